From an optimization exercise on the open Yosys and OpenROAD flow, aimed at small area, a short achievable clock period and few clock cycles per item; shortcuts taken in it are not production practice.
The RTL was checked by simulation tests, not by an equivalence proof against the original design.
Runs are listed by start time; runs that overlapped did not see each other's results, and the first one shown may already differ from the original design.
The series may have gaps, and a smaller design here may also do less where the tests do not look.

===== run.sh =====
#!/bin/bash
# synth_recipe.tcl (not shown) runs the flow's synth.tcl, then flattens the netlist and writes it again
# the make line also repeats each setting of config.mk as NAME=value (left out here)
make -C /OpenROAD-flow-scripts/flow DESIGN_CONFIG=/design/flow/config.mk WORK_HOME=/design/flow/orfs CLKGATE_MAP_FILE= SYNTH_SCRIPT=/design/flow/synth_recipe.tcl finish

===== config.mk =====
export PLATFORM = sky130hd
export DESIGN_NAME = wavegen
export DESIGN_NICKNAME = wavegen
export VERILOG_FILES = /design/flow/design.v
export SDC_FILE = /design/flow/constraint.sdc
export NUM_CORES = 4
export LEC_CHECK = 0
export CAP_MARGIN = 20
export CORE_MARGIN = 2
export CORE_UTILIZATION = 40
export SLEW_MARGIN = 20
export SYNTH_MEMORY_MAX_BITS = 65536

===== constraint.sdc =====
create_clock -name core_clock -period 12.0 [get_ports {clk}]
set_input_delay 2.4000 -clock core_clock [delete_from_list [all_inputs] [get_ports {clk}]]
set_output_delay 2.4000 -clock core_clock [all_outputs]
set_load 0.01 [all_outputs]

===== design.v =====
module wg_divu (
  input  wire        clk,
  input  wire        rst,
  input  wire        start,
  input  wire [63:0] dividend,
  input  wire [47:0] divisor,
  output reg         done,
  output wire [63:0] quotient,
  output wire [47:0] remainder
);
  reg [63:0] q;
  reg [47:0] rem;
  reg [47:0] dvs;
  reg [6:0]  cnt;
  reg        busy;
  wire [48:0] shifted = {rem, q[63]};
  wire [48:0] diff    = shifted - {1'b0, dvs};
  wire        fits    = ~diff[48];
  assign quotient  = q;
  assign remainder = rem;
  always @(posedge clk) begin
    if (rst) begin
      busy <= 1'b0;
      done <= 1'b0;
      cnt  <= 7'd0;
    end else begin
      done <= 1'b0;
      if (start) begin
        q    <= dividend;
        rem  <= 48'd0;
        dvs  <= divisor;
        cnt  <= 7'd64;
        busy <= 1'b1;
      end else if (busy) begin
        rem <= fits ? diff[47:0] : shifted[47:0];
        q   <= {q[62:0], fits};
        cnt <= cnt - 7'd1;
        if (cnt == 7'd1) begin
          busy <= 1'b0;
          done <= 1'b1;
        end
      end
    end
  end
endmodule
module wg_sine_quarter (
  input  wire [11:0] q,
  output reg  [6:0]  v
);
  always @* begin
    case (q)
      12'd0: v = 7'd0;
      12'd1: v = 7'd0;
      12'd2: v = 7'd0;
      12'd3: v = 7'd0;
      12'd4: v = 7'd0;
      12'd5: v = 7'd0;
      12'd6: v = 7'd0;
      12'd7: v = 7'd1;
      12'd8: v = 7'd1;
      12'd9: v = 7'd1;
      12'd10: v = 7'd1;
      12'd11: v = 7'd1;
      12'd12: v = 7'd1;
      12'd13: v = 7'd1;
      12'd14: v = 7'd1;
      12'd15: v = 7'd1;
      12'd16: v = 7'd1;
      12'd17: v = 7'd1;
      12'd18: v = 7'd1;
      12'd19: v = 7'd2;
      12'd20: v = 7'd2;
      12'd21: v = 7'd2;
      12'd22: v = 7'd2;
      12'd23: v = 7'd2;
      12'd24: v = 7'd2;
      12'd25: v = 7'd2;
      12'd26: v = 7'd2;
      12'd27: v = 7'd2;
      12'd28: v = 7'd2;
      12'd29: v = 7'd2;
      12'd30: v = 7'd2;
      12'd31: v = 7'd2;
      12'd32: v = 7'd3;
      12'd33: v = 7'd3;
      12'd34: v = 7'd3;
      12'd35: v = 7'd3;
      12'd36: v = 7'd3;
      12'd37: v = 7'd3;
      12'd38: v = 7'd3;
      12'd39: v = 7'd3;
      12'd40: v = 7'd3;
      12'd41: v = 7'd3;
      12'd42: v = 7'd3;
      12'd43: v = 7'd3;
      12'd44: v = 7'd4;
      12'd45: v = 7'd4;
      12'd46: v = 7'd4;
      12'd47: v = 7'd4;
      12'd48: v = 7'd4;
      12'd49: v = 7'd4;
      12'd50: v = 7'd4;
      12'd51: v = 7'd4;
      12'd52: v = 7'd4;
      12'd53: v = 7'd4;
      12'd54: v = 7'd4;
      12'd55: v = 7'd4;
      12'd56: v = 7'd4;
      12'd57: v = 7'd5;
      12'd58: v = 7'd5;
      12'd59: v = 7'd5;
      12'd60: v = 7'd5;
      12'd61: v = 7'd5;
      12'd62: v = 7'd5;
      12'd63: v = 7'd5;
      12'd64: v = 7'd5;
      12'd65: v = 7'd5;
      12'd66: v = 7'd5;
      12'd67: v = 7'd5;
      12'd68: v = 7'd5;
      12'd69: v = 7'd6;
      12'd70: v = 7'd6;
      12'd71: v = 7'd6;
      12'd72: v = 7'd6;
      12'd73: v = 7'd6;
      12'd74: v = 7'd6;
      12'd75: v = 7'd6;
      12'd76: v = 7'd6;
      12'd77: v = 7'd6;
      12'd78: v = 7'd6;
      12'd79: v = 7'd6;
      12'd80: v = 7'd6;
      12'd81: v = 7'd6;
      12'd82: v = 7'd7;
      12'd83: v = 7'd7;
      12'd84: v = 7'd7;
      12'd85: v = 7'd7;
      12'd86: v = 7'd7;
      12'd87: v = 7'd7;
      12'd88: v = 7'd7;
      12'd89: v = 7'd7;
      12'd90: v = 7'd7;
      12'd91: v = 7'd7;
      12'd92: v = 7'd7;
      12'd93: v = 7'd7;
      12'd94: v = 7'd7;
      12'd95: v = 7'd8;
      12'd96: v = 7'd8;
      12'd97: v = 7'd8;
      12'd98: v = 7'd8;
      12'd99: v = 7'd8;
      12'd100: v = 7'd8;
      12'd101: v = 7'd8;
      12'd102: v = 7'd8;
      12'd103: v = 7'd8;
      12'd104: v = 7'd8;
      12'd105: v = 7'd8;
      12'd106: v = 7'd8;
      12'd107: v = 7'd9;
      12'd108: v = 7'd9;
      12'd109: v = 7'd9;
      12'd110: v = 7'd9;
      12'd111: v = 7'd9;
      12'd112: v = 7'd9;
      12'd113: v = 7'd9;
      12'd114: v = 7'd9;
      12'd115: v = 7'd9;
      12'd116: v = 7'd9;
      12'd117: v = 7'd9;
      12'd118: v = 7'd9;
      12'd119: v = 7'd9;
      12'd120: v = 7'd10;
      12'd121: v = 7'd10;
      12'd122: v = 7'd10;
      12'd123: v = 7'd10;
      12'd124: v = 7'd10;
      12'd125: v = 7'd10;
      12'd126: v = 7'd10;
      12'd127: v = 7'd10;
      12'd128: v = 7'd10;
      12'd129: v = 7'd10;
      12'd130: v = 7'd10;
      12'd131: v = 7'd10;
      12'd132: v = 7'd11;
      12'd133: v = 7'd11;
      12'd134: v = 7'd11;
      12'd135: v = 7'd11;
      12'd136: v = 7'd11;
      12'd137: v = 7'd11;
      12'd138: v = 7'd11;
      12'd139: v = 7'd11;
      12'd140: v = 7'd11;
      12'd141: v = 7'd11;
      12'd142: v = 7'd11;
      12'd143: v = 7'd11;
      12'd144: v = 7'd11;
      12'd145: v = 7'd12;
      12'd146: v = 7'd12;
      12'd147: v = 7'd12;
      12'd148: v = 7'd12;
      12'd149: v = 7'd12;
      12'd150: v = 7'd12;
      12'd151: v = 7'd12;
      12'd152: v = 7'd12;
      12'd153: v = 7'd12;
      12'd154: v = 7'd12;
      12'd155: v = 7'd12;
      12'd156: v = 7'd12;
      12'd157: v = 7'd13;
      12'd158: v = 7'd13;
      12'd159: v = 7'd13;
      12'd160: v = 7'd13;
      12'd161: v = 7'd13;
      12'd162: v = 7'd13;
      12'd163: v = 7'd13;
      12'd164: v = 7'd13;
      12'd165: v = 7'd13;
      12'd166: v = 7'd13;
      12'd167: v = 7'd13;
      12'd168: v = 7'd13;
      12'd169: v = 7'd13;
      12'd170: v = 7'd14;
      12'd171: v = 7'd14;
      12'd172: v = 7'd14;
      12'd173: v = 7'd14;
      12'd174: v = 7'd14;
      12'd175: v = 7'd14;
      12'd176: v = 7'd14;
      12'd177: v = 7'd14;
      12'd178: v = 7'd14;
      12'd179: v = 7'd14;
      12'd180: v = 7'd14;
      12'd181: v = 7'd14;
      12'd182: v = 7'd14;
      12'd183: v = 7'd15;
      12'd184: v = 7'd15;
      12'd185: v = 7'd15;
      12'd186: v = 7'd15;
      12'd187: v = 7'd15;
      12'd188: v = 7'd15;
      12'd189: v = 7'd15;
      12'd190: v = 7'd15;
      12'd191: v = 7'd15;
      12'd192: v = 7'd15;
      12'd193: v = 7'd15;
      12'd194: v = 7'd15;
      12'd195: v = 7'd16;
      12'd196: v = 7'd16;
      12'd197: v = 7'd16;
      12'd198: v = 7'd16;
      12'd199: v = 7'd16;
      12'd200: v = 7'd16;
      12'd201: v = 7'd16;
      12'd202: v = 7'd16;
      12'd203: v = 7'd16;
      12'd204: v = 7'd16;
      12'd205: v = 7'd16;
      12'd206: v = 7'd16;
      12'd207: v = 7'd16;
      12'd208: v = 7'd17;
      12'd209: v = 7'd17;
      12'd210: v = 7'd17;
      12'd211: v = 7'd17;
      12'd212: v = 7'd17;
      12'd213: v = 7'd17;
      12'd214: v = 7'd17;
      12'd215: v = 7'd17;
      12'd216: v = 7'd17;
      12'd217: v = 7'd17;
      12'd218: v = 7'd17;
      12'd219: v = 7'd17;
      12'd220: v = 7'd17;
      12'd221: v = 7'd18;
      12'd222: v = 7'd18;
      12'd223: v = 7'd18;
      12'd224: v = 7'd18;
      12'd225: v = 7'd18;
      12'd226: v = 7'd18;
      12'd227: v = 7'd18;
      12'd228: v = 7'd18;
      12'd229: v = 7'd18;
      12'd230: v = 7'd18;
      12'd231: v = 7'd18;
      12'd232: v = 7'd18;
      12'd233: v = 7'd19;
      12'd234: v = 7'd19;
      12'd235: v = 7'd19;
      12'd236: v = 7'd19;
      12'd237: v = 7'd19;
      12'd238: v = 7'd19;
      12'd239: v = 7'd19;
      12'd240: v = 7'd19;
      12'd241: v = 7'd19;
      12'd242: v = 7'd19;
      12'd243: v = 7'd19;
      12'd244: v = 7'd19;
      12'd245: v = 7'd19;
      12'd246: v = 7'd20;
      12'd247: v = 7'd20;
      12'd248: v = 7'd20;
      12'd249: v = 7'd20;
      12'd250: v = 7'd20;
      12'd251: v = 7'd20;
      12'd252: v = 7'd20;
      12'd253: v = 7'd20;
      12'd254: v = 7'd20;
      12'd255: v = 7'd20;
      12'd256: v = 7'd20;
      12'd257: v = 7'd20;
      12'd258: v = 7'd20;
      12'd259: v = 7'd21;
      12'd260: v = 7'd21;
      12'd261: v = 7'd21;
      12'd262: v = 7'd21;
      12'd263: v = 7'd21;
      12'd264: v = 7'd21;
      12'd265: v = 7'd21;
      12'd266: v = 7'd21;
      12'd267: v = 7'd21;
      12'd268: v = 7'd21;
      12'd269: v = 7'd21;
      12'd270: v = 7'd21;
      12'd271: v = 7'd22;
      12'd272: v = 7'd22;
      12'd273: v = 7'd22;
      12'd274: v = 7'd22;
      12'd275: v = 7'd22;
      12'd276: v = 7'd22;
      12'd277: v = 7'd22;
      12'd278: v = 7'd22;
      12'd279: v = 7'd22;
      12'd280: v = 7'd22;
      12'd281: v = 7'd22;
      12'd282: v = 7'd22;
      12'd283: v = 7'd22;
      12'd284: v = 7'd23;
      12'd285: v = 7'd23;
      12'd286: v = 7'd23;
      12'd287: v = 7'd23;
      12'd288: v = 7'd23;
      12'd289: v = 7'd23;
      12'd290: v = 7'd23;
      12'd291: v = 7'd23;
      12'd292: v = 7'd23;
      12'd293: v = 7'd23;
      12'd294: v = 7'd23;
      12'd295: v = 7'd23;
      12'd296: v = 7'd23;
      12'd297: v = 7'd24;
      12'd298: v = 7'd24;
      12'd299: v = 7'd24;
      12'd300: v = 7'd24;
      12'd301: v = 7'd24;
      12'd302: v = 7'd24;
      12'd303: v = 7'd24;
      12'd304: v = 7'd24;
      12'd305: v = 7'd24;
      12'd306: v = 7'd24;
      12'd307: v = 7'd24;
      12'd308: v = 7'd24;
      12'd309: v = 7'd25;
      12'd310: v = 7'd25;
      12'd311: v = 7'd25;
      12'd312: v = 7'd25;
      12'd313: v = 7'd25;
      12'd314: v = 7'd25;
      12'd315: v = 7'd25;
      12'd316: v = 7'd25;
      12'd317: v = 7'd25;
      12'd318: v = 7'd25;
      12'd319: v = 7'd25;
      12'd320: v = 7'd25;
      12'd321: v = 7'd25;
      12'd322: v = 7'd26;
      12'd323: v = 7'd26;
      12'd324: v = 7'd26;
      12'd325: v = 7'd26;
      12'd326: v = 7'd26;
      12'd327: v = 7'd26;
      12'd328: v = 7'd26;
      12'd329: v = 7'd26;
      12'd330: v = 7'd26;
      12'd331: v = 7'd26;
      12'd332: v = 7'd26;
      12'd333: v = 7'd26;
      12'd334: v = 7'd26;
      12'd335: v = 7'd27;
      12'd336: v = 7'd27;
      12'd337: v = 7'd27;
      12'd338: v = 7'd27;
      12'd339: v = 7'd27;
      12'd340: v = 7'd27;
      12'd341: v = 7'd27;
      12'd342: v = 7'd27;
      12'd343: v = 7'd27;
      12'd344: v = 7'd27;
      12'd345: v = 7'd27;
      12'd346: v = 7'd27;
      12'd347: v = 7'd27;
      12'd348: v = 7'd28;
      12'd349: v = 7'd28;
      12'd350: v = 7'd28;
      12'd351: v = 7'd28;
      12'd352: v = 7'd28;
      12'd353: v = 7'd28;
      12'd354: v = 7'd28;
      12'd355: v = 7'd28;
      12'd356: v = 7'd28;
      12'd357: v = 7'd28;
      12'd358: v = 7'd28;
      12'd359: v = 7'd28;
      12'd360: v = 7'd28;
      12'd361: v = 7'd29;
      12'd362: v = 7'd29;
      12'd363: v = 7'd29;
      12'd364: v = 7'd29;
      12'd365: v = 7'd29;
      12'd366: v = 7'd29;
      12'd367: v = 7'd29;
      12'd368: v = 7'd29;
      12'd369: v = 7'd29;
      12'd370: v = 7'd29;
      12'd371: v = 7'd29;
      12'd372: v = 7'd29;
      12'd373: v = 7'd29;
      12'd374: v = 7'd30;
      12'd375: v = 7'd30;
      12'd376: v = 7'd30;
      12'd377: v = 7'd30;
      12'd378: v = 7'd30;
      12'd379: v = 7'd30;
      12'd380: v = 7'd30;
      12'd381: v = 7'd30;
      12'd382: v = 7'd30;
      12'd383: v = 7'd30;
      12'd384: v = 7'd30;
      12'd385: v = 7'd30;
      12'd386: v = 7'd31;
      12'd387: v = 7'd31;
      12'd388: v = 7'd31;
      12'd389: v = 7'd31;
      12'd390: v = 7'd31;
      12'd391: v = 7'd31;
      12'd392: v = 7'd31;
      12'd393: v = 7'd31;
      12'd394: v = 7'd31;
      12'd395: v = 7'd31;
      12'd396: v = 7'd31;
      12'd397: v = 7'd31;
      12'd398: v = 7'd31;
      12'd399: v = 7'd32;
      12'd400: v = 7'd32;
      12'd401: v = 7'd32;
      12'd402: v = 7'd32;
      12'd403: v = 7'd32;
      12'd404: v = 7'd32;
      12'd405: v = 7'd32;
      12'd406: v = 7'd32;
      12'd407: v = 7'd32;
      12'd408: v = 7'd32;
      12'd409: v = 7'd32;
      12'd410: v = 7'd32;
      12'd411: v = 7'd32;
      12'd412: v = 7'd33;
      12'd413: v = 7'd33;
      12'd414: v = 7'd33;
      12'd415: v = 7'd33;
      12'd416: v = 7'd33;
      12'd417: v = 7'd33;
      12'd418: v = 7'd33;
      12'd419: v = 7'd33;
      12'd420: v = 7'd33;
      12'd421: v = 7'd33;
      12'd422: v = 7'd33;
      12'd423: v = 7'd33;
      12'd424: v = 7'd33;
      12'd425: v = 7'd34;
      12'd426: v = 7'd34;
      12'd427: v = 7'd34;
      12'd428: v = 7'd34;
      12'd429: v = 7'd34;
      12'd430: v = 7'd34;
      12'd431: v = 7'd34;
      12'd432: v = 7'd34;
      12'd433: v = 7'd34;
      12'd434: v = 7'd34;
      12'd435: v = 7'd34;
      12'd436: v = 7'd34;
      12'd437: v = 7'd34;
      12'd438: v = 7'd35;
      12'd439: v = 7'd35;
      12'd440: v = 7'd35;
      12'd441: v = 7'd35;
      12'd442: v = 7'd35;
      12'd443: v = 7'd35;
      12'd444: v = 7'd35;
      12'd445: v = 7'd35;
      12'd446: v = 7'd35;
      12'd447: v = 7'd35;
      12'd448: v = 7'd35;
      12'd449: v = 7'd35;
      12'd450: v = 7'd35;
      12'd451: v = 7'd36;
      12'd452: v = 7'd36;
      12'd453: v = 7'd36;
      12'd454: v = 7'd36;
      12'd455: v = 7'd36;
      12'd456: v = 7'd36;
      12'd457: v = 7'd36;
      12'd458: v = 7'd36;
      12'd459: v = 7'd36;
      12'd460: v = 7'd36;
      12'd461: v = 7'd36;
      12'd462: v = 7'd36;
      12'd463: v = 7'd36;
      12'd464: v = 7'd37;
      12'd465: v = 7'd37;
      12'd466: v = 7'd37;
      12'd467: v = 7'd37;
      12'd468: v = 7'd37;
      12'd469: v = 7'd37;
      12'd470: v = 7'd37;
      12'd471: v = 7'd37;
      12'd472: v = 7'd37;
      12'd473: v = 7'd37;
      12'd474: v = 7'd37;
      12'd475: v = 7'd37;
      12'd476: v = 7'd37;
      12'd477: v = 7'd37;
      12'd478: v = 7'd38;
      12'd479: v = 7'd38;
      12'd480: v = 7'd38;
      12'd481: v = 7'd38;
      12'd482: v = 7'd38;
      12'd483: v = 7'd38;
      12'd484: v = 7'd38;
      12'd485: v = 7'd38;
      12'd486: v = 7'd38;
      12'd487: v = 7'd38;
      12'd488: v = 7'd38;
      12'd489: v = 7'd38;
      12'd490: v = 7'd38;
      12'd491: v = 7'd39;
      12'd492: v = 7'd39;
      12'd493: v = 7'd39;
      12'd494: v = 7'd39;
      12'd495: v = 7'd39;
      12'd496: v = 7'd39;
      12'd497: v = 7'd39;
      12'd498: v = 7'd39;
      12'd499: v = 7'd39;
      12'd500: v = 7'd39;
      12'd501: v = 7'd39;
      12'd502: v = 7'd39;
      12'd503: v = 7'd39;
      12'd504: v = 7'd40;
      12'd505: v = 7'd40;
      12'd506: v = 7'd40;
      12'd507: v = 7'd40;
      12'd508: v = 7'd40;
      12'd509: v = 7'd40;
      12'd510: v = 7'd40;
      12'd511: v = 7'd40;
      12'd512: v = 7'd40;
      12'd513: v = 7'd40;
      12'd514: v = 7'd40;
      12'd515: v = 7'd40;
      12'd516: v = 7'd40;
      12'd517: v = 7'd41;
      12'd518: v = 7'd41;
      12'd519: v = 7'd41;
      12'd520: v = 7'd41;
      12'd521: v = 7'd41;
      12'd522: v = 7'd41;
      12'd523: v = 7'd41;
      12'd524: v = 7'd41;
      12'd525: v = 7'd41;
      12'd526: v = 7'd41;
      12'd527: v = 7'd41;
      12'd528: v = 7'd41;
      12'd529: v = 7'd41;
      12'd530: v = 7'd42;
      12'd531: v = 7'd42;
      12'd532: v = 7'd42;
      12'd533: v = 7'd42;
      12'd534: v = 7'd42;
      12'd535: v = 7'd42;
      12'd536: v = 7'd42;
      12'd537: v = 7'd42;
      12'd538: v = 7'd42;
      12'd539: v = 7'd42;
      12'd540: v = 7'd42;
      12'd541: v = 7'd42;
      12'd542: v = 7'd42;
      12'd543: v = 7'd42;
      12'd544: v = 7'd43;
      12'd545: v = 7'd43;
      12'd546: v = 7'd43;
      12'd547: v = 7'd43;
      12'd548: v = 7'd43;
      12'd549: v = 7'd43;
      12'd550: v = 7'd43;
      12'd551: v = 7'd43;
      12'd552: v = 7'd43;
      12'd553: v = 7'd43;
      12'd554: v = 7'd43;
      12'd555: v = 7'd43;
      12'd556: v = 7'd43;
      12'd557: v = 7'd44;
      12'd558: v = 7'd44;
      12'd559: v = 7'd44;
      12'd560: v = 7'd44;
      12'd561: v = 7'd44;
      12'd562: v = 7'd44;
      12'd563: v = 7'd44;
      12'd564: v = 7'd44;
      12'd565: v = 7'd44;
      12'd566: v = 7'd44;
      12'd567: v = 7'd44;
      12'd568: v = 7'd44;
      12'd569: v = 7'd44;
      12'd570: v = 7'd45;
      12'd571: v = 7'd45;
      12'd572: v = 7'd45;
      12'd573: v = 7'd45;
      12'd574: v = 7'd45;
      12'd575: v = 7'd45;
      12'd576: v = 7'd45;
      12'd577: v = 7'd45;
      12'd578: v = 7'd45;
      12'd579: v = 7'd45;
      12'd580: v = 7'd45;
      12'd581: v = 7'd45;
      12'd582: v = 7'd45;
      12'd583: v = 7'd45;
      12'd584: v = 7'd46;
      12'd585: v = 7'd46;
      12'd586: v = 7'd46;
      12'd587: v = 7'd46;
      12'd588: v = 7'd46;
      12'd589: v = 7'd46;
      12'd590: v = 7'd46;
      12'd591: v = 7'd46;
      12'd592: v = 7'd46;
      12'd593: v = 7'd46;
      12'd594: v = 7'd46;
      12'd595: v = 7'd46;
      12'd596: v = 7'd46;
      12'd597: v = 7'd47;
      12'd598: v = 7'd47;
      12'd599: v = 7'd47;
      12'd600: v = 7'd47;
      12'd601: v = 7'd47;
      12'd602: v = 7'd47;
      12'd603: v = 7'd47;
      12'd604: v = 7'd47;
      12'd605: v = 7'd47;
      12'd606: v = 7'd47;
      12'd607: v = 7'd47;
      12'd608: v = 7'd47;
      12'd609: v = 7'd47;
      12'd610: v = 7'd47;
      12'd611: v = 7'd48;
      12'd612: v = 7'd48;
      12'd613: v = 7'd48;
      12'd614: v = 7'd48;
      12'd615: v = 7'd48;
      12'd616: v = 7'd48;
      12'd617: v = 7'd48;
      12'd618: v = 7'd48;
      12'd619: v = 7'd48;
      12'd620: v = 7'd48;
      12'd621: v = 7'd48;
      12'd622: v = 7'd48;
      12'd623: v = 7'd48;
      12'd624: v = 7'd49;
      12'd625: v = 7'd49;
      12'd626: v = 7'd49;
      12'd627: v = 7'd49;
      12'd628: v = 7'd49;
      12'd629: v = 7'd49;
      12'd630: v = 7'd49;
      12'd631: v = 7'd49;
      12'd632: v = 7'd49;
      12'd633: v = 7'd49;
      12'd634: v = 7'd49;
      12'd635: v = 7'd49;
      12'd636: v = 7'd49;
      12'd637: v = 7'd49;
      12'd638: v = 7'd50;
      12'd639: v = 7'd50;
      12'd640: v = 7'd50;
      12'd641: v = 7'd50;
      12'd642: v = 7'd50;
      12'd643: v = 7'd50;
      12'd644: v = 7'd50;
      12'd645: v = 7'd50;
      12'd646: v = 7'd50;
      12'd647: v = 7'd50;
      12'd648: v = 7'd50;
      12'd649: v = 7'd50;
      12'd650: v = 7'd50;
      12'd651: v = 7'd51;
      12'd652: v = 7'd51;
      12'd653: v = 7'd51;
      12'd654: v = 7'd51;
      12'd655: v = 7'd51;
      12'd656: v = 7'd51;
      12'd657: v = 7'd51;
      12'd658: v = 7'd51;
      12'd659: v = 7'd51;
      12'd660: v = 7'd51;
      12'd661: v = 7'd51;
      12'd662: v = 7'd51;
      12'd663: v = 7'd51;
      12'd664: v = 7'd51;
      12'd665: v = 7'd52;
      12'd666: v = 7'd52;
      12'd667: v = 7'd52;
      12'd668: v = 7'd52;
      12'd669: v = 7'd52;
      12'd670: v = 7'd52;
      12'd671: v = 7'd52;
      12'd672: v = 7'd52;
      12'd673: v = 7'd52;
      12'd674: v = 7'd52;
      12'd675: v = 7'd52;
      12'd676: v = 7'd52;
      12'd677: v = 7'd52;
      12'd678: v = 7'd52;
      12'd679: v = 7'd53;
      12'd680: v = 7'd53;
      12'd681: v = 7'd53;
      12'd682: v = 7'd53;
      12'd683: v = 7'd53;
      12'd684: v = 7'd53;
      12'd685: v = 7'd53;
      12'd686: v = 7'd53;
      12'd687: v = 7'd53;
      12'd688: v = 7'd53;
      12'd689: v = 7'd53;
      12'd690: v = 7'd53;
      12'd691: v = 7'd53;
      12'd692: v = 7'd53;
      12'd693: v = 7'd54;
      12'd694: v = 7'd54;
      12'd695: v = 7'd54;
      12'd696: v = 7'd54;
      12'd697: v = 7'd54;
      12'd698: v = 7'd54;
      12'd699: v = 7'd54;
      12'd700: v = 7'd54;
      12'd701: v = 7'd54;
      12'd702: v = 7'd54;
      12'd703: v = 7'd54;
      12'd704: v = 7'd54;
      12'd705: v = 7'd54;
      12'd706: v = 7'd55;
      12'd707: v = 7'd55;
      12'd708: v = 7'd55;
      12'd709: v = 7'd55;
      12'd710: v = 7'd55;
      12'd711: v = 7'd55;
      12'd712: v = 7'd55;
      12'd713: v = 7'd55;
      12'd714: v = 7'd55;
      12'd715: v = 7'd55;
      12'd716: v = 7'd55;
      12'd717: v = 7'd55;
      12'd718: v = 7'd55;
      12'd719: v = 7'd55;
      12'd720: v = 7'd56;
      12'd721: v = 7'd56;
      12'd722: v = 7'd56;
      12'd723: v = 7'd56;
      12'd724: v = 7'd56;
      12'd725: v = 7'd56;
      12'd726: v = 7'd56;
      12'd727: v = 7'd56;
      12'd728: v = 7'd56;
      12'd729: v = 7'd56;
      12'd730: v = 7'd56;
      12'd731: v = 7'd56;
      12'd732: v = 7'd56;
      12'd733: v = 7'd56;
      12'd734: v = 7'd57;
      12'd735: v = 7'd57;
      12'd736: v = 7'd57;
      12'd737: v = 7'd57;
      12'd738: v = 7'd57;
      12'd739: v = 7'd57;
      12'd740: v = 7'd57;
      12'd741: v = 7'd57;
      12'd742: v = 7'd57;
      12'd743: v = 7'd57;
      12'd744: v = 7'd57;
      12'd745: v = 7'd57;
      12'd746: v = 7'd57;
      12'd747: v = 7'd57;
      12'd748: v = 7'd58;
      12'd749: v = 7'd58;
      12'd750: v = 7'd58;
      12'd751: v = 7'd58;
      12'd752: v = 7'd58;
      12'd753: v = 7'd58;
      12'd754: v = 7'd58;
      12'd755: v = 7'd58;
      12'd756: v = 7'd58;
      12'd757: v = 7'd58;
      12'd758: v = 7'd58;
      12'd759: v = 7'd58;
      12'd760: v = 7'd58;
      12'd761: v = 7'd58;
      12'd762: v = 7'd59;
      12'd763: v = 7'd59;
      12'd764: v = 7'd59;
      12'd765: v = 7'd59;
      12'd766: v = 7'd59;
      12'd767: v = 7'd59;
      12'd768: v = 7'd59;
      12'd769: v = 7'd59;
      12'd770: v = 7'd59;
      12'd771: v = 7'd59;
      12'd772: v = 7'd59;
      12'd773: v = 7'd59;
      12'd774: v = 7'd59;
      12'd775: v = 7'd59;
      12'd776: v = 7'd59;
      12'd777: v = 7'd60;
      12'd778: v = 7'd60;
      12'd779: v = 7'd60;
      12'd780: v = 7'd60;
      12'd781: v = 7'd60;
      12'd782: v = 7'd60;
      12'd783: v = 7'd60;
      12'd784: v = 7'd60;
      12'd785: v = 7'd60;
      12'd786: v = 7'd60;
      12'd787: v = 7'd60;
      12'd788: v = 7'd60;
      12'd789: v = 7'd60;
      12'd790: v = 7'd60;
      12'd791: v = 7'd61;
      12'd792: v = 7'd61;
      12'd793: v = 7'd61;
      12'd794: v = 7'd61;
      12'd795: v = 7'd61;
      12'd796: v = 7'd61;
      12'd797: v = 7'd61;
      12'd798: v = 7'd61;
      12'd799: v = 7'd61;
      12'd800: v = 7'd61;
      12'd801: v = 7'd61;
      12'd802: v = 7'd61;
      12'd803: v = 7'd61;
      12'd804: v = 7'd61;
      12'd805: v = 7'd62;
      12'd806: v = 7'd62;
      12'd807: v = 7'd62;
      12'd808: v = 7'd62;
      12'd809: v = 7'd62;
      12'd810: v = 7'd62;
      12'd811: v = 7'd62;
      12'd812: v = 7'd62;
      12'd813: v = 7'd62;
      12'd814: v = 7'd62;
      12'd815: v = 7'd62;
      12'd816: v = 7'd62;
      12'd817: v = 7'd62;
      12'd818: v = 7'd62;
      12'd819: v = 7'd63;
      12'd820: v = 7'd63;
      12'd821: v = 7'd63;
      12'd822: v = 7'd63;
      12'd823: v = 7'd63;
      12'd824: v = 7'd63;
      12'd825: v = 7'd63;
      12'd826: v = 7'd63;
      12'd827: v = 7'd63;
      12'd828: v = 7'd63;
      12'd829: v = 7'd63;
      12'd830: v = 7'd63;
      12'd831: v = 7'd63;
      12'd832: v = 7'd63;
      12'd833: v = 7'd63;
      12'd834: v = 7'd64;
      12'd835: v = 7'd64;
      12'd836: v = 7'd64;
      12'd837: v = 7'd64;
      12'd838: v = 7'd64;
      12'd839: v = 7'd64;
      12'd840: v = 7'd64;
      12'd841: v = 7'd64;
      12'd842: v = 7'd64;
      12'd843: v = 7'd64;
      12'd844: v = 7'd64;
      12'd845: v = 7'd64;
      12'd846: v = 7'd64;
      12'd847: v = 7'd64;
      12'd848: v = 7'd65;
      12'd849: v = 7'd65;
      12'd850: v = 7'd65;
      12'd851: v = 7'd65;
      12'd852: v = 7'd65;
      12'd853: v = 7'd65;
      12'd854: v = 7'd65;
      12'd855: v = 7'd65;
      12'd856: v = 7'd65;
      12'd857: v = 7'd65;
      12'd858: v = 7'd65;
      12'd859: v = 7'd65;
      12'd860: v = 7'd65;
      12'd861: v = 7'd65;
      12'd862: v = 7'd65;
      12'd863: v = 7'd66;
      12'd864: v = 7'd66;
      12'd865: v = 7'd66;
      12'd866: v = 7'd66;
      12'd867: v = 7'd66;
      12'd868: v = 7'd66;
      12'd869: v = 7'd66;
      12'd870: v = 7'd66;
      12'd871: v = 7'd66;
      12'd872: v = 7'd66;
      12'd873: v = 7'd66;
      12'd874: v = 7'd66;
      12'd875: v = 7'd66;
      12'd876: v = 7'd66;
      12'd877: v = 7'd66;
      12'd878: v = 7'd67;
      12'd879: v = 7'd67;
      12'd880: v = 7'd67;
      12'd881: v = 7'd67;
      12'd882: v = 7'd67;
      12'd883: v = 7'd67;
      12'd884: v = 7'd67;
      12'd885: v = 7'd67;
      12'd886: v = 7'd67;
      12'd887: v = 7'd67;
      12'd888: v = 7'd67;
      12'd889: v = 7'd67;
      12'd890: v = 7'd67;
      12'd891: v = 7'd67;
      12'd892: v = 7'd68;
      12'd893: v = 7'd68;
      12'd894: v = 7'd68;
      12'd895: v = 7'd68;
      12'd896: v = 7'd68;
      12'd897: v = 7'd68;
      12'd898: v = 7'd68;
      12'd899: v = 7'd68;
      12'd900: v = 7'd68;
      12'd901: v = 7'd68;
      12'd902: v = 7'd68;
      12'd903: v = 7'd68;
      12'd904: v = 7'd68;
      12'd905: v = 7'd68;
      12'd906: v = 7'd68;
      12'd907: v = 7'd69;
      12'd908: v = 7'd69;
      12'd909: v = 7'd69;
      12'd910: v = 7'd69;
      12'd911: v = 7'd69;
      12'd912: v = 7'd69;
      12'd913: v = 7'd69;
      12'd914: v = 7'd69;
      12'd915: v = 7'd69;
      12'd916: v = 7'd69;
      12'd917: v = 7'd69;
      12'd918: v = 7'd69;
      12'd919: v = 7'd69;
      12'd920: v = 7'd69;
      12'd921: v = 7'd69;
      12'd922: v = 7'd70;
      12'd923: v = 7'd70;
      12'd924: v = 7'd70;
      12'd925: v = 7'd70;
      12'd926: v = 7'd70;
      12'd927: v = 7'd70;
      12'd928: v = 7'd70;
      12'd929: v = 7'd70;
      12'd930: v = 7'd70;
      12'd931: v = 7'd70;
      12'd932: v = 7'd70;
      12'd933: v = 7'd70;
      12'd934: v = 7'd70;
      12'd935: v = 7'd70;
      12'd936: v = 7'd70;
      12'd937: v = 7'd71;
      12'd938: v = 7'd71;
      12'd939: v = 7'd71;
      12'd940: v = 7'd71;
      12'd941: v = 7'd71;
      12'd942: v = 7'd71;
      12'd943: v = 7'd71;
      12'd944: v = 7'd71;
      12'd945: v = 7'd71;
      12'd946: v = 7'd71;
      12'd947: v = 7'd71;
      12'd948: v = 7'd71;
      12'd949: v = 7'd71;
      12'd950: v = 7'd71;
      12'd951: v = 7'd71;
      12'd952: v = 7'd72;
      12'd953: v = 7'd72;
      12'd954: v = 7'd72;
      12'd955: v = 7'd72;
      12'd956: v = 7'd72;
      12'd957: v = 7'd72;
      12'd958: v = 7'd72;
      12'd959: v = 7'd72;
      12'd960: v = 7'd72;
      12'd961: v = 7'd72;
      12'd962: v = 7'd72;
      12'd963: v = 7'd72;
      12'd964: v = 7'd72;
      12'd965: v = 7'd72;
      12'd966: v = 7'd72;
      12'd967: v = 7'd73;
      12'd968: v = 7'd73;
      12'd969: v = 7'd73;
      12'd970: v = 7'd73;
      12'd971: v = 7'd73;
      12'd972: v = 7'd73;
      12'd973: v = 7'd73;
      12'd974: v = 7'd73;
      12'd975: v = 7'd73;
      12'd976: v = 7'd73;
      12'd977: v = 7'd73;
      12'd978: v = 7'd73;
      12'd979: v = 7'd73;
      12'd980: v = 7'd73;
      12'd981: v = 7'd73;
      12'd982: v = 7'd73;
      12'd983: v = 7'd74;
      12'd984: v = 7'd74;
      12'd985: v = 7'd74;
      12'd986: v = 7'd74;
      12'd987: v = 7'd74;
      12'd988: v = 7'd74;
      12'd989: v = 7'd74;
      12'd990: v = 7'd74;
      12'd991: v = 7'd74;
      12'd992: v = 7'd74;
      12'd993: v = 7'd74;
      12'd994: v = 7'd74;
      12'd995: v = 7'd74;
      12'd996: v = 7'd74;
      12'd997: v = 7'd74;
      12'd998: v = 7'd75;
      12'd999: v = 7'd75;
      12'd1000: v = 7'd75;
      12'd1001: v = 7'd75;
      12'd1002: v = 7'd75;
      12'd1003: v = 7'd75;
      12'd1004: v = 7'd75;
      12'd1005: v = 7'd75;
      12'd1006: v = 7'd75;
      12'd1007: v = 7'd75;
      12'd1008: v = 7'd75;
      12'd1009: v = 7'd75;
      12'd1010: v = 7'd75;
      12'd1011: v = 7'd75;
      12'd1012: v = 7'd75;
      12'd1013: v = 7'd75;
      12'd1014: v = 7'd76;
      12'd1015: v = 7'd76;
      12'd1016: v = 7'd76;
      12'd1017: v = 7'd76;
      12'd1018: v = 7'd76;
      12'd1019: v = 7'd76;
      12'd1020: v = 7'd76;
      12'd1021: v = 7'd76;
      12'd1022: v = 7'd76;
      12'd1023: v = 7'd76;
      12'd1024: v = 7'd76;
      12'd1025: v = 7'd76;
      12'd1026: v = 7'd76;
      12'd1027: v = 7'd76;
      12'd1028: v = 7'd76;
      12'd1029: v = 7'd77;
      12'd1030: v = 7'd77;
      12'd1031: v = 7'd77;
      12'd1032: v = 7'd77;
      12'd1033: v = 7'd77;
      12'd1034: v = 7'd77;
      12'd1035: v = 7'd77;
      12'd1036: v = 7'd77;
      12'd1037: v = 7'd77;
      12'd1038: v = 7'd77;
      12'd1039: v = 7'd77;
      12'd1040: v = 7'd77;
      12'd1041: v = 7'd77;
      12'd1042: v = 7'd77;
      12'd1043: v = 7'd77;
      12'd1044: v = 7'd77;
      12'd1045: v = 7'd78;
      12'd1046: v = 7'd78;
      12'd1047: v = 7'd78;
      12'd1048: v = 7'd78;
      12'd1049: v = 7'd78;
      12'd1050: v = 7'd78;
      12'd1051: v = 7'd78;
      12'd1052: v = 7'd78;
      12'd1053: v = 7'd78;
      12'd1054: v = 7'd78;
      12'd1055: v = 7'd78;
      12'd1056: v = 7'd78;
      12'd1057: v = 7'd78;
      12'd1058: v = 7'd78;
      12'd1059: v = 7'd78;
      12'd1060: v = 7'd78;
      12'd1061: v = 7'd79;
      12'd1062: v = 7'd79;
      12'd1063: v = 7'd79;
      12'd1064: v = 7'd79;
      12'd1065: v = 7'd79;
      12'd1066: v = 7'd79;
      12'd1067: v = 7'd79;
      12'd1068: v = 7'd79;
      12'd1069: v = 7'd79;
      12'd1070: v = 7'd79;
      12'd1071: v = 7'd79;
      12'd1072: v = 7'd79;
      12'd1073: v = 7'd79;
      12'd1074: v = 7'd79;
      12'd1075: v = 7'd79;
      12'd1076: v = 7'd79;
      12'd1077: v = 7'd80;
      12'd1078: v = 7'd80;
      12'd1079: v = 7'd80;
      12'd1080: v = 7'd80;
      12'd1081: v = 7'd80;
      12'd1082: v = 7'd80;
      12'd1083: v = 7'd80;
      12'd1084: v = 7'd80;
      12'd1085: v = 7'd80;
      12'd1086: v = 7'd80;
      12'd1087: v = 7'd80;
      12'd1088: v = 7'd80;
      12'd1089: v = 7'd80;
      12'd1090: v = 7'd80;
      12'd1091: v = 7'd80;
      12'd1092: v = 7'd80;
      12'd1093: v = 7'd81;
      12'd1094: v = 7'd81;
      12'd1095: v = 7'd81;
      12'd1096: v = 7'd81;
      12'd1097: v = 7'd81;
      12'd1098: v = 7'd81;
      12'd1099: v = 7'd81;
      12'd1100: v = 7'd81;
      12'd1101: v = 7'd81;
      12'd1102: v = 7'd81;
      12'd1103: v = 7'd81;
      12'd1104: v = 7'd81;
      12'd1105: v = 7'd81;
      12'd1106: v = 7'd81;
      12'd1107: v = 7'd81;
      12'd1108: v = 7'd81;
      12'd1109: v = 7'd82;
      12'd1110: v = 7'd82;
      12'd1111: v = 7'd82;
      12'd1112: v = 7'd82;
      12'd1113: v = 7'd82;
      12'd1114: v = 7'd82;
      12'd1115: v = 7'd82;
      12'd1116: v = 7'd82;
      12'd1117: v = 7'd82;
      12'd1118: v = 7'd82;
      12'd1119: v = 7'd82;
      12'd1120: v = 7'd82;
      12'd1121: v = 7'd82;
      12'd1122: v = 7'd82;
      12'd1123: v = 7'd82;
      12'd1124: v = 7'd82;
      12'd1125: v = 7'd82;
      12'd1126: v = 7'd83;
      12'd1127: v = 7'd83;
      12'd1128: v = 7'd83;
      12'd1129: v = 7'd83;
      12'd1130: v = 7'd83;
      12'd1131: v = 7'd83;
      12'd1132: v = 7'd83;
      12'd1133: v = 7'd83;
      12'd1134: v = 7'd83;
      12'd1135: v = 7'd83;
      12'd1136: v = 7'd83;
      12'd1137: v = 7'd83;
      12'd1138: v = 7'd83;
      12'd1139: v = 7'd83;
      12'd1140: v = 7'd83;
      12'd1141: v = 7'd83;
      12'd1142: v = 7'd84;
      12'd1143: v = 7'd84;
      12'd1144: v = 7'd84;
      12'd1145: v = 7'd84;
      12'd1146: v = 7'd84;
      12'd1147: v = 7'd84;
      12'd1148: v = 7'd84;
      12'd1149: v = 7'd84;
      12'd1150: v = 7'd84;
      12'd1151: v = 7'd84;
      12'd1152: v = 7'd84;
      12'd1153: v = 7'd84;
      12'd1154: v = 7'd84;
      12'd1155: v = 7'd84;
      12'd1156: v = 7'd84;
      12'd1157: v = 7'd84;
      12'd1158: v = 7'd84;
      12'd1159: v = 7'd85;
      12'd1160: v = 7'd85;
      12'd1161: v = 7'd85;
      12'd1162: v = 7'd85;
      12'd1163: v = 7'd85;
      12'd1164: v = 7'd85;
      12'd1165: v = 7'd85;
      12'd1166: v = 7'd85;
      12'd1167: v = 7'd85;
      12'd1168: v = 7'd85;
      12'd1169: v = 7'd85;
      12'd1170: v = 7'd85;
      12'd1171: v = 7'd85;
      12'd1172: v = 7'd85;
      12'd1173: v = 7'd85;
      12'd1174: v = 7'd85;
      12'd1175: v = 7'd85;
      12'd1176: v = 7'd86;
      12'd1177: v = 7'd86;
      12'd1178: v = 7'd86;
      12'd1179: v = 7'd86;
      12'd1180: v = 7'd86;
      12'd1181: v = 7'd86;
      12'd1182: v = 7'd86;
      12'd1183: v = 7'd86;
      12'd1184: v = 7'd86;
      12'd1185: v = 7'd86;
      12'd1186: v = 7'd86;
      12'd1187: v = 7'd86;
      12'd1188: v = 7'd86;
      12'd1189: v = 7'd86;
      12'd1190: v = 7'd86;
      12'd1191: v = 7'd86;
      12'd1192: v = 7'd86;
      12'd1193: v = 7'd87;
      12'd1194: v = 7'd87;
      12'd1195: v = 7'd87;
      12'd1196: v = 7'd87;
      12'd1197: v = 7'd87;
      12'd1198: v = 7'd87;
      12'd1199: v = 7'd87;
      12'd1200: v = 7'd87;
      12'd1201: v = 7'd87;
      12'd1202: v = 7'd87;
      12'd1203: v = 7'd87;
      12'd1204: v = 7'd87;
      12'd1205: v = 7'd87;
      12'd1206: v = 7'd87;
      12'd1207: v = 7'd87;
      12'd1208: v = 7'd87;
      12'd1209: v = 7'd87;
      12'd1210: v = 7'd88;
      12'd1211: v = 7'd88;
      12'd1212: v = 7'd88;
      12'd1213: v = 7'd88;
      12'd1214: v = 7'd88;
      12'd1215: v = 7'd88;
      12'd1216: v = 7'd88;
      12'd1217: v = 7'd88;
      12'd1218: v = 7'd88;
      12'd1219: v = 7'd88;
      12'd1220: v = 7'd88;
      12'd1221: v = 7'd88;
      12'd1222: v = 7'd88;
      12'd1223: v = 7'd88;
      12'd1224: v = 7'd88;
      12'd1225: v = 7'd88;
      12'd1226: v = 7'd88;
      12'd1227: v = 7'd88;
      12'd1228: v = 7'd89;
      12'd1229: v = 7'd89;
      12'd1230: v = 7'd89;
      12'd1231: v = 7'd89;
      12'd1232: v = 7'd89;
      12'd1233: v = 7'd89;
      12'd1234: v = 7'd89;
      12'd1235: v = 7'd89;
      12'd1236: v = 7'd89;
      12'd1237: v = 7'd89;
      12'd1238: v = 7'd89;
      12'd1239: v = 7'd89;
      12'd1240: v = 7'd89;
      12'd1241: v = 7'd89;
      12'd1242: v = 7'd89;
      12'd1243: v = 7'd89;
      12'd1244: v = 7'd89;
      12'd1245: v = 7'd90;
      12'd1246: v = 7'd90;
      12'd1247: v = 7'd90;
      12'd1248: v = 7'd90;
      12'd1249: v = 7'd90;
      12'd1250: v = 7'd90;
      12'd1251: v = 7'd90;
      12'd1252: v = 7'd90;
      12'd1253: v = 7'd90;
      12'd1254: v = 7'd90;
      12'd1255: v = 7'd90;
      12'd1256: v = 7'd90;
      12'd1257: v = 7'd90;
      12'd1258: v = 7'd90;
      12'd1259: v = 7'd90;
      12'd1260: v = 7'd90;
      12'd1261: v = 7'd90;
      12'd1262: v = 7'd90;
      12'd1263: v = 7'd91;
      12'd1264: v = 7'd91;
      12'd1265: v = 7'd91;
      12'd1266: v = 7'd91;
      12'd1267: v = 7'd91;
      12'd1268: v = 7'd91;
      12'd1269: v = 7'd91;
      12'd1270: v = 7'd91;
      12'd1271: v = 7'd91;
      12'd1272: v = 7'd91;
      12'd1273: v = 7'd91;
      12'd1274: v = 7'd91;
      12'd1275: v = 7'd91;
      12'd1276: v = 7'd91;
      12'd1277: v = 7'd91;
      12'd1278: v = 7'd91;
      12'd1279: v = 7'd91;
      12'd1280: v = 7'd91;
      12'd1281: v = 7'd92;
      12'd1282: v = 7'd92;
      12'd1283: v = 7'd92;
      12'd1284: v = 7'd92;
      12'd1285: v = 7'd92;
      12'd1286: v = 7'd92;
      12'd1287: v = 7'd92;
      12'd1288: v = 7'd92;
      12'd1289: v = 7'd92;
      12'd1290: v = 7'd92;
      12'd1291: v = 7'd92;
      12'd1292: v = 7'd92;
      12'd1293: v = 7'd92;
      12'd1294: v = 7'd92;
      12'd1295: v = 7'd92;
      12'd1296: v = 7'd92;
      12'd1297: v = 7'd92;
      12'd1298: v = 7'd92;
      12'd1299: v = 7'd93;
      12'd1300: v = 7'd93;
      12'd1301: v = 7'd93;
      12'd1302: v = 7'd93;
      12'd1303: v = 7'd93;
      12'd1304: v = 7'd93;
      12'd1305: v = 7'd93;
      12'd1306: v = 7'd93;
      12'd1307: v = 7'd93;
      12'd1308: v = 7'd93;
      12'd1309: v = 7'd93;
      12'd1310: v = 7'd93;
      12'd1311: v = 7'd93;
      12'd1312: v = 7'd93;
      12'd1313: v = 7'd93;
      12'd1314: v = 7'd93;
      12'd1315: v = 7'd93;
      12'd1316: v = 7'd93;
      12'd1317: v = 7'd94;
      12'd1318: v = 7'd94;
      12'd1319: v = 7'd94;
      12'd1320: v = 7'd94;
      12'd1321: v = 7'd94;
      12'd1322: v = 7'd94;
      12'd1323: v = 7'd94;
      12'd1324: v = 7'd94;
      12'd1325: v = 7'd94;
      12'd1326: v = 7'd94;
      12'd1327: v = 7'd94;
      12'd1328: v = 7'd94;
      12'd1329: v = 7'd94;
      12'd1330: v = 7'd94;
      12'd1331: v = 7'd94;
      12'd1332: v = 7'd94;
      12'd1333: v = 7'd94;
      12'd1334: v = 7'd94;
      12'd1335: v = 7'd94;
      12'd1336: v = 7'd95;
      12'd1337: v = 7'd95;
      12'd1338: v = 7'd95;
      12'd1339: v = 7'd95;
      12'd1340: v = 7'd95;
      12'd1341: v = 7'd95;
      12'd1342: v = 7'd95;
      12'd1343: v = 7'd95;
      12'd1344: v = 7'd95;
      12'd1345: v = 7'd95;
      12'd1346: v = 7'd95;
      12'd1347: v = 7'd95;
      12'd1348: v = 7'd95;
      12'd1349: v = 7'd95;
      12'd1350: v = 7'd95;
      12'd1351: v = 7'd95;
      12'd1352: v = 7'd95;
      12'd1353: v = 7'd95;
      12'd1354: v = 7'd95;
      12'd1355: v = 7'd96;
      12'd1356: v = 7'd96;
      12'd1357: v = 7'd96;
      12'd1358: v = 7'd96;
      12'd1359: v = 7'd96;
      12'd1360: v = 7'd96;
      12'd1361: v = 7'd96;
      12'd1362: v = 7'd96;
      12'd1363: v = 7'd96;
      12'd1364: v = 7'd96;
      12'd1365: v = 7'd96;
      12'd1366: v = 7'd96;
      12'd1367: v = 7'd96;
      12'd1368: v = 7'd96;
      12'd1369: v = 7'd96;
      12'd1370: v = 7'd96;
      12'd1371: v = 7'd96;
      12'd1372: v = 7'd96;
      12'd1373: v = 7'd96;
      12'd1374: v = 7'd97;
      12'd1375: v = 7'd97;
      12'd1376: v = 7'd97;
      12'd1377: v = 7'd97;
      12'd1378: v = 7'd97;
      12'd1379: v = 7'd97;
      12'd1380: v = 7'd97;
      12'd1381: v = 7'd97;
      12'd1382: v = 7'd97;
      12'd1383: v = 7'd97;
      12'd1384: v = 7'd97;
      12'd1385: v = 7'd97;
      12'd1386: v = 7'd97;
      12'd1387: v = 7'd97;
      12'd1388: v = 7'd97;
      12'd1389: v = 7'd97;
      12'd1390: v = 7'd97;
      12'd1391: v = 7'd97;
      12'd1392: v = 7'd97;
      12'd1393: v = 7'd97;
      12'd1394: v = 7'd98;
      12'd1395: v = 7'd98;
      12'd1396: v = 7'd98;
      12'd1397: v = 7'd98;
      12'd1398: v = 7'd98;
      12'd1399: v = 7'd98;
      12'd1400: v = 7'd98;
      12'd1401: v = 7'd98;
      12'd1402: v = 7'd98;
      12'd1403: v = 7'd98;
      12'd1404: v = 7'd98;
      12'd1405: v = 7'd98;
      12'd1406: v = 7'd98;
      12'd1407: v = 7'd98;
      12'd1408: v = 7'd98;
      12'd1409: v = 7'd98;
      12'd1410: v = 7'd98;
      12'd1411: v = 7'd98;
      12'd1412: v = 7'd98;
      12'd1413: v = 7'd99;
      12'd1414: v = 7'd99;
      12'd1415: v = 7'd99;
      12'd1416: v = 7'd99;
      12'd1417: v = 7'd99;
      12'd1418: v = 7'd99;
      12'd1419: v = 7'd99;
      12'd1420: v = 7'd99;
      12'd1421: v = 7'd99;
      12'd1422: v = 7'd99;
      12'd1423: v = 7'd99;
      12'd1424: v = 7'd99;
      12'd1425: v = 7'd99;
      12'd1426: v = 7'd99;
      12'd1427: v = 7'd99;
      12'd1428: v = 7'd99;
      12'd1429: v = 7'd99;
      12'd1430: v = 7'd99;
      12'd1431: v = 7'd99;
      12'd1432: v = 7'd99;
      12'd1433: v = 7'd100;
      12'd1434: v = 7'd100;
      12'd1435: v = 7'd100;
      12'd1436: v = 7'd100;
      12'd1437: v = 7'd100;
      12'd1438: v = 7'd100;
      12'd1439: v = 7'd100;
      12'd1440: v = 7'd100;
      12'd1441: v = 7'd100;
      12'd1442: v = 7'd100;
      12'd1443: v = 7'd100;
      12'd1444: v = 7'd100;
      12'd1445: v = 7'd100;
      12'd1446: v = 7'd100;
      12'd1447: v = 7'd100;
      12'd1448: v = 7'd100;
      12'd1449: v = 7'd100;
      12'd1450: v = 7'd100;
      12'd1451: v = 7'd100;
      12'd1452: v = 7'd100;
      12'd1453: v = 7'd100;
      12'd1454: v = 7'd101;
      12'd1455: v = 7'd101;
      12'd1456: v = 7'd101;
      12'd1457: v = 7'd101;
      12'd1458: v = 7'd101;
      12'd1459: v = 7'd101;
      12'd1460: v = 7'd101;
      12'd1461: v = 7'd101;
      12'd1462: v = 7'd101;
      12'd1463: v = 7'd101;
      12'd1464: v = 7'd101;
      12'd1465: v = 7'd101;
      12'd1466: v = 7'd101;
      12'd1467: v = 7'd101;
      12'd1468: v = 7'd101;
      12'd1469: v = 7'd101;
      12'd1470: v = 7'd101;
      12'd1471: v = 7'd101;
      12'd1472: v = 7'd101;
      12'd1473: v = 7'd101;
      12'd1474: v = 7'd102;
      12'd1475: v = 7'd102;
      12'd1476: v = 7'd102;
      12'd1477: v = 7'd102;
      12'd1478: v = 7'd102;
      12'd1479: v = 7'd102;
      12'd1480: v = 7'd102;
      12'd1481: v = 7'd102;
      12'd1482: v = 7'd102;
      12'd1483: v = 7'd102;
      12'd1484: v = 7'd102;
      12'd1485: v = 7'd102;
      12'd1486: v = 7'd102;
      12'd1487: v = 7'd102;
      12'd1488: v = 7'd102;
      12'd1489: v = 7'd102;
      12'd1490: v = 7'd102;
      12'd1491: v = 7'd102;
      12'd1492: v = 7'd102;
      12'd1493: v = 7'd102;
      12'd1494: v = 7'd102;
      12'd1495: v = 7'd103;
      12'd1496: v = 7'd103;
      12'd1497: v = 7'd103;
      12'd1498: v = 7'd103;
      12'd1499: v = 7'd103;
      12'd1500: v = 7'd103;
      12'd1501: v = 7'd103;
      12'd1502: v = 7'd103;
      12'd1503: v = 7'd103;
      12'd1504: v = 7'd103;
      12'd1505: v = 7'd103;
      12'd1506: v = 7'd103;
      12'd1507: v = 7'd103;
      12'd1508: v = 7'd103;
      12'd1509: v = 7'd103;
      12'd1510: v = 7'd103;
      12'd1511: v = 7'd103;
      12'd1512: v = 7'd103;
      12'd1513: v = 7'd103;
      12'd1514: v = 7'd103;
      12'd1515: v = 7'd103;
      12'd1516: v = 7'd103;
      12'd1517: v = 7'd104;
      12'd1518: v = 7'd104;
      12'd1519: v = 7'd104;
      12'd1520: v = 7'd104;
      12'd1521: v = 7'd104;
      12'd1522: v = 7'd104;
      12'd1523: v = 7'd104;
      12'd1524: v = 7'd104;
      12'd1525: v = 7'd104;
      12'd1526: v = 7'd104;
      12'd1527: v = 7'd104;
      12'd1528: v = 7'd104;
      12'd1529: v = 7'd104;
      12'd1530: v = 7'd104;
      12'd1531: v = 7'd104;
      12'd1532: v = 7'd104;
      12'd1533: v = 7'd104;
      12'd1534: v = 7'd104;
      12'd1535: v = 7'd104;
      12'd1536: v = 7'd104;
      12'd1537: v = 7'd104;
      12'd1538: v = 7'd104;
      12'd1539: v = 7'd105;
      12'd1540: v = 7'd105;
      12'd1541: v = 7'd105;
      12'd1542: v = 7'd105;
      12'd1543: v = 7'd105;
      12'd1544: v = 7'd105;
      12'd1545: v = 7'd105;
      12'd1546: v = 7'd105;
      12'd1547: v = 7'd105;
      12'd1548: v = 7'd105;
      12'd1549: v = 7'd105;
      12'd1550: v = 7'd105;
      12'd1551: v = 7'd105;
      12'd1552: v = 7'd105;
      12'd1553: v = 7'd105;
      12'd1554: v = 7'd105;
      12'd1555: v = 7'd105;
      12'd1556: v = 7'd105;
      12'd1557: v = 7'd105;
      12'd1558: v = 7'd105;
      12'd1559: v = 7'd105;
      12'd1560: v = 7'd105;
      12'd1561: v = 7'd106;
      12'd1562: v = 7'd106;
      12'd1563: v = 7'd106;
      12'd1564: v = 7'd106;
      12'd1565: v = 7'd106;
      12'd1566: v = 7'd106;
      12'd1567: v = 7'd106;
      12'd1568: v = 7'd106;
      12'd1569: v = 7'd106;
      12'd1570: v = 7'd106;
      12'd1571: v = 7'd106;
      12'd1572: v = 7'd106;
      12'd1573: v = 7'd106;
      12'd1574: v = 7'd106;
      12'd1575: v = 7'd106;
      12'd1576: v = 7'd106;
      12'd1577: v = 7'd106;
      12'd1578: v = 7'd106;
      12'd1579: v = 7'd106;
      12'd1580: v = 7'd106;
      12'd1581: v = 7'd106;
      12'd1582: v = 7'd106;
      12'd1583: v = 7'd106;
      12'd1584: v = 7'd107;
      12'd1585: v = 7'd107;
      12'd1586: v = 7'd107;
      12'd1587: v = 7'd107;
      12'd1588: v = 7'd107;
      12'd1589: v = 7'd107;
      12'd1590: v = 7'd107;
      12'd1591: v = 7'd107;
      12'd1592: v = 7'd107;
      12'd1593: v = 7'd107;
      12'd1594: v = 7'd107;
      12'd1595: v = 7'd107;
      12'd1596: v = 7'd107;
      12'd1597: v = 7'd107;
      12'd1598: v = 7'd107;
      12'd1599: v = 7'd107;
      12'd1600: v = 7'd107;
      12'd1601: v = 7'd107;
      12'd1602: v = 7'd107;
      12'd1603: v = 7'd107;
      12'd1604: v = 7'd107;
      12'd1605: v = 7'd107;
      12'd1606: v = 7'd107;
      12'd1607: v = 7'd108;
      12'd1608: v = 7'd108;
      12'd1609: v = 7'd108;
      12'd1610: v = 7'd108;
      12'd1611: v = 7'd108;
      12'd1612: v = 7'd108;
      12'd1613: v = 7'd108;
      12'd1614: v = 7'd108;
      12'd1615: v = 7'd108;
      12'd1616: v = 7'd108;
      12'd1617: v = 7'd108;
      12'd1618: v = 7'd108;
      12'd1619: v = 7'd108;
      12'd1620: v = 7'd108;
      12'd1621: v = 7'd108;
      12'd1622: v = 7'd108;
      12'd1623: v = 7'd108;
      12'd1624: v = 7'd108;
      12'd1625: v = 7'd108;
      12'd1626: v = 7'd108;
      12'd1627: v = 7'd108;
      12'd1628: v = 7'd108;
      12'd1629: v = 7'd108;
      12'd1630: v = 7'd108;
      12'd1631: v = 7'd109;
      12'd1632: v = 7'd109;
      12'd1633: v = 7'd109;
      12'd1634: v = 7'd109;
      12'd1635: v = 7'd109;
      12'd1636: v = 7'd109;
      12'd1637: v = 7'd109;
      12'd1638: v = 7'd109;
      12'd1639: v = 7'd109;
      12'd1640: v = 7'd109;
      12'd1641: v = 7'd109;
      12'd1642: v = 7'd109;
      12'd1643: v = 7'd109;
      12'd1644: v = 7'd109;
      12'd1645: v = 7'd109;
      12'd1646: v = 7'd109;
      12'd1647: v = 7'd109;
      12'd1648: v = 7'd109;
      12'd1649: v = 7'd109;
      12'd1650: v = 7'd109;
      12'd1651: v = 7'd109;
      12'd1652: v = 7'd109;
      12'd1653: v = 7'd109;
      12'd1654: v = 7'd109;
      12'd1655: v = 7'd110;
      12'd1656: v = 7'd110;
      12'd1657: v = 7'd110;
      12'd1658: v = 7'd110;
      12'd1659: v = 7'd110;
      12'd1660: v = 7'd110;
      12'd1661: v = 7'd110;
      12'd1662: v = 7'd110;
      12'd1663: v = 7'd110;
      12'd1664: v = 7'd110;
      12'd1665: v = 7'd110;
      12'd1666: v = 7'd110;
      12'd1667: v = 7'd110;
      12'd1668: v = 7'd110;
      12'd1669: v = 7'd110;
      12'd1670: v = 7'd110;
      12'd1671: v = 7'd110;
      12'd1672: v = 7'd110;
      12'd1673: v = 7'd110;
      12'd1674: v = 7'd110;
      12'd1675: v = 7'd110;
      12'd1676: v = 7'd110;
      12'd1677: v = 7'd110;
      12'd1678: v = 7'd110;
      12'd1679: v = 7'd110;
      12'd1680: v = 7'd111;
      12'd1681: v = 7'd111;
      12'd1682: v = 7'd111;
      12'd1683: v = 7'd111;
      12'd1684: v = 7'd111;
      12'd1685: v = 7'd111;
      12'd1686: v = 7'd111;
      12'd1687: v = 7'd111;
      12'd1688: v = 7'd111;
      12'd1689: v = 7'd111;
      12'd1690: v = 7'd111;
      12'd1691: v = 7'd111;
      12'd1692: v = 7'd111;
      12'd1693: v = 7'd111;
      12'd1694: v = 7'd111;
      12'd1695: v = 7'd111;
      12'd1696: v = 7'd111;
      12'd1697: v = 7'd111;
      12'd1698: v = 7'd111;
      12'd1699: v = 7'd111;
      12'd1700: v = 7'd111;
      12'd1701: v = 7'd111;
      12'd1702: v = 7'd111;
      12'd1703: v = 7'd111;
      12'd1704: v = 7'd111;
      12'd1705: v = 7'd111;
      12'd1706: v = 7'd112;
      12'd1707: v = 7'd112;
      12'd1708: v = 7'd112;
      12'd1709: v = 7'd112;
      12'd1710: v = 7'd112;
      12'd1711: v = 7'd112;
      12'd1712: v = 7'd112;
      12'd1713: v = 7'd112;
      12'd1714: v = 7'd112;
      12'd1715: v = 7'd112;
      12'd1716: v = 7'd112;
      12'd1717: v = 7'd112;
      12'd1718: v = 7'd112;
      12'd1719: v = 7'd112;
      12'd1720: v = 7'd112;
      12'd1721: v = 7'd112;
      12'd1722: v = 7'd112;
      12'd1723: v = 7'd112;
      12'd1724: v = 7'd112;
      12'd1725: v = 7'd112;
      12'd1726: v = 7'd112;
      12'd1727: v = 7'd112;
      12'd1728: v = 7'd112;
      12'd1729: v = 7'd112;
      12'd1730: v = 7'd112;
      12'd1731: v = 7'd112;
      12'd1732: v = 7'd112;
      12'd1733: v = 7'd113;
      12'd1734: v = 7'd113;
      12'd1735: v = 7'd113;
      12'd1736: v = 7'd113;
      12'd1737: v = 7'd113;
      12'd1738: v = 7'd113;
      12'd1739: v = 7'd113;
      12'd1740: v = 7'd113;
      12'd1741: v = 7'd113;
      12'd1742: v = 7'd113;
      12'd1743: v = 7'd113;
      12'd1744: v = 7'd113;
      12'd1745: v = 7'd113;
      12'd1746: v = 7'd113;
      12'd1747: v = 7'd113;
      12'd1748: v = 7'd113;
      12'd1749: v = 7'd113;
      12'd1750: v = 7'd113;
      12'd1751: v = 7'd113;
      12'd1752: v = 7'd113;
      12'd1753: v = 7'd113;
      12'd1754: v = 7'd113;
      12'd1755: v = 7'd113;
      12'd1756: v = 7'd113;
      12'd1757: v = 7'd113;
      12'd1758: v = 7'd113;
      12'd1759: v = 7'd113;
      12'd1760: v = 7'd114;
      12'd1761: v = 7'd114;
      12'd1762: v = 7'd114;
      12'd1763: v = 7'd114;
      12'd1764: v = 7'd114;
      12'd1765: v = 7'd114;
      12'd1766: v = 7'd114;
      12'd1767: v = 7'd114;
      12'd1768: v = 7'd114;
      12'd1769: v = 7'd114;
      12'd1770: v = 7'd114;
      12'd1771: v = 7'd114;
      12'd1772: v = 7'd114;
      12'd1773: v = 7'd114;
      12'd1774: v = 7'd114;
      12'd1775: v = 7'd114;
      12'd1776: v = 7'd114;
      12'd1777: v = 7'd114;
      12'd1778: v = 7'd114;
      12'd1779: v = 7'd114;
      12'd1780: v = 7'd114;
      12'd1781: v = 7'd114;
      12'd1782: v = 7'd114;
      12'd1783: v = 7'd114;
      12'd1784: v = 7'd114;
      12'd1785: v = 7'd114;
      12'd1786: v = 7'd114;
      12'd1787: v = 7'd114;
      12'd1788: v = 7'd115;
      12'd1789: v = 7'd115;
      12'd1790: v = 7'd115;
      12'd1791: v = 7'd115;
      12'd1792: v = 7'd115;
      12'd1793: v = 7'd115;
      12'd1794: v = 7'd115;
      12'd1795: v = 7'd115;
      12'd1796: v = 7'd115;
      12'd1797: v = 7'd115;
      12'd1798: v = 7'd115;
      12'd1799: v = 7'd115;
      12'd1800: v = 7'd115;
      12'd1801: v = 7'd115;
      12'd1802: v = 7'd115;
      12'd1803: v = 7'd115;
      12'd1804: v = 7'd115;
      12'd1805: v = 7'd115;
      12'd1806: v = 7'd115;
      12'd1807: v = 7'd115;
      12'd1808: v = 7'd115;
      12'd1809: v = 7'd115;
      12'd1810: v = 7'd115;
      12'd1811: v = 7'd115;
      12'd1812: v = 7'd115;
      12'd1813: v = 7'd115;
      12'd1814: v = 7'd115;
      12'd1815: v = 7'd115;
      12'd1816: v = 7'd115;
      12'd1817: v = 7'd115;
      12'd1818: v = 7'd116;
      12'd1819: v = 7'd116;
      12'd1820: v = 7'd116;
      12'd1821: v = 7'd116;
      12'd1822: v = 7'd116;
      12'd1823: v = 7'd116;
      12'd1824: v = 7'd116;
      12'd1825: v = 7'd116;
      12'd1826: v = 7'd116;
      12'd1827: v = 7'd116;
      12'd1828: v = 7'd116;
      12'd1829: v = 7'd116;
      12'd1830: v = 7'd116;
      12'd1831: v = 7'd116;
      12'd1832: v = 7'd116;
      12'd1833: v = 7'd116;
      12'd1834: v = 7'd116;
      12'd1835: v = 7'd116;
      12'd1836: v = 7'd116;
      12'd1837: v = 7'd116;
      12'd1838: v = 7'd116;
      12'd1839: v = 7'd116;
      12'd1840: v = 7'd116;
      12'd1841: v = 7'd116;
      12'd1842: v = 7'd116;
      12'd1843: v = 7'd116;
      12'd1844: v = 7'd116;
      12'd1845: v = 7'd116;
      12'd1846: v = 7'd116;
      12'd1847: v = 7'd116;
      12'd1848: v = 7'd116;
      12'd1849: v = 7'd117;
      12'd1850: v = 7'd117;
      12'd1851: v = 7'd117;
      12'd1852: v = 7'd117;
      12'd1853: v = 7'd117;
      12'd1854: v = 7'd117;
      12'd1855: v = 7'd117;
      12'd1856: v = 7'd117;
      12'd1857: v = 7'd117;
      12'd1858: v = 7'd117;
      12'd1859: v = 7'd117;
      12'd1860: v = 7'd117;
      12'd1861: v = 7'd117;
      12'd1862: v = 7'd117;
      12'd1863: v = 7'd117;
      12'd1864: v = 7'd117;
      12'd1865: v = 7'd117;
      12'd1866: v = 7'd117;
      12'd1867: v = 7'd117;
      12'd1868: v = 7'd117;
      12'd1869: v = 7'd117;
      12'd1870: v = 7'd117;
      12'd1871: v = 7'd117;
      12'd1872: v = 7'd117;
      12'd1873: v = 7'd117;
      12'd1874: v = 7'd117;
      12'd1875: v = 7'd117;
      12'd1876: v = 7'd117;
      12'd1877: v = 7'd117;
      12'd1878: v = 7'd117;
      12'd1879: v = 7'd117;
      12'd1880: v = 7'd117;
      12'd1881: v = 7'd118;
      12'd1882: v = 7'd118;
      12'd1883: v = 7'd118;
      12'd1884: v = 7'd118;
      12'd1885: v = 7'd118;
      12'd1886: v = 7'd118;
      12'd1887: v = 7'd118;
      12'd1888: v = 7'd118;
      12'd1889: v = 7'd118;
      12'd1890: v = 7'd118;
      12'd1891: v = 7'd118;
      12'd1892: v = 7'd118;
      12'd1893: v = 7'd118;
      12'd1894: v = 7'd118;
      12'd1895: v = 7'd118;
      12'd1896: v = 7'd118;
      12'd1897: v = 7'd118;
      12'd1898: v = 7'd118;
      12'd1899: v = 7'd118;
      12'd1900: v = 7'd118;
      12'd1901: v = 7'd118;
      12'd1902: v = 7'd118;
      12'd1903: v = 7'd118;
      12'd1904: v = 7'd118;
      12'd1905: v = 7'd118;
      12'd1906: v = 7'd118;
      12'd1907: v = 7'd118;
      12'd1908: v = 7'd118;
      12'd1909: v = 7'd118;
      12'd1910: v = 7'd118;
      12'd1911: v = 7'd118;
      12'd1912: v = 7'd118;
      12'd1913: v = 7'd118;
      12'd1914: v = 7'd118;
      12'd1915: v = 7'd119;
      12'd1916: v = 7'd119;
      12'd1917: v = 7'd119;
      12'd1918: v = 7'd119;
      12'd1919: v = 7'd119;
      12'd1920: v = 7'd119;
      12'd1921: v = 7'd119;
      12'd1922: v = 7'd119;
      12'd1923: v = 7'd119;
      12'd1924: v = 7'd119;
      12'd1925: v = 7'd119;
      12'd1926: v = 7'd119;
      12'd1927: v = 7'd119;
      12'd1928: v = 7'd119;
      12'd1929: v = 7'd119;
      12'd1930: v = 7'd119;
      12'd1931: v = 7'd119;
      12'd1932: v = 7'd119;
      12'd1933: v = 7'd119;
      12'd1934: v = 7'd119;
      12'd1935: v = 7'd119;
      12'd1936: v = 7'd119;
      12'd1937: v = 7'd119;
      12'd1938: v = 7'd119;
      12'd1939: v = 7'd119;
      12'd1940: v = 7'd119;
      12'd1941: v = 7'd119;
      12'd1942: v = 7'd119;
      12'd1943: v = 7'd119;
      12'd1944: v = 7'd119;
      12'd1945: v = 7'd119;
      12'd1946: v = 7'd119;
      12'd1947: v = 7'd119;
      12'd1948: v = 7'd119;
      12'd1949: v = 7'd119;
      12'd1950: v = 7'd119;
      12'd1951: v = 7'd120;
      12'd1952: v = 7'd120;
      12'd1953: v = 7'd120;
      12'd1954: v = 7'd120;
      12'd1955: v = 7'd120;
      12'd1956: v = 7'd120;
      12'd1957: v = 7'd120;
      12'd1958: v = 7'd120;
      12'd1959: v = 7'd120;
      12'd1960: v = 7'd120;
      12'd1961: v = 7'd120;
      12'd1962: v = 7'd120;
      12'd1963: v = 7'd120;
      12'd1964: v = 7'd120;
      12'd1965: v = 7'd120;
      12'd1966: v = 7'd120;
      12'd1967: v = 7'd120;
      12'd1968: v = 7'd120;
      12'd1969: v = 7'd120;
      12'd1970: v = 7'd120;
      12'd1971: v = 7'd120;
      12'd1972: v = 7'd120;
      12'd1973: v = 7'd120;
      12'd1974: v = 7'd120;
      12'd1975: v = 7'd120;
      12'd1976: v = 7'd120;
      12'd1977: v = 7'd120;
      12'd1978: v = 7'd120;
      12'd1979: v = 7'd120;
      12'd1980: v = 7'd120;
      12'd1981: v = 7'd120;
      12'd1982: v = 7'd120;
      12'd1983: v = 7'd120;
      12'd1984: v = 7'd120;
      12'd1985: v = 7'd120;
      12'd1986: v = 7'd120;
      12'd1987: v = 7'd120;
      12'd1988: v = 7'd120;
      12'd1989: v = 7'd121;
      12'd1990: v = 7'd121;
      12'd1991: v = 7'd121;
      12'd1992: v = 7'd121;
      12'd1993: v = 7'd121;
      12'd1994: v = 7'd121;
      12'd1995: v = 7'd121;
      12'd1996: v = 7'd121;
      12'd1997: v = 7'd121;
      12'd1998: v = 7'd121;
      12'd1999: v = 7'd121;
      12'd2000: v = 7'd121;
      12'd2001: v = 7'd121;
      12'd2002: v = 7'd121;
      12'd2003: v = 7'd121;
      12'd2004: v = 7'd121;
      12'd2005: v = 7'd121;
      12'd2006: v = 7'd121;
      12'd2007: v = 7'd121;
      12'd2008: v = 7'd121;
      12'd2009: v = 7'd121;
      12'd2010: v = 7'd121;
      12'd2011: v = 7'd121;
      12'd2012: v = 7'd121;
      12'd2013: v = 7'd121;
      12'd2014: v = 7'd121;
      12'd2015: v = 7'd121;
      12'd2016: v = 7'd121;
      12'd2017: v = 7'd121;
      12'd2018: v = 7'd121;
      12'd2019: v = 7'd121;
      12'd2020: v = 7'd121;
      12'd2021: v = 7'd121;
      12'd2022: v = 7'd121;
      12'd2023: v = 7'd121;
      12'd2024: v = 7'd121;
      12'd2025: v = 7'd121;
      12'd2026: v = 7'd121;
      12'd2027: v = 7'd121;
      12'd2028: v = 7'd121;
      12'd2029: v = 7'd121;
      12'd2030: v = 7'd122;
      12'd2031: v = 7'd122;
      12'd2032: v = 7'd122;
      12'd2033: v = 7'd122;
      12'd2034: v = 7'd122;
      12'd2035: v = 7'd122;
      12'd2036: v = 7'd122;
      12'd2037: v = 7'd122;
      12'd2038: v = 7'd122;
      12'd2039: v = 7'd122;
      12'd2040: v = 7'd122;
      12'd2041: v = 7'd122;
      12'd2042: v = 7'd122;
      12'd2043: v = 7'd122;
      12'd2044: v = 7'd122;
      12'd2045: v = 7'd122;
      12'd2046: v = 7'd122;
      12'd2047: v = 7'd122;
      12'd2048: v = 7'd122;
      12'd2049: v = 7'd122;
      12'd2050: v = 7'd122;
      12'd2051: v = 7'd122;
      12'd2052: v = 7'd122;
      12'd2053: v = 7'd122;
      12'd2054: v = 7'd122;
      12'd2055: v = 7'd122;
      12'd2056: v = 7'd122;
      12'd2057: v = 7'd122;
      12'd2058: v = 7'd122;
      12'd2059: v = 7'd122;
      12'd2060: v = 7'd122;
      12'd2061: v = 7'd122;
      12'd2062: v = 7'd122;
      12'd2063: v = 7'd122;
      12'd2064: v = 7'd122;
      12'd2065: v = 7'd122;
      12'd2066: v = 7'd122;
      12'd2067: v = 7'd122;
      12'd2068: v = 7'd122;
      12'd2069: v = 7'd122;
      12'd2070: v = 7'd122;
      12'd2071: v = 7'd122;
      12'd2072: v = 7'd122;
      12'd2073: v = 7'd122;
      12'd2074: v = 7'd122;
      12'd2075: v = 7'd122;
      12'd2076: v = 7'd123;
      12'd2077: v = 7'd123;
      12'd2078: v = 7'd123;
      12'd2079: v = 7'd123;
      12'd2080: v = 7'd123;
      12'd2081: v = 7'd123;
      12'd2082: v = 7'd123;
      12'd2083: v = 7'd123;
      12'd2084: v = 7'd123;
      12'd2085: v = 7'd123;
      12'd2086: v = 7'd123;
      12'd2087: v = 7'd123;
      12'd2088: v = 7'd123;
      12'd2089: v = 7'd123;
      12'd2090: v = 7'd123;
      12'd2091: v = 7'd123;
      12'd2092: v = 7'd123;
      12'd2093: v = 7'd123;
      12'd2094: v = 7'd123;
      12'd2095: v = 7'd123;
      12'd2096: v = 7'd123;
      12'd2097: v = 7'd123;
      12'd2098: v = 7'd123;
      12'd2099: v = 7'd123;
      12'd2100: v = 7'd123;
      12'd2101: v = 7'd123;
      12'd2102: v = 7'd123;
      12'd2103: v = 7'd123;
      12'd2104: v = 7'd123;
      12'd2105: v = 7'd123;
      12'd2106: v = 7'd123;
      12'd2107: v = 7'd123;
      12'd2108: v = 7'd123;
      12'd2109: v = 7'd123;
      12'd2110: v = 7'd123;
      12'd2111: v = 7'd123;
      12'd2112: v = 7'd123;
      12'd2113: v = 7'd123;
      12'd2114: v = 7'd123;
      12'd2115: v = 7'd123;
      12'd2116: v = 7'd123;
      12'd2117: v = 7'd123;
      12'd2118: v = 7'd123;
      12'd2119: v = 7'd123;
      12'd2120: v = 7'd123;
      12'd2121: v = 7'd123;
      12'd2122: v = 7'd123;
      12'd2123: v = 7'd123;
      12'd2124: v = 7'd123;
      12'd2125: v = 7'd123;
      12'd2126: v = 7'd124;
      12'd2127: v = 7'd124;
      12'd2128: v = 7'd124;
      12'd2129: v = 7'd124;
      12'd2130: v = 7'd124;
      12'd2131: v = 7'd124;
      12'd2132: v = 7'd124;
      12'd2133: v = 7'd124;
      12'd2134: v = 7'd124;
      12'd2135: v = 7'd124;
      12'd2136: v = 7'd124;
      12'd2137: v = 7'd124;
      12'd2138: v = 7'd124;
      12'd2139: v = 7'd124;
      12'd2140: v = 7'd124;
      12'd2141: v = 7'd124;
      12'd2142: v = 7'd124;
      12'd2143: v = 7'd124;
      12'd2144: v = 7'd124;
      12'd2145: v = 7'd124;
      12'd2146: v = 7'd124;
      12'd2147: v = 7'd124;
      12'd2148: v = 7'd124;
      12'd2149: v = 7'd124;
      12'd2150: v = 7'd124;
      12'd2151: v = 7'd124;
      12'd2152: v = 7'd124;
      12'd2153: v = 7'd124;
      12'd2154: v = 7'd124;
      12'd2155: v = 7'd124;
      12'd2156: v = 7'd124;
      12'd2157: v = 7'd124;
      12'd2158: v = 7'd124;
      12'd2159: v = 7'd124;
      12'd2160: v = 7'd124;
      12'd2161: v = 7'd124;
      12'd2162: v = 7'd124;
      12'd2163: v = 7'd124;
      12'd2164: v = 7'd124;
      12'd2165: v = 7'd124;
      12'd2166: v = 7'd124;
      12'd2167: v = 7'd124;
      12'd2168: v = 7'd124;
      12'd2169: v = 7'd124;
      12'd2170: v = 7'd124;
      12'd2171: v = 7'd124;
      12'd2172: v = 7'd124;
      12'd2173: v = 7'd124;
      12'd2174: v = 7'd124;
      12'd2175: v = 7'd124;
      12'd2176: v = 7'd124;
      12'd2177: v = 7'd124;
      12'd2178: v = 7'd124;
      12'd2179: v = 7'd124;
      12'd2180: v = 7'd124;
      12'd2181: v = 7'd124;
      12'd2182: v = 7'd124;
      12'd2183: v = 7'd124;
      12'd2184: v = 7'd125;
      12'd2185: v = 7'd125;
      12'd2186: v = 7'd125;
      12'd2187: v = 7'd125;
      12'd2188: v = 7'd125;
      12'd2189: v = 7'd125;
      12'd2190: v = 7'd125;
      12'd2191: v = 7'd125;
      12'd2192: v = 7'd125;
      12'd2193: v = 7'd125;
      12'd2194: v = 7'd125;
      12'd2195: v = 7'd125;
      12'd2196: v = 7'd125;
      12'd2197: v = 7'd125;
      12'd2198: v = 7'd125;
      12'd2199: v = 7'd125;
      12'd2200: v = 7'd125;
      12'd2201: v = 7'd125;
      12'd2202: v = 7'd125;
      12'd2203: v = 7'd125;
      12'd2204: v = 7'd125;
      12'd2205: v = 7'd125;
      12'd2206: v = 7'd125;
      12'd2207: v = 7'd125;
      12'd2208: v = 7'd125;
      12'd2209: v = 7'd125;
      12'd2210: v = 7'd125;
      12'd2211: v = 7'd125;
      12'd2212: v = 7'd125;
      12'd2213: v = 7'd125;
      12'd2214: v = 7'd125;
      12'd2215: v = 7'd125;
      12'd2216: v = 7'd125;
      12'd2217: v = 7'd125;
      12'd2218: v = 7'd125;
      12'd2219: v = 7'd125;
      12'd2220: v = 7'd125;
      12'd2221: v = 7'd125;
      12'd2222: v = 7'd125;
      12'd2223: v = 7'd125;
      12'd2224: v = 7'd125;
      12'd2225: v = 7'd125;
      12'd2226: v = 7'd125;
      12'd2227: v = 7'd125;
      12'd2228: v = 7'd125;
      12'd2229: v = 7'd125;
      12'd2230: v = 7'd125;
      12'd2231: v = 7'd125;
      12'd2232: v = 7'd125;
      12'd2233: v = 7'd125;
      12'd2234: v = 7'd125;
      12'd2235: v = 7'd125;
      12'd2236: v = 7'd125;
      12'd2237: v = 7'd125;
      12'd2238: v = 7'd125;
      12'd2239: v = 7'd125;
      12'd2240: v = 7'd125;
      12'd2241: v = 7'd125;
      12'd2242: v = 7'd125;
      12'd2243: v = 7'd125;
      12'd2244: v = 7'd125;
      12'd2245: v = 7'd125;
      12'd2246: v = 7'd125;
      12'd2247: v = 7'd125;
      12'd2248: v = 7'd125;
      12'd2249: v = 7'd125;
      12'd2250: v = 7'd125;
      12'd2251: v = 7'd125;
      12'd2252: v = 7'd125;
      12'd2253: v = 7'd125;
      12'd2254: v = 7'd125;
      12'd2255: v = 7'd125;
      12'd2256: v = 7'd126;
      12'd2257: v = 7'd126;
      12'd2258: v = 7'd126;
      12'd2259: v = 7'd126;
      12'd2260: v = 7'd126;
      12'd2261: v = 7'd126;
      12'd2262: v = 7'd126;
      12'd2263: v = 7'd126;
      12'd2264: v = 7'd126;
      12'd2265: v = 7'd126;
      12'd2266: v = 7'd126;
      12'd2267: v = 7'd126;
      12'd2268: v = 7'd126;
      12'd2269: v = 7'd126;
      12'd2270: v = 7'd126;
      12'd2271: v = 7'd126;
      12'd2272: v = 7'd126;
      12'd2273: v = 7'd126;
      12'd2274: v = 7'd126;
      12'd2275: v = 7'd126;
      12'd2276: v = 7'd126;
      12'd2277: v = 7'd126;
      12'd2278: v = 7'd126;
      12'd2279: v = 7'd126;
      12'd2280: v = 7'd126;
      12'd2281: v = 7'd126;
      12'd2282: v = 7'd126;
      12'd2283: v = 7'd126;
      12'd2284: v = 7'd126;
      12'd2285: v = 7'd126;
      12'd2286: v = 7'd126;
      12'd2287: v = 7'd126;
      12'd2288: v = 7'd126;
      12'd2289: v = 7'd126;
      12'd2290: v = 7'd126;
      12'd2291: v = 7'd126;
      12'd2292: v = 7'd126;
      12'd2293: v = 7'd126;
      12'd2294: v = 7'd126;
      12'd2295: v = 7'd126;
      12'd2296: v = 7'd126;
      12'd2297: v = 7'd126;
      12'd2298: v = 7'd126;
      12'd2299: v = 7'd126;
      12'd2300: v = 7'd126;
      12'd2301: v = 7'd126;
      12'd2302: v = 7'd126;
      12'd2303: v = 7'd126;
      12'd2304: v = 7'd126;
      12'd2305: v = 7'd126;
      12'd2306: v = 7'd126;
      12'd2307: v = 7'd126;
      12'd2308: v = 7'd126;
      12'd2309: v = 7'd126;
      12'd2310: v = 7'd126;
      12'd2311: v = 7'd126;
      12'd2312: v = 7'd126;
      12'd2313: v = 7'd126;
      12'd2314: v = 7'd126;
      12'd2315: v = 7'd126;
      12'd2316: v = 7'd126;
      12'd2317: v = 7'd126;
      12'd2318: v = 7'd126;
      12'd2319: v = 7'd126;
      12'd2320: v = 7'd126;
      12'd2321: v = 7'd126;
      12'd2322: v = 7'd126;
      12'd2323: v = 7'd126;
      12'd2324: v = 7'd126;
      12'd2325: v = 7'd126;
      12'd2326: v = 7'd126;
      12'd2327: v = 7'd126;
      12'd2328: v = 7'd126;
      12'd2329: v = 7'd126;
      12'd2330: v = 7'd126;
      12'd2331: v = 7'd126;
      12'd2332: v = 7'd126;
      12'd2333: v = 7'd126;
      12'd2334: v = 7'd126;
      12'd2335: v = 7'd126;
      12'd2336: v = 7'd126;
      12'd2337: v = 7'd126;
      12'd2338: v = 7'd126;
      12'd2339: v = 7'd126;
      12'd2340: v = 7'd126;
      12'd2341: v = 7'd126;
      12'd2342: v = 7'd126;
      12'd2343: v = 7'd126;
      12'd2344: v = 7'd126;
      12'd2345: v = 7'd126;
      12'd2346: v = 7'd126;
      12'd2347: v = 7'd126;
      12'd2348: v = 7'd126;
      12'd2349: v = 7'd126;
      12'd2350: v = 7'd126;
      12'd2351: v = 7'd126;
      12'd2352: v = 7'd126;
      12'd2353: v = 7'd126;
      12'd2354: v = 7'd126;
      12'd2355: v = 7'd126;
      12'd2356: v = 7'd126;
      12'd2357: v = 7'd126;
      12'd2358: v = 7'd126;
      12'd2359: v = 7'd127;
      12'd2360: v = 7'd127;
      12'd2361: v = 7'd127;
      12'd2362: v = 7'd127;
      12'd2363: v = 7'd127;
      12'd2364: v = 7'd127;
      12'd2365: v = 7'd127;
      12'd2366: v = 7'd127;
      12'd2367: v = 7'd127;
      12'd2368: v = 7'd127;
      12'd2369: v = 7'd127;
      12'd2370: v = 7'd127;
      12'd2371: v = 7'd127;
      12'd2372: v = 7'd127;
      12'd2373: v = 7'd127;
      12'd2374: v = 7'd127;
      12'd2375: v = 7'd127;
      12'd2376: v = 7'd127;
      12'd2377: v = 7'd127;
      12'd2378: v = 7'd127;
      12'd2379: v = 7'd127;
      12'd2380: v = 7'd127;
      12'd2381: v = 7'd127;
      12'd2382: v = 7'd127;
      12'd2383: v = 7'd127;
      12'd2384: v = 7'd127;
      12'd2385: v = 7'd127;
      12'd2386: v = 7'd127;
      12'd2387: v = 7'd127;
      12'd2388: v = 7'd127;
      12'd2389: v = 7'd127;
      12'd2390: v = 7'd127;
      12'd2391: v = 7'd127;
      12'd2392: v = 7'd127;
      12'd2393: v = 7'd127;
      12'd2394: v = 7'd127;
      12'd2395: v = 7'd127;
      12'd2396: v = 7'd127;
      12'd2397: v = 7'd127;
      12'd2398: v = 7'd127;
      12'd2399: v = 7'd127;
      12'd2400: v = 7'd127;
      12'd2401: v = 7'd127;
      12'd2402: v = 7'd127;
      12'd2403: v = 7'd127;
      12'd2404: v = 7'd127;
      12'd2405: v = 7'd127;
      12'd2406: v = 7'd127;
      12'd2407: v = 7'd127;
      12'd2408: v = 7'd127;
      12'd2409: v = 7'd127;
      12'd2410: v = 7'd127;
      12'd2411: v = 7'd127;
      12'd2412: v = 7'd127;
      12'd2413: v = 7'd127;
      12'd2414: v = 7'd127;
      12'd2415: v = 7'd127;
      12'd2416: v = 7'd127;
      12'd2417: v = 7'd127;
      12'd2418: v = 7'd127;
      12'd2419: v = 7'd127;
      12'd2420: v = 7'd127;
      12'd2421: v = 7'd127;
      12'd2422: v = 7'd127;
      12'd2423: v = 7'd127;
      12'd2424: v = 7'd127;
      12'd2425: v = 7'd127;
      12'd2426: v = 7'd127;
      12'd2427: v = 7'd127;
      12'd2428: v = 7'd127;
      12'd2429: v = 7'd127;
      12'd2430: v = 7'd127;
      12'd2431: v = 7'd127;
      12'd2432: v = 7'd127;
      12'd2433: v = 7'd127;
      12'd2434: v = 7'd127;
      12'd2435: v = 7'd127;
      12'd2436: v = 7'd127;
      12'd2437: v = 7'd127;
      12'd2438: v = 7'd127;
      12'd2439: v = 7'd127;
      12'd2440: v = 7'd127;
      12'd2441: v = 7'd127;
      12'd2442: v = 7'd127;
      12'd2443: v = 7'd127;
      12'd2444: v = 7'd127;
      12'd2445: v = 7'd127;
      12'd2446: v = 7'd127;
      12'd2447: v = 7'd127;
      12'd2448: v = 7'd127;
      12'd2449: v = 7'd127;
      12'd2450: v = 7'd127;
      12'd2451: v = 7'd127;
      12'd2452: v = 7'd127;
      12'd2453: v = 7'd127;
      12'd2454: v = 7'd127;
      12'd2455: v = 7'd127;
      12'd2456: v = 7'd127;
      12'd2457: v = 7'd127;
      12'd2458: v = 7'd127;
      12'd2459: v = 7'd127;
      12'd2460: v = 7'd127;
      12'd2461: v = 7'd127;
      12'd2462: v = 7'd127;
      12'd2463: v = 7'd127;
      12'd2464: v = 7'd127;
      12'd2465: v = 7'd127;
      12'd2466: v = 7'd127;
      12'd2467: v = 7'd127;
      12'd2468: v = 7'd127;
      12'd2469: v = 7'd127;
      12'd2470: v = 7'd127;
      12'd2471: v = 7'd127;
      12'd2472: v = 7'd127;
      12'd2473: v = 7'd127;
      12'd2474: v = 7'd127;
      12'd2475: v = 7'd127;
      12'd2476: v = 7'd127;
      12'd2477: v = 7'd127;
      12'd2478: v = 7'd127;
      12'd2479: v = 7'd127;
      12'd2480: v = 7'd127;
      12'd2481: v = 7'd127;
      12'd2482: v = 7'd127;
      12'd2483: v = 7'd127;
      12'd2484: v = 7'd127;
      12'd2485: v = 7'd127;
      12'd2486: v = 7'd127;
      12'd2487: v = 7'd127;
      12'd2488: v = 7'd127;
      12'd2489: v = 7'd127;
      12'd2490: v = 7'd127;
      12'd2491: v = 7'd127;
      12'd2492: v = 7'd127;
      12'd2493: v = 7'd127;
      12'd2494: v = 7'd127;
      12'd2495: v = 7'd127;
      12'd2496: v = 7'd127;
      12'd2497: v = 7'd127;
      12'd2498: v = 7'd127;
      12'd2499: v = 7'd127;
      12'd2500: v = 7'd127;
      default: v = 7'd0;
    endcase
  end
endmodule
module wavegen (
  input  wire        clk,
  input  wire        rst,
  input  wire        cmd_valid,
  output wire        cmd_ready,
  input  wire [7:0]  cmd_op,
  input  wire [63:0] cmd_arg,
  output reg         resp_valid,
  output reg  [7:0]  resp_status,
  output reg  [63:0] resp_data,
  output reg         smp_valid,
  output reg  [7:0]  smp_data,
  output reg  [2:0]  smp_lanes
);
  localparam [31:0] SAMPLE_RATE  = 32'd150000000;
  localparam [47:0] D            = 48'd9830400000000;    
  localparam [47:0] HALF_D       = 48'd4915200000000;    
  localparam [47:0] RESET_FREQ   = 48'd65536000000;      
  localparam [47:0] RESET_PERIOD = 48'd150;              
  localparam [30:0] CHUNK_MIN    = 31'd1024;
  localparam [30:0] SCRATCH_CAP  = 31'd4096;
  localparam [7:0] OP_SET_FREQ  = 8'h01;
  localparam [7:0] OP_SET_WAVE  = 8'h02;
  localparam [7:0] OP_SET_CHAN  = 8'h03;
  localparam [7:0] OP_SET_PACK  = 8'h04;
  localparam [7:0] OP_SHUTDOWN  = 8'h05;
  localparam [7:0] OP_RD_REG    = 8'h06;
  localparam [7:0] OP_SUPPLY    = 8'h10;
  localparam [7:0] OP_DEVERR    = 8'h11;
  localparam [7:0] OP_SET_INDEX = 8'h12;
  localparam [7:0] ST_OK       = 8'd0;
  localparam [7:0] ST_RANGE    = 8'd1;
  localparam [7:0] ST_ILLEGAL  = 8'd3;
  localparam [7:0] ST_STOPPED  = 8'd4;
  localparam [7:0] ST_BADLEN   = 8'd5;
  localparam [1:0] W_SAW = 2'd0;
  localparam [1:0] W_SIN = 2'd1;
  localparam [1:0] W_SQR = 2'd2;
  localparam [1:0] W_TRI = 2'd3;
  localparam [3:0] S_IDLE    = 4'd0;
  localparam [3:0] S_PDIV_GO = 4'd1;
  localparam [3:0] S_PDIV    = 4'd2;
  localparam [3:0] S_RDIV_GO = 4'd3;
  localparam [3:0] S_RDIV    = 4'd4;
  localparam [3:0] S_MUL     = 4'd5;
  localparam [3:0] S_SMP_GO  = 4'd6;
  localparam [3:0] S_SMP_DIV = 4'd7;
  localparam [3:0] S_SMP_OUT = 4'd8;
  reg [47:0] freq;         
  reg [47:0] period;       
  reg [1:0]  wave;
  reg [1:0]  chan;
  reg        pack;
  reg [63:0] sidx;         
  reg        run;
  reg [1:0]  stop_cause;
  reg        act_bank;
  reg [47:0] r;
  reg [47:0] n_ph;
  reg [3:0]  state;
  reg        is_freq;      
  reg        is_supply;    
  reg        wrapped;      
  reg [47:0] pend_freq;
  reg [47:0] pend_period;
  reg [63:0] pend_idx;
  reg [47:0] pend_r;
  reg [30:0] remaining;    
  reg [47:0] mul_a;        
  reg [47:0] mul_b;        
  reg [47:0] mul_acc;
  reg [5:0]  mul_cnt;
  assign cmd_ready = (state == S_IDLE);
  reg         div_start;
  reg  [63:0] div_a;
  reg  [47:0] div_b;
  wire        div_done;
  wire [63:0] div_q;
  wire [47:0] div_r;
  wg_divu u_div (
    .clk(clk), .rst(rst), .start(div_start),
    .dividend(div_a), .divisor(div_b),
    .done(div_done), .quotient(div_q), .remainder(div_r)
  );
  wire [48:0] two_n    = {n_ph, 1'b0};
  wire        upper    = (two_n >= {1'b0, D});            
  wire [48:0] tri_dist = upper ? (two_n - {1'b0, D}) : ({1'b0, D} - two_n);
  wire [63:0] saw_num  = {16'd0, n_ph} * 64'd255;
  wire [63:0] sin_num  = {16'd0, n_ph} * 64'd10000;
  wire [63:0] tri_num  = {15'd0, tri_dist} * 64'd255;
  always @* begin
    div_start = 1'b0;
    div_a     = 64'd0;
    div_b     = 48'd1;
    case (state)
      S_PDIV_GO: begin
        div_start = 1'b1;
        div_a     = {16'd0, D};
        div_b     = pend_freq;
      end
      S_RDIV_GO: begin
        div_start = 1'b1;
        div_a     = pend_idx;
        div_b     = pend_period;
      end
      S_SMP_GO: begin
        div_start = (wave != W_SQR);
        div_b     = D;
        case (wave)
          W_SAW:   div_a = saw_num;
          W_SIN:   div_a = sin_num;
          default: div_a = tri_num;
        endcase
      end
      default: ;
    endcase
  end
  wire [13:0] sin_idx  = div_q[13:0];
  wire        sin_neg  = (sin_idx >= 14'd5000);
  wire [13:0] sin_half = sin_neg ? (sin_idx - 14'd5000) : sin_idx;
  wire [13:0] sin_q    = (sin_half <= 14'd2500) ? sin_half : (14'd5000 - sin_half);
  wire [6:0]  sin_v;
  wg_sine_quarter u_sine (.q(sin_q[11:0]), .v(sin_v));
  wire [7:0]  sin_amp  = sin_neg ? (8'd128 - {1'b0, sin_v}) : (8'd128 + {1'b0, sin_v});
  reg  [7:0] amp;
  always @* begin
    case (wave)
      W_SAW:   amp = div_q[7:0];
      W_SIN:   amp = sin_amp;
      W_SQR:   amp = upper ? 8'd255 : 8'd0;
      W_TRI:   amp = div_q[7:0];
    endcase
  end
  wire [7:0] enc   = pack ? {amp[7:5], amp[7:5], amp[7:6]} : amp;
  wire [2:0] lanes = pack ? 3'b111 : (3'b001 << chan);
  wire [55:0] fs_arg   = cmd_arg[55:0];
  wire        fs_bad   = fs_arg[55] || (fs_arg[54:0] == 55'd0) ||
                         (fs_arg[54:0] > {7'd0, HALF_D});
  wire [30:0] sup_n    = cmd_arg[30:0];
  wire        reg_ok   = (cmd_arg[7:0] <= 8'h08) && (cmd_arg[7:0] != 8'h05);
  reg  [63:0] reg_val;
  always @* begin
    case (cmd_arg[3:0])
      4'h0:    reg_val = {16'd0, freq};
      4'h1:    reg_val = {62'd0, wave};
      4'h2:    reg_val = {62'd0, chan};
      4'h3:    reg_val = {63'd0, pack};
      4'h4:    reg_val = {16'd0, period};
      4'h6:    reg_val = sidx;
      4'h7:    reg_val = {57'd0, stop_cause, 2'b00, act_bank, 1'b0, run};
      4'h8:    reg_val = {32'd0, SAMPLE_RATE};
      default: reg_val = 64'd0;
    endcase
  end
  task respond(input [7:0] st, input [63:0] data);
    begin
      resp_valid  <= 1'b1;
      resp_status <= st;
      resp_data   <= data;
    end
  endtask
  always @(posedge clk) begin
    if (rst) begin
      state       <= S_IDLE;
      freq        <= RESET_FREQ;
      period      <= RESET_PERIOD;
      wave        <= W_SAW;
      chan        <= 2'd0;
      pack        <= 1'b0;
      sidx        <= 64'd0;
      run         <= 1'b1;
      stop_cause  <= 2'd0;
      act_bank    <= 1'b0;
      r           <= 48'd0;
      n_ph        <= 48'd0;
      resp_valid  <= 1'b0;
      resp_status <= 8'd0;
      resp_data   <= 64'd0;
      smp_valid   <= 1'b0;
      smp_data    <= 8'd0;
      smp_lanes   <= 3'd0;
    end else begin
      resp_valid <= 1'b0;
      smp_valid  <= 1'b0;
      case (state)
        S_IDLE: if (cmd_valid) begin
          case (cmd_op)
            OP_SET_FREQ: begin
              if (cmd_arg[63:56] != 8'd0)  respond(ST_ILLEGAL, 64'd0);
              else if (!run)               respond(ST_STOPPED, 64'd0);
              else if (fs_bad)             respond(ST_RANGE, 64'd0);
              else begin
                is_freq   <= 1'b1;
                is_supply <= 1'b0;
                pend_freq <= fs_arg[47:0];
                pend_idx  <= sidx;
                state     <= S_PDIV_GO;
              end
            end
            OP_SET_WAVE: begin
              if (cmd_arg[63:2] != 62'd0)  respond(ST_ILLEGAL, 64'd0);
              else if (!run)               respond(ST_STOPPED, 64'd0);
              else begin
                wave     <= cmd_arg[1:0];
                act_bank <= ~act_bank;
                respond(ST_OK, 64'd0);
              end
            end
            OP_SET_CHAN: begin
              if (cmd_arg[63:2] != 62'd0 || cmd_arg[1:0] == 2'd3)
                                           respond(ST_ILLEGAL, 64'd0);
              else if (!run)               respond(ST_STOPPED, 64'd0);
              else begin
                chan     <= cmd_arg[1:0];
                act_bank <= ~act_bank;
                respond(ST_OK, 64'd0);
              end
            end
            OP_SET_PACK: begin
              if (cmd_arg[63:1] != 63'd0)  respond(ST_ILLEGAL, 64'd0);
              else if (!run)               respond(ST_STOPPED, 64'd0);
              else begin
                pack     <= cmd_arg[0];
                act_bank <= ~act_bank;
                respond(ST_OK, 64'd0);
              end
            end
            OP_SHUTDOWN: begin
              if (cmd_arg != 64'd0)        respond(ST_ILLEGAL, 64'd0);
              else begin
                if (run) begin
                  run        <= 1'b0;
                  stop_cause <= 2'd2;
                end
                respond(ST_OK, 64'd0);
              end
            end
            OP_RD_REG: begin
              if (cmd_arg[63:8] != 56'd0 || !reg_ok)
                                           respond(ST_ILLEGAL, 64'd0);
              else                         respond(ST_OK, reg_val);
            end
            OP_SUPPLY: begin
              if (cmd_arg[63:31] != 33'd0) respond(ST_ILLEGAL, 64'd0);
              else if (!run)               respond(ST_STOPPED, 64'd0);
              else if (sup_n < CHUNK_MIN || sup_n > SCRATCH_CAP)
                                           respond(ST_BADLEN, 64'd0);
              else begin
                remaining <= sup_n;
                wrapped   <= 1'b0;
                state     <= S_SMP_GO;
              end
            end
            OP_DEVERR: begin
              if (run) begin
                run        <= 1'b0;
                stop_cause <= 2'd1;
              end
              respond(ST_STOPPED, 64'd0);
            end
            OP_SET_INDEX: begin
              if (!run)                    respond(ST_STOPPED, 64'd0);
              else begin
                is_freq     <= 1'b0;
                is_supply   <= 1'b0;
                pend_freq   <= freq;
                pend_period <= period;
                pend_idx    <= cmd_arg;
                state       <= S_RDIV_GO;
              end
            end
            default:                       respond(ST_ILLEGAL, 64'd0);
          endcase
        end
        S_PDIV_GO: state <= S_PDIV;
        S_PDIV: if (div_done) begin
          pend_period <= div_q[47:0];
          state       <= S_RDIV_GO;
        end
        S_RDIV_GO: state <= S_RDIV;
        S_RDIV: if (div_done) begin
          pend_r  <= div_r;
          mul_a   <= div_r;
          mul_b   <= pend_freq;
          mul_acc <= 48'd0;
          mul_cnt <= 6'd48;
          state   <= S_MUL;
        end
        S_MUL: begin
          if (mul_a[0]) mul_acc <= mul_acc + mul_b;
          mul_a   <= mul_a >> 1;
          mul_b   <= mul_b << 1;
          mul_cnt <= mul_cnt - 6'd1;
          if (mul_cnt == 6'd0) begin
            freq   <= pend_freq;
            period <= pend_period;
            sidx   <= pend_idx;
            r      <= pend_r;
            n_ph   <= mul_acc;
            if (is_freq) act_bank <= ~act_bank;
            respond(ST_OK, is_supply ? {61'd0, lanes} : 64'd0);
            state  <= S_IDLE;
          end
        end
        S_SMP_GO:  state <= (wave == W_SQR) ? S_SMP_OUT : S_SMP_DIV;
        S_SMP_DIV: if (div_done) state <= S_SMP_OUT;
        S_SMP_OUT: begin
          smp_valid <= 1'b1;
          smp_data  <= enc;
          smp_lanes <= lanes;
          sidx      <= sidx + 64'd1;
          if (sidx == 64'hFFFF_FFFF_FFFF_FFFF) wrapped <= 1'b1;
          if (r + 48'd1 == period) begin
            r    <= 48'd0;
            n_ph <= 48'd0;
          end else begin
            r    <= r + 48'd1;
            n_ph <= n_ph + freq;
          end
          remaining <= remaining - 31'd1;
          if (remaining == 31'd1) begin
            if (wrapped || sidx == 64'hFFFF_FFFF_FFFF_FFFF) begin
              is_freq     <= 1'b0;
              is_supply   <= 1'b1;
              pend_freq   <= freq;
              pend_period <= period;
              pend_idx    <= sidx + 64'd1;
              state       <= S_RDIV_GO;
            end else begin
              respond(ST_OK, {61'd0, lanes});
              state <= S_IDLE;
            end
          end else begin
            state <= S_SMP_GO;
          end
        end
        default: state <= S_IDLE;
      endcase
    end
  end
endmodule

==> results.json, run 1 <==
{
  "status": "timing/DRC/antenna clean",
  "post-route-util_pct": 44.29,
  "synth-compound-area-share_pct": 18.34,
  "cts.sinks": 910,
  "ios": 161,
  "synth_top_cell_area_share_pct": 20.92,
  "fin_hold_ws_ns": 0.4795,
  "clock_latency_ns": 0.74,
  "fmax_mhz": 90.29,
  "routedWlPerCell_um": 23.49,
  "startpoint_type": "flop",
  "finalSetupViolCount": 0,
  "synth_most_common_cell": "nand2_1",
  "dp_hpwl_mm": 209.9,
  "grt_first_pass_wirelength_mm": 415.0,
  "endpoint_kind": "flop",
  "clock-root-buffer": "clkbuf_16",
  "synth_warnings": 3,
  "drcViolationCount": 0,
  "worst_path_largest_cell_delay_ns": 0.65,
  "critical_path.max_fanout": 13,
  "rsz0062_at_grt": "false",
  "antenna_found_initial": 8,
  "numCtsBuffers": 101,
  "rows": 163,
  "ys_seq_area_share_pct": 29.97,
  "portBuffers": 155,
  "relSlewSlack_pct": 18.87,
  "yosys.area_share.xor_xnor_pct": 5.469,
  "rrSetupSlack_ns": 0.92,
  "cpMostUsedCell": "fa_1",
  "start_util_pct": 40.21,
  "cts_buffer_depth": 3,
  "drt_wl_total_mm": 276.2,
  "drive_gt1_share_pct": 5.202,
  "drtIter0Drc": 7513,
  "synth.area.top_cells": "edfxtp_1 (21%), fa_1 (13%), dfxtp_1 (9.0%), ha_1 (8.9%), nand2_1 (5.6%)",
  "hold_viol": 0,
  "finalCritPeriodShare_pct": 92.30,
  "dr.pass1.iters": 6,
  "grt_pass1_vias": 66177,
  "synthMuxAreaShare_pct": 2.287,
  "crit_type": "reg2reg",
  "h-tree-depth": 3,
  "synth_top_flop_cell": "edfxtp_1",
  "drv_cap": 0,
  "worst_path_max_delay_cell": "dfxtp_1",
  "synth_enable_flop_cells": 552,
  "worst_pin_slew_ns": 1.208,
  "fin_worst_skew_ns": 0.04149,
  "viasPerCell": 5.811,
  "ant_nets": 0,
  "synth_comb_area_leader": "adder cells",
  "ys_ff_latch": 910,
  "fin_setup_tns_ns": 0,
  "gp_congestion": 0.9781,
  "cts_tree": "done",
  "core-area_sq_um": 197000,
  "worstHoldPathType": "reg2reg",
  "ys_async_sr_fraction_pct": 0,
  "yosysUniqueCellTypes": 110,
  "yosys.area_share.simple_pct": 15.01,
  "dieHeight_um": 449.0,
  "postCtsSetupBuffers": 0,
  "postCtsHoldBufs": 0,
  "avgSynthCellArea_sq_um": 8.762,
  "maxSlewViolCount": 0,
  "post-route-min-period_ns": 11.08,
  "die_area_sq_um": 201600,
  "clkTransAtPathRegs_ns": 0.06,
  "area_growth_pct": 10.13,
  "crit_required_ns": 12.49,
  "grt_max_degree": 135,
  "cts_resized": 0,
  "syn_inst": 9042,
  "vias": 68310,
  "track_usage_pct": 26.61,
  "overflow": 0,
  "synth_top_area_cell": "edfxtp_1",
  "fin_nets": 10183,
  "syn-cell-area_sq_um": 79220,
  "synth_fa_ha_area_share_pct": 22.08,
  "fp.dieW_um": 449.0,
  "yosys-top-cells-count": "nand2_1 (1183), inv_1 (1001), a21oi_1 (736)",
  "critical_path_arrival_ns": 11.56
}
==> area by class of cell <==
type,count,area [sq um]
well taps,2640,3303
clock inverters,48,499.2
inverters,1005,3774
fillers,19200,109800
flip-flops and latches,910,23750
repair buffers,291,2618
diodes,4,10.01
multi-input cells,6715,50330
clock buffers,143,2973
==> worst max-delay path: cells and delay by family, from the launching register on <==
family / cells / cell delay, ns
AOI/OAI and AO/OA: 20 / 5.28
buffers and inverters: 3 / 0.43
muxes: 1 / 0.22
DFF: 1 / 0.65
adders and majority gates: 6 / 2.83
xor gates and xnor gates: 2 / 0.67
and+or+nand+nor: 3 / 0.74
==> flip-flops by register name, indices dropped and copies added (netlist names), 64 cells and up <==
signal	cells
resp_data	64
pend_idx	64
sidx	64
u_div.q	64
==> routing by layer <==
metal | global-route usage, % | part of all wire (%)
met1 | 37.90 | 44
met2 | 39.32 | 42
met3 | 4.759 | 9.0
met4 | 11.71 | 4.7
met5 | 0 | 0
==> path summary, 6_finish.rpt <==
check	start	endpoint	depth (start not counted)
worst min register to register	pend_period[7]$_DFFE_PP_	period[7]$_SDFFE_PP1P_	2
worst min-delay path	pend_period[7]$_DFFE_PP_	period[7]$_SDFFE_PP1P_	2
worst max-delay path	n_ph[24]$_SDFFE_PP0P_	u_div.q[52]$_DFFE_PP_	35
worst max register to register	n_ph[24]$_SDFFE_PP0P_	u_div.q[52]$_DFFE_PP_	35
==> cell usage in the layout, fill, tap and decap left out, drive strengths merged, types with 109 or more instances in the layout <==
cell type         n
a211oi          109
a21o            164
a21oi           738
buf             136
clkbuf          144
clkdlybuf4s50   154
dfxtp           358
edfxtp          552
fa              523
ha              561
inv            1009
mux2i           121
nand2          1184
nand3           173
nor2            717
nor3            196
o21ai           473
xnor2           335
xor2            155
==> stage by stage <==
step	cell area [sq um]	instances	worst slack (ns)
after global placement	83720	11558	0.6795
final	87250	11756	0.9243
after global routing	87240	11752	0.04459
after floorplan	79240	9046	0.2410
after CTS	87190	11749	0.3820
after detailed placement	83720	11558	0.3841
==> logic make-up after synthesis <==
family	Yosys count
multiplexers	174
AO/OA/AOI/OAI	2257
AND/OR/NAND/NOR	2705
flip-flops	910
buffers and inverters	1421
adder cells (fa/ha/maj)	1084
other	1
XOR/XNOR	490
Testbench counts, summed over its fixed seeds: cycles 4,221,074, samples 141,802.
Power of run 1 is not shown: the default activity estimate is doubtful for this run.
==> run 2: changes to the inputs <==
--- a/design.v
+++ b/design.v
@@ -1,47 +1,19 @@
 module wg_divu (
-  input  wire        clk,
-  input  wire        rst,
-  input  wire        start,
-  input  wire [63:0] dividend,
-  input  wire [47:0] divisor,
-  output reg         done,
-  output wire [63:0] quotient,
-  output wire [47:0] remainder
+  input  wire [44:0] opa,
+  input  wire [43:0] opb,
+  input  wire        div,
+  output wire [45:0] s,
+  output wire [45:0] t,
+  output wire        keep
 );
-  reg [63:0] q;
-  reg [47:0] rem;
-  reg [47:0] dvs;
-  reg [6:0]  cnt;
-  reg        busy;
-  wire [48:0] shifted = {rem, q[63]};
-  wire [48:0] diff    = shifted - {1'b0, dvs};
-  wire        fits    = ~diff[48];
-  assign quotient  = q;
-  assign remainder = rem;
-  always @(posedge clk) begin
-    if (rst) begin
-      busy <= 1'b0;
-      done <= 1'b0;
-      cnt  <= 7'd0;
-    end else begin
-      done <= 1'b0;
-      if (start) begin
-        q    <= dividend;
-        rem  <= 48'd0;
-        dvs  <= divisor;
-        cnt  <= 7'd64;
-        busy <= 1'b1;
-      end else if (busy) begin
-        rem <= fits ? diff[47:0] : shifted[47:0];
-        q   <= {q[62:0], fits};
-        cnt <= cnt - 7'd1;
-        if (cnt == 7'd1) begin
-          busy <= 1'b0;
-          done <= 1'b1;
-        end
-      end
-    end
-  end
+  localparam [45:0] ND = 46'h3FFF_FFFF_FFFF - 46'd9830400000000 + 46'd1;   
+  wire [45:0] a  = {1'b0, opa};
+  wire [45:0] b  = div ? ~{2'b00, opb} : {2'b00, opb};
+  assign s = a + b + {45'd0, div};
+  wire [45:0] cs_s = a ^ b ^ ND;
+  wire [45:0] cs_c = (a & b) | (a & ND) | (b & ND);
+  assign t = cs_s + {cs_c[44:0], 1'b0};
+  assign keep = div ? ~s[45] : ~t[45];
 endmodule
 module wg_sine_quarter (
   input  wire [11:0] q,
@@ -2562,19 +2534,17 @@
   input  wire [7:0]  cmd_op,
   input  wire [63:0] cmd_arg,
   output reg         resp_valid,
-  output reg  [7:0]  resp_status,
-  output reg  [63:0] resp_data,
+  output wire [7:0]  resp_status,
+  output wire [63:0] resp_data,
   output reg         smp_valid,
   output reg  [7:0]  smp_data,
   output reg  [2:0]  smp_lanes
 );
   localparam [31:0] SAMPLE_RATE  = 32'd150000000;
-  localparam [47:0] D            = 48'd9830400000000;    
-  localparam [47:0] HALF_D       = 48'd4915200000000;    
-  localparam [47:0] RESET_FREQ   = 48'd65536000000;      
-  localparam [47:0] RESET_PERIOD = 48'd150;              
-  localparam [30:0] CHUNK_MIN    = 31'd1024;
-  localparam [30:0] SCRATCH_CAP  = 31'd4096;
+  localparam [43:0] D            = 44'd9830400000000;    
+  localparam [54:0] HALF_D       = 55'd4915200000000;    
+  localparam [42:0] RESET_FREQ   = 43'd65536000000;      
+  localparam [43:0] RESET_PERIOD = 44'd150;
   localparam [7:0] OP_SET_FREQ  = 8'h01;
   localparam [7:0] OP_SET_WAVE  = 8'h02;
   localparam [7:0] OP_SET_CHAN  = 8'h03;
@@ -2584,313 +2554,366 @@
   localparam [7:0] OP_SUPPLY    = 8'h10;
   localparam [7:0] OP_DEVERR    = 8'h11;
   localparam [7:0] OP_SET_INDEX = 8'h12;
-  localparam [7:0] ST_OK       = 8'd0;
-  localparam [7:0] ST_RANGE    = 8'd1;
-  localparam [7:0] ST_ILLEGAL  = 8'd3;
-  localparam [7:0] ST_STOPPED  = 8'd4;
-  localparam [7:0] ST_BADLEN   = 8'd5;
-  localparam [1:0] W_SAW = 2'd0;
-  localparam [1:0] W_SIN = 2'd1;
-  localparam [1:0] W_SQR = 2'd2;
-  localparam [1:0] W_TRI = 2'd3;
-  localparam [3:0] S_IDLE    = 4'd0;
-  localparam [3:0] S_PDIV_GO = 4'd1;
-  localparam [3:0] S_PDIV    = 4'd2;
-  localparam [3:0] S_RDIV_GO = 4'd3;
-  localparam [3:0] S_RDIV    = 4'd4;
-  localparam [3:0] S_MUL     = 4'd5;
-  localparam [3:0] S_SMP_GO  = 4'd6;
-  localparam [3:0] S_SMP_DIV = 4'd7;
-  localparam [3:0] S_SMP_OUT = 4'd8;
-  reg [47:0] freq;         
-  reg [47:0] period;       
+  localparam [2:0] ST_OK      = 3'd0;
+  localparam [2:0] ST_RANGE   = 3'd1;
+  localparam [2:0] ST_ILLEGAL = 3'd3;
+  localparam [2:0] ST_STOPPED = 3'd4;
+  localparam [2:0] ST_BADLEN  = 3'd5;
+  localparam [3:0] S_IDLE   = 4'd0;    
+  localparam [3:0] S_DEC    = 4'd1;    
+  localparam [3:0] S_PDIV   = 4'd2;    
+  localparam [3:0] S_PDONE  = 4'd3;
+  localparam [3:0] S_RDIV   = 4'd4;    
+  localparam [3:0] S_MLOAD  = 4'd5;
+  localparam [3:0] S_DISP   = 4'd6;    
+  localparam [3:0] S_HORN   = 4'd7;    
+  localparam [3:0] S_HDONE  = 4'd8;
+  localparam [3:0] S_STREAM = 4'd9;
+  reg [42:0] freq;
+  reg [43:0] period;
   reg [1:0]  wave;
   reg [1:0]  chan;
   reg        pack;
-  reg [63:0] sidx;         
+  reg [63:0] sidx;
   reg        run;
   reg [1:0]  stop_cause;
   reg        act_bank;
-  reg [47:0] r;
-  reg [47:0] n_ph;
+  reg [43:0] m;            
+  reg [13:0] q;            
+  reg [43:0] R;            
+  reg [12:0] A;            
+  reg [43:0] B;            
+  reg        need_r, need_ab, need_q, wrap_pend;
   reg [3:0]  state;
-  reg        is_freq;      
-  reg        is_supply;    
-  reg        wrapped;      
-  reg [47:0] pend_freq;
-  reg [47:0] pend_period;
-  reg [63:0] pend_idx;
-  reg [47:0] pend_r;
-  reg [30:0] remaining;    
-  reg [47:0] mul_a;        
-  reg [47:0] mul_b;        
-  reg [47:0] mul_acc;
-  reg [5:0]  mul_cnt;
-  assign cmd_ready = (state == S_IDLE);
-  reg         div_start;
-  reg  [63:0] div_a;
-  reg  [47:0] div_b;
-  wire        div_done;
-  wire [63:0] div_q;
-  wire [47:0] div_r;
-  wg_divu u_div (
-    .clk(clk), .rst(rst), .start(div_start),
-    .dividend(div_a), .divisor(div_b),
-    .done(div_done), .quotient(div_q), .remainder(div_r)
-  );
-  wire [48:0] two_n    = {n_ph, 1'b0};
-  wire        upper    = (two_n >= {1'b0, D});            
-  wire [48:0] tri_dist = upper ? (two_n - {1'b0, D}) : ({1'b0, D} - two_n);
-  wire [63:0] saw_num  = {16'd0, n_ph} * 64'd255;
-  wire [63:0] sin_num  = {16'd0, n_ph} * 64'd10000;
-  wire [63:0] tri_num  = {15'd0, tri_dist} * 64'd255;
-  always @* begin
-    div_start = 1'b0;
-    div_a     = 64'd0;
-    div_b     = 48'd1;
-    case (state)
-      S_PDIV_GO: begin
-        div_start = 1'b1;
-        div_a     = {16'd0, D};
-        div_b     = pend_freq;
-      end
-      S_RDIV_GO: begin
-        div_start = 1'b1;
-        div_a     = pend_idx;
-        div_b     = pend_period;
-      end
-      S_SMP_GO: begin
-        div_start = (wave != W_SQR);
-        div_b     = D;
-        case (wave)
-          W_SAW:   div_a = saw_num;
-          W_SIN:   div_a = sin_num;
-          default: div_a = tri_num;
-        endcase
-      end
-      default: ;
-    endcase
-  end
-  wire [13:0] sin_idx  = div_q[13:0];
-  wire        sin_neg  = (sin_idx >= 14'd5000);
-  wire [13:0] sin_half = sin_neg ? (sin_idx - 14'd5000) : sin_idx;
-  wire [13:0] sin_q    = (sin_half <= 14'd2500) ? sin_half : (14'd5000 - sin_half);
-  wire [6:0]  sin_v;
-  wg_sine_quarter u_sine (.q(sin_q[11:0]), .v(sin_v));
-  wire [7:0]  sin_amp  = sin_neg ? (8'd128 - {1'b0, sin_v}) : (8'd128 + {1'b0, sin_v});
-  reg  [7:0] amp;
-  always @* begin
-    case (wave)
-      W_SAW:   amp = div_q[7:0];
-      W_SIN:   amp = sin_amp;
-      W_SQR:   amp = upper ? 8'd255 : 8'd0;
-      W_TRI:   amp = div_q[7:0];
-    endcase
-  end
-  wire [7:0] enc   = pack ? {amp[7:5], amp[7:5], amp[7:6]} : amp;
+  reg        rdy;
+  reg [7:0]  op;
+  reg [63:0] X;            
+  reg [2:0]  st;
+  reg [6:0]  cnt;
+  reg        az, ph, hq;
+  reg [12:0] nleft;
+  assign cmd_ready   = rdy;
+  assign resp_status = {5'd0, st};
+  assign resp_data   = X;
   wire [2:0] lanes = pack ? 3'b111 : (3'b001 << chan);
-  wire [55:0] fs_arg   = cmd_arg[55:0];
-  wire        fs_bad   = fs_arg[55] || (fs_arg[54:0] == 55'd0) ||
-                         (fs_arg[54:0] > {7'd0, HALF_D});
-  wire [30:0] sup_n    = cmd_arg[30:0];
-  wire        reg_ok   = (cmd_arg[7:0] <= 8'h08) && (cmd_arg[7:0] != 8'h05);
+  wire s_div  = (state == S_PDIV) || (state == S_RDIV);
+  wire s_horn = (state == S_HORN);
+  wire s_strm = (state == S_STREAM);
+  wire h_add  = s_horn && (az || ph);           
+  wire h_dbl  = s_horn && !(az || ph);          
+  wire use_ab = s_strm || (s_horn && hq);       
+  wire [44:0] opa = (s_div || h_dbl) ? {R, s_div & X[63]} : {1'b0, R};
+  wire [43:0] opb = s_div ? ((state == S_PDIV) ? {1'b0, freq} : period) :
+                    h_dbl ? 44'd0 :
+                    use_ab ? B : {1'b0, freq};
+  wire [45:0] as_s, as_t;
+  wire        keep;
+  wg_divu u_step (.opa(opa), .opb(opb), .div(s_div), .s(as_s), .t(as_t), .keep(keep));
+  wire [43:0] r_div = keep ? as_s[43:0] : opa[43:0];
+  wire [43:0] r_mod = keep ? as_t[43:0] : as_s[43:0];
+  wire [13:0] qa  = h_dbl ? {q[12:0], 1'b0} : q;
+  wire [13:0] qb  = (use_ab && !h_dbl) ? {1'b0, A} : 14'd0;
+  wire [13:0] qs0 = qa + qb;
+  wire [13:0] qs1 = qa + qb + 14'd1;
+  wire [13:0] q_mod = keep ? qs1 : qs0;
+  wire [43:0] m_inc = m + 44'd1;
+  wire        wrap  = (m_inc == period);
+  wire        hi8_nz  = |X[63:56];
+  wire        fs_bad  = X[55] || (X[54:0] == 55'd0) || (X[54:0] > HALF_D);
+  wire [30:0] sup_n   = X[30:0];
+  wire        reg_ok  = (X[7:0] <= 8'h08) && (X[7:0] != 8'h05);
+  wire [12:0] sup_len = X[12:0];
   reg  [63:0] reg_val;
   always @* begin
-    case (cmd_arg[3:0])
-      4'h0:    reg_val = {16'd0, freq};
+    case (X[3:0])
+      4'h0:    reg_val = {21'd0, freq};
       4'h1:    reg_val = {62'd0, wave};
       4'h2:    reg_val = {62'd0, chan};
       4'h3:    reg_val = {63'd0, pack};
-      4'h4:    reg_val = {16'd0, period};
+      4'h4:    reg_val = {20'd0, period};
       4'h6:    reg_val = sidx;
       4'h7:    reg_val = {57'd0, stop_cause, 2'b00, act_bank, 1'b0, run};
       4'h8:    reg_val = {32'd0, SAMPLE_RATE};
       default: reg_val = 64'd0;
     endcase
   end
-  task respond(input [7:0] st, input [63:0] data);
-    begin
-      resp_valid  <= 1'b1;
-      resp_status <= st;
-      resp_data   <= data;
+  wire [64:0] sidx_sum = {1'b0, sidx} + {52'd0, sup_len};
+  wire [13:0] k_const  = (wave == 2'd1) ? 14'd10000 : 14'd510;
+  reg        p1v, p1s, p1n;
+  reg [11:0] p1x;
+  reg        p2v, p2s, p2n;
+  reg [7:0]  p2x;
+  wire        q_neg  = (q >= 14'd5000);
+  wire [13:0] q_half = q_neg ? (q - 14'd5000) : q;
+  wire [13:0] q_fold = (q_half <= 14'd2500) ? q_half : (14'd5000 - q_half);
+  wire        r_nz   = |R;
+  wire        q_up   = (q >= 14'd255);
+  reg  [7:0]  amp1;
+  always @* begin
+    case (wave)
+      2'd0:    amp1 = q[8:1];
+      2'd2:    amp1 = q_up ? 8'd255 : 8'd0;
+      default: amp1 = q_up ? (q[7:0] - 8'd255) : (8'd255 - q[7:0] - {7'd0, r_nz});
+    endcase
+  end
+  wire [6:0] sin_v;
+  wg_sine_quarter u_sine (.q(p1x), .v(sin_v));
+  wire [7:0] amp3 = p2s ? (p2n ? (8'd128 - p2x) : (8'd128 + p2x)) : p2x;
+  always @(posedge clk) begin
+    if (rst) begin
+      p1v       <= 1'b0;
+      p2v       <= 1'b0;
+      smp_valid <= 1'b0;
+    end else begin
+      p1v       <= s_strm;
+      p2v       <= p1v;
+      smp_valid <= p2v;
     end
-  endtask
+    p1s <= (wave == 2'd1);
+    p1n <= q_neg;
+    p1x <= (wave == 2'd1) ? q_fold[11:0] : {4'd0, amp1};
+    p2s <= p1s;
+    p2n <= p1n;
+    p2x <= p1s ? {1'b0, sin_v} : p1x[7:0];
+    smp_data  <= pack ? {amp3[7:5], amp3[7:5], amp3[7:6]} : amp3;
+    smp_lanes <= lanes;
+  end
   always @(posedge clk) begin
     if (rst) begin
-      state       <= S_IDLE;
-      freq        <= RESET_FREQ;
-      period      <= RESET_PERIOD;
-      wave        <= W_SAW;
-      chan        <= 2'd0;
-      pack        <= 1'b0;
-      sidx        <= 64'd0;
-      run         <= 1'b1;
-      stop_cause  <= 2'd0;
-      act_bank    <= 1'b0;
-      r           <= 48'd0;
-      n_ph        <= 48'd0;
-      resp_valid  <= 1'b0;
-      resp_status <= 8'd0;
-      resp_data   <= 64'd0;
-      smp_valid   <= 1'b0;
-      smp_data    <= 8'd0;
-      smp_lanes   <= 3'd0;
+      state      <= S_IDLE;
+      rdy        <= 1'b1;
+      resp_valid <= 1'b0;
+      freq       <= RESET_FREQ;
+      period     <= RESET_PERIOD;
+      wave       <= 2'd0;
+      chan       <= 2'd0;
+      pack       <= 1'b0;
+      sidx       <= 64'd0;
+      run        <= 1'b1;
+      stop_cause <= 2'd0;
+      act_bank   <= 1'b0;
+      need_r     <= 1'b1;
+      need_ab    <= 1'b1;
+      need_q     <= 1'b1;
+      wrap_pend  <= 1'b0;
     end else begin
       resp_valid <= 1'b0;
-      smp_valid  <= 1'b0;
       case (state)
-        S_IDLE: if (cmd_valid) begin
-          case (cmd_op)
+        S_IDLE: begin
+          X  <= cmd_arg;
+          op <= cmd_op;
+          if (cmd_valid) begin
+            rdy   <= 1'b0;
+            state <= S_DEC;
+          end
+        end
+        S_DEC: begin
+          resp_valid <= 1'b1;
+          rdy        <= 1'b1;
+          state      <= S_IDLE;
+          X          <= 64'd0;
+          st         <= ST_OK;
+          case (op)
             OP_SET_FREQ: begin
-              if (cmd_arg[63:56] != 8'd0)  respond(ST_ILLEGAL, 64'd0);
-              else if (!run)               respond(ST_STOPPED, 64'd0);
-              else if (fs_bad)             respond(ST_RANGE, 64'd0);
+              if (hi8_nz)      st <= ST_ILLEGAL;
+              else if (!run)   st <= ST_STOPPED;
+              else if (fs_bad) st <= ST_RANGE;
               else begin
-                is_freq   <= 1'b1;
-                is_supply <= 1'b0;
-                pend_freq <= fs_arg[47:0];
-                pend_idx  <= sidx;
-                state     <= S_PDIV_GO;
+                resp_valid <= 1'b0;
+                rdy        <= 1'b0;
+                freq       <= X[42:0];
+                act_bank   <= ~act_bank;
+                need_r     <= 1'b1;
+                need_ab    <= 1'b1;
+                need_q     <= 1'b1;
+                X          <= {D, 20'd0};
+                R          <= 44'd0;
+                cnt        <= 7'd44;
+                state      <= S_PDIV;
               end
             end
             OP_SET_WAVE: begin
-              if (cmd_arg[63:2] != 62'd0)  respond(ST_ILLEGAL, 64'd0);
-              else if (!run)               respond(ST_STOPPED, 64'd0);
+              if (|X[63:2])    st <= ST_ILLEGAL;
+              else if (!run)   st <= ST_STOPPED;
               else begin
-                wave     <= cmd_arg[1:0];
+                wave     <= X[1:0];
                 act_bank <= ~act_bank;
-                respond(ST_OK, 64'd0);
+                if ((X[1:0] == 2'd1) != (wave == 2'd1)) begin
+                  need_ab <= 1'b1;
+                  need_q  <= 1'b1;
+                end
               end
             end
             OP_SET_CHAN: begin
-              if (cmd_arg[63:2] != 62'd0 || cmd_arg[1:0] == 2'd3)
-                                           respond(ST_ILLEGAL, 64'd0);
-              else if (!run)               respond(ST_STOPPED, 64'd0);
+              if ((|X[63:2]) || X[1:0] == 2'd3) st <= ST_ILLEGAL;
+              else if (!run)   st <= ST_STOPPED;
               else begin
-                chan     <= cmd_arg[1:0];
+                chan     <= X[1:0];
                 act_bank <= ~act_bank;
-                respond(ST_OK, 64'd0);
               end
             end
             OP_SET_PACK: begin
-              if (cmd_arg[63:1] != 63'd0)  respond(ST_ILLEGAL, 64'd0);
-              else if (!run)               respond(ST_STOPPED, 64'd0);
+              if (|X[63:1])    st <= ST_ILLEGAL;
+              else if (!run)   st <= ST_STOPPED;
               else begin
-                pack     <= cmd_arg[0];
+                pack     <= X[0];
                 act_bank <= ~act_bank;
-                respond(ST_OK, 64'd0);
               end
             end
             OP_SHUTDOWN: begin
-              if (cmd_arg != 64'd0)        respond(ST_ILLEGAL, 64'd0);
-              else begin
-                if (run) begin
-                  run        <= 1'b0;
-                  stop_cause <= 2'd2;
-                end
-                respond(ST_OK, 64'd0);
+              if (|X)          st <= ST_ILLEGAL;
+              else if (run) begin
+                run        <= 1'b0;
+                stop_cause <= 2'd2;
               end
             end
             OP_RD_REG: begin
-              if (cmd_arg[63:8] != 56'd0 || !reg_ok)
-                                           respond(ST_ILLEGAL, 64'd0);
-              else                         respond(ST_OK, reg_val);
+              if ((|X[63:8]) || !reg_ok) st <= ST_ILLEGAL;
+              else                       X  <= reg_val;
             end
             OP_SUPPLY: begin
-              if (cmd_arg[63:31] != 33'd0) respond(ST_ILLEGAL, 64'd0);
-              else if (!run)               respond(ST_STOPPED, 64'd0);
-              else if (sup_n < CHUNK_MIN || sup_n > SCRATCH_CAP)
-                                           respond(ST_BADLEN, 64'd0);
+              if (|X[63:31])   st <= ST_ILLEGAL;
+              else if (!run)   st <= ST_STOPPED;
+              else if (sup_n < 31'd1024 || sup_n > 31'd4096) st <= ST_BADLEN;
               else begin
-                remaining <= sup_n;
-                wrapped   <= 1'b0;
-                state     <= S_SMP_GO;
+                resp_valid <= 1'b0;
+                rdy        <= 1'b0;
+                nleft      <= sup_len;
+                {wrap_pend, sidx} <= sidx_sum;
+                X          <= sidx;
+                cnt        <= 7'd64;
+                if (need_r) begin
+                  R        <= 44'd0;
+                  state    <= S_RDIV;
+                end else begin
+                  state    <= S_DISP;
+                end
               end
             end
             OP_DEVERR: begin
+              st <= ST_STOPPED;
               if (run) begin
                 run        <= 1'b0;
                 stop_cause <= 2'd1;
               end
-              respond(ST_STOPPED, 64'd0);
             end
             OP_SET_INDEX: begin
-              if (!run)                    respond(ST_STOPPED, 64'd0);
+              if (!run)        st <= ST_STOPPED;
               else begin
-                is_freq     <= 1'b0;
-                is_supply   <= 1'b0;
-                pend_freq   <= freq;
-                pend_period <= period;
-                pend_idx    <= cmd_arg;
-                state       <= S_RDIV_GO;
+                sidx   <= X;
+                need_r <= 1'b1;
+                need_q <= 1'b1;
               end
             end
-            default:                       respond(ST_ILLEGAL, 64'd0);
+            default:           st <= ST_ILLEGAL;
           endcase
         end
-        S_PDIV_GO: state <= S_PDIV;
-        S_PDIV: if (div_done) begin
-          pend_period <= div_q[47:0];
-          state       <= S_RDIV_GO;
+        S_PDIV: begin
+          R   <= r_div;
+          X   <= {X[62:0], keep};
+          cnt <= cnt - 7'd1;
+          if (cnt == 7'd1) state <= S_PDONE;
         end
-        S_RDIV_GO: state <= S_RDIV;
-        S_RDIV: if (div_done) begin
-          pend_r  <= div_r;
-          mul_a   <= div_r;
-          mul_b   <= pend_freq;
-          mul_acc <= 48'd0;
-          mul_cnt <= 6'd48;
-          state   <= S_MUL;
+        S_PDONE: begin
+          period     <= X[43:0];
+          X          <= 64'd0;
+          st         <= ST_OK;
+          resp_valid <= 1'b1;
+          rdy        <= 1'b1;
+          state      <= S_IDLE;
         end
-        S_MUL: begin
-          if (mul_a[0]) mul_acc <= mul_acc + mul_b;
-          mul_a   <= mul_a >> 1;
-          mul_b   <= mul_b << 1;
-          mul_cnt <= mul_cnt - 6'd1;
-          if (mul_cnt == 6'd0) begin
-            freq   <= pend_freq;
-            period <= pend_period;
-            sidx   <= pend_idx;
-            r      <= pend_r;
-            n_ph   <= mul_acc;
-            if (is_freq) act_bank <= ~act_bank;
-            respond(ST_OK, is_supply ? {61'd0, lanes} : 64'd0);
-            state  <= S_IDLE;
-          end
+        S_RDIV: begin
+          R   <= r_div;
+          X   <= {X[62:0], keep};
+          cnt <= cnt - 7'd1;
+          if (cnt == 7'd1) state <= S_MLOAD;
+        end
+        S_MLOAD: begin
+          m      <= R;
+          need_r <= 1'b0;
+          state  <= S_DISP;
         end
-        S_SMP_GO:  state <= (wave == W_SQR) ? S_SMP_OUT : S_SMP_DIV;
-        S_SMP_DIV: if (div_done) state <= S_SMP_OUT;
-        S_SMP_OUT: begin
-          smp_valid <= 1'b1;
-          smp_data  <= enc;
-          smp_lanes <= lanes;
-          sidx      <= sidx + 64'd1;
-          if (sidx == 64'hFFFF_FFFF_FFFF_FFFF) wrapped <= 1'b1;
-          if (r + 48'd1 == period) begin
-            r    <= 48'd0;
-            n_ph <= 48'd0;
+        S_DISP: begin
+          q  <= 14'd0;
+          R  <= 44'd0;
+          az <= 1'b1;
+          ph <= 1'b0;
+          if (need_ab) begin
+            hq    <= 1'b0;
+            X     <= {k_const, 50'd0};
+            cnt   <= 7'd14;
+            state <= S_HORN;
+          end else if (need_q) begin
+            hq    <= 1'b1;
+            X     <= {m, 20'd0};
+            cnt   <= 7'd44;
+            state <= S_HORN;
           end else begin
-            r    <= r + 48'd1;
-            n_ph <= n_ph + freq;
+            q          <= q;
+            R          <= R;
+            X          <= {61'd0, lanes};
+            st         <= ST_OK;
+            resp_valid <= 1'b1;
+            state      <= S_STREAM;
           end
-          remaining <= remaining - 31'd1;
-          if (remaining == 31'd1) begin
-            if (wrapped || sidx == 64'hFFFF_FFFF_FFFF_FFFF) begin
-              is_freq     <= 1'b0;
-              is_supply   <= 1'b1;
-              pend_freq   <= freq;
-              pend_period <= period;
-              pend_idx    <= sidx + 64'd1;
-              state       <= S_RDIV_GO;
-            end else begin
-              respond(ST_OK, {61'd0, lanes});
-              state <= S_IDLE;
+        end
+        S_HORN: begin
+          if (h_add) begin
+            if (X[63]) begin
+              q  <= q_mod;
+              R  <= r_mod;
+              az <= 1'b0;
+            end
+            ph  <= 1'b0;
+            X   <= {X[62:0], 1'b0};
+            cnt <= cnt - 7'd1;
+            if (cnt == 7'd1) state <= S_HDONE;
+          end else begin
+            q <= q_mod;
+            R <= r_mod;
+            if (X[63]) ph <= 1'b1;
+            else begin
+              X   <= {X[62:0], 1'b0};
+              cnt <= cnt - 7'd1;
+              if (cnt == 7'd1) state <= S_HDONE;
             end
+          end
+        end
+        S_HDONE: begin
+          if (!hq) begin
+            A       <= q[12:0];
+            B       <= R;
+            need_ab <= 1'b0;
           end else begin
-            state <= S_SMP_GO;
+            need_q  <= 1'b0;
           end
+          state <= S_DISP;
+        end
+        S_STREAM: begin
+          if (wrap) begin
+            m <= 44'd0;
+            q <= 14'd0;
+            R <= 44'd0;
+          end else begin
+            m <= m_inc;
+            q <= q_mod;
+            R <= r_mod;
+          end
+          nleft <= nleft - 13'd1;
+          if (nleft == 13'd1) begin
+            rdy   <= 1'b1;
+            state <= S_IDLE;
+            if (wrap_pend) begin
+              need_r    <= 1'b1;
+              need_q    <= 1'b1;
+              wrap_pend <= 1'b0;
+            end
+          end
+        end
+        default: begin
+          rdy   <= 1'b1;
+          state <= S_IDLE;
         end
-        default: state <= S_IDLE;
       endcase
     end
   end
==> run 2 against run 1 <==
Flip-flop and latch count shrank 445. Clock-buffer cell count shrank 66. Largest cell class unchanged. Via count shrank 47%. Routed wire length shrank 48%. Critical endpoint is now R[3]$_DFFE_PP_. Worst setup slack gained 3.6 ns. Still clean. Final area shrank 53%. Sequential share of layout area grew 1.9 points. First-iteration DRC count shrank 38%. Worst hold slack lost 0.14 ns.
==> results.json, run 2 <==
{
  "endpoint_kind": "flop",
  "gp_congestion": 1.042,
  "synth_fa_ha_area_share_pct": 6.650,
  "crit_required_ns": 12.36,
  "start_util_pct": 40.49,
  "cts.sinks": 465,
  "fin_nets": 4751,
  "postCtsHoldBufs": 0,
  "area_growth_pct": 11.31,
  "startpoint_type": "flop",
  "portBuffers": 155,
  "cts_resized": 0,
  "clkTransAtPathRegs_ns": 0.06,
  "ant_nets": 0,
  "die_area_sq_um": 93980,
  "ios": 161,
  "drt_wl_total_mm": 143.2,
  "dr.pass1.iters": 9,
  "ys_ff_latch": 465,
  "fin_setup_tns_ns": 0,
  "routedWlPerCell_um": 25.01,
  "overflow": 0,
  "core-area_sq_um": 90420,
  "cts_buffer_depth": 3,
  "dp_hpwl_mm": 103.9,
  "critical_path.max_fanout": 72,
  "h-tree-depth": 2,
  "synth_most_common_cell": "nand2_1",
  "startpoint": "state[0]$_SDFFE_PP0P_",
  "cts_tree": "done",
  "drcViolationCount": 0,
  "yosys.area_share.xor_xnor_pct": 5.358,
  "post-route-min-period_ns": 7.484,
  "largestRegisters": "X (64), sidx (64)",
  "worstHoldPathType": "reg2reg",
  "clock-root-buffer": "clkbuf_16",
  "crit_type": "reg2reg",
  "rsz0062_at_grt": "false",
  "drv_cap": 0,
  "yosys.area_share.simple_pct": 20.18,
  "final_cell_mix": "nand2_1 (510), nor2_1 (463), a21oi_1 (358)",
  "syn-cell-area_sq_um": 36620,
  "synth.area.top_cells": "edfxtp_1 (21%), dfxtp_1 (11%), nand2_1 (5.2%), a21oi_1 (4.9%), ha_1 (4.8%)",
  "grt_pass1_vias": 33582,
  "clock_latency_ns": 0.67,
  "maxSlewViolCount": 0,
  "yosysUniqueCellTypes": 95,
  "status": "timing/DRC/antenna clean",
  "grt_first_pass_wirelength_mm": 213.9,
  "synth_top_area_cell": "edfxtp_1",
  "critical_path_arrival_ns": 7.84,
  "ys_async_sr_fraction_pct": 0,
  "fillCellCount": 9081,
  "finalSetupViolCount": 0,
  "rows": 110,
  "postCtsSetupBuffers": 0,
  "hold_viol": 0,
  "drive_gt1_share_pct": 6.383,
  "relSlewSlack_pct": 17.88,
  "synth_enable_flop_cells": 257,
  "vias": 36379,
  "synth_top_flop_cell": "edfxtp_1",
  "track_usage_pct": 29.31,
  "ys_seq_area_share_pct": 32.45,
  "synth_top_cell_area_share_pct": 21.08,
  "fp.dieW_um": 306.6,
  "antenna_found_initial": 3,
  "syn_inst": 4529,
  "numCtsBuffers": 53,
  "fmax_mhz": 133.6,
  "hold_start": "p1n$_DFF_P_",
  "synth-compound-area-share_pct": 24.58,
  "synth_comb_area_leader": "compound AO/OA/AOI/OAI gates",
  "dieHeight_um": 306.6,
  "grt_max_degree": 91,
  "finalCritPeriodShare_pct": 62.36,
  "synth_warnings": 2,
  "timing.rr.start": "state[0]$_SDFFE_PP0P_",
  "final_common_cell": "nand2_1",
  "viasPerCell": 6.356,
  "worst_pin_slew_ns": 1.227,
  "drtIter0Drc": 4656,
  "fin_worst_skew_ns": 0.04099,
  "synthMuxAreaShare_pct": 5.071,
  "avgSynthCellArea_sq_um": 8.085,
  "yosys-top-cells-count": "nand2_1 (512), nor2_1 (466), a21oi_1 (358)"
}
run 2: cell count changes in the layout (fill, tap and decap cells not counted), sizes merged, moves of 72 or more:
cell / delta
inv: -786
nand2: -671
fa: -490
ha: -420
a21oi: -378
edfxtp: -295
nor2: -250
o21ai: -197
xnor2: -184
dfxtp: -150
a21o: -129
nor3: -101
xor2: -82
a221oi: -72
run 2: per-layer routing:
layer,vias to the layer above,GRT usage (%),part of all wire (%)
met5,-,0,0.017
met2,1904,45.96,44
met1,17527,39.64,42
met3,324,6.630,10
met4,4,10.23,3.9
li1,16620,-,-
run 2: cell type report:
| class | count | area (sq um) | share of cell area, % |
|---|---|---|---|
| Multi-Input combinational cell | 3532 | 22820 | 56.00 |
| Sequential cell | 465 | 11880 | 29.16 |
| Timing Repair Buffer | 225 | 2072 | 5.084 |
| Clock buffer | 77 | 1500 | 3.681 |
| Tap cell | 1176 | 1471 | 3.610 |
| Inverter | 225 | 844.6 | 2.072 |
| Clock inverter | 19 | 150.1 | 0.3684 |
| Antenna cell | 5 | 12.51 | 0.03070 |
run 2: kinds of logic (layout without fill, tap and decap cells):
family,Yosys count,after routing
xor+xnor,224,224
compound gates,1367,1367
flops,465,465
fa+ha+maj,175,175
other cells,1,10
mux,176,176
simple gates,1585,1585
buf+inv,536,546
run 2: critical path: stages (launching register included):
cell and delay, ns:
dfxtp_1 0.82, and4b_1 0.48, a22o_4 0.31, buf_4 0.76, mux2_2 0.45, ha_1 0.22, inv_1 0.07, fa_1 0.47
or3_1 0.41, nand2b_1 0.16, a211oi_1 0.48, o211ai_1 0.18, nand3_1 0.28, a21oi_1 0.31, o211a_1 0.31, nor3_2 0.20
buf_4 0.69, mux2_2 0.41, nand2_1 0.07, o211ai_1 0.09
run 2: metrics by stage:
step / hold slack (ns) / cell area [sq um] / cells / setup WS (ns) / utilization (%)
after detailed placement: 0.3256 / 39090 / 5622 / 4.668 / 43.22
final: 0.3402 / 40760 / 5724 / 4.516 / 45.07
after CTS: 0.3395 / 40740 / 5718 / 4.676 / 45.05
after global routing: 0.3479 / 40750 / 5719 / 4.098 / 45.06
after floorplan: 0.3096 / 36630 / 4533 / 4.708 / -
after global placement: 0.3126 / 39080 / 5621 / 4.791 / 43.22
run 2: path summary, 6_finish.rpt:
kind / endpoint / cells after the start / slack (ns)
min reg2reg: p2n$_DFF_P_ / 0 / 0.34
max reg2reg: R[3]$_DFFE_PP_ / 19 / 4.52
min: p2n$_DFF_P_ / 0 / 0.34
max: R[3]$_DFFE_PP_ / 19 / 4.52
Testbench counts for the RTL of run 2, summed over its fixed seeds: cycles 145,940, samples 141,802.
Power of run 2 is not shown: the default activity estimate is doubtful for this run.
==> run 3: changes to the inputs <==
--- a/design.v
+++ b/design.v
@@ -1,18 +1,43 @@
+module wg_add #(parameter W = 46) (
+  input  wire [W-1:0] a,
+  input  wire [W-1:0] b,
+  input  wire         cin,
+  output wire [W-1:0] sum
+);
+  localparam L = (W > 32) ? 6 : (W > 16) ? 5 : (W > 8) ? 4 : 3;
+  wire [W-1:0] p0 = a ^ b;
+  wire [W-1:0] gg [0:L];
+  wire [W-1:0] pp [0:L];
+  assign gg[0] = {a[W-1:1] & b[W-1:1], (a[0] & b[0]) | (p0[0] & cin)};
+  assign pp[0] = p0;
+  genvar k, i;
+  generate
+    for (k = 0; k < L; k = k + 1) begin : lvl
+      for (i = 0; i < W; i = i + 1) begin : bt
+        if (i >= (1 << k)) begin : op
+          assign gg[k+1][i] = gg[k][i] | (pp[k][i] & gg[k][i-(1<<k)]);
+          assign pp[k+1][i] = pp[k][i] & pp[k][i-(1<<k)];
+        end else begin : pass
+          assign gg[k+1][i] = gg[k][i];
+          assign pp[k+1][i] = pp[k][i];
+        end
+      end
+    end
+  endgenerate
+  assign sum = p0 ^ {gg[L][W-2:0], cin};
+endmodule
 module wg_divu (
   input  wire [44:0] opa,
-  input  wire [43:0] opb,
+  input  wire [45:0] s2,
+  input  wire        cin,
+  input  wire [45:0] t2,
   input  wire        div,
   output wire [45:0] s,
   output wire [45:0] t,
   output wire        keep
 );
-  localparam [45:0] ND = 46'h3FFF_FFFF_FFFF - 46'd9830400000000 + 46'd1;   
-  wire [45:0] a  = {1'b0, opa};
-  wire [45:0] b  = div ? ~{2'b00, opb} : {2'b00, opb};
-  assign s = a + b + {45'd0, div};
-  wire [45:0] cs_s = a ^ b ^ ND;
-  wire [45:0] cs_c = (a & b) | (a & ND) | (b & ND);
-  assign t = cs_s + {cs_c[44:0], 1'b0};
+  wg_add #(.W(46)) u_s (.a({1'b0, opa}), .b(s2), .cin(cin),  .sum(s));
+  wg_add #(.W(46)) u_t (.a({1'b0, opa}), .b(t2), .cin(1'b0), .sum(t));
   assign keep = div ? ~s[45] : ~t[45];
 endmodule
 module wg_sine_quarter (
@@ -2559,16 +2584,19 @@
   localparam [2:0] ST_ILLEGAL = 3'd3;
   localparam [2:0] ST_STOPPED = 3'd4;
   localparam [2:0] ST_BADLEN  = 3'd5;
-  localparam [3:0] S_IDLE   = 4'd0;    
-  localparam [3:0] S_DEC    = 4'd1;    
-  localparam [3:0] S_PDIV   = 4'd2;    
-  localparam [3:0] S_PDONE  = 4'd3;
-  localparam [3:0] S_RDIV   = 4'd4;    
-  localparam [3:0] S_MLOAD  = 4'd5;
-  localparam [3:0] S_DISP   = 4'd6;    
-  localparam [3:0] S_HORN   = 4'd7;    
-  localparam [3:0] S_HDONE  = 4'd8;
-  localparam [3:0] S_STREAM = 4'd9;
+  localparam I_IDLE  = 0;     
+  localparam I_DEC   = 1;     
+  localparam I_PDIV  = 2;     
+  localparam I_PDONE = 3;
+  localparam I_RDIV  = 4;     
+  localparam I_MLOAD = 5;
+  localparam I_DISP  = 6;     
+  localparam I_HZ    = 7;     
+  localparam I_HDBL  = 8;     
+  localparam I_HADD  = 9;     
+  localparam I_HDONE = 10;
+  localparam I_STRM  = 11;    
+  localparam NS      = 12;
   reg [42:0] freq;
   reg [43:0] period;
   reg [1:0]  wave;
@@ -2583,46 +2611,102 @@
   reg [43:0] R;            
   reg [12:0] A;            
   reg [43:0] B;            
+  reg [43:0] Bm;           
   reg        need_r, need_ab, need_q, wrap_pend;
-  reg [3:0]  state;
-  reg        rdy;
+  reg [NS-1:0] ost;
+  reg [NS-1:0] nst;
+  reg          nhq;
+  reg        r_sh, r_div, r_pdiv, r_sB, r_sK, r_sKs, r_dbl;
   reg [7:0]  op;
   reg [63:0] X;            
   reg [2:0]  st;
   reg [6:0]  cnt;
-  reg        az, ph, hq;
+  reg        hq;           
   reg [12:0] nleft;
-  assign cmd_ready   = rdy;
+  assign cmd_ready   = ost[I_IDLE];
   assign resp_status = {5'd0, st};
   assign resp_data   = X;
   wire [2:0] lanes = pack ? 3'b111 : (3'b001 << chan);
-  wire s_div  = (state == S_PDIV) || (state == S_RDIV);
-  wire s_horn = (state == S_HORN);
-  wire s_strm = (state == S_STREAM);
-  wire h_add  = s_horn && (az || ph);           
-  wire h_dbl  = s_horn && !(az || ph);          
-  wire use_ab = s_strm || (s_horn && hq);       
-  wire [44:0] opa = (s_div || h_dbl) ? {R, s_div & X[63]} : {1'b0, R};
-  wire [43:0] opb = s_div ? ((state == S_PDIV) ? {1'b0, freq} : period) :
-                    h_dbl ? 44'd0 :
-                    use_ab ? B : {1'b0, freq};
+  wire [13:0] k_const  = r_sKs ? 14'd10000 : 14'd510;
+  wire [45:0] k_minus_d = r_sKs ? (46'd10000 - {2'd0, D}) : (46'd510 - {2'd0, D});
+  localparam [45:0] ND  = 46'd0 - {2'd0, D};
+  wire [44:0] opa = r_sh ? {R, r_div & X[63]} : {1'b0, R};
+  wire [45:0] s2  = r_sB  ? {2'd0, B} :
+                    r_sK  ? {32'd0, k_const} :
+                    r_div ? ~{2'd0, (r_pdiv ? {1'b0, freq} : period)} :
+                            46'd0;
+  wire [45:0] t2  = r_sB  ? {2'b11, Bm} :
+                    r_sK  ? k_minus_d : ND;
   wire [45:0] as_s, as_t;
   wire        keep;
-  wg_divu u_step (.opa(opa), .opb(opb), .div(s_div), .s(as_s), .t(as_t), .keep(keep));
-  wire [43:0] r_div = keep ? as_s[43:0] : opa[43:0];
-  wire [43:0] r_mod = keep ? as_t[43:0] : as_s[43:0];
-  wire [13:0] qa  = h_dbl ? {q[12:0], 1'b0} : q;
-  wire [13:0] qb  = (use_ab && !h_dbl) ? {1'b0, A} : 14'd0;
+  wg_divu u_step (.opa(opa), .s2(s2), .cin(r_div), .t2(t2), .div(r_div),
+                  .s(as_s), .t(as_t), .keep(keep));
+  wire [43:0] r_div_n = keep ? as_s[43:0] : opa[43:0];
+  wire [43:0] r_mod   = keep ? as_t[43:0] : as_s[43:0];
+  wire [13:0] qa  = r_dbl ? {q[12:0], 1'b0} : q;
+  wire [13:0] qb  = r_sB ? {1'b0, A} : 14'd0;
   wire [13:0] qs0 = qa + qb;
   wire [13:0] qs1 = qa + qb + 14'd1;
   wire [13:0] q_mod = keep ? qs1 : qs0;
   wire [43:0] m_inc = m + 44'd1;
   wire        wrap  = (m_inc == period);
+  wire        last  = (cnt == 7'd1);
+  wire [63:0] X_sh  = {X[62:0], 1'b0};
   wire        hi8_nz  = |X[63:56];
   wire        fs_bad  = X[55] || (X[54:0] == 55'd0) || (X[54:0] > HALF_D);
   wire [30:0] sup_n   = X[30:0];
   wire        reg_ok  = (X[7:0] <= 8'h08) && (X[7:0] != 8'h05);
   wire [12:0] sup_len = X[12:0];
+  reg  [2:0] d_st;         
+  reg        d_freq, d_wave, d_chan, d_pack, d_sup, d_idx, d_rd, d_stop;
+  reg  [1:0] d_cause;
+  always @* begin
+    d_st = ST_OK;
+    d_freq = 1'b0; d_wave = 1'b0; d_chan = 1'b0; d_pack = 1'b0;
+    d_sup = 1'b0; d_idx = 1'b0; d_rd = 1'b0; d_stop = 1'b0; d_cause = 2'd0;
+    case (op)
+      OP_SET_FREQ:
+        if (hi8_nz)      d_st = ST_ILLEGAL;
+        else if (!run)   d_st = ST_STOPPED;
+        else if (fs_bad) d_st = ST_RANGE;
+        else             d_freq = 1'b1;
+      OP_SET_WAVE:
+        if (|X[63:2])    d_st = ST_ILLEGAL;
+        else if (!run)   d_st = ST_STOPPED;
+        else             d_wave = 1'b1;
+      OP_SET_CHAN:
+        if ((|X[63:2]) || X[1:0] == 2'd3) d_st = ST_ILLEGAL;
+        else if (!run)   d_st = ST_STOPPED;
+        else             d_chan = 1'b1;
+      OP_SET_PACK:
+        if (|X[63:1])    d_st = ST_ILLEGAL;
+        else if (!run)   d_st = ST_STOPPED;
+        else             d_pack = 1'b1;
+      OP_SHUTDOWN:
+        if (|X)          d_st = ST_ILLEGAL;
+        else begin
+          d_stop  = run;
+          d_cause = 2'd2;
+        end
+      OP_RD_REG:
+        if ((|X[63:8]) || !reg_ok) d_st = ST_ILLEGAL;
+        else             d_rd = 1'b1;
+      OP_SUPPLY:
+        if (|X[63:31])   d_st = ST_ILLEGAL;
+        else if (!run)   d_st = ST_STOPPED;
+        else if (sup_n < 31'd1024 || sup_n > 31'd4096) d_st = ST_BADLEN;
+        else             d_sup = 1'b1;
+      OP_DEVERR: begin
+        d_st    = ST_STOPPED;
+        d_stop  = run;
+        d_cause = 2'd1;
+      end
+      OP_SET_INDEX:
+        if (!run)        d_st = ST_STOPPED;
+        else             d_idx = 1'b1;
+      default:           d_st = ST_ILLEGAL;
+    endcase
+  end
   reg  [63:0] reg_val;
   always @* begin
     case (X[3:0])
@@ -2638,7 +2722,198 @@
     endcase
   end
   wire [64:0] sidx_sum = {1'b0, sidx} + {52'd0, sup_len};
-  wire [13:0] k_const  = (wave == 2'd1) ? 14'd10000 : 14'd510;
+  always @* begin
+    nst = {NS{1'b0}};
+    nhq = hq;
+    case (1'b1)
+      ost[I_IDLE]:  nst[cmd_valid ? I_DEC : I_IDLE] = 1'b1;
+      ost[I_DEC]:
+        if (d_freq)     nst[I_PDIV] = 1'b1;
+        else if (d_sup) nst[need_r ? I_RDIV : I_DISP] = 1'b1;
+        else            nst[I_IDLE] = 1'b1;
+      ost[I_PDIV]:  nst[last ? I_PDONE : I_PDIV] = 1'b1;
+      ost[I_PDONE]: nst[I_IDLE] = 1'b1;
+      ost[I_RDIV]:  nst[last ? I_MLOAD : I_RDIV] = 1'b1;
+      ost[I_MLOAD]: nst[I_DISP] = 1'b1;
+      ost[I_DISP]:
+        if (need_ab || need_q) begin
+          nst[I_HZ] = 1'b1;
+          nhq       = !need_ab;
+        end else begin
+          nst[I_STRM] = 1'b1;
+        end
+      ost[I_HZ]:    nst[last ? I_HDONE : (X[63] ? I_HDBL : I_HZ)] = 1'b1;
+      ost[I_HDBL]:  nst[X[63] ? I_HADD : (last ? I_HDONE : I_HDBL)] = 1'b1;
+      ost[I_HADD]:  nst[last ? I_HDONE : I_HDBL] = 1'b1;
+      ost[I_HDONE]: nst[I_DISP] = 1'b1;
+      ost[I_STRM]:  nst[(nleft == 13'd1) ? I_IDLE : I_STRM] = 1'b1;
+      default:      nst[I_IDLE] = 1'b1;
+    endcase
+  end
+  always @(posedge clk) begin
+    if (rst) begin
+      ost        <= {{(NS-1){1'b0}}, 1'b1};
+      r_sh       <= 1'b0;
+      r_div      <= 1'b0;
+      r_pdiv     <= 1'b0;
+      r_sB       <= 1'b0;
+      r_sK       <= 1'b0;
+      r_sKs      <= 1'b0;
+      r_dbl      <= 1'b0;
+      resp_valid <= 1'b0;
+      freq       <= RESET_FREQ;
+      period     <= RESET_PERIOD;
+      wave       <= 2'd0;
+      chan       <= 2'd0;
+      pack       <= 1'b0;
+      sidx       <= 64'd0;
+      run        <= 1'b1;
+      stop_cause <= 2'd0;
+      act_bank   <= 1'b0;
+      need_r     <= 1'b1;
+      need_ab    <= 1'b1;
+      need_q     <= 1'b1;
+      wrap_pend  <= 1'b0;
+    end else begin
+      ost        <= nst;
+      r_sh       <= nst[I_PDIV] | nst[I_RDIV] | nst[I_HDBL];
+      r_div      <= nst[I_PDIV] | nst[I_RDIV];
+      r_pdiv     <= nst[I_PDIV];
+      r_sB       <= nst[I_STRM] | (nhq & (nst[I_HZ] | nst[I_HADD]));
+      r_sK       <= !nhq & (nst[I_HZ] | nst[I_HADD]);
+      r_sKs      <= (wave == 2'd1);
+      r_dbl      <= nst[I_HDBL];
+      resp_valid <= 1'b0;
+      if (ost[I_DEC]) begin
+        resp_valid <= !(d_freq || d_sup);
+        if (d_freq) begin
+          freq    <= X[42:0];
+          need_r  <= 1'b1;
+          need_ab <= 1'b1;
+          need_q  <= 1'b1;
+        end
+        if (d_sup) {wrap_pend, sidx} <= sidx_sum;
+        if (d_freq || d_wave || d_chan || d_pack) act_bank <= ~act_bank;
+        if (d_wave) begin
+          wave <= X[1:0];
+          if ((X[1:0] == 2'd1) != (wave == 2'd1)) begin
+            need_ab <= 1'b1;
+            need_q  <= 1'b1;
+          end
+        end
+        if (d_chan) chan <= X[1:0];
+        if (d_pack) pack <= X[0];
+        if (d_stop) begin
+          run        <= 1'b0;
+          stop_cause <= d_cause;
+        end
+        if (d_idx) begin
+          sidx   <= X;
+          need_r <= 1'b1;
+          need_q <= 1'b1;
+        end
+      end
+      if (ost[I_PDONE]) begin
+        period     <= X[43:0];
+        resp_valid <= 1'b1;
+      end
+      if (ost[I_MLOAD]) need_r <= 1'b0;
+      if (ost[I_DISP] && nst[I_STRM]) resp_valid <= 1'b1;
+      if (ost[I_HDONE]) begin
+        if (!hq) need_ab <= 1'b0;
+        else     need_q  <= 1'b0;
+      end
+      if (ost[I_STRM] && nleft == 13'd1 && wrap_pend) begin
+        need_r    <= 1'b1;
+        need_q    <= 1'b1;
+        wrap_pend <= 1'b0;
+      end
+    end
+  end
+  always @(posedge clk) begin
+    if (ost[I_IDLE]) begin
+      X  <= cmd_arg;
+      op <= cmd_op;
+    end
+    if (ost[I_DEC]) begin
+      st    <= d_st;
+      X     <= d_rd ? reg_val : 64'd0;
+      cnt   <= 7'd64;
+      nleft <= sup_len;
+      if (d_freq) begin
+        X   <= {D, 20'd0};
+        R   <= 44'd0;
+        cnt <= 7'd44;
+      end
+      if (d_sup) begin
+        X   <= sidx;
+        if (need_r) R <= 44'd0;
+      end
+    end
+    hq <= nhq;
+    if (r_div) begin
+      R   <= r_div_n;
+      X   <= {X[62:0], keep};
+      cnt <= cnt - 7'd1;
+    end
+    if (ost[I_PDONE]) X <= 64'd0;
+    if (ost[I_MLOAD]) m <= R;
+    if (ost[I_DISP]) begin
+      if (need_ab) begin
+        q   <= 14'd0;
+        R   <= 44'd0;
+        X   <= {freq, 21'd0};
+        cnt <= 7'd43;
+      end else if (need_q) begin
+        q   <= 14'd0;
+        R   <= 44'd0;
+        X   <= {m, 20'd0};
+        cnt <= 7'd44;
+      end else begin
+        X   <= {61'd0, lanes};
+        st  <= ST_OK;
+      end
+    end
+    if (ost[I_HZ]) begin
+      if (X[63]) begin
+        q <= q_mod;
+        R <= r_mod;
+      end
+      X   <= X_sh;
+      cnt <= cnt - 7'd1;
+    end
+    if (ost[I_HDBL]) begin
+      q <= q_mod;
+      R <= r_mod;
+      if (!X[63]) begin
+        X   <= X_sh;
+        cnt <= cnt - 7'd1;
+      end
+    end
+    if (ost[I_HADD]) begin
+      q   <= q_mod;
+      R   <= r_mod;
+      X   <= X_sh;
+      cnt <= cnt - 7'd1;
+    end
+    if (ost[I_HDONE] && !hq) begin
+      A  <= q[12:0];
+      B  <= R;
+      Bm <= as_t[43:0];      
+    end
+    if (ost[I_STRM]) begin
+      if (wrap) begin
+        m <= 44'd0;
+        q <= 14'd0;
+        R <= 44'd0;
+      end else begin
+        m <= m_inc;
+        q <= q_mod;
+        R <= r_mod;
+      end
+      nleft <= nleft - 13'd1;
+    end
+  end
   reg        p1v, p1s, p1n;
   reg [11:0] p1x;
   reg        p2v, p2s, p2n;
@@ -2665,7 +2940,7 @@
       p2v       <= 1'b0;
       smp_valid <= 1'b0;
     end else begin
-      p1v       <= s_strm;
+      p1v       <= ost[I_STRM];
       p2v       <= p1v;
       smp_valid <= p2v;
     end
@@ -2678,243 +2953,4 @@
     smp_data  <= pack ? {amp3[7:5], amp3[7:5], amp3[7:6]} : amp3;
     smp_lanes <= lanes;
   end
-  always @(posedge clk) begin
-    if (rst) begin
-      state      <= S_IDLE;
-      rdy        <= 1'b1;
-      resp_valid <= 1'b0;
-      freq       <= RESET_FREQ;
-      period     <= RESET_PERIOD;
-      wave       <= 2'd0;
-      chan       <= 2'd0;
-      pack       <= 1'b0;
-      sidx       <= 64'd0;
-      run        <= 1'b1;
-      stop_cause <= 2'd0;
-      act_bank   <= 1'b0;
-      need_r     <= 1'b1;
-      need_ab    <= 1'b1;
-      need_q     <= 1'b1;
-      wrap_pend  <= 1'b0;
-    end else begin
-      resp_valid <= 1'b0;
-      case (state)
-        S_IDLE: begin
-          X  <= cmd_arg;
-          op <= cmd_op;
-          if (cmd_valid) begin
-            rdy   <= 1'b0;
-            state <= S_DEC;
-          end
-        end
-        S_DEC: begin
-          resp_valid <= 1'b1;
-          rdy        <= 1'b1;
-          state      <= S_IDLE;
-          X          <= 64'd0;
-          st         <= ST_OK;
-          case (op)
-            OP_SET_FREQ: begin
-              if (hi8_nz)      st <= ST_ILLEGAL;
-              else if (!run)   st <= ST_STOPPED;
-              else if (fs_bad) st <= ST_RANGE;
-              else begin
-                resp_valid <= 1'b0;
-                rdy        <= 1'b0;
-                freq       <= X[42:0];
-                act_bank   <= ~act_bank;
-                need_r     <= 1'b1;
-                need_ab    <= 1'b1;
-                need_q     <= 1'b1;
-                X          <= {D, 20'd0};
-                R          <= 44'd0;
-                cnt        <= 7'd44;
-                state      <= S_PDIV;
-              end
-            end
-            OP_SET_WAVE: begin
-              if (|X[63:2])    st <= ST_ILLEGAL;
-              else if (!run)   st <= ST_STOPPED;
-              else begin
-                wave     <= X[1:0];
-                act_bank <= ~act_bank;
-                if ((X[1:0] == 2'd1) != (wave == 2'd1)) begin
-                  need_ab <= 1'b1;
-                  need_q  <= 1'b1;
-                end
-              end
-            end
-            OP_SET_CHAN: begin
-              if ((|X[63:2]) || X[1:0] == 2'd3) st <= ST_ILLEGAL;
-              else if (!run)   st <= ST_STOPPED;
-              else begin
-                chan     <= X[1:0];
-                act_bank <= ~act_bank;
-              end
-            end
-            OP_SET_PACK: begin
-              if (|X[63:1])    st <= ST_ILLEGAL;
-              else if (!run)   st <= ST_STOPPED;
-              else begin
-                pack     <= X[0];
-                act_bank <= ~act_bank;
-              end
-            end
-            OP_SHUTDOWN: begin
-              if (|X)          st <= ST_ILLEGAL;
-              else if (run) begin
-                run        <= 1'b0;
-                stop_cause <= 2'd2;
-              end
-            end
-            OP_RD_REG: begin
-              if ((|X[63:8]) || !reg_ok) st <= ST_ILLEGAL;
-              else                       X  <= reg_val;
-            end
-            OP_SUPPLY: begin
-              if (|X[63:31])   st <= ST_ILLEGAL;
-              else if (!run)   st <= ST_STOPPED;
-              else if (sup_n < 31'd1024 || sup_n > 31'd4096) st <= ST_BADLEN;
-              else begin
-                resp_valid <= 1'b0;
-                rdy        <= 1'b0;
-                nleft      <= sup_len;
-                {wrap_pend, sidx} <= sidx_sum;
-                X          <= sidx;
-                cnt        <= 7'd64;
-                if (need_r) begin
-                  R        <= 44'd0;
-                  state    <= S_RDIV;
-                end else begin
-                  state    <= S_DISP;
-                end
-              end
-            end
-            OP_DEVERR: begin
-              st <= ST_STOPPED;
-              if (run) begin
-                run        <= 1'b0;
-                stop_cause <= 2'd1;
-              end
-            end
-            OP_SET_INDEX: begin
-              if (!run)        st <= ST_STOPPED;
-              else begin
-                sidx   <= X;
-                need_r <= 1'b1;
-                need_q <= 1'b1;
-              end
-            end
-            default:           st <= ST_ILLEGAL;
-          endcase
-        end
-        S_PDIV: begin
-          R   <= r_div;
-          X   <= {X[62:0], keep};
-          cnt <= cnt - 7'd1;
-          if (cnt == 7'd1) state <= S_PDONE;
-        end
-        S_PDONE: begin
-          period     <= X[43:0];
-          X          <= 64'd0;
-          st         <= ST_OK;
-          resp_valid <= 1'b1;
-          rdy        <= 1'b1;
-          state      <= S_IDLE;
-        end
-        S_RDIV: begin
-          R   <= r_div;
-          X   <= {X[62:0], keep};
-          cnt <= cnt - 7'd1;
-          if (cnt == 7'd1) state <= S_MLOAD;
-        end
-        S_MLOAD: begin
-          m      <= R;
-          need_r <= 1'b0;
-          state  <= S_DISP;
-        end
-        S_DISP: begin
-          q  <= 14'd0;
-          R  <= 44'd0;
-          az <= 1'b1;
-          ph <= 1'b0;
-          if (need_ab) begin
-            hq    <= 1'b0;
-            X     <= {k_const, 50'd0};
-            cnt   <= 7'd14;
-            state <= S_HORN;
-          end else if (need_q) begin
-            hq    <= 1'b1;
-            X     <= {m, 20'd0};
-            cnt   <= 7'd44;
-            state <= S_HORN;
-          end else begin
-            q          <= q;
-            R          <= R;
-            X          <= {61'd0, lanes};
-            st         <= ST_OK;
-            resp_valid <= 1'b1;
-            state      <= S_STREAM;
-          end
-        end
-        S_HORN: begin
-          if (h_add) begin
-            if (X[63]) begin
-              q  <= q_mod;
-              R  <= r_mod;
-              az <= 1'b0;
-            end
-            ph  <= 1'b0;
-            X   <= {X[62:0], 1'b0};
-            cnt <= cnt - 7'd1;
-            if (cnt == 7'd1) state <= S_HDONE;
-          end else begin
-            q <= q_mod;
-            R <= r_mod;
-            if (X[63]) ph <= 1'b1;
-            else begin
-              X   <= {X[62:0], 1'b0};
-              cnt <= cnt - 7'd1;
-              if (cnt == 7'd1) state <= S_HDONE;
-            end
-          end
-        end
-        S_HDONE: begin
-          if (!hq) begin
-            A       <= q[12:0];
-            B       <= R;
-            need_ab <= 1'b0;
-          end else begin
-            need_q  <= 1'b0;
-          end
-          state <= S_DISP;
-        end
-        S_STREAM: begin
-          if (wrap) begin
-            m <= 44'd0;
-            q <= 14'd0;
-            R <= 44'd0;
-          end else begin
-            m <= m_inc;
-            q <= q_mod;
-            R <= r_mod;
-          end
-          nleft <= nleft - 13'd1;
-          if (nleft == 13'd1) begin
-            rdy   <= 1'b1;
-            state <= S_IDLE;
-            if (wrap_pend) begin
-              need_r    <= 1'b1;
-              need_q    <= 1'b1;
-              wrap_pend <= 1'b0;
-            end
-          end
-        end
-        default: begin
-          rdy   <= 1'b1;
-          state <= S_IDLE;
-        end
-      endcase
-    end
-  end
 endmodule
==> flow/run.sh (new file) <==
#!/bin/bash
# Standard ORFS layout, with timing repair aiming for extra setup slack
# (the SDC, clock period and I/O constraints are the standard flow's, unchanged).
set -euo pipefail
MARGIN=${MARGIN:-8}
bash standard.sh SETUP_SLACK_MARGIN=$MARGIN finish > make_finish.log 2>&1
==> standard.sh (new file) <==
#!/bin/bash
# synth_recipe.tcl (not shown) runs the flow's synth.tcl, then flattens the netlist and writes it again
# the make line also repeats each setting of config.mk as NAME=value (left out here)
make -C /OpenROAD-flow-scripts/flow DESIGN_CONFIG=/design/flow/config.mk WORK_HOME=/design/flow/orfs CLKGATE_MAP_FILE= SYNTH_SCRIPT=/design/flow/synth_recipe.tcl "${@:-finish}"
removed: run.sh
==> run 3 against run 2 <==
Still clean on timing, DRC and antenna. Cell count rose by 8.3%. Area after synthesis up 1.9%. Die area grew 1.9%. Highest routed layer unchanged.
==> results.json, run 3 <==
{
  "status": "timing/DRC/antenna clean",
  "ios": 161,
  "rsz0062_at_grt": "true",
  "h-tree-depth": 2,
  "drcViolationCount": 0,
  "start_util_pct": 40.16,
  "diodes": 0,
  "cts_tree": "done",
  "synth_top_cell_area_share_pct": 18.94,
  "hold_start": "p1n$_DFF_P_",
  "synth_top_flop_cell": "dfxtp_1",
  "track_usage_pct": 31.04,
  "ys_async_sr_fraction_pct": 0,
  "endpoint_kind": "flop",
  "relSlewSlack_pct": 19.99,
  "crit_type": "reg2reg",
  "drtIter0Drc": 4750,
  "crit_required_ns": 12.55,
  "ys_seq_area_share_pct": 32.30,
  "maxSlewViolCount": 0,
  "dr.pass1.iters": 7,
  "synth_warnings": 3,
  "syn-cell-area_sq_um": 37310,
  "area_growth_pct": 24.89,
  "worstHoldPathType": "reg2reg",
  "clkTransAtPathRegs_ns": 0.06,
  "fin_setup_tns_ns": 0,
  "yosys-top-cells-count": "nand2_1 (557), nor2_1 (424), a21oi_1 (378)",
  "rows": 112,
  "cts.sinks": 519,
  "drive_gt1_share_pct": 16.51,
  "syn_inst": 4731,
  "dp_hpwl_mm": 105.0,
  "dieHeight_um": 309.4,
  "cts_buffer_depth": 3,
  "synth_most_common_cell": "nand2_1",
  "drt_wl_total_mm": 157.1,
  "vias": 38899,
  "overflow": 0,
  "critical_path.max_fanout": 14,
  "timing.rr.start": "r_sB$_SDFF_PP0_",
  "core-area_sq_um": 92910,
  "drv_cap": 0,
  "numCtsBuffers": 60,
  "die_area_sq_um": 95730,
  "worst_pin_slew_ns": 1.189,
  "ant_nets": 0,
  "fin_nets": 5099,
  "clock-root-buffer": "clkbuf_16",
  "grt_pass1_vias": 34979,
  "finalNonFillerCells": 6197,
  "hold_viol": 0,
  "viasPerCell": 6.277,
  "final_cell_mix": "nand2_1 (542), nor2_1 (398), a21oi_1 (349)",
  "finalCritPeriodShare_pct": 34.95,
  "clock_latency_ns": 0.66,
  "fmax_mhz": 238.5,
  "synth.area.top_cells": "dfxtp_1 (19%), edfxtp_1 (13%), nand2_1 (5.6%), a21oi_1 (5.1%), o21ai_0 (4.7%)",
  "grt_max_degree": 81,
  "grt_first_pass_wirelength_mm": 227.8,
  "gp_congestion": 1.017,
  "ys_ff_latch": 519,
  "startpoint_type": "flop",
  "postCtsHoldBufs": 0,
  "routedWlPerCell_um": 25.35,
  "fin_worst_skew_ns": 0.02214,
  "startpoint": "r_sB$_SDFF_PP0_",
  "place_area_sq_um": 39700,
  "stdcell_area_sq_um": 46600,
  "finalSetupViolCount": 0,
  "avgSynthCellArea_sq_um": 7.886,
  "portBuffers": 155,
  "post-route-min-period_ns": 4.194,
  "antenna_found_initial": 2,
  "synth_top_area_cell": "dfxtp_1",
  "synth_enable_flop_cells": 166,
  "yosysUniqueCellTypes": 96,
  "largestRegisters": "X (64), sidx (64)",
  "final_common_cell": "nand2_1",
  "fp.dieW_um": 309.4,
  "dp_cells": 5857,
  "critical_path_arrival_ns": 4.74
}
## run 3: cell type report
cell class,instances,area [sq um]
Clock buffer,78,1692
Clock inverter,36,467.9
Fill cell,8710,46310
Inverter,127,490.5
Multi-Input combinational cell,3742,25290
Sequential cell,519,12290
Tap cell,1254,1569
Timing Repair Buffer,441,4805
## run 3: through the flow
stage / hold slack (ns) / util [%] / worst slack [ns]
2_1_floorplan: 0.3096 / - / 8.000
3_3_place_gp: 0.3156 / 42.72 / 5.994
3_5_place_dp: 0.3246 / 42.73 / 5.897
4_1_cts: 0.3388 / 48.52 / 7.835
5_1_grt: 0.3459 / 50.15 / 7.688
6_report: 0.3364 / 50.15 / 7.806
## run 3: cells by family after synthesis
| logic type | count (synthesis) | share of synthesized area [%] |
|---|---|---|
| simple gates | 1679 | 21.16 |
| compound gates | 1486 | 25.82 |
| buf+inv | 477 | 4.970 |
| xor+xnor | 230 | 5.436 |
| flops | 519 | 32.30 |
| other cells | 1 | 0.01005 |
| fa+ha+maj | 133 | 4.561 |
| mux | 206 | 5.748 |
## run 3: worst max-delay path, cell delays in order (launching register included)
cell       delay, ns
dfxtp_4         0.35
buf_12          0.14
buf_4           0.14
nor3_4          0.16
buf_4           0.15
bufbuf_16       0.28
a22o_1          0.13
ha_1            0.33
a21oi_1         0.23
o21ai_0         0.17
a221oi_2        0.31
o21ai_2         0.11
a31oi_4         0.24
xnor2_4         0.11
buf_12          0.15
a22oi_2         0.19
buf_4           0.15
buf_6           0.12
nand2_2         0.06
or3_1           0.32
a32o_1          0.24
## run 3: timing repair
item,4_1_cts,5_1_grt
cloned,26,10
pin swaps,98,127
setup buffers,122,68
resized for setup,474,192
setup endpoints to repair,335,185
hold endpoints to repair,0,0
## run 3: layer usage
metal | track usage [%] | vias up | wire length [um]
met5 | 0 | - | 10
met4 | 15.31 | 2 | 9054
met3 | 3.914 | 342 | 14120
met2 | 46.93 | 2141 | 67520
met1 | 43.55 | 18635 | 66400
li1 | - | 17779 | -
## run 3: worst paths after layout
check | end | slack, ns | depth (start not counted)
setup reg to reg | q[11]$_DFF_P_ | 7.81 | 20
hold / removal | p2n$_DFF_P_ | 0.34 | 0
setup / recovery | q[11]$_DFF_P_ | 7.81 | 20
hold reg to reg | p2n$_DFF_P_ | 0.34 | 0
Testbench counts for the RTL of run 3, summed over its fixed seeds: cycles 146,743, samples 141,802.
Power of run 3 is not shown: the default activity estimate is doubtful for this run.
==> run 4: changes to the inputs <==
==> flow/run.sh (replaced) <==
#!/bin/bash
set -euo pipefail
bash standard.sh SETUP_SLACK_MARGIN=8 \
  "BUFFER_PORTS_ARGS=-buffer_cell sky130_fd_sc_hd__buf_2" \
  finish > make_finish.log 2>&1
--- a/config.mk
+++ b/config.mk
@@ -7,6 +7,6 @@
 export LEC_CHECK = 0
 export CAP_MARGIN = 20
 export CORE_MARGIN = 2
-export CORE_UTILIZATION = 40
+export CORE_UTILIZATION = 60
 export SLEW_MARGIN = 20
 export SYNTH_MEMORY_MAX_BITS = 65536
==> run 4 against run 3 <==
Still clean on timing, DRC and antenna. Fmax fell by 1.0%. Non-clock buffer count decreased by 59. Final area fell by 5.4%. Cell count down 7.8%. Register-to-register slack worse by 0.04 ns. Largest cell class unchanged. Highest routed layer unchanged.
==> results.json, run 4 <==
{
  "status": "timing/DRC/antenna clean",
  "finalCritPeriodShare_pct": 35.31,
  "hold_depth": 0,
  "clkTransAtPathRegs_ns": 0.06,
  "startpoint_type": "flop",
  "final_cell_mix": "nand2_1 (547), nor2_1 (408), a21oi_1 (351)",
  "drive_gt1_share_pct": 17.06,
  "dp_hpwl_mm": 100.2,
  "cts_tree": "done",
  "rows": 91,
  "vias": 39670,
  "rsz0062_at_grt": "true",
  "path_cells": "buf_12, mux2i_2, a211oi_2, a21oi_1, ha_1, o211ai_1, o21a_1, o211ai_1, buf_4, a2bb2oi_4, a21oi_4, a31oi_4, xnor2_2, buf_12, a22oi_2, buf_6, nand2_4, or3_1, a32o_1",
  "clock-root-buffer": "clkbuf_16",
  "synth_enable_flop_cells": 166,
  "start_util_pct": 60.57,
  "wl_met2_mm": 61.10,
  "grt_pass1_vias": 34725,
  "ys_ff_latch": 519,
  "fp.dieW_um": 253.4,
  "portBuffers": 155,
  "synth_most_common_cell": "nand2_1",
  "die_area_sq_um": 64190,
  "track_usage_pct": 43.59,
  "syn-cell-area_sq_um": 37310,
  "overflow": 0,
  "post-route-min-period_ns": 4.237,
  "worstHoldPathType": "reg2reg",
  "crit_required_ns": 12.53,
  "avgSynthCellArea_sq_um": 7.886,
  "maxSlewViolCount": 0,
  "fin_setup_tns_ns": 0,
  "yosys-top-cells-count": "nand2_1 (557), nor2_1 (424), a21oi_1 (378)",
  "drcViolationCount": 0,
  "relSlewSlack_pct": 23.92,
  "diodes": 0,
  "syn_inst": 4731,
  "critical_path.max_fanout": 7,
  "worst_path_largest_cell_delay_ns": 0.40,
  "clock_latency_ns": 0.66,
  "numCtsBuffers": 58,
  "drt_wl_total_mm": 149.3,
  "antenna_found_initial": 3,
  "ant_nets": 0,
  "fin_nets": 5037,
  "core-area_sq_um": 61600,
  "h-tree-depth": 2,
  "worst_pin_slew_ns": 1.131,
  "met1Wirelength_mm": 58.22,
  "routedWlPerCell_um": 26.13,
  "yosysUniqueCellTypes": 96,
  "synth_warnings": 3,
  "cts_buffer_depth": 3,
  "final_common_cell": "nand2_1",
  "hold_viol": 0,
  "synth_top_area_cell": "dfxtp_1",
  "synth.area.top_cells": "dfxtp_1 (19%), edfxtp_1 (13%), nand2_1 (5.6%), a21oi_1 (5.1%), o21ai_0 (4.7%)",
  "gp_congestion": 1.043,
  "synth_top_cell_area_share_pct": 18.94,
  "ys_async_sr_fraction_pct": 0,
  "cts.sinks": 519,
  "ys_seq_area_share_pct": 32.30,
  "crit_type": "reg2reg",
  "fmax_mhz": 236.0,
  "viasPerCell": 6.941,
  "drtIter0Drc": 6043,
  "finalSetupViolCount": 0,
  "worstRegToRegCells": 19,
  "worst_path_max_delay_cell": "dfxtp_4",
  "fin_worst_skew_ns": 0.03316,
  "synth_top_flop_cell": "dfxtp_1",
  "critical_path_arrival_ns": 4.77,
  "dieHeight_um": 253.4,
  "ios": 161,
  "routed.top_layer": "met5",
  "met3_length_mm": 19.93,
  "endpoint_kind": "flop",
  "dr.pass1.iters": 10,
  "drv_cap": 0,
  "grt_first_pass_wirelength_mm": 215.6,
  "grt_max_degree": 79,
  "largestRegisters": "X (64), sidx (64)",
  "area_growth_pct": 18.12
}
[run 4: changes by cell type in the layout (fill, tap and decap cells not counted), sizes merged, moves of 2 or more]
cell           delta
buf              +97
clkdlybuf4s50    -93
dlygate4sd2      -59
clkinvlp          -6
clkbuf            +4
bufinv            -3
and3              +2
bufbuf            -2
dlymetal6s2s      -2
[run 4: timing repair]
action	in CTS	in global routing
hold endpoints to repair	0	0
hold buffers	0	0
setup buffers	76	66
cloned	14	10
gates resized for setup	236	207
endpoints found under the setup margin	288	186
pin swaps	48	100
[run 4: worst paths after layout]
path / to / slack, ns / start
max: q[11]$_DFF_P_ / 7.76 / ost[2]$_SDFF_PP0_
min: p2n$_DFF_P_ / 0.33 / p1n$_DFF_P_
max reg2reg: q[11]$_DFF_P_ / 7.76 / ost[2]$_SDFF_PP0_
min reg2reg: p2n$_DFF_P_ / 0.33 / p1n$_DFF_P_
[run 4: critical path, delay by kind of cell (launching register included)]
kind                       cells  cell delay [ns]
DFF                            1             0.40
buffers and inverters          4             0.68
and+or+nand+nor                2             0.41
adders and majority gates      1             0.38
xor gates and xnor gates       1             0.18
muxes                          1             0.17
AOI/OAI and AO/OA             10             1.88
[run 4: cells by family after synthesis]
family	count (synthesis)	synth area share, %
AO/OA/AOI/OAI	1486	25.82
XOR/XNOR	230	5.436
adder cells (fa/ha/maj)	133	4.561
buffers and inverters	477	4.970
flip-flops	519	32.30
multiplexers	206	5.748
other	1	0.01005
AND/OR/NAND/NOR	1679	21.16
[run 4: layer usage]
layer	vias up	global-route usage, %
met5	-	0
met4	4	22.69
met3	508	8.871
met2	2997	62.47
met1	18536	61.58
li1	17625	-
[run 4: area by class of cell]
class,instances,area [sq um]
Fill cell,4867,17530
Tap cell,837,1047
Multi-Input combinational cell,3741,25180
Sequential cell,519,12100
Clock buffer,82,1664
Clock inverter,27,336.6
Inverter,127,485.5
Timing Repair Buffer,382,3249
[run 4: per-stage QoR]
stage               setup slack [ns]  utilization [%]  area, sq um  hold WS [ns]  std cells
finish                         7.763            71.54        44070        0.3289       5715
global placement               6.554            62.33        38400        0.3115       5440
CTS                            7.854            68.81        42380        0.3320       5639
floorplan                      8.000                -        37430        0.3096       4735
detailed placement             6.394            62.33        38400        0.3186       5440
global route                   7.692            71.54        44070        0.3353       5715
Power of run 4 is not shown: the default activity estimate is doubtful for this run.
==> run 5: changes to the inputs <==
--- a/config.mk
+++ b/config.mk
@@ -8,5 +8,7 @@
 export CAP_MARGIN = 20
 export CORE_MARGIN = 2
 export CORE_UTILIZATION = 60
+export CTS_CLUSTER_DIAMETER = 120
+export CTS_CLUSTER_SIZE = 22
 export SLEW_MARGIN = 20
 export SYNTH_MEMORY_MAX_BITS = 65536
==> run 5 against run 4 <==
Critical endpoint is now R[34]$_DFF_P_. Final area shrank 2.5%. Routed wire length down 1.0%. Utilization decreased by 1.8 points. Non-clock buffer count is 7 higher. Via count decreased by 1.1%. Worst setup slack improved by 0.16 ns. Global-route usage down 0.27 points. Worst hold slack gained 0.0076 ns. Cell count shrank 1.0%. Critical path depth stayed put. Area after synthesis unchanged.
==> results.json, run 5 <==
{
  "crit_required_ns": 12.54,
  "path_buf_inv": 4,
  "status": "timing/DRC/antenna clean",
  "synth.area.top_cells": "dfxtp_1 (19%), edfxtp_1 (13%), nand2_1 (5.6%), a21oi_1 (5.1%), o21ai_0 (4.7%)",
  "final_cell_mix": "nand2_1 (547), nor2_1 (402), a21oi_1 (339)",
  "rsz0062_at_grt": "true",
  "drv_cap": 0,
  "viasPerCell": 6.941,
  "crit_type": "reg2reg",
  "drcViolationCount": 0,
  "start_util_pct": 60.57,
  "yosys.area_share.xor_xnor_pct": 5.436,
  "diodes": 0,
  "overflow": 0,
  "yosysUniqueCellTypes": 96,
  "h-tree-depth": 1,
  "cts_buffer_depth": 3,
  "final_common_cell": "nand2_1",
  "critPathTopFamily": "compound AO/OA/AOI/OAI gates",
  "rows": 91,
  "area_growth_pct": 15.11,
  "synth_warnings": 3,
  "finalCritPeriodShare_pct": 33.98,
  "fin_worst_skew_ns": 0.02237,
  "synth_fa_ha_area_share_pct": 4.561,
  "startpoint_type": "flop",
  "drive_gt1_share_pct": 16.21,
  "synthMuxAreaShare_pct": 5.748,
  "drtIter0Drc": 6043,
  "synth-compound-area-share_pct": 25.82,
  "track_usage_pct": 43.32,
  "stdcell_area_sq_um": 42950,
  "ys_ff_latch": 519,
  "grt_pass1_vias": 34285,
  "synth_top_cell_area_share_pct": 18.94,
  "routedWlPerCell_um": 26.13,
  "dp_cells": 5440,
  "cpMostUsedCell": "clkbuf_16",
  "worst_path_largest_cell_delay_ns": 0.45,
  "yosys-top-cells-count": "nand2_1 (557), nor2_1 (424), a21oi_1 (378)",
  "dr.pass1.iters": 6,
  "hold_viol": 0,
  "critical_path_arrival_ns": 4.61,
  "dp_hpwl_mm": 100.2,
  "grt_first_pass_wirelength_mm": 214.8,
  "synth_top_area_cell": "dfxtp_1",
  "yosys.area_share.simple_pct": 21.16,
  "die_area_sq_um": 64190,
  "worst_path_max_delay_cell": "dfxtp_4",
  "largestRegisters": "X (64), sidx (64)",
  "core-area_sq_um": 61600,
  "fmax_mhz": 245.3,
  "relSlewSlack_pct": 19.92,
  "postCtsHoldBufs": 0,
  "synth_top_flop_cell": "dfxtp_1",
  "path_cells": "clkbuf_16, mux2i_2, a221oi_2, a21oi_1, ha_2, a21o_1, o22a_1, and3b_2, a2bb2oi_4, a21oi_4, a31oi_4, xnor2_2, buf_12, a22o_4, buf_8, clkbuf_16, nand2_1, and3_1, o32ai_1",
  "finalNonFillerCells": 5655,
  "cts_tree": "done",
  "synth_most_common_cell": "nand2_1",
  "fp.dieW_um": 253.4,
  "clock_latency_ns": 0.64,
  "gp_congestion": 1.043,
  "post-route-min-period_ns": 4.077,
  "grt_max_degree": 79,
  "endpoint_kind": "flop",
  "ys_async_sr_fraction_pct": 0,
  "worstHoldPathType": "reg2reg",
  "syn-cell-area_sq_um": 37310,
  "critical_path.max_fanout": 9,
  "rrSetupSlack_ns": 7.92,
  "ys_seq_area_share_pct": 32.30,
  "fin_setup_tns_ns": 0,
  "synth_enable_flop_cells": 166,
  "portBuffers": 155,
  "startpoint": "ost[2]$_SDFF_PP0_",
  "hold_start": "p1n$_DFF_P_",
  "numCtsBuffers": 27,
  "cts.sinks": 519,
  "clkTransAtPathRegs_ns": 0.10,
  "drt_wl_total_mm": 147.8,
  "worst_pin_slew_ns": 1.190,
  "fin_nets": 5012,
  "ios": 161,
  "clock-root-buffer": "clkbuf_16",
  "place_area_sq_um": 38400,
  "dieHeight_um": 253.4,
  "ant_nets": 0,
  "avgSynthCellArea_sq_um": 7.886,
  "vias": 39253,
  "timing.rr.start": "ost[2]$_SDFF_PP0_",
  "finalSetupViolCount": 0,
  "antenna_found_initial": 4,
  "synth_comb_area_leader": "compound AO/OA/AOI/OAI gates",
  "syn_inst": 4731,
  "maxSlewViolCount": 0
}
==> run 5: logic make-up (layout without fill, tap and decap cells) <==
family | count (synthesis) | after routing
xor gates and xnor gates | 230 | 230
adders and majority gates | 133 | 133
DFF | 519 | 519
AOI/OAI and AO/OA | 1486 | 1486
muxes | 206 | 206
buffers and inverters | 477 | 559
and+or+nand+nor | 1679 | 1680
other | 1 | 5
==> run 5: worst register-to-register path: cells and delay by family (launching register included) <==
family                     cells  cell delay, ns
AOI/OAI and AO/OA              9            1.59
buffers and inverters          4            0.69
and+or+nand+nor                3            0.48
DFF                            1            0.45
adders and majority gates      1            0.36
muxes                          1            0.25
xor gates and xnor gates       1            0.17
==> run 5: metal layers <==
layer,wire length [um],track usage (%)
met4,9623,21.50
met1,58310,61.72
met2,60780,62.71
met3,18980,7.833
met5,97,0
==> run 5: area by class of cell <==
type,count,area (sq um)
Clock buffer,42,732.0
Clock inverter,1,11.26
Fill cell,5025,18650
Inverter,127,488.0
Multi-Input combinational cell,3740,25240
Sequential cell,519,12110
Tap cell,837,1047
Timing Repair Buffer,389,3324
==> run 5: what timing repair did <==
action	CTS	global route
cloned	15	12
resized for setup	246	202
setup buffers	83	61
endpoints found under the setup margin	296	196
pin swaps	39	89
==> run 5: final timing paths <==
check / to / depth (start not counted)
hold reg to reg: p2n$_DFF_P_ / 0
setup / recovery: R[34]$_DFF_P_ / 19
setup reg to reg: R[34]$_DFF_P_ / 19
hold / removal: p2n$_DFF_P_ / 0
==> run 5: through the flow <==
| stage | worst slack [ns] | utilization, % | hold WS, ns |
|---|---|---|---|
| after global routing | 7.764 | 69.72 | 0.3425 |
| final | 7.923 | 69.72 | 0.3364 |
| after CTS | 7.907 | 67.10 | 0.3397 |
| after global placement | 6.554 | 62.33 | 0.3115 |
| after floorplan | 8.000 | - | 0.3096 |
| after detailed placement | 6.394 | 62.33 | 0.3186 |
Power of run 5 is not shown: the default activity estimate is doubtful for this run.
==> run 6: changes to the inputs <==
--- a/design.v
+++ b/design.v
@@ -2,7 +2,8 @@
   input  wire [W-1:0] a,
   input  wire [W-1:0] b,
   input  wire         cin,
-  output wire [W-1:0] sum
+  output wire [W-1:0] sum,
+  output wire [W-1:0] cout      
 );
   localparam L = (W > 32) ? 6 : (W > 16) ? 5 : (W > 8) ? 4 : 3;
   wire [W-1:0] p0 = a ^ b;
@@ -24,20 +25,54 @@
       end
     end
   endgenerate
-  assign sum = p0 ^ {gg[L][W-2:0], cin};
+  assign sum  = p0 ^ {gg[L][W-2:0], cin};
+  assign cout = gg[L];
+endmodule
+module wg_addc #(parameter W = 30) (
+  input  wire [W-1:0] a,
+  input  wire [W-1:0] b,
+  input  wire         cin,
+  output wire [W-1:0] sum
+);
+  localparam L = (W > 32) ? 6 : (W > 16) ? 5 : (W > 8) ? 4 : 3;
+  wire [W-1:0] p0 = a ^ b;
+  wire [W-1:0] gg [0:L];
+  wire [W-1:0] pp [0:L];
+  assign gg[0] = a & b;
+  assign pp[0] = p0;
+  genvar k, i;
+  generate
+    for (k = 0; k < L; k = k + 1) begin : lvl
+      for (i = 0; i < W; i = i + 1) begin : bt
+        if (i >= (1 << k)) begin : op
+          assign gg[k+1][i] = gg[k][i] | (pp[k][i] & gg[k][i-(1<<k)]);
+          assign pp[k+1][i] = pp[k][i] & pp[k][i-(1<<k)];
+        end else begin : pass
+          assign gg[k+1][i] = gg[k][i];
+          assign pp[k+1][i] = pp[k][i];
+        end
+      end
+    end
+  endgenerate
+  wire [W-1:0] c = {gg[L][W-2:0] | (pp[L][W-2:0] & {(W-1){cin}}), cin};
+  assign sum = p0 ^ c;
 endmodule
 module wg_divu (
   input  wire [44:0] opa,
   input  wire [45:0] s2,
   input  wire        cin,
-  input  wire [45:0] t2,
+  input  wire [45:16] t2,
   input  wire        div,
   output wire [45:0] s,
   output wire [45:0] t,
   output wire        keep
 );
-  wg_add #(.W(46)) u_s (.a({1'b0, opa}), .b(s2), .cin(cin),  .sum(s));
-  wg_add #(.W(46)) u_t (.a({1'b0, opa}), .b(t2), .cin(1'b0), .sum(t));
+  wire [45:0] a = {1'b0, opa};
+  wire [45:0] s_co;
+  wg_add #(.W(46)) u_s (.a(a), .b(s2), .cin(cin), .sum(s), .cout(s_co));
+  wire [45:16] t_hi;
+  wg_addc #(.W(30)) u_t (.a(a[45:16]), .b(t2), .cin(s_co[15]), .sum(t_hi));
+  assign t = {t_hi, s[15:0]};
   assign keep = div ? ~s[45] : ~t[45];
 endmodule
 module wg_sine_quarter (
@@ -2611,7 +2646,7 @@
   reg [43:0] R;            
   reg [12:0] A;            
   reg [43:0] B;            
-  reg [43:0] Bm;           
+  reg [43:16] Bm;          
   reg        need_r, need_ab, need_q, wrap_pend;
   reg [NS-1:0] ost;
   reg [NS-1:0] nst;
@@ -2635,8 +2670,8 @@
                     r_sK  ? {32'd0, k_const} :
                     r_div ? ~{2'd0, (r_pdiv ? {1'b0, freq} : period)} :
                             46'd0;
-  wire [45:0] t2  = r_sB  ? {2'b11, Bm} :
-                    r_sK  ? k_minus_d : ND;
+  wire [45:16] t2 = r_sB  ? {2'b11, Bm} :
+                    r_sK  ? k_minus_d[45:16] : ND[45:16];
   wire [45:0] as_s, as_t;
   wire        keep;
   wg_divu u_step (.opa(opa), .s2(s2), .cin(r_div), .t2(t2), .div(r_div),
@@ -2899,7 +2934,7 @@
     if (ost[I_HDONE] && !hq) begin
       A  <= q[12:0];
       B  <= R;
-      Bm <= as_t[43:0];      
+      Bm <= as_t[43:16];     
     end
     if (ost[I_STRM]) begin
       if (wrap) begin
==> run 6 against run 5 <==
Still clean. Non-clock buffer count rose by 15. Global-route usage up 4.1 points. Clock-buffer cell count decreased by 2. Flip-flop and latch count shrank 16. Via count up 1.2%. First-iteration DRC count rose by 14%. Routed wire length is 5.2% higher. Final area down 2.7%. Critical path depth is 4 lower. Critical path type unchanged. Critical endpoint unchanged.
==> results.json, run 6 <==
{
  "status": "timing/DRC/antenna clean",
  "met1Wirelength_mm": 56.86,
  "syn-cell-area_sq_um": 36240,
  "syn_inst": 4656,
  "synth.area.top_cells": "dfxtp_1 (20%), edfxtp_1 (12%), nand2_1 (5.9%), o21ai_0 (5.7%), a21oi_1 (5.4%)",
  "final_cell_mix": "nand2_1 (550), o21ai_0 (374), nor2_1 (366)",
  "track_usage_pct": 47.42,
  "fin_worst_skew_ns": 0.02958,
  "postCtsHoldBufs": 0,
  "wl_met2_mm": 63.43,
  "ys_async_sr_fraction_pct": 0,
  "worst_pin_slew_ns": 1.103,
  "timing.rr.start": "freq[9]$_SDFFE_PP0P_",
  "fp.dieW_um": 249.8,
  "met3_length_mm": 22.23,
  "clkTransAtPathRegs_ns": 0.10,
  "hold_viol": 0,
  "clock_latency_ns": 0.64,
  "yosys-top-cells-count": "nand2_1 (573), o21ai_0 (415), nor2_1 (392)",
  "largestRegisters": "X (64), sidx (64)",
  "drtIter0Drc": 6902,
  "clock-root-buffer": "clkbuf_16",
  "worst_path_largest_cell_delay_ns": 0.54,
  "final_common_cell": "nand2_1",
  "startpoint": "freq[9]$_SDFFE_PP0P_",
  "path_cells": "mux2i_1, a221oi_2, a21oi_1, ha_1, a21oi_2, o21ai_2, a311oi_4, a311oi_4, a211o_4, a2111oi_4, o21ai_4, and2_4, buf_12, mux2_2, a221o_1",
  "gp_congestion": 1.023,
  "core-area_sq_um": 60020,
  "cts_tree": "done",
  "die_area_sq_um": 62380,
  "hold_start": "p1n$_DFF_P_",
  "diodes": 0,
  "drcViolationCount": 0,
  "cpMostUsedCell": "a311oi_4",
  "synth_top_flop_cell": "dfxtp_1",
  "synth_top_cell_area_share_pct": 19.50,
  "relSlewSlack_pct": 26.02,
  "routedWlPerCell_um": 28.00,
  "fin_setup_tns_ns": 0,
  "dp_hpwl_mm": 103.2,
  "startpoint_type": "flop",
  "start_util_pct": 60.38,
  "critical_path.max_fanout": 5,
  "grt_pass1_vias": 35700,
  "overflow": 0,
  "numCtsBuffers": 26,
  "area_growth_pct": 15.26,
  "finalCritPeriodShare_pct": 35.96,
  "synth_warnings": 4,
  "drive_gt1_share_pct": 16.90,
  "synth_enable_flop_cells": 150,
  "worst_path_max_delay_cell": "dfxtp_1",
  "routed.top_layer": "met5",
  "avgSynthCellArea_sq_um": 7.783,
  "fmax_mhz": 231.7,
  "dieHeight_um": 249.8,
  "crit_required_ns": 12.53,
  "h-tree-depth": 1,
  "viasPerCell": 7.154,
  "synth_most_common_cell": "nand2_1",
  "worstHoldPathType": "reg2reg",
  "grt_max_degree": 85,
  "fin_nets": 4948,
  "crit_type": "reg2reg",
  "rsz0062_at_grt": "true",
  "post-route-min-period_ns": 4.316,
  "ant_nets": 0,
  "synth_top_area_cell": "dfxtp_1",
  "ys_ff_latch": 503,
  "portBuffers": 155,
  "vias": 39718,
  "ys_seq_area_share_pct": 31.93,
  "drt_wl_total_mm": 155.4,
  "grt_first_pass_wirelength_mm": 227.8,
  "maxSlewViolCount": 0,
  "finalSetupViolCount": 0,
  "antenna_found_initial": 3,
  "drv_cap": 0,
  "yosysUniqueCellTypes": 98,
  "critical_path_arrival_ns": 4.84,
  "endpoint_kind": "flop",
  "cts.sinks": 503,
  "cts_buffer_depth": 3,
  "ios": 161,
  "dr.pass1.iters": 7,
  "rows": 90
}
-- run 6: cell types whose count changed after synthesis, moves of 17 or more --
cell     before  now
a21o_1       78   41
nand4_1      51   70
o22ai_1      52   18
o21ai_0     351  415
xnor2_1     147  130
nor2_1      424  392
nor4_1       64   42
o21ai_1       3   21
-- run 6: layout make-up --
| cell class | instances | area (sq um) |
|---|---|---|
| timing repair buffer | 404 | 3505 |
| sequential | 503 | 11640 |
| multi-input combinational | 3680 | 24380 |
| clock buffer | 40 | 703.2 |
| fill | 4946 | 18250 |
| inverter | 141 | 538.0 |
| clock inverter | 2 | 21.27 |
| tap | 782 | 978.4 |
-- run 6: path summary, 6_finish.rpt --
check	slack [ns]	endpoint	cells after the start
max	7.68	R[34]$_DFF_P_	15
min	0.35	p2n$_DFF_P_	0
max reg2reg	7.68	R[34]$_DFF_P_	15
min reg2reg	0.35	p2n$_DFF_P_	0
-- run 6: worst max-delay path, delay by kind of cell (launching register included) --
family / cells / cell delay, ns
flip-flops: 1 / 0.54
adder cells (fa/ha/maj): 1 / 0.40
buffers and inverters: 1 / 0.14
AO/OA/AOI/OAI: 10 / 2.50
AND/OR/NAND/NOR: 1 / 0.21
multiplexers: 2 / 0.41
-- run 6: per-layer routing --
metal	up-vias	GRT usage, %
met2	3120	68.73
met4	6	30.17
met5	-	0
met1	18515	63.19
met3	759	11.58
li1	17318	-
-- run 6: kinds of logic after synthesis --
kind of cell,synth area share [%]
xor+xnor,5.045
simple gates,21.77
buf+inv,5.290
other cells,0.01035
compound gates,26.07
mux,5.739
flops,31.93
fa+ha+maj,4.143
-- run 6: per-stage QoR --
step / hold slack [ns] / worst slack, ns / cell area (sq um) / util (%) / cells
floorplan: 0.3096 / 7.944 / 36420 / - / 4660
global placement: 0.3133 / 5.752 / 37290 / 62.12 / 5324
detailed placement: 0.3286 / 5.657 / 37290 / 62.12 / 5324
CTS: 0.3513 / 7.813 / 40680 / 67.78 / 5501
global route: 0.3508 / 7.596 / 41770 / 69.59 / 5552
finish: 0.3530 / 7.684 / 41770 / 69.59 / 5552
-- run 6: what timing repair did --
item / 4_1_cts / 5_1_grt
pin swaps: 81 / 90
setup endpoints to repair: 243 / 176
resized for setup: 289 / 175
gates cloned: 26 / 1
setup buffers: 109 / 49
Testbench counts for the RTL of run 6, summed over its fixed seeds: cycles 146,743, samples 141,802.
Power of run 6 is not shown: the default activity estimate is doubtful for this run.
==> run 7: changes to the inputs <==
--- a/design.v
+++ b/design.v
@@ -28,7 +28,7 @@
   assign sum  = p0 ^ {gg[L][W-2:0], cin};
   assign cout = gg[L];
 endmodule
-module wg_addc #(parameter W = 30) (
+module wg_addc #(parameter W = 23) (
   input  wire [W-1:0] a,
   input  wire [W-1:0] b,
   input  wire         cin,
@@ -61,7 +61,7 @@
   input  wire [44:0] opa,
   input  wire [45:0] s2,
   input  wire        cin,
-  input  wire [45:16] t2,
+  input  wire [45:23] t2,
   input  wire        div,
   output wire [45:0] s,
   output wire [45:0] t,
@@ -70,9 +70,9 @@
   wire [45:0] a = {1'b0, opa};
   wire [45:0] s_co;
   wg_add #(.W(46)) u_s (.a(a), .b(s2), .cin(cin), .sum(s), .cout(s_co));
-  wire [45:16] t_hi;
-  wg_addc #(.W(30)) u_t (.a(a[45:16]), .b(t2), .cin(s_co[15]), .sum(t_hi));
-  assign t = {t_hi, s[15:0]};
+  wire [45:23] t_hi;
+  wg_addc #(.W(23)) u_t (.a(a[45:23]), .b(t2), .cin(s_co[22]), .sum(t_hi));
+  assign t = {t_hi, s[22:0]};
   assign keep = div ? ~s[45] : ~t[45];
 endmodule
 module wg_sine_quarter (
@@ -2646,7 +2646,7 @@
   reg [43:0] R;            
   reg [12:0] A;            
   reg [43:0] B;            
-  reg [43:16] Bm;          
+  reg [43:23] Bm;          
   reg        need_r, need_ab, need_q, wrap_pend;
   reg [NS-1:0] ost;
   reg [NS-1:0] nst;
@@ -2670,8 +2670,8 @@
                     r_sK  ? {32'd0, k_const} :
                     r_div ? ~{2'd0, (r_pdiv ? {1'b0, freq} : period)} :
                             46'd0;
-  wire [45:16] t2 = r_sB  ? {2'b11, Bm} :
-                    r_sK  ? k_minus_d[45:16] : ND[45:16];
+  wire [45:23] t2 = r_sB  ? {2'b11, Bm} :
+                    r_sK  ? k_minus_d[45:23] : ND[45:23];
   wire [45:0] as_s, as_t;
   wire        keep;
   wg_divu u_step (.opa(opa), .s2(s2), .cin(r_div), .t2(t2), .div(r_div),
@@ -2934,7 +2934,7 @@
     if (ost[I_HDONE] && !hq) begin
       A  <= q[12:0];
       B  <= R;
-      Bm <= as_t[43:16];     
+      Bm <= as_t[43:23];     
     end
     if (ost[I_STRM]) begin
       if (wrap) begin
==> run 7 against run 6 <==
Synthesized cell count fell by 1.7%. Non-clock buffer count fell by 71. Area after synthesis fell by 0.31%. Sequential share of layout area rose by 0.59 points. Critical path type unchanged.
==> results.json, run 7 <==
{
  "syn_inst": 4575,
  "drt_wl_total_mm": 146.6,
  "yosys.area_share.xor_xnor_pct": 5.192,
  "startpoint_type": "flop",
  "track_usage_pct": 44.98,
  "die_area_sq_um": 62190,
  "finalCritPeriodShare_pct": 36.68,
  "hold_depth": 0,
  "dr.pass1.iters": 9,
  "seqCellArea_sq_um": 11390,
  "synth_top_cell_area_share_pct": 19.56,
  "final_cell_mix": "nand2_1 (491), nor2_1 (394), a21oi_1 (364)",
  "critical_path_arrival_ns": 4.92,
  "grt_first_pass_wirelength_mm": 218.6,
  "fin_setup_tns_ns": 0,
  "multi_input_area_sq_um": 23890,
  "numCtsBuffers": 26,
  "fin_worst_skew_ns": 0.01926,
  "synth_warnings": 4,
  "post-route-min-period_ns": 4.401,
  "rsz0062_at_grt": "true",
  "worstRegToRegCells": 20,
  "drive_gt1_share_pct": 13.48,
  "worst_pin_slew_ns": 1.203,
  "finalSetupViolCount": 0,
  "finalWorstSetupSlack_ns": 7.599,
  "cts.sinks": 496,
  "hold_viol": 0,
  "yosysUniqueCellTypes": 93,
  "portBuffers": 155,
  "stdcell_area_sq_um": 40020,
  "fmax_mhz": 227.2,
  "relSlewSlack_pct": 19.60,
  "overflow": 0,
  "core-area_sq_um": 59240,
  "synth_most_common_cell": "nand2_1",
  "maxSlewViolCount": 0,
  "avgSynthCellArea_sq_um": 7.896,
  "finalNonFillerCells": 5366,
  "drtIter0Drc": 6590,
  "crit_type": "reg2reg",
  "ios": 161,
  "rows": 89,
  "worstHoldPathType": "reg2reg",
  "synthMuxAreaShare_pct": 6.823,
  "dp_hpwl_mm": 101.2,
  "final_common_cell": "nand2_1",
  "ant_nets": 0,
  "synth_top_flop_cell": "dfxtp_1",
  "synth_top_area_cell": "dfxtp_1",
  "ys_ff_latch": 496,
  "fillCellCount": 4984,
  "yosys.area_share.simple_pct": 20.40,
  "yosys-top-cells-count": "nand2_1 (496), nor2_1 (401), a21oi_1 (376)",
  "gp_congestion": 1.027,
  "area_growth_pct": 10.78,
  "dp_cells": 5200,
  "clock_latency_ns": 0.63,
  "ys_seq_area_share_pct": 31.45,
  "fp.dieW_um": 249.4,
  "synth_fa_ha_area_share_pct": 3.941,
  "fin_nets": 4762,
  "syn-cell-area_sq_um": 36130,
  "h-tree-depth": 1,
  "clkTransAtPathRegs_ns": 0.10,
  "grt_pass1_vias": 34715,
  "routedWlPerCell_um": 27.32,
  "synth-compound-area-share_pct": 27.10,
  "vias": 38541,
  "place_ws_ns": 5.978,
  "synth.area.top_cells": "dfxtp_1 (20%), edfxtp_1 (12%), a21oi_1 (5.2%), nand2_1 (5.2%), o21ai_0 (4.9%)",
  "grt_max_degree": 89,
  "crit_required_ns": 12.52,
  "critical_path.max_fanout": 15,
  "viasPerCell": 7.182,
  "start_util_pct": 60.98,
  "antenna_found_initial": 5,
  "cts_buffer_depth": 3,
  "drcViolationCount": 0,
  "largestRegisters": "X (64), sidx (64)",
  "synth_comb_area_leader": "compound AO/OA/AOI/OAI gates",
  "dieHeight_um": 249.4,
  "ys_async_sr_fraction_pct": 0,
  "status": "timing/DRC/antenna clean",
  "synth_enable_flop_cells": 143,
  "place_area_sq_um": 37020,
  "clock-root-buffer": "clkbuf_16",
  "endpoint_kind": "flop",
  "cts_tree": "done",
  "drv_cap": 0
}
==> run 7: cell count changes in the layout (fill, tap and decap cells not counted), moves of 20 or more <==
cell / previous run / this run
nor2_1: 366 / 394
o21ai_1: 56 / 15
o2bb2ai_1: 1 / 21
a22o_1: 40 / 67
buf_4: 183 / 143
dfxtp_1: 318 / 340
inv_1: 137 / 105
nand2_1: 550 / 491
a21oi_2: 30 / 10
a21o_1: 40 / 60
o21ai_0: 374 / 344
mux2_2: 33 / 58
o22ai_1: 18 / 38
nand3_1: 135 / 103
==> run 7: path summary, 6_finish.rpt <==
path,start,endpoint,slack [ns]
max,ost[2]$_SDFF_PP0_,R[37]$_DFF_P_,7.60
max reg2reg,ost[2]$_SDFF_PP0_,R[37]$_DFF_P_,7.60
min reg2reg,p1n$_DFF_P_,p2n$_DFF_P_,0.36
min,p1n$_DFF_P_,p2n$_DFF_P_,0.36
==> run 7: critical path: stages, from the launching register on <==
cell	delay (ns)
dfxtp_4	0.42
buf_12	0.14
buf_16	0.14
mux2i_2	0.18
a211oi_1	0.23
a21oi_1	0.08
ha_1	0.30
o211ai_1	0.10
o211ai_1	0.31
nand3_2	0.18
a31oi_4	0.33
o311ai_4	0.14
o41ai_2	0.37
mux2i_1	0.30
buf_6	0.19
nand2_4	0.09
buf_12	0.17
buf_4	0.14
mux2i_1	0.16
o22ai_1	0.10
a21o_1	0.20
==> run 7: logic make-up (layout without fill, tap and decap cells) <==
group	after synthesis	after routing
adder cells (fa/ha/maj)	111	111
AND/OR/NAND/NOR	1552	1554
XOR/XNOR	203	203
flip-flops	496	496
multiplexers	235	235
other	1	7
AO/OA/AOI/OAI	1503	1503
buffers and inverters	474	484
==> run 7: repair_timing <==
item / in CTS / in global routing
endpoints found under the setup margin: 262 / 149
cloned: 12 / 1
gates resized for setup: 171 / 63
setup buffers: 81 / 28
pin swaps: 29 / 25
hold buffers: 0 / 0
==> run 7: cell type report <==
cell class              instances  share of cell area, %
well taps                     773                  2.417
clock inverters                 1                0.02814
multi-input cells            3611                  59.69
inverters                     109                  1.041
flip-flops and latches        496                  28.47
diodes                          2                0.01251
clock buffers                  41                  1.820
repair buffers                333                  6.531
==> run 7: layer usage <==
layer	vias up	global-route usage [%]	share of wire, %
met1	18035	61.86	38
met4	6	25.23	7.2
met3	584	9.220	14
met2	2967	65.79	41
li1	16949	-	-
met5	-	0	0.029
==> run 7: metrics by stage <==
stage          util, %  hold WS, ns
3_3_place_gp     62.50       0.3110
2_1_floorplan        -       0.3096
6_report         67.56       0.3640
5_1_grt          67.55       0.3763
4_1_cts          66.72       0.3694
3_5_place_dp     62.50       0.3308
Testbench counts for the RTL of run 7, summed over its fixed seeds: cycles 146,743, samples 141,802.
Power of run 7 is not shown: the default activity estimate is doubtful for this run.
==> run 8: changes to the inputs <==
--- a/design.v
+++ b/design.v
@@ -62,10 +62,10 @@
   input  wire [45:0] s2,
   input  wire        cin,
   input  wire [45:23] t2,
-  input  wire        div,
   output wire [45:0] s,
   output wire [45:0] t,
-  output wire        keep
+  output wire        keep_s,
+  output wire        keep_t
 );
   wire [45:0] a = {1'b0, opa};
   wire [45:0] s_co;
@@ -73,7 +73,8 @@
   wire [45:23] t_hi;
   wg_addc #(.W(23)) u_t (.a(a[45:23]), .b(t2), .cin(s_co[22]), .sum(t_hi));
   assign t = {t_hi, s[22:0]};
-  assign keep = div ? ~s[45] : ~t[45];
+  assign keep_s = ~s[45];
+  assign keep_t = ~t[45];
 endmodule
 module wg_sine_quarter (
   input  wire [11:0] q,
@@ -2673,16 +2674,16 @@
   wire [45:23] t2 = r_sB  ? {2'b11, Bm} :
                     r_sK  ? k_minus_d[45:23] : ND[45:23];
   wire [45:0] as_s, as_t;
-  wire        keep;
-  wg_divu u_step (.opa(opa), .s2(s2), .cin(r_div), .t2(t2), .div(r_div),
-                  .s(as_s), .t(as_t), .keep(keep));
-  wire [43:0] r_div_n = keep ? as_s[43:0] : opa[43:0];
-  wire [43:0] r_mod   = keep ? as_t[43:0] : as_s[43:0];
+  wire        keep_s, keep_t;    
+  wg_divu u_step (.opa(opa), .s2(s2), .cin(r_div), .t2(t2),
+                  .s(as_s), .t(as_t), .keep_s(keep_s), .keep_t(keep_t));
+  wire [43:0] r_div_n = keep_s ? as_s[43:0] : opa[43:0];
+  wire [43:0] r_mod   = keep_t ? as_t[43:0] : as_s[43:0];
   wire [13:0] qa  = r_dbl ? {q[12:0], 1'b0} : q;
   wire [13:0] qb  = r_sB ? {1'b0, A} : 14'd0;
   wire [13:0] qs0 = qa + qb;
   wire [13:0] qs1 = qa + qb + 14'd1;
-  wire [13:0] q_mod = keep ? qs1 : qs0;
+  wire [13:0] q_mod = keep_t ? qs1 : qs0;
   wire [43:0] m_inc = m + 44'd1;
   wire        wrap  = (m_inc == period);
   wire        last  = (cnt == 7'd1);
@@ -2888,7 +2889,7 @@
     hq <= nhq;
     if (r_div) begin
       R   <= r_div_n;
-      X   <= {X[62:0], keep};
+      X   <= {X[62:0], keep_s};
       cnt <= cnt - 7'd1;
     end
     if (ost[I_PDONE]) X <= 64'd0;
==> run 8 against run 7 <==
Non-clock buffer count up 67. Register-to-register slack better by 0.05 ns. Flip-flop and latch count unchanged. Synthesized cell count up 5.2%. Sequential share of layout area down 1.8 points.
==> results.json, run 8 <==
{
  "crit_required_ns": 12.38,
  "clock-root-buffer": "clkbuf_16",
  "numCtsBuffers": 26,
  "hold_viol": 0,
  "finalSetupViolCount": 0,
  "ys_ff_latch": 496,
  "cts.sinks": 496,
  "critPathTopFamily": "simple AND/OR/NAND/NOR gates",
  "worstRegToRegCells": 14,
  "hold_depth": 0,
  "drcViolationCount": 0,
  "place_area_sq_um": 38270,
  "startpoint_type": "flop",
  "largestRegisters": "X (64), sidx (64)",
  "final_cell_mix": "nand2_1 (484), a21oi_1 (375), o21ai_0 (349)",
  "synth_top_flop_cell": "dfxtp_1",
  "status": "timing/DRC/antenna clean",
  "fmax_mhz": 230.0,
  "synth_top_area_cell": "dfxtp_1",
  "synth_warnings": 4,
  "ys_seq_area_share_pct": 30.41,
  "worst_pin_slew_ns": 1.320,
  "startpoint": "m[0]$_DFFE_PP_",
  "synth_top_cell_area_share_pct": 18.92,
  "vias": 41062,
  "final_common_cell": "nand2_1",
  "multi_input_area_sq_um": 25770,
  "dieHeight_um": 253.5,
  "critical_path.max_fanout": 6,
  "drt_wl_total_mm": 158.5,
  "rsz0062_at_grt": "true",
  "drtIter0Drc": 6453,
  "avgSynthCellArea_sq_um": 7.763,
  "clock_latency_ns": 0.65,
  "cts_buffer_depth": 3,
  "path_cells": "buf_6, nand4_1, buf_4, nor3_4, xnor2_2, o2111ai_2, or4_4, or4_4, or4b_4, or4_4, buf_12, buf_8, nand3b_1, o21ai_1",
  "yosysUniqueCellTypes": 94,
  "clkTransAtPathRegs_ns": 0.10,
  "fillCellCount": 5010,
  "drive_gt1_share_pct": 16.84,
  "seqCellArea_sq_um": 11410,
  "ys_async_sr_fraction_pct": 0,
  "gp_congestion": 1.049,
  "drv_cap": 0,
  "path_buf_inv": 4,
  "grt_max_degree": 88,
  "crit_type": "reg2reg",
  "die_area_sq_um": 64270,
  "cts_tree": "done",
  "synth.area.top_cells": "dfxtp_1 (19%), edfxtp_1 (11%), o21ai_0 (5.6%), a21oi_1 (5.3%), nand2_1 (5.0%)",
  "finalCritPeriodShare_pct": 36.24,
  "post-route-util_pct": 69.51,
  "worst_path_largest_cell_delay_ns": 0.54,
  "cpMostUsedCell": "or4_4",
  "portBuffers": 155,
  "stdcell_area_sq_um": 42810,
  "area_growth_pct": 14.62,
  "worst-path-stages": 14,
  "start_util_pct": 60.64,
  "worstHoldPathType": "reg2reg",
  "synth_enable_flop_cells": 143,
  "syn_inst": 4812,
  "grt_pass1_vias": 36371,
  "antenna_found_initial": 6,
  "fin_setup_tns_ns": 0,
  "timing.rr.start": "m[0]$_DFFE_PP_",
  "ant_nets": 0,
  "syn-cell-area_sq_um": 37350,
  "grt_first_pass_wirelength_mm": 227.6,
  "fp.dieW_um": 253.5,
  "rows": 91,
  "endpoint_kind": "flop",
  "fin_nets": 5043,
  "dr.pass1.iters": 8,
  "dp_hpwl_mm": 108.1,
  "ios": 161,
  "core-area_sq_um": 61600,
  "hold_start": "p1n$_DFF_P_",
  "relSlewSlack_pct": 11.97,
  "postCtsHoldBufs": 0,
  "critical_path_arrival_ns": 4.73,
  "track_usage_pct": 46.07,
  "maxSlewViolCount": 0,
  "overflow": 0,
  "worst_path_max_delay_cell": "edfxtp_1",
  "routedWlPerCell_um": 27.72,
  "post-route-min-period_ns": 4.348,
  "h-tree-depth": 1,
  "viasPerCell": 7.180,
  "synth_most_common_cell": "nand2_1",
  "yosys-top-cells-count": "nand2_1 (495), o21ai_0 (417), a21oi_1 (394)",
  "fin_worst_skew_ns": 0.05477
}
[run 8: cell count changes after synthesis, moves of 16 or more]
cell       before  now
nand3_1       114  169
a22oi_1        87  103
nand3b_1       13   29
o21ai_0       355  417
a21oi_1       376  394
a22o_1         67   51
a21boi_0       30   12
nor2b_1        42   60
o2bb2ai_1      21    5
o211ai_1       44   65
clkbuf_1      288  304
nand4_1        59   75
nor2_1        401  347
inv_1         107  150
[run 8: path summary, 6_finish.rpt]
path,endpoint,slack [ns]
worst max-delay path,m[3]$_DFFE_PP_,7.65
worst max register to register,m[3]$_DFFE_PP_,7.65
worst min-delay path,p2n$_DFF_P_,0.33
worst min register to register,p2n$_DFF_P_,0.33
[run 8: through the flow]
step	setup WS, ns	hold slack [ns]	cells
after floorplan	8.004	0.3096	4816
after global placement	6.412	0.3138	5489
after detailed placement	6.246	0.3150	5489
after CTS	7.801	0.3351	5629
after global routing	7.575	0.3468	5712
final	7.652	0.3328	5719
[run 8: cells by family after synthesis]
logic type	count (synthesis)	synth area share, %
XOR/XNOR	197	4.767
buffers and inverters	542	5.658
adder cells (fa/ha/maj)	110	3.785
multiplexers	214	6.066
flip-flops	496	30.41
AO/OA/AOI/OAI	1595	27.43
other	1	0.01004
AND/OR/NAND/NOR	1657	21.87
[run 8: layout make-up]
type                            count  share of cell area, %
Multi-Input combinational cell   3779                  60.18
Sequential cell                   496                  26.64
Timing Repair Buffer              400                  7.534
Tap cell                          837                  2.446
Clock buffer                       44                  1.751
Inverter                          155                  1.385
Antenna cell                        7                0.04091
Clock inverter                      1                0.02046
[run 8: repair_timing]
item / in CTS / in global routing
endpoints found under the hold margin: 0 / 0
setup buffers: 89 / 70
pin swaps: 35 / 103
cloned: 6 / 13
gates resized for setup: 206 / 300
endpoints found under the setup margin: 248 / 182
[run 8: routing by layer]
layer | vias to the layer above | global-route usage (%) | share of wire [%]
li1 | 17980 | - | -
met1 | 19257 | 59.61 | 37
met2 | 3116 | 66.97 | 41
met3 | 703 | 14.35 | 14
met4 | 6 | 28.06 | 7.9
met5 | - | 0 | 0.025
Testbench counts for the RTL of run 8, summed over its fixed seeds: cycles 146,743, samples 141,802.
Power of run 8 is not shown: the default activity estimate is doubtful for this run.
==> run 9: changes to the inputs <==
--- a/design.v
+++ b/design.v
@@ -2,43 +2,13 @@
   input  wire [W-1:0] a,
   input  wire [W-1:0] b,
   input  wire         cin,
-  output wire [W-1:0] sum,
-  output wire [W-1:0] cout      
-);
-  localparam L = (W > 32) ? 6 : (W > 16) ? 5 : (W > 8) ? 4 : 3;
-  wire [W-1:0] p0 = a ^ b;
-  wire [W-1:0] gg [0:L];
-  wire [W-1:0] pp [0:L];
-  assign gg[0] = {a[W-1:1] & b[W-1:1], (a[0] & b[0]) | (p0[0] & cin)};
-  assign pp[0] = p0;
-  genvar k, i;
-  generate
-    for (k = 0; k < L; k = k + 1) begin : lvl
-      for (i = 0; i < W; i = i + 1) begin : bt
-        if (i >= (1 << k)) begin : op
-          assign gg[k+1][i] = gg[k][i] | (pp[k][i] & gg[k][i-(1<<k)]);
-          assign pp[k+1][i] = pp[k][i] & pp[k][i-(1<<k)];
-        end else begin : pass
-          assign gg[k+1][i] = gg[k][i];
-          assign pp[k+1][i] = pp[k][i];
-        end
-      end
-    end
-  endgenerate
-  assign sum  = p0 ^ {gg[L][W-2:0], cin};
-  assign cout = gg[L];
-endmodule
-module wg_addc #(parameter W = 23) (
-  input  wire [W-1:0] a,
-  input  wire [W-1:0] b,
-  input  wire         cin,
   output wire [W-1:0] sum
 );
   localparam L = (W > 32) ? 6 : (W > 16) ? 5 : (W > 8) ? 4 : 3;
   wire [W-1:0] p0 = a ^ b;
   wire [W-1:0] gg [0:L];
   wire [W-1:0] pp [0:L];
-  assign gg[0] = a & b;
+  assign gg[0] = {a[W-1:1] & b[W-1:1], (a[0] & b[0]) | (p0[0] & cin)};
   assign pp[0] = p0;
   genvar k, i;
   generate
@@ -54,25 +24,20 @@
       end
     end
   endgenerate
-  wire [W-1:0] c = {gg[L][W-2:0] | (pp[L][W-2:0] & {(W-1){cin}}), cin};
-  assign sum = p0 ^ c;
+  assign sum = p0 ^ {gg[L][W-2:0], cin};
 endmodule
 module wg_divu (
   input  wire [44:0] opa,
   input  wire [45:0] s2,
   input  wire        cin,
-  input  wire [45:23] t2,
+  input  wire [45:0] t2,
   output wire [45:0] s,
   output wire [45:0] t,
   output wire        keep_s,
   output wire        keep_t
 );
-  wire [45:0] a = {1'b0, opa};
-  wire [45:0] s_co;
-  wg_add #(.W(46)) u_s (.a(a), .b(s2), .cin(cin), .sum(s), .cout(s_co));
-  wire [45:23] t_hi;
-  wg_addc #(.W(23)) u_t (.a(a[45:23]), .b(t2), .cin(s_co[22]), .sum(t_hi));
-  assign t = {t_hi, s[22:0]};
+  wg_add #(.W(46)) u_s (.a({1'b0, opa}), .b(s2), .cin(cin),  .sum(s));
+  wg_add #(.W(46)) u_t (.a({1'b0, opa}), .b(t2), .cin(1'b0), .sum(t));
   assign keep_s = ~s[45];
   assign keep_t = ~t[45];
 endmodule
@@ -2647,7 +2612,7 @@
   reg [43:0] R;            
   reg [12:0] A;            
   reg [43:0] B;            
-  reg [43:23] Bm;          
+  reg [43:0] Bm;           
   reg        need_r, need_ab, need_q, wrap_pend;
   reg [NS-1:0] ost;
   reg [NS-1:0] nst;
@@ -2671,8 +2636,8 @@
                     r_sK  ? {32'd0, k_const} :
                     r_div ? ~{2'd0, (r_pdiv ? {1'b0, freq} : period)} :
                             46'd0;
-  wire [45:23] t2 = r_sB  ? {2'b11, Bm} :
-                    r_sK  ? k_minus_d[45:23] : ND[45:23];
+  wire [45:0] t2  = r_sB  ? {2'b11, Bm} :
+                    r_sK  ? k_minus_d : ND;
   wire [45:0] as_s, as_t;
   wire        keep_s, keep_t;    
   wg_divu u_step (.opa(opa), .s2(s2), .cin(r_div), .t2(t2),
@@ -2935,7 +2900,7 @@
     if (ost[I_HDONE] && !hq) begin
       A  <= q[12:0];
       B  <= R;
-      Bm <= as_t[43:23];     
+      Bm <= as_t[43:0];      
     end
     if (ost[I_STRM]) begin
       if (wrap) begin
==> run 9 against run 8 <==
Die area increased by 1.2%. Non-clock buffer count increased by 23. Clock skew decreased by 0.031 ns. Register-to-register slack improved by 0.26 ns. Routed wire length decreased by 4.0%. Flip-flop and latch count increased by 23. Worst setup slack improved by 0.26 ns. Worst hold slack improved by 0.12 ns. Largest cell class unchanged.
==> results.json, run 9 <==
{
  "seqCellArea_sq_um": 12090,
  "worstHoldPathType": "reg2reg",
  "ys_seq_area_share_pct": 31.86,
  "hold_start": "p1v$_SDFF_PP0_",
  "portBuffers": 155,
  "grtUsageMet1_pct": 61.46,
  "grt_pass1_vias": 34953,
  "fin_nets": 5029,
  "ys_async_sr_fraction_pct": 0,
  "maxSlewViolCount": 0,
  "path_buf_inv": 5,
  "hold_viol": 0,
  "cts_tree": "done",
  "h-tree-depth": 1,
  "grt_max_degree": 91,
  "numCtsBuffers": 27,
  "post-route-util_pct": 69.71,
  "drive_gt1_share_pct": 16.36,
  "grt_busiest_layer": "met2",
  "avgSynthCellArea_sq_um": 8.015,
  "critical_path_arrival_ns": 4.59,
  "yosysUniqueCellTypes": 95,
  "syn_inst": 4719,
  "core-area_sq_um": 62740,
  "finalSetupViolCount": 0,
  "grt_first_pass_wirelength_mm": 218.7,
  "drcViolationCount": 0,
  "worst_path_max_delay_cell": "dfxtp_1",
  "synth_warnings": 3,
  "vias": 39990,
  "timing.rr.start": "X[22]$_DFF_P_",
  "worst_pin_slew_ns": 1.200,
  "ys_ff_latch": 519,
  "cts.sinks": 519,
  "viasPerCell": 7.036,
  "finalCritPeriodShare_pct": 34.05,
  "cts_buffer_depth": 3,
  "clock-root-buffer": "clkbuf_16",
  "rsz0062_at_grt": "true",
  "fin_worst_skew_ns": 0.02392,
  "routedWlPerCell_um": 26.78,
  "post-route-min-period_ns": 4.086,
  "area_growth_pct": 15.63,
  "cpMostUsedCell": "buf_4",
  "ant_nets": 0,
  "rows": 92,
  "status": "timing/DRC/antenna clean",
  "crit_type": "reg2reg",
  "start_util_pct": 60.29,
  "globalRouteMet2Util_pct": 63.52,
  "ios": 161,
  "endpoint_kind": "flop",
  "rrSetupSlack_ns": 7.91,
  "worstRegToRegCells": 14,
  "hold_path_end": "p2v$_SDFF_PP0_",
  "largestRegisters": "X (64), sidx (64)",
  "r2r_end": "R[30]$_DFF_P_",
  "synth_enable_flop_cells": 166,
  "dp_hpwl_mm": 102.2,
  "synth.area.top_cells": "dfxtp_1 (19%), edfxtp_1 (13%), mux2i_1 (6.0%), o21ai_0 (4.8%), a21oi_1 (4.7%)",
  "antenna_found_initial": 3,
  "grtUsageMet3_pct": 7.953,
  "drtIter0Drc": 6472,
  "finalWorstSetupSlack_ns": 7.914,
  "final_cell_mix": "nand2_1 (437), nor2_1 (423), dfxtp_1 (336)",
  "startpoint_type": "flop",
  "track_usage_pct": 43.70,
  "crit_required_ns": 12.51,
  "synth_top_area_cell": "dfxtp_1",
  "yosys-top-cells-count": "nand2_1 (442), nor2_1 (435), o21ai_0 (359)",
  "fmax_mhz": 244.7,
  "dieHeight_um": 255.1,
  "fp.dieW_um": 255.1,
  "final_common_cell": "nand2_1",
  "path_cells": "inv_1, nand4_1, buf_4, nor4_4, buf_4, a311o_1, a21oi_1, and3_2, buf_12, a21oi_1, buf_4, and3_4, a2111oi_1, o32ai_1",
  "gp_congestion": 1.025,
  "syn-cell-area_sq_um": 37820,
  "relSlewSlack_pct": 19.97,
  "dr.pass1.iters": 9,
  "critPathTopFamily": "compound AO/OA/AOI/OAI gates",
  "critical_path.max_fanout": 59,
  "clock_latency_ns": 0.63,
  "drt_wl_total_mm": 152.2,
  "fin_setup_tns_ns": 0,
  "synth_top_cell_area_share_pct": 18.68,
  "die_area_sq_um": 65060,
  "multi_input_area_sq_um": 25690,
  "overflow": 0,
  "worst_path_largest_cell_delay_ns": 0.72,
  "synth_most_common_cell": "nand2_1",
  "clkTransAtPathRegs_ns": 0.10,
  "hold_depth": 1,
  "place_ws_ns": 6.141,
  "fillCellCount": 5187,
  "drv_cap": 0,
  "synth_top_flop_cell": "dfxtp_1"
}
==> run 9: layout make-up <==
class / count / share of cell area (%)
clock buffer: 41 / 1.665
timing repair buffer: 423 / 8.137
inverter: 156 / 1.348
multi-input combinational: 3694 / 58.74
antenna: 4 / 0.02289
tap: 846 / 2.420
sequential: 519 / 27.64
clock inverter: 1 / 0.02575
==> run 9: kinds of logic after synthesis <==
family                     synth area share, %
other                                 0.009915
DFF                                      31.86
adders and majority gates                4.499
muxes                                    6.580
xor gates and xnor gates                 5.118
and+or+nand+nor                          19.24
buffers and inverters                    5.300
AOI/OAI and AO/OA                        27.39
==> run 9: stage by stage <==
step           hold slack (ns)  cells  instance area, sq um
2_1_floorplan           0.3096   4723                 37910
4_1_cts                 0.4573   5617                 42060
3_5_place_dp            0.4356   5451                 38990
6_report                0.4556   5684                 43730
3_3_place_gp            0.4162   5451                 38990
5_1_grt                 0.4616   5682                 43730
==> run 9: worst max path at each step <==
stage,end,cells after the start,from,slack (ns)
after floorplan,R[26]$_DFF_P_,20,r_div$_SDFF_PP0_,7.98
after global placement,R[26]$_DFF_P_,16,r_sB$_SDFF_PP0_,6.24
after detailed placement,R[30]$_DFF_P_,16,r_sB$_SDFF_PP0_,6.14
after CTS,R[39]$_DFF_P_,16,r_sh$_SDFF_PP0_,7.97
after global routing,R[10]$_DFF_P_,21,r_sB$_SDFF_PP0_,7.87
final,R[30]$_DFF_P_,14,X[22]$_DFF_P_,7.91
==> run 9: worst reg2reg max path, stage by stage, from the launching register on <==
cell and delay [ns]:
dfxtp_1 0.72, inv_1 0.17, nand4_1 0.13, buf_4 0.14
nor4_4 0.05, buf_4 0.15, a311o_1 0.25, a21oi_1 0.38
and3_2 0.30, buf_12 0.32, a21oi_1 0.13, buf_4 0.25
and3_4 0.37, a2111oi_1 0.46, o32ai_1 0.14
==> run 9: layer usage <==
layer | vias up | part of all wire [%]
met3 | 537 | 13
met4 | 0 | 6.3
li1 | 17763 | -
met5 | - | 0
met2 | 2847 | 42
met1 | 18843 | 39
==> run 9: repair_timing <==
action                                  in CTS  in global routing
gates resized for setup                    241                245
hold buffers                                 0                  0
endpoints found under the hold margin        0                  0
endpoints found under the setup margin     247                172
pin swaps                                   47                 66
setup buffers                              112                 56
cloned                                      12                  7
Testbench counts for the RTL of run 9, summed over its fixed seeds: cycles 146,743, samples 141,802.
Power of run 9 is not shown: the default activity estimate is doubtful for this run.

[afterwards: timing with drivers on the ports]
The results above use ideal ports. As a check the final layouts listed here were re-extracted and re-timed, cells and wires unchanged.
Step 1: set_driving_cell puts a clkbuf_16 on clk and a buf_2 on each other input, an assumption about the parent block.
Step 2 times the ports against the registers' clock, not the clock port: input delays grow and output delays shrink by t, the midpoint of the rising clock arrivals with the driver on.
Slacks: ideal / step 1 / step 2; pairs: ideal / step 1.
| run | t, ns | slack for setup (ns) | worst register clock-pin slew, ns |
|---|---|---|---|
| run 1 | 0.795 | 0.924 / 0.924 / 0.924 | 0.07 / 0.07 |
| run 2 | 0.715 | 4.516 / 4.516 / 4.516 | 0.07 / 0.07 |
| run 3 | 0.720 | 7.806 / 7.806 / 7.489 | 0.07 / 0.07 |
| run 4 | 0.714 | 7.763 / 7.763 / 7.410 | 0.07 / 0.07 |
| run 5 | 0.701 | 7.923 / 7.868 / 7.421 | 0.11 / 0.11 |
| run 6 | 0.693 | 7.684 / 7.684 / 7.505 | 0.11 / 0.11 |
| run 7 | 0.686 | 7.599 / 7.599 / 7.584 | 0.11 / 0.11 |
| run 8 | 0.689 | 7.652 / 7.652 / 7.408 | 0.11 / 0.11 |
| run 9 | 0.693 | 7.914 / 7.886 / 7.616 | 0.11 / 0.11 |
After both steps setup and hold are still met in every run listed. The setup slack of run 5, which loses most, moves by -0.055 ns with the drivers and by -0.502 ns with both steps.
